This design comes from an exercise in tuning for small area on the open sky130 flow, not from production work.
RTL that was checked went through simulation tests only; none was proved equivalent to the original.
Runs are listed by start time; runs that overlapped did not see each other's results, and the first one shown may already differ from the original design.
The series may have gaps, and a smaller design here may also do less where the tests do not look.
The RTL of runs 3 to 5 and 15 was laid out without a check of its function.
Power is estimated from default activity; no workload was simulated.

`flow/design.v`:
```
module byte_ring #(
    parameter N = 4
) (
    input  wire       clk,
    input  wire       rst,
    input  wire       pop,        
    input  wire       clear,      
    input  wire       push,       
    input  wire [7:0] wr_data,
    output wire [7:0] rd_data,
    output wire       empty,
    output wire       push_ok,    
    output reg [15:0] ovf
);
    localparam CAP = 1 << N;
    reg [N:0] head;
    reg [N:0] tail;
    reg [7:0] mem [0:CAP-1];
    wire [N:0] count = head - tail;
    assign empty   = (count == 0);
    assign rd_data = mem[tail[N-1:0]];
    wire [N:0] tail_p = pop   ? tail + 1'b1 : tail;
    wire [N:0] head_c = clear ? {(N+1){1'b0}} : head;
    wire [N:0] tail_c = clear ? {(N+1){1'b0}} : tail_p;
    wire [N:0] cnt_c  = head_c - tail_c;
    wire       full_c = (cnt_c == CAP);
    assign push_ok = push && !full_c;
    always @(posedge clk) begin
        if (rst) begin
            head <= 0;
            tail <= 0;
            ovf  <= 16'h0000;
        end else begin
            head <= push_ok ? head_c + 1'b1 : head_c;
            tail <= tail_c;
            if (push && full_c && ovf != 16'hFFFF)
                ovf <= ovf + 1'b1;
        end
    end
    always @(posedge clk) begin
        if (push_ok)
            mem[head_c[N-1:0]] <= wr_data;
    end
endmodule
module ps2_serial_core (
    input  wire        clk,
    input  wire        rst,           
    input  wire [1:0]  mode,          
    input  wire        two_stop,      
    input  wire        ps2_valid,
    input  wire        ps2_data,
    input  wire        bt_clk_en,
    input  wire        cmd_valid,
    input  wire [4:0]  cmd_op,
    input  wire [26:0] cmd_arg,
    output wire        cmd_ready,
    output reg         rsp_valid,
    output reg  [3:0]  rsp_code,
    output reg  [7:0]  rsp_data,
    output wire        txd,
    output wire [15:0] rx_ovf,
    output wire [15:0] tx_ovf
);
    localparam OP_RX_START    = 5'h02;
    localparam OP_RX_STOP     = 5'h03;
    localparam OP_RX_POLL     = 5'h04;
    localparam OP_RX_READ     = 5'h05;
    localparam OP_TX_INIT     = 5'h08;
    localparam OP_TX_TEARDOWN = 5'h09;
    localparam OP_TX_ENQUEUE  = 5'h0A;
    localparam OP_ENC_REPORT  = 5'h10;
    localparam OP_ENC_SEND    = 5'h11;
    localparam OP_ENC_RESET   = 5'h12;
    localparam R_OK         = 4'h0;
    localparam R_BYTE       = 4'h1;
    localparam R_EMPTY      = 4'h2;
    localparam R_TIMEOUT    = 4'h3;
    localparam R_DROPPED    = 4'h4;
    localparam R_NOTDUE     = 4'h6;
    localparam R_SUPPRESSED = 4'h7;
    localparam R_SENT       = 4'h8;
    localparam R_FAULT      = 4'h9;
    localparam R_REFUSED    = 4'hA;
    localparam MODE_TWO   = 2'd0;
    localparam MODE_WHEEL = 2'd2;
    reg        rx_armed;
    reg [3:0]  rx_bitpos;
    reg [7:0]  rx_shift;
    reg        rx_parity;
    reg        rx_pbit;
    reg        tx_armed;
    reg [15:0] bt_compare;
    reg [15:0] bt_count;
    reg [3:0]  tx_state;
    reg [7:0]  tx_shift;
    reg        tx_line;
    reg [31:0] tick_count;
    reg signed [15:0] acc_dx;
    reg signed [15:0] acc_dy;
    reg signed [15:0] acc_wheel;
    reg [2:0]  cur_buttons;
    reg [2:0]  last_buttons;
    reg [31:0] last_send_tick;
    reg        send_busy;
    reg [7:0]  pkt [0:3];
    reg [2:0]  pkt_idx;
    reg [2:0]  pkt_len;
    reg [2:0]  pkt_ok;
    reg        read_busy;
    reg [15:0] read_left;
    wire busy = send_busy | read_busy;
    assign cmd_ready = !busy;
    wire accept = cmd_valid && !busy;
    wire is_op_rx_start  = accept && cmd_op == OP_RX_START;
    wire is_op_rx_stop   = accept && cmd_op == OP_RX_STOP;
    wire is_op_rx_poll   = accept && cmd_op == OP_RX_POLL;
    wire is_op_rx_read   = accept && cmd_op == OP_RX_READ;
    wire is_op_tx_init   = accept && cmd_op == OP_TX_INIT;
    wire is_op_tx_down   = accept && cmd_op == OP_TX_TEARDOWN;
    wire is_op_tx_enq    = accept && cmd_op == OP_TX_ENQUEUE;
    wire is_op_report    = accept && cmd_op == OP_ENC_REPORT;
    wire is_op_send      = accept && cmd_op == OP_ENC_SEND;
    wire is_op_enc_reset = accept && cmd_op == OP_ENC_RESET;
    wire rx_start_ok = is_op_rx_start && !rx_armed;
    wire tx_init_ok  = is_op_tx_init  && !tx_armed;
    wire [7:0] rx_rd_data, tx_rd_data;
    wire       rx_empty, tx_empty;
    wire       rx_push_ok, tx_push_ok;
    wire rx_poll_step = is_op_rx_poll || is_op_rx_read || read_busy;
    wire rx_pop       = rx_poll_step && !rx_empty;
    wire rx_push;
    wire tx_pop;
    wire tx_clear = tx_init_ok || is_op_tx_down;
    wire tx_push  = is_op_tx_enq || send_busy;
    wire [7:0] tx_wr_data = send_busy ? pkt[pkt_idx[1:0]] : cmd_arg[7:0];
    byte_ring #(.N(4)) u_rx_ring (
        .clk(clk), .rst(rst),
        .pop(rx_pop), .clear(rx_start_ok), .push(rx_push), .wr_data(rx_shift),
        .rd_data(rx_rd_data), .empty(rx_empty), .push_ok(rx_push_ok), .ovf(rx_ovf)
    );
    byte_ring #(.N(4)) u_tx_ring (
        .clk(clk), .rst(rst),
        .pop(tx_pop), .clear(tx_clear), .push(tx_push), .wr_data(tx_wr_data),
        .rd_data(tx_rd_data), .empty(tx_empty), .push_ok(tx_push_ok), .ovf(tx_ovf)
    );
    wire bt_step = tx_armed && bt_clk_en;
    wire tick    = bt_step && (bt_count == bt_compare);
    wire next_byte = tick && (tx_state == 4'd0 ||
                              (tx_state == 4'd9 && !two_stop) ||
                              tx_state == 4'd10);
    assign tx_pop = next_byte && !tx_empty;
    wire [31:0] tick_count_b = tick ? tick_count + 1'b1 : tick_count;
    reg [15:0] bt_count_b;
    reg [3:0]  tx_state_b;
    reg [7:0]  tx_shift_b;
    reg        tx_line_b;
    always @(*) begin
        bt_count_b = bt_count;
        tx_state_b = tx_state;
        tx_shift_b = tx_shift;
        tx_line_b  = tx_line;
        if (bt_step)
            bt_count_b = tick ? 16'd0 : bt_count + 1'b1;
        if (tick) begin
            if (next_byte) begin
                if (!tx_empty) begin
                    tx_shift_b = tx_rd_data;
                    tx_line_b  = 1'b0;
                    tx_state_b = 4'd1;
                end else begin
                    tx_line_b  = 1'b1;
                    tx_state_b = 4'd0;
                end
            end else if (tx_state >= 4'd1 && tx_state <= 4'd7) begin
                tx_line_b  = tx_shift[0];
                tx_shift_b = tx_shift >> 1;
                tx_state_b = tx_state + 1'b1;
            end else if (tx_state == 4'd8) begin
                tx_line_b  = 1'b1;
                tx_state_b = 4'd9;
            end else if (tx_state == 4'd9) begin
                tx_line_b  = 1'b1;
                tx_state_b = 4'd10;
            end
        end
    end
    always @(posedge clk) begin
        if (rst) begin
            tx_armed   <= 1'b0;
            bt_compare <= 16'd0;
            bt_count   <= 16'd0;
            tx_state   <= 4'd0;
            tx_shift   <= 8'd0;
            tx_line    <= 1'b1;
            tick_count <= 32'd0;
        end else begin
            tick_count <= tick_count_b;
            if (tx_init_ok || is_op_tx_down) begin
                tx_armed <= tx_init_ok;
                if (tx_init_ok)
                    bt_compare <= cmd_arg[15:0];
                bt_count <= 16'd0;
                tx_state <= 4'd0;
                tx_shift <= 8'd0;
                tx_line  <= 1'b1;
            end else begin
                bt_count <= bt_count_b;
                tx_state <= tx_state_b;
                tx_shift <= tx_shift_b;
                tx_line  <= tx_line_b;
            end
        end
    end
    assign txd = tx_line;
    wire frame_reset_a = rx_start_ok || is_op_rx_stop;
    wire       rx_armed_a  = rx_start_ok ? 1'b1 : is_op_rx_stop ? 1'b0 : rx_armed;
    wire [3:0] rx_bitpos_a = frame_reset_a ? 4'd0 : rx_bitpos;
    wire [7:0] rx_shift_a  = frame_reset_a ? 8'd0 : rx_shift;
    wire       rx_parity_a = frame_reset_a ? 1'b0 : rx_parity;
    wire       rx_pbit_a   = frame_reset_a ? 1'b0 : rx_pbit;
    wire edge_step = ps2_valid && rx_armed_a;
    wire at_stop   = (rx_bitpos_a == 4'd10);
    assign rx_push = edge_step && at_stop && ps2_data && (rx_parity_a ^ rx_pbit_a);
    always @(posedge clk) begin
        if (rst) begin
            rx_armed  <= 1'b0;
            rx_bitpos <= 4'd0;
            rx_shift  <= 8'd0;
            rx_parity <= 1'b0;
            rx_pbit   <= 1'b0;
        end else begin
            rx_armed  <= rx_armed_a;
            rx_bitpos <= rx_bitpos_a;
            rx_shift  <= rx_shift_a;
            rx_parity <= rx_parity_a;
            rx_pbit   <= rx_pbit_a;
            if (edge_step) begin
                if (rx_bitpos_a == 4'd0) begin
                    if (!ps2_data)
                        rx_bitpos <= 4'd1;
                end else if (rx_bitpos_a <= 4'd8) begin
                    rx_shift  <= {ps2_data, rx_shift_a[7:1]};
                    rx_parity <= rx_parity_a ^ ps2_data;
                    rx_bitpos <= rx_bitpos_a + 1'b1;
                end else if (rx_bitpos_a == 4'd9) begin
                    rx_pbit   <= ps2_data;
                    rx_bitpos <= 4'd10;
                end else begin
                    rx_bitpos <= 4'd0;
                    rx_shift  <= 8'd0;
                    rx_parity <= 1'b0;
                    rx_pbit   <= 1'b0;
                end
            end
        end
    end
    function signed [15:0] satadd;
        input signed [15:0] a;
        input signed [7:0]  b;
        reg   signed [16:0] s;
        begin
            s = {a[15], a} + {{9{b[7]}}, b};
            if (s > 17'sd32767)
                satadd = 16'sd32767;
            else if (s < -17'sd32767)
                satadd = -16'sd32767;
            else
                satadd = s[15:0];
        end
    endfunction
    function [7:0] clamp127;
        input signed [15:0] v;
        begin
            if (v > 16'sd127)
                clamp127 = 8'd127;
            else if (v < -16'sd127)
                clamp127 = 8'h81;
            else
                clamp127 = v[7:0];
        end
    endfunction
    wire [2:0] pkt_len_m = (mode == MODE_TWO) ? 3'd3 : 3'd4;
    wire [5:0] period    = (mode == MODE_TWO) ? (two_stop ? 6'd30 : 6'd27)
                                              : (two_stop ? 6'd40 : 6'd36);
    wire [31:0] elapsed  = tick_count_b - last_send_tick;
    wire        due      = elapsed >= {26'd0, period};
    wire        moving   = (acc_dx != 0) || (acc_dy != 0) ||
                           (mode == MODE_WHEEL && acc_wheel != 0);
    wire        send_go  = is_op_send && due && (moving || cur_buttons != last_buttons);
    wire [7:0] dx8 = clamp127(acc_dx);
    wire [7:0] dy8 = clamp127(-acc_dy);
    wire [7:0] b0  = {2'b01, cur_buttons[0], cur_buttons[1], dy8[7:6], dx8[7:6]};
    wire [7:0] b1  = {2'b00, dx8[5:0]};
    wire [7:0] b2  = {2'b00, dy8[5:0]};
    wire [7:0] b3  = (mode == MODE_WHEEL) ? {3'b000, cur_buttons[2], acc_wheel[3:0]}
                                          : {2'b00, cur_buttons[2], 5'b00000};
    wire signed [7:0] rep_dx    = cmd_arg[23:16];
    wire signed [7:0] rep_dy    = cmd_arg[15:8];
    wire signed [7:0] rep_wheel = cmd_arg[7:0];
    always @(posedge clk) begin
        if (rst) begin
            acc_dx         <= 16'sd0;
            acc_dy         <= 16'sd0;
            acc_wheel      <= 16'sd0;
            cur_buttons    <= 3'b000;
            last_buttons   <= 3'b000;
            last_send_tick <= 32'd0;
        end else if (is_op_report) begin
            acc_dx <= satadd(acc_dx, rep_dx);
            acc_dy <= satadd(acc_dy, rep_dy);
            if (mode == MODE_WHEEL)
                acc_wheel <= satadd(acc_wheel, rep_wheel);
            cur_buttons <= cmd_arg[26:24];
        end else if (send_go) begin
            acc_dx         <= 16'sd0;
            acc_dy         <= 16'sd0;
            acc_wheel      <= 16'sd0;
            last_buttons   <= cur_buttons;
            last_send_tick <= tick_count_b;
        end else if (is_op_enc_reset) begin
            acc_dx         <= 16'sd0;
            acc_dy         <= 16'sd0;
            acc_wheel      <= 16'sd0;
            cur_buttons    <= 3'b000;
            last_buttons   <= 3'b000;
            last_send_tick <= tick_count_b;
        end
    end
    always @(posedge clk) begin
        if (send_go) begin
            pkt[0] <= b0;
            pkt[1] <= b1;
            pkt[2] <= b2;
            pkt[3] <= b3;
        end
    end
    wire       read_last = read_busy && (read_left == 16'd1);
    always @(posedge clk) begin
        if (rst) begin
            send_busy <= 1'b0;
            pkt_idx   <= 3'd0;
            pkt_len   <= 3'd0;
            pkt_ok    <= 3'd0;
            read_busy <= 1'b0;
            read_left <= 16'd0;
            rsp_valid <= 1'b0;
            rsp_code  <= 4'd0;
            rsp_data  <= 8'd0;
        end else begin
            rsp_valid <= 1'b0;
            if (send_busy) begin
                pkt_idx <= pkt_idx + 1'b1;
                pkt_ok  <= pkt_ok + tx_push_ok;
                if (pkt_idx + 1'b1 == pkt_len) begin
                    send_busy <= 1'b0;
                    rsp_valid <= 1'b1;
                    rsp_code  <= R_SENT;
                    rsp_data  <= {5'd0, pkt_ok + tx_push_ok};
                end
            end else if (read_busy) begin
                if (!rx_empty) begin
                    read_busy <= 1'b0;
                    rsp_valid <= 1'b1;
                    rsp_code  <= R_BYTE;
                    rsp_data  <= rx_rd_data;
                end else if (read_last) begin
                    read_busy <= 1'b0;
                    rsp_valid <= 1'b1;
                    rsp_code  <= R_TIMEOUT;
                    rsp_data  <= 8'd0;
                end else begin
                    read_left <= read_left - 1'b1;
                end
            end else if (accept) begin
                rsp_valid <= 1'b1;
                rsp_data  <= 8'd0;
                case (cmd_op)
                    OP_RX_START:
                        rsp_code <= rx_armed ? R_FAULT : R_OK;
                    OP_RX_STOP:
                        rsp_code <= R_OK;
                    OP_RX_POLL: begin
                        rsp_code <= rx_empty ? R_EMPTY : R_BYTE;
                        rsp_data <= rx_empty ? 8'd0 : rx_rd_data;
                    end
                    OP_RX_READ: begin
                        if (!rx_empty) begin
                            rsp_code <= R_BYTE;
                            rsp_data <= rx_rd_data;
                        end else if (cmd_arg[15:0] == 16'd0) begin
                            rsp_code <= R_TIMEOUT;
                        end else begin
                            rsp_valid <= 1'b0;
                            read_busy <= 1'b1;
                            read_left <= cmd_arg[15:0];
                        end
                    end
                    OP_TX_INIT:
                        rsp_code <= tx_armed ? R_FAULT : R_OK;
                    OP_TX_TEARDOWN:
                        rsp_code <= R_OK;
                    OP_TX_ENQUEUE:
                        rsp_code <= tx_push_ok ? R_OK : R_DROPPED;
                    OP_ENC_REPORT:
                        rsp_code <= R_OK;
                    OP_ENC_SEND: begin
                        if (!due)
                            rsp_code <= R_NOTDUE;
                        else if (!send_go)
                            rsp_code <= R_SUPPRESSED;
                        else begin
                            rsp_valid <= 1'b0;
                            send_busy <= 1'b1;
                            pkt_idx   <= 3'd0;
                            pkt_len   <= pkt_len_m;
                            pkt_ok    <= 3'd0;
                        end
                    end
                    OP_ENC_RESET:
                        rsp_code <= R_OK;
                    default:
                        rsp_code <= R_REFUSED;
                endcase
            end
        end
    end
endmodule
```
`flow/run.sh`:
```
#!/bin/bash
# synth_recipe.tcl (not shown) runs the flow's synth.tcl, then flattens the netlist and writes it again
# the make line also repeats each setting of config.mk as NAME=value (left out here)
make -C /OpenROAD-flow-scripts/flow DESIGN_CONFIG=/design/flow/config.mk WORK_HOME=/design/flow/orfs CLKGATE_MAP_FILE= SYNTH_SCRIPT=/design/flow/synth_recipe.tcl finish
```
`flow/config.mk`:
```
export PLATFORM = sky130hd
export DESIGN_NAME = ps2_serial_core
export DESIGN_NICKNAME = ps2_serial_core
export VERILOG_FILES = /design/flow/design.v
export SDC_FILE = /design/flow/constraint.sdc
export NUM_CORES = 4
export LEC_CHECK = 0
export CAP_MARGIN = 20
export CORE_MARGIN = 2
export CORE_UTILIZATION = 40
export PLACE_DENSITY = 0.6
export SLEW_MARGIN = 20
```
`flow/constraint.sdc`:
```
create_clock -name core_clock -period 10.0 [get_ports {clk}]
set_input_delay 2.0000 -clock core_clock [delete_from_list [all_inputs] [get_ports {clk}]]
set_output_delay 2.0000 -clock core_clock [all_outputs]
set_load 0.01 [all_outputs]
```
==> impl_metrics.toml, run 1 <==
[run_status]
status = "no timing/DRC/antenna violations"

[clocking]
cts_tree = "done"
htree_levels = 2
clkTransAtPathRegs_ps = 60
cts_buffers = 60
cts_root_buf = "clkbuf_16"
clock_latency_ps = 670
clkSinkCount = 550
clockBufferDepth = 3
hold_buffers = 0
cts_resized = 0
post_cts_buffers = 0

[timing]
setup_tns_ps = 0
finalCritPeriodShare_pct = 86.7
hold_viol = 0
tightest_slew_ps = 1090
relSlewSlack_pct = 26.5
fin_ws_ps = 1330
skew_ps = 74.8
fin_crit_ps = 8670
setup_violations = 0
drv_slew = 0
rsz0062_at_grt = "false"
max_freq_ghz = 0.115

[global_routing]
grt_usage_pct = 19.1
grt_pass1_wl_um = 115000
grt_max_degree = 104
grt_pass1_vias = 21200
antenna_found_initial = 1
grt-ovfl-total = 0

[layout]
diodes = 0
fillers = 6620
finalNonFillerCells = 3780
utilization_pct = 45.8
synthToLayoutAreaGrowth_pct = 13.0
drive_above_1_share_pct = 10.2
nets = 2957

[worst_setup_path]
cp-start-kind = "primary input"
worstPathCellList = "clkdlybuf4s50_1 > nand2_1 > nor2_1 > and2_1 > xor2_1 > ha_1 > nand3_1 > and2_2 > a21oi_1 > nor2_1 > ha_1 > a221o_1 > a2111oi_2 > o2111a_1 > nand4_1 > a2111oi_2 > nand4_1 > nor4_2 > or2_2 > inv_2 > a21oi_4 > buf_4 > mux2_2"
end_kind = "register"
crit_fanout = 32
required_ps = 10510
cpPeakStageDelay_ps = 630
cp.arrival_ps = 9180
cpMaxStageDelayCell = "nor4_2"
crit_type = "primary input to register"

[floorplanning]
num_rows = 98
die_area_um2 = 74800
die_w_um = 273
start_util_pct = 40.5
die_h_um = 273
core_area_um2 = 71700
boundaryPins = 88

[pwr]
vdd_drop_max_mv = 0.147
powerDensity_nw_per_um2 = 149
power_leakage_uw = 0.0124

[placed_design]
portBuffers = 87
place_congestion = 0.901
dp_hpwl_um = 51300
dp_worst_setup_slack_ps = 739
placed_cells = 3666

[synth]
seq_area_frac_synth_pct = 47.6
yosysTopAreaCellShare_pct = 29.0
syn_area_per_cell_um2 = 10.6
synth_edf_count = 280
synth_area_leaders = "edfxtp_1, dfxtp_1, mux4_2, ha_1, nor2_1"
synth_seq_cells = 550
ys_top_cells_by_count = "edfxtp_1, dfxtp_1, nor2_1"
synthArstFlopShare_pct = 0
syn_area_um2 = 29000
synth.most_common_cell = "edfxtp_1"
yosysUniqueCellTypes = 93
synth_ff_type = "edfxtp_1"
synth_nets = 2909
yosys.area.top_type = "edfxtp_1"
yosys_warnings = 3
synth_cells = 2730

[detailed_routing]
avgRoutedWirePerCell_um = 19.0
viasPerCell = 5.63
first_iter_violations = 1676
wl_um = 71900
via_count = 21300
route.detailed.drc = 0
first_pass_iters = 7
detail-route-antenna-nets = 0

[hold_path]
min_path_type = "register to register"

[flow_run]
maxCapViolations = 0
[worst paths after layout]
kind | from | to | slack [ps] | cells after the start
worst max-delay path | bt_clk_en | last_send_tick[19] | 1330 | 23
worst min-delay path | bt_compare[1] | bt_compare[1] | 470 | 2
worst max register to register | bt_count[5] | last_send_tick[19] | 2050 | 24
worst min register to register | bt_compare[1] | bt_compare[1] | 470 | 2
[area by class of cell]
cell class | instances | area [µm²] | share of cell area [%]
inverters | 109 | 409 | 1.25
repair buffers | 103 | 992 | 3.02
well taps | 950 | 1190 | 3.62
flip-flops and latches | 550 | 13800 | 42.1
multi-input cells | 1954 | 14300 | 43.6
clock buffers | 70 | 1550 | 4.72
clock inverters | 44 | 542 | 1.65
[registers in the layout (all words and copies together) (netlist names), 4 cells and up]
name and count:
acc_dx 16, acc_dy 16, acc_wheel 16, bt_compare 16, bt_count 16, last_send_tick 32
pkt 24, read_left 16, rsp_code 4, rsp_data 8, rx_bitpos 4, rx_shift 8
tick_count 32, tx_shift 8, tx_state 4, u_rx_ring.head 5, u_rx_ring.mem 128, u_rx_ring.ovf 16
u_rx_ring.tail 5, u_tx_ring.head 5, u_tx_ring.mem 128, u_tx_ring.ovf 16, u_tx_ring.tail 5
[where the power goes]
part	switching, µW	internal (µW)	leakage (µW)	total [µW]
clock	949	1350	0.00101	2300
sequential	6.43	2370	0.00487	2370
combinational	132	68.3	0.00652	200
[layer usage]
| layer | global-route usage, % | up-vias | share of wire, % |
|---|---|---|---|
| met5 | 0 | - | 0.018 |
| met4 | 5.77 | 2 | 2.6 |
| met3 | 3.24 | 116 | 5.0 |
| met2 | 31.7 | 543 | 47 |
| met1 | 25.4 | 10400 | 45 |
| li1 | - | 10200 | - |
[through the flow]
step	cell area, µm²	hold slack (ps)	power [µW]
4_1_cts	32800	471	4920
5_1_grt	32800	501	5040
6_report	32800	467	4880
3_3_place_gp	30700	459	2610
2_1_floorplan	29000	447	2540
3_5_place_dp	30700	463	2620
[cells in the final DEF (no fill, tap or decap), drive strengths merged, types with 44 or more instances in the layout]
cell type      synthesis  layout
dfxtp                270     270
mux2                  44      44
mux4                  80      80
a21oi                165     165
nand3                 71      71
clkdlybuf4s50          0      86
xnor2                 90      90
nand2                213     213
ha                   134     134
nor3                  76      76
nor2                 262     262
nand4                 48      48
xor2                  87      87
edfxtp               280     280
inv                  109     111
o21ai                 93      93
clkbuf                91      70
and2                  65      65
[logic make-up (layout without fill, tap and decap cells)]
family / after synthesis / count (layout) / share of synthesized area, %
mux: 140 / 140 / 8.85
flops: 550 / 550 / 47.6
xor+xnor: 177 / 177 / 5.34
simple gates: 957 / 957 / 16.3
fa+ha+maj: 139 / 139 / 6.08
compound gates: 541 / 541 / 12.6
buf+inv: 226 / 326 / 3.18
[critical path, delay by kind of cell]
| kind | cells | cell delay, ps |
|---|---|---|
| compound gates | 6 | 1710 |
| xor+xnor | 1 | 140 |
| fa+ha+maj | 2 | 710 |
| buf+inv | 3 | 1390 |
| mux | 1 | 400 |
| simple gates | 10 | 2770 |
==> run 2, diff against run 1 <==
==> flow/design.v (replaced) <==
module ps2_serial_core (
    input  wire        clk,
    input  wire        rst,           
    input  wire [1:0]  mode,          
    input  wire        two_stop,      
    input  wire        ps2_valid,
    input  wire        ps2_data,
    input  wire        bt_clk_en,
    input  wire        cmd_valid,
    input  wire [4:0]  cmd_op,
    input  wire [26:0] cmd_arg,
    output wire        cmd_ready,
    output reg         rsp_valid,
    output reg  [3:0]  rsp_code,
    output reg  [7:0]  rsp_data,
    output wire        txd,
    output reg  [15:0] rx_ovf,
    output reg  [15:0] tx_ovf
);
    localparam OP_RX_START    = 5'h02;
    localparam OP_RX_STOP     = 5'h03;
    localparam OP_RX_POLL     = 5'h04;
    localparam OP_RX_READ     = 5'h05;
    localparam OP_TX_INIT     = 5'h08;
    localparam OP_TX_TEARDOWN = 5'h09;
    localparam OP_TX_ENQUEUE  = 5'h0A;
    localparam OP_ENC_REPORT  = 5'h10;
    localparam OP_ENC_SEND    = 5'h11;
    localparam OP_ENC_RESET   = 5'h12;
    localparam R_OK         = 4'h0;
    localparam R_BYTE       = 4'h1;
    localparam R_EMPTY      = 4'h2;
    localparam R_TIMEOUT    = 4'h3;
    localparam R_DROPPED    = 4'h4;
    localparam R_NOTDUE     = 4'h6;
    localparam R_SUPPRESSED = 4'h7;
    localparam R_SENT       = 4'h8;
    localparam R_FAULT      = 4'h9;
    localparam R_REFUSED    = 4'hA;
    localparam MODE_TWO   = 2'd0;
    localparam MODE_WHEEL = 2'd2;
    reg        rx_armed;
    reg [9:0]  rx_sr;         
    reg        rx_par;        
    reg        tx_armed;
    reg [15:0] bt_compare;
    reg [15:0] bt_left;       
    reg [9:0]  tx_sr;         
    reg signed [15:0] acc_dx;
    reg signed [15:0] acc_dy;
    reg signed [15:0] acc_wheel;
    reg [2:0]  cur_buttons;
    reg [2:0]  last_buttons;
    reg [5:0]  due_left;      
    reg        send_busy;
    reg        read_busy;
    reg [15:0] left;          
    reg [4:0]  rx_p;          
    reg [7:0]  rx_mem [0:15];
    reg [4:0]  tx_p;          
    reg [6:0]  tx_mem [0:15];
    wire busy = send_busy | read_busy;
    assign cmd_ready = !busy;
    wire accept = cmd_valid && !busy;
    wire is_op_rx_start  = accept && cmd_op == OP_RX_START;
    wire is_op_rx_stop   = accept && cmd_op == OP_RX_STOP;
    wire is_op_rx_poll   = accept && cmd_op == OP_RX_POLL;
    wire is_op_rx_read   = accept && cmd_op == OP_RX_READ;
    wire is_op_tx_init   = accept && cmd_op == OP_TX_INIT;
    wire is_op_tx_down   = accept && cmd_op == OP_TX_TEARDOWN;
    wire is_op_tx_enq    = accept && cmd_op == OP_TX_ENQUEUE;
    wire is_op_report    = accept && cmd_op == OP_ENC_REPORT;
    wire is_op_send      = accept && cmd_op == OP_ENC_SEND;
    wire is_op_enc_reset = accept && cmd_op == OP_ENC_RESET;
    wire rx_start_ok = is_op_rx_start && !rx_armed;
    wire tx_init_ok  = is_op_tx_init  && !tx_armed;
    wire last_step = (left == 16'd1);
    wire bt_step  = tx_armed && bt_clk_en;
    wire bt_zero  = (bt_left == 16'd0);
    wire tick     = bt_step && bt_zero;
    wire tx_idle  = (tx_sr[9:1] == 9'd0);           
    wire tx_empty = tx_p[4];
    wire tx_pop   = tick && tx_idle && !tx_empty;
    wire [6:0] tx_rd = tx_mem[tx_p[3:0]];
    always @(posedge clk) begin
        if (tx_init_ok) begin
            bt_compare <= cmd_arg[15:0];
            bt_left    <= cmd_arg[15:0];
        end else if (bt_step) begin
            bt_left    <= bt_zero ? bt_compare : bt_left - 1'b1;
        end
    end
    always @(posedge clk) begin
        if (rst) begin
            tx_armed <= 1'b0;
            tx_sr    <= 10'd1;
        end else if (tx_init_ok || is_op_tx_down) begin
            tx_armed <= tx_init_ok;
            tx_sr    <= 10'd1;
        end else if (tick) begin
            if (!tx_idle)
                tx_sr <= {1'b0, tx_sr[9:1]};
            else if (!tx_empty)
                tx_sr <= {two_stop, 1'b1, tx_rd, 1'b0};
        end
    end
    assign txd = tx_sr[0];
    function signed [15:0] satadd;
        input signed [15:0] a;
        input signed [7:0]  b;
        reg   signed [16:0] s;
        begin
            s = {a[15], a} + {{9{b[7]}}, b};
            if (s > 17'sd32767)
                satadd = 16'sd32767;
            else if (s < -17'sd32767)
                satadd = -16'sd32767;
            else
                satadd = s[15:0];
        end
    endfunction
    function [7:0] clamp127;
        input signed [15:0] v;
        begin
            if (v > 16'sd127)
                clamp127 = 8'd127;
            else if (v < -16'sd127)
                clamp127 = 8'h81;
            else
                clamp127 = v[7:0];
        end
    endfunction
    wire       two_btn  = (mode == MODE_TWO);
    wire       wheel    = (mode == MODE_WHEEL);
    wire [5:0] period   = two_btn ? (two_stop ? 6'd30 : 6'd27)
                                  : (two_stop ? 6'd40 : 6'd36);
    wire       due      = (due_left == 6'd0) || (due_left == 6'd1 && tick);
    wire       moving   = (acc_dx != 0) || (acc_dy != 0) || (wheel && acc_wheel != 0);
    wire       send_go  = is_op_send && due && (moving || cur_buttons != last_buttons);
    wire       send_end = send_busy && last_step;
    always @(posedge clk) begin
        if (rst || send_go || is_op_enc_reset)
            due_left <= period;
        else if (tick && due_left != 6'd0)
            due_left <= due_left - 1'b1;
    end
    always @(posedge clk) begin
        if (rst || is_op_enc_reset) begin
            acc_dx       <= 16'sd0;
            acc_dy       <= 16'sd0;
            acc_wheel    <= 16'sd0;
            cur_buttons  <= 3'b000;
            last_buttons <= 3'b000;
        end else if (is_op_report) begin
            acc_dx      <= satadd(acc_dx, cmd_arg[23:16]);
            acc_dy      <= satadd(acc_dy, cmd_arg[15:8]);
            acc_wheel   <= satadd(acc_wheel, cmd_arg[7:0]);
            cur_buttons <= cmd_arg[26:24];
        end else if (send_end) begin
            acc_dx    <= 16'sd0;
            acc_dy    <= 16'sd0;
            acc_wheel <= 16'sd0;
        end else if (send_go) begin
            last_buttons <= cur_buttons;
        end
    end
    wire [7:0] dx8 = clamp127(acc_dx);
    wire [7:0] dy8 = clamp127(-acc_dy);
    wire [6:0] b0  = {1'b1, cur_buttons[0], cur_buttons[1], dy8[7:6], dx8[7:6]};
    wire [6:0] b1  = {1'b0, dx8[5:0]};
    wire [6:0] b2  = {1'b0, dy8[5:0]};
    wire [6:0] b3  = wheel ? {2'b00, cur_buttons[2], acc_wheel[3:0]}
                           : {1'b0, cur_buttons[2], 5'b00000};
    reg [6:0] pkt_byte;
    always @(*) begin
        case ({two_btn, left[1:0]})
            3'b000:  pkt_byte = b0;
            3'b011:  pkt_byte = b1;
            3'b010:  pkt_byte = b2;
            3'b001:  pkt_byte = b3;
            3'b111:  pkt_byte = b0;
            3'b110:  pkt_byte = b1;
            default: pkt_byte = b2;
        endcase
    end
    wire       tx_clear = tx_init_ok || is_op_tx_down;
    wire       tx_push  = is_op_tx_enq || send_busy;
    wire [6:0] tx_wdata = send_busy ? pkt_byte : cmd_arg[6:0];
    wire       tx_full  = !tx_clear && !tx_pop && (tx_p == 5'd15);
    wire       tx_push_ok = tx_push && !tx_full;
    integer i;
    always @(posedge clk) begin
        if (rst)
            tx_p <= 5'd31;
        else if (tx_clear)
            tx_p <= tx_push ? 5'd0 : 5'd31;
        else
            tx_p <= tx_p + tx_push_ok - tx_pop;
    end
    always @(posedge clk) begin
        if (tx_push_ok) begin
            tx_mem[0] <= tx_wdata;
            for (i = 1; i < 16; i = i + 1)
                tx_mem[i] <= tx_mem[i-1];
        end
    end
    always @(posedge clk) begin
        if (rst)
            tx_ovf <= 16'h0000;
        else if (tx_push && tx_full && tx_ovf != 16'hFFFF)
            tx_ovf <= tx_ovf + 1'b1;
    end
    wire       rx_armed_a = rx_start_ok ? 1'b1 : is_op_rx_stop ? 1'b0 : rx_armed;
    wire [9:0] rx_sr_a    = rx_start_ok ? 10'd0 : rx_sr;
    wire       rx_par_a   = rx_start_ok ? 1'b0 : rx_par;
    wire       edge_step  = ps2_valid && rx_armed_a;
    wire       at_await   = (rx_sr_a == 10'd0);
    wire       at_stop    = rx_sr_a[0];
    wire       rx_push    = edge_step && at_stop && ps2_data && rx_par_a;
    always @(posedge clk) begin
        if (rst)
            rx_armed <= 1'b0;
        else
            rx_armed <= rx_armed_a;
    end
    always @(posedge clk) begin
        rx_sr  <= rx_sr_a;
        rx_par <= rx_par_a;
        if (edge_step) begin
            if (at_await) begin
                if (!ps2_data)
                    rx_sr <= 10'b10_0000_0000;
            end else if (at_stop) begin
                rx_sr  <= 10'd0;
                rx_par <= 1'b0;
            end else begin
                rx_sr  <= {ps2_data, rx_sr_a[9:1]};
                rx_par <= rx_par_a ^ ps2_data;
            end
        end
    end
    wire       rx_empty = rx_p[4];
    wire [7:0] rx_rd    = rx_mem[rx_p[3:0]];
    wire       rx_pop   = (is_op_rx_poll || is_op_rx_read || read_busy) && !rx_empty;
    wire       rx_full  = !rx_start_ok && !rx_pop && (rx_p == 5'd15);
    wire       rx_push_ok = rx_push && !rx_full;
    always @(posedge clk) begin
        if (rst)
            rx_p <= 5'd31;
        else if (rx_start_ok)
            rx_p <= rx_push ? 5'd0 : 5'd31;
        else
            rx_p <= rx_p + rx_push_ok - rx_pop;
    end
    always @(posedge clk) begin
        if (rx_push_ok) begin
            rx_mem[0] <= rx_sr_a[8:1];
            for (i = 1; i < 16; i = i + 1)
                rx_mem[i] <= rx_mem[i-1];
        end
    end
    always @(posedge clk) begin
        if (rst)
            rx_ovf <= 16'h0000;
        else if (rx_push && rx_full && rx_ovf != 16'hFFFF)
            rx_ovf <= rx_ovf + 1'b1;
    end
    wire rsp_now = send_end || (read_busy && (!rx_empty || last_step)) ||
                   (accept && !((is_op_rx_read && rx_empty && cmd_arg[15:0] != 16'd0) ||
                                send_go));
    always @(posedge clk) begin
        if (rst) begin
            send_busy <= 1'b0;
            read_busy <= 1'b0;
            rsp_valid <= 1'b0;
        end else begin
            rsp_valid <= rsp_now;
            if (send_busy) begin
                if (last_step)
                    send_busy <= 1'b0;
            end else if (read_busy) begin
                if (!rx_empty || last_step)
                    read_busy <= 1'b0;
            end else begin
                if (is_op_rx_read && rx_empty && cmd_arg[15:0] != 16'd0)
                    read_busy <= 1'b1;
                if (send_go)
                    send_busy <= 1'b1;
            end
        end
    end
    always @(posedge clk) begin
        if (busy)
            left <= left - 1'b1;
        else if (is_op_rx_read)
            left <= cmd_arg[15:0];
        else if (is_op_send)
            left <= two_btn ? 16'd3 : 16'd4;
    end
    always @(posedge clk) begin
        if (send_busy) begin
            rsp_data[2:0] <= rsp_data[2:0] + tx_push_ok;
            rsp_code      <= R_SENT;
        end else if (read_busy) begin
            rsp_code <= rx_empty ? R_TIMEOUT : R_BYTE;
            rsp_data <= rx_empty ? 8'd0 : rx_rd;
        end else begin
            rsp_data <= 8'd0;
            case (cmd_op)
                OP_RX_START:
                    rsp_code <= rx_armed ? R_FAULT : R_OK;
                OP_RX_STOP:
                    rsp_code <= R_OK;
                OP_RX_POLL, OP_RX_READ: begin
                    rsp_code <= rx_empty ? (cmd_op[0] ? R_TIMEOUT : R_EMPTY) : R_BYTE;
                    rsp_data <= rx_empty ? 8'd0 : rx_rd;
                end
                OP_TX_INIT:
                    rsp_code <= tx_armed ? R_FAULT : R_OK;
                OP_TX_TEARDOWN:
                    rsp_code <= R_OK;
                OP_TX_ENQUEUE:
                    rsp_code <= tx_push_ok ? R_OK : R_DROPPED;
                OP_ENC_REPORT:
                    rsp_code <= R_OK;
                OP_ENC_SEND:
                    rsp_code <= !due ? R_NOTDUE : R_SUPPRESSED;
                OP_ENC_RESET:
                    rsp_code <= R_OK;
                default:
                    rsp_code <= R_REFUSED;
            endcase
        end
    end
endmodule
==> impl_metrics.toml, run 2 <==
[global_routing]
grt_pass1_wl_um = 85300
grt-ovfl-total = 0
grt_usage_pct = 18.9
busiest_layer = "met2"
antenna_found_initial = 2
grt.met3_usage_pct = 3.14
met2_usage_pct = 31.1
met1_usage_pct = 25.7
grt_pass1_vias = 15400
grt_max_degree = 80

[synth]
yosys.area.top_type = "edfxtp_1"
seq_area_frac_synth_pct = 53.4
synth_nets = 2140
synth_area_leaders = "edfxtp_1, dfxtp_1, ha_1, o21ai_0, a21oi_1"
synthArstFlopShare_pct = 0
synth_edf_count = 299
syn_area_um2 = 21600
synth_ff_type = "edfxtp_1"
syn_area_per_cell_um2 = 10.7
synth.most_common_cell = "edfxtp_1"
yosys_warnings = 3
synth_seq_cells = 428
synth_cells = 2014
yosysTopAreaCellShare_pct = 41.5
ys_top_cells_by_count = "edfxtp_1, nand2_1, nor2_1"
yosysUniqueCellTypes = 92

[clocking]
hold_buffers = 0
clkTransAtPathRegs_ps = 60
cts_buffers = 46
cts_root_buf = "clkbuf_16"
clkSinkCount = 428
cts_resized = 0
clockBufferDepth = 3
cts_tree = "done"
post_cts_buffers = 0
clock_latency_ps = 580
htree_levels = 2

[detailed_routing]
route.detailed.drc = 0
viasPerCell = 5.83
detail-route-antenna-nets = 0
first_iter_violations = 1364
avgRoutedWirePerCell_um = 19.4
first_pass_iters = 5
via_count = 16400
wl_um = 54500

[placed_design]
placed_cells = 2720
dp_worst_setup_slack_ps = 4020
portBuffers = 87
place_congestion = 0.873
dp_hpwl_um = 37500

[timing]
setup_tns_ps = 0
drv_slew = 0
tightest_slew_ps = 988
rsz0062_at_grt = "false"
max_freq_ghz = 0.187
relSlewSlack_pct = 32.4
skew_ps = 12.9
hold_viol = 0
finalCritPeriodShare_pct = 53.6
setup_violations = 0
fin_ws_ps = 4640
fin_crit_ps = 5360

[floorplanning]
die_area_um2 = 56000
boundaryPins = 88
num_rows = 85
core_area_um2 = 53700
die_h_um = 237
die_w_um = 237
start_util_pct = 40.3

[hold_path]
hold_end = "tx_mem[8][4]"
worstHoldPathCells = 0
hold_path.startpoint = "tx_mem[7][4]"
min_path_type = "register to register"

[worst_setup_path]
r2r_start = "bt_left[6]"
cp-start-kind = "primary input"
required_ps = 10200
crit_fanout = 65
crit_type = "primary input to register"
cpMaxStageDelayCell = "buf_4"
ff2ff_setup_slack_ps = 5440
end_kind = "register"
reg2reg_depth = 16
cp.arrival_ps = 5570
worstPathCellList = "clkdlybuf4s50_1 > nor4b_1 > nand3_1 > o211ai_1 > nand2b_1 > inv_4 > buf_4"
cpPeakStageDelay_ps = 770
r2r_end = "tx_p[4]"

[pwr]
power_leakage_uw = 0.00862
fin_total_pwr_uw = 4010
vdd_drop_max_mv = 0.110
powerDensity_nw_per_um2 = 162

[layout]
finalNonFillerCells = 2806
diodes = 0
synthToLayoutAreaGrowth_pct = 14.0
nets = 2198
drive_above_1_share_pct = 7.30
largest_reg_flops = 128
mostFrequentLayoutCells = "edfxtp_1, nand2_1, nor2_1"
layout_commonest_cell = "edfxtp_1"
top_register = "rx_mem"

[flow_run]
maxCapViolations = 0

[run_status]
status = "no timing/DRC/antenna violations"
==> run 2: changes by cell type after synthesis, moves of 32 or more <==
cell,change
a21oi_1,-32
and2_1,-52
dfxtp_1,-141
ha_1,-54
inv_1,-47
mux4_2,-77
nand2_1,-40
nor2_1,-106
nor3_1,-37
o21ai_0,+49
xnor2_1,-33
xor2_1,-33
==> run 2: kinds of logic after synthesis <==
| family | share of synthesized area (%) |
|---|---|
| buffers and inverters | 2.84 |
| adder cells (fa/ha/maj) | 5.27 |
| AND/OR/NAND/NOR | 14.4 |
| multiplexers | 2.19 |
| flip-flops | 53.4 |
| XOR/XNOR | 4.49 |
| AO/OA/AOI/OAI | 17.4 |
==> run 2: how the worst max path moves through the flow <==
stage / startpoint / end / depth (start not counted)
after floorplan: cmd_op[3] / rx_mem[0][0] / 6
after global placement: cmd_arg[15] / acc_dy[3] / 10
after detailed placement: cmd_arg[15] / acc_dy[7] / 10
after CTS: cmd_arg[15] / acc_dy[7] / 10
after global routing: cmd_arg[7] / acc_wheel[3] / 10
final: cmd_op[0] / rx_mem[5][6] / 7
==> run 2: final cells by class <==
type	count	area (µm²)
multi-input combinational	1429	9490
tap	696	871
clock buffer	71	1380
fill	4864	29000
clock inverter	15	124
sequential	428	11600
timing repair buffer	109	1030
inverter	58	223
==> run 2: routing by layer <==
metal | share of wire (%) | routed length [µm]
met1 | 45 | 24400
met2 | 48 | 25900
met3 | 5.4 | 2920
met4 | 2.3 | 1250
met5 | 0.042 | 23
==> run 2: critical path, delay by kind of cell <==
family	cells	cell delay (ps)
buffers and inverters	3	2070
and+or+nand+nor	3	1120
AOI/OAI and AO/OA	1	310
==> run 2: per-stage QoR <==
step / utilization, % / hold WS, ps / area (µm²)
after detailed placement: 43.1 / 431 / 23200
after floorplan: - / 417 / 21600
final: 45.9 / 444 / 24700
after global routing: 45.9 / 448 / 24700
after global placement: 43.1 / 425 / 23200
after CTS: 45.9 / 441 / 24700
==> run 2: power breakdown <==
| group | total [µW] | switching (µW) | internal, µW |
|---|---|---|---|
| clock network | 1680 | 707 | 978 |
| registers | 1920 | 24.0 | 1900 |
| logic | 399 | 240 | 159 |
| total | 4010 | 971 | 3040 |
==> run 3, diff against run 2 <==
--- a/flow/design.v
+++ b/flow/design.v
@@ -40,4 +40,52 @@
     localparam MODE_TWO   = 2'd0;
     localparam MODE_WHEEL = 2'd2;
+    function [15:0] satadd;
+        input [15:0] a;
+        input [7:0]  b;
+        reg   [15:0] s;
+        reg   [16:0] c;
+        reg          bi;
+        integer k;
+        begin
+            c[0] = 1'b0;
+            for (k = 0; k < 16; k = k + 1) begin
+                bi = (k < 8) ? b[k] : b[7];
+                s[k]   = a[k] ^ bi ^ c[k];
+                c[k+1] = (a[k] & bi) | (a[k] & c[k]) | (bi & c[k]);
+            end
+            if (!a[15] && !b[7] && s[15])
+                satadd = 16'h7FFF;
+            else if (a[15] && b[7] && (!s[15] || s[14:0] == 15'd0))
+                satadd = 16'h8001;
+            else
+                satadd = s;
+        end
+    endfunction
+    function [16:0] inc16;
+        input [15:0] a;
+        reg   [16:0] c;
+        integer k;
+        begin
+            c[0] = 1'b1;
+            for (k = 0; k < 16; k = k + 1) begin
+                inc16[k] = a[k] ^ c[k];
+                c[k+1]   = a[k] & c[k];
+            end
+            inc16[16] = c[16];
+        end
+    endfunction
+    function [16:0] dec16;
+        input [15:0] a;
+        reg   [16:0] c;
+        integer k;
+        begin
+            c[0] = 1'b1;
+            for (k = 0; k < 16; k = k + 1) begin
+                dec16[k] = a[k] ^ c[k];
+                c[k+1]   = ~a[k] & c[k];
+            end
+            dec16[16] = c[16];
+        end
+    endfunction
     reg        rx_armed;
     reg [9:0]  rx_sr;         
@@ -75,7 +123,9 @@
     wire rx_start_ok = is_op_rx_start && !rx_armed;
     wire tx_init_ok  = is_op_tx_init  && !tx_armed;
+    wire [16:0] left_dec = dec16(left);
     wire last_step = (left == 16'd1);
     wire bt_step  = tx_armed && bt_clk_en;
-    wire bt_zero  = (bt_left == 16'd0);
+    wire [16:0] bt_dec = dec16(bt_left);
+    wire bt_zero  = bt_dec[16];
     wire tick     = bt_step && bt_zero;
     wire tx_idle  = (tx_sr[9:1] == 9'd0);           
@@ -88,5 +138,5 @@
             bt_left    <= cmd_arg[15:0];
         end else if (bt_step) begin
-            bt_left    <= bt_zero ? bt_compare : bt_left - 1'b1;
+            bt_left    <= bt_zero ? bt_compare : bt_dec[15:0];
         end
     end
@@ -106,29 +156,4 @@
     end
     assign txd = tx_sr[0];
-    function signed [15:0] satadd;
-        input signed [15:0] a;
-        input signed [7:0]  b;
-        reg   signed [16:0] s;
-        begin
-            s = {a[15], a} + {{9{b[7]}}, b};
-            if (s > 17'sd32767)
-                satadd = 16'sd32767;
-            else if (s < -17'sd32767)
-                satadd = -16'sd32767;
-            else
-                satadd = s[15:0];
-        end
-    endfunction
-    function [7:0] clamp127;
-        input signed [15:0] v;
-        begin
-            if (v > 16'sd127)
-                clamp127 = 8'd127;
-            else if (v < -16'sd127)
-                clamp127 = 8'h81;
-            else
-                clamp127 = v[7:0];
-        end
-    endfunction
     wire       two_btn  = (mode == MODE_TWO);
     wire       wheel    = (mode == MODE_WHEEL);
@@ -165,6 +190,11 @@
         end
     end
-    wire [7:0] dx8 = clamp127(acc_dx);
-    wire [7:0] dy8 = clamp127(-acc_dy);
+    wire       dx_hi = !acc_dx[15] && (acc_dx[14:7] != 8'h00);
+    wire       dx_lo =  acc_dx[15] && !(acc_dx[14:7] == 8'hFF && acc_dx[6:0] != 7'd0);
+    wire [7:0] dx8   = dx_hi ? 8'h7F : dx_lo ? 8'h81 : acc_dx[7:0];
+    wire       dy_hi = !acc_dy[15] && (acc_dy[14:7] != 8'h00);
+    wire       dy_lo =  acc_dy[15] && !(acc_dy[14:7] == 8'hFF && acc_dy[6:0] != 7'd0);
+    wire [7:0] dy_n  = ~acc_dy[7:0] + 1'b1;
+    wire [7:0] dy8   = dy_hi ? 8'h81 : dy_lo ? 8'h7F : dy_n;
     wire [6:0] b0  = {1'b1, cur_buttons[0], cur_buttons[1], dy8[7:6], dx8[7:6]};
     wire [6:0] b1  = {1'b0, dx8[5:0]};
@@ -205,9 +235,10 @@
         end
     end
+    wire [16:0] tx_ovf_inc = inc16(tx_ovf);
     always @(posedge clk) begin
         if (rst)
             tx_ovf <= 16'h0000;
-        else if (tx_push && tx_full && tx_ovf != 16'hFFFF)
-            tx_ovf <= tx_ovf + 1'b1;
+        else if (tx_push && tx_full && !tx_ovf_inc[16])
+            tx_ovf <= tx_ovf_inc[15:0];
     end
     wire       rx_armed_a = rx_start_ok ? 1'b1 : is_op_rx_stop ? 1'b0 : rx_armed;
@@ -260,9 +291,10 @@
         end
     end
+    wire [16:0] rx_ovf_inc = inc16(rx_ovf);
     always @(posedge clk) begin
         if (rst)
             rx_ovf <= 16'h0000;
-        else if (rx_push && rx_full && rx_ovf != 16'hFFFF)
-            rx_ovf <= rx_ovf + 1'b1;
+        else if (rx_push && rx_full && !rx_ovf_inc[16])
+            rx_ovf <= rx_ovf_inc[15:0];
     end
     wire rsp_now = send_end || (read_busy && (!rx_empty || last_step)) ||
@@ -292,5 +324,5 @@
     always @(posedge clk) begin
         if (busy)
-            left <= left - 1'b1;
+            left <= left_dec[15:0];
         else if (is_op_rx_read)
             left <= cmd_arg[15:0];
--- a/flow/config.mk
+++ b/flow/config.mk
@@ -9,4 +9,5 @@
 export CORE_MARGIN = 2
 export CORE_UTILIZATION = 40
+export CTS_BUF_LIST = sky130_fd_sc_hd__clkbuf_4
 export PLACE_DENSITY = 0.6
 export SLEW_MARGIN = 20
==> impl_metrics.toml, run 3 <==
[global_routing]
grt_max_degree = 70
grt-ovfl-total = 0
antenna_found_initial = 1
grt_pass1_vias = 13800
grt_usage_pct = 18.1
grt_pass1_wl_um = 76000

[clocking]
clkSinkCount = 428
clockBufferDepth = 3
post_cts_buffers = 0
clkTransAtPathRegs_ps = 70
htree_levels = 3
cts_buffers = 112
cts_tree = "done"
cts_root_buf = "clkbuf_4"
cts_resized = 0
clock_latency_ps = 890
hold_buffers = 0

[worst_setup_path]
end_kind = "register"
cp.arrival_ps = 9580
cp-start-kind = "primary input"
cpPeakStageDelay_ps = 610
crit_type = "primary input to register"
ff2ff_setup_slack_ps = 2690
required_ps = 10810
path_common_cell = "fa_1"
crit_fanout = 15
crit_family = "adder cells"
reg2reg_depth = 21
crit_buf_inv = 1
cpMaxStageDelayCell = "clkdlybuf4s50_1"
r2r_start = "acc_dy[0]"
worstPathCellList = "clkdlybuf4s50_1 > ha_1 > fa_1 > fa_1 > fa_1 > fa_1 > fa_1 > fa_1 > fa_1 > fa_1 > fa_1 > fa_1 > fa_1 > fa_1 > fa_1 > fa_1 > nor4_1 > nand4_1 > a21bo_2 > a21bo_2 > a21oi_1"
r2r_end = "acc_dy[15]"

[synth]
synth_seq_cells = 428
yosysUniqueCellTypes = 84
synth_edf_count = 299
synth.most_common_cell = "edfxtp_1"
ys_top_cells_by_count = "edfxtp_1, dfxtp_1, a21oi_1"
yosysTopAreaCellShare_pct = 44.3
synth_area_leaders = "edfxtp_1, dfxtp_1, ha_1, fa_1, a21oi_1"
synth_compound_area_share_pct = 14.2
synth-simple-area-share_pct = 10.4
synthMuxAreaShare_pct = 3.56
synthArstFlopShare_pct = 0
synthAdderAreaFrac_pct = 10.2
synth_ff_type = "edfxtp_1"
synth_nets = 1799
synth_comb_area_leader = "compound AO/OA/AOI/OAI gates"
yosys_warnings = 3
yosys.area.top_type = "edfxtp_1"
synth_cells = 1620
syn_area_per_cell_um2 = 12.5
synth_xor_area_share_pct = 1.08
seq_area_frac_synth_pct = 57.1
syn_area_um2 = 20200

[hold_path]
hold_path.startpoint = "rx_mem[4][5]"
worstHoldPathCells = 0
min_path_type = "register to register"
hold_end = "rx_mem[5][5]"

[timing]
setup_violations = 0
hold_viol = 0
relSlewSlack_pct = 34.8
rsz0062_at_grt = "false"
setup_tns_ps = 0
drv_slew = 0
finalCritPeriodShare_pct = 87.6
max_freq_ghz = 0.114
fin_crit_ps = 8760
tightest_slew_ps = 977
skew_ps = 94.1

[pwr]
vdd_drop_max_mv = 0.0708
powerDensity_nw_per_um2 = 166
power_leakage_uw = 0.00862

[floorplanning]
boundaryPins = 88
die_area_um2 = 52400
die_w_um = 229
die_h_um = 229
core_area_um2 = 50100
start_util_pct = 40.4
num_rows = 82

[layout]
top_register = "rx_mem"
synthToLayoutAreaGrowth_pct = 14.9
nets = 1929
drive_above_1_share_pct = 14.3
largest_reg_flops = 128
layout_commonest_cell = "edfxtp_1"
post-route-cell-area_um2 = 23300
mostFrequentLayoutCells = "edfxtp_1, clkbuf_4, dfxtp_1"

[detailed_routing]
wl_um = 47300
route.detailed.drc = 0
via_count = 13700
first_iter_violations = 1143
detail-route-antenna-nets = 0
avgRoutedWirePerCell_um = 18.8
viasPerCell = 5.45
first_pass_iters = 8

[placed_design]
portBuffers = 87
placedInstanceArea_um2 = 21700
dp_hpwl_um = 31000
place_congestion = 0.855

[run_status]
status = "no timing/DRC/antenna violations"

[flow_run]
maxCapViolations = 0
run 3: changes by cell type after synthesis, moves of 41 or more:
cell / delta
nand2_1: -86
o21ai_0: -68
o2bb2ai_1: +41
nor2_1: -72
xor2_1: -47
run 3: layer usage:
layer,GRT usage [%],vias up,share of wire (%)
li1,-,6487,-
met1,24.3,6775,45
met2,29.2,390,48
met3,3.64,65,5.7
met4,6.25,0,1.9
met5,0,-,0
run 3: logic make-up after synthesis:
| kind of cell | after synthesis |
|---|---|
| AND/OR/NAND/NOR | 383 |
| buffers and inverters | 171 |
| multiplexers | 64 |
| adder cells (fa/ha/maj) | 138 |
| AO/OA/AOI/OAI | 411 |
| flip-flops | 428 |
| XOR/XNOR | 25 |
run 3: worst reg2reg max path, stage by stage, from the launching register on:
cell and delay (ps):
dfxtp_1 380, ha_1 230, fa_1 410, fa_1 400, fa_1 390, fa_1 390
fa_1 390, fa_1 390, fa_1 390, fa_1 390, fa_1 390, fa_1 390
fa_1 410, fa_1 410, fa_1 400, fa_1 380, xor2_1 230, and2_1 360
buf_4 220, nor2_1 50, a22oi_1 130, nor2_1 50
run 3: power breakdown:
part | total [µW] | leakage (µW) | switching, µW | internal [µW]
logic | 351 | 0.00399 | 206 | 145
registers | 1920 | 0.00373 | 22.8 | 1900
clock network | 1590 | 0.000897 | 738 | 855
total | 3870 | 0.00862 | 966 | 2900
run 3: area by class of cell:
type / instances / area, µm²
fill: 4685 / 26800
sequential: 428 / 11600
multi-input combinational: 1021 / 8010
clock buffer: 171 / 1280
timing repair buffer: 113 / 1060
tap: 672 / 841
inverter: 74 / 283
clock inverter: 35 / 221
antenna: 2 / 5.00
run 3: worst max path at each step:
stage | cells past startpoint | start | slack (ps) | to
2_1_floorplan | 21 | cmd_arg[0] | 1390 | acc_wheel[10]
3_3_place_gp | 22 | cmd_arg[8] | 580 | acc_dy[15]
3_5_place_dp | 21 | cmd_arg[0] | 400 | acc_wheel[0]
4_1_cts | 21 | cmd_arg[0] | 1350 | acc_wheel[0]
5_1_grt | 21 | cmd_arg[0] | 990 | acc_wheel[0]
6_report | 21 | cmd_arg[0] | 1240 | acc_wheel[0]
run 3: stage by stage:
| stage | hold WS [ps] | utilization, % | setup WS, ps | instances | power (µW) |
|---|---|---|---|---|---|
| floorplan | 417 | - | 1390 | 1620 | 2190 |
| global placement | 429 | 43.4 | 584 | 2308 | 2310 |
| detailed placement | 432 | 43.4 | 404 | 2308 | 2310 |
| CTS | 415 | 46.4 | 1350 | 2514 | 3920 |
| global route | 424 | 46.5 | 993 | 2516 | 4040 |
| finish | 404 | 46.5 | 1240 | 2516 | 3870 |
==> run 4, diff against run 3 <==
--- a/flow/config.mk
+++ b/flow/config.mk
@@ -8,6 +8,8 @@
 export CAP_MARGIN = 20
 export CORE_MARGIN = 2
-export CORE_UTILIZATION = 40
-export CTS_BUF_LIST = sky130_fd_sc_hd__clkbuf_4
-export PLACE_DENSITY = 0.6
+export CORE_UTILIZATION = 60
+export CTS_BUF_LIST = sky130_fd_sc_hd__clkbuf_16
+export CTS_CLUSTER_DIAMETER = 80
+export CTS_CLUSTER_SIZE = 30
+export PLACE_DENSITY = 0.7
 export SLEW_MARGIN = 20
==> impl_metrics.toml, run 4 <==
[synth]
synth.most_common_cell = "edfxtp_1"
synth_edf_count = 299
yosys_warnings = 3
synth_area_leaders = "edfxtp_1, dfxtp_1, ha_1, fa_1, a21oi_1"
ys_top_cells_by_count = "edfxtp_1, dfxtp_1, a21oi_1"
synth_nets = 1799
synth_cells = 1620
syn_area_um2 = 20200
synth_seq_cells = 428
yosysUniqueCellTypes = 84
syn_area_per_cell_um2 = 12.5
synthArstFlopShare_pct = 0
yosys.area.top_type = "edfxtp_1"
yosysTopAreaCellShare_pct = 44.3
seq_area_frac_synth_pct = 57.1
synth_ff_type = "edfxtp_1"

[global_routing]
grt.met3_usage_pct = 3.24
grt_max_degree = 84
grt_usage_pct = 24.6
grt_pass1_wl_um = 69800
met2_usage_pct = 39.1
grt-ovfl-total = 0
busiest_layer = "met2"
met1_usage_pct = 35.8
antenna_found_initial = 4
grt_pass1_vias = 12800

[timing]
relSlewSlack_pct = 28.3
rsz0062_at_grt = "false"
skew_ps = 19.7
drv_slew = 0
fin_ws_ps = 1090
finalCritPeriodShare_pct = 89.1
fin_crit_ps = 8910
tightest_slew_ps = 1080
setup_violations = 0
max_freq_ghz = 0.112
setup_tns_ps = 0
hold_viol = 0

[clocking]
htree_levels = 1
hold_buffers = 0
clkTransAtPathRegs_ps = 100
post_cts_buffers = 0
cts_buffers = 23
clock_latency_ps = 560
cts_tree = "done"
cts_resized = 0
clkSinkCount = 428
cts_root_buf = "clkbuf_16"
clockBufferDepth = 3

[layout]
layout_commonest_cell = "edfxtp_1"
multi_input_area_um2 = 8010
largest_reg_flops = 128
top_register = "rx_mem"
drive_above_1_share_pct = 7.27
synthToLayoutAreaGrowth_pct = 10.1
mostFrequentLayoutCells = "edfxtp_1, dfxtp_1, a21oi_1"
seq_area_um2 = 11600
nets = 1841
fillers = 2575

[floorplanning]
die_w_um = 188
start_util_pct = 60.7
core_area_um2 = 33400
die_area_um2 = 35200
die_h_um = 188
num_rows = 67
boundaryPins = 88

[worst_setup_path]
startpoint = "cmd_arg[8]"
crit_fanout = 9
cp.arrival_ps = 9360
required_ps = 10450
crit_buf_inv = 2
cpMaxStageDelayCell = "clkdlybuf4s50_1"
path_common_cell = "fa_1"
crit_family = "adder cells"
r2r_start = "acc_wheel[0]"
cpPeakStageDelay_ps = 540
end_kind = "register"
worstPathCellList = "clkdlybuf4s50_1 > ha_1 > fa_1 > fa_1 > fa_1 > fa_1 > fa_1 > fa_1 > fa_1 > fa_1 > fa_1 > fa_1 > fa_1 > fa_1 > fa_1 > fa_1 > xor2_1 > and2_1 > buf_4 > nor2_1 > a22oi_1 > nor2_1"
cp-start-kind = "primary input"
crit_type = "primary input to register"

[detailed_routing]
avgRoutedWirePerCell_um = 20.4
wl_um = 43400
via_count = 13100
detail-route-antenna-nets = 0
first_pass_iters = 7
viasPerCell = 6.14
first_iter_violations = 1195
route.detailed.drc = 0

[hold_path]
min_path_type = "register to register"
hold_path.startpoint = "tx_mem[12][3]"

[placed_design]
dp_worst_setup_slack_ps = 594
place_congestion = 0.866
portBuffers = 87
dp_hpwl_um = 29300

[pwr]
powerDensity_nw_per_um2 = 152
vdd_drop_max_mv = 0.156
fin_total_pwr_uw = 3400
power_leakage_uw = 0.00814

[run_status]
status = "no timing/DRC/antenna violations"

[flow_run]
maxCapViolations = 0
==> run 4: cell types whose count changed in the layout (fill, tap and decap cells not counted), sizes merged <==
cell / change
clkbuf: -147
clkinv: -24
inv: +11
bufinv: -3
buf: +1
clkinvlp: -1
==> run 4: final cells by class <==
type                       count  share of cell area, %
sequential                   428                   51.8
clock buffer                  24                   2.69
tap                          448                   2.51
clock inverter                18                  0.965
timing repair buffer         114                   4.79
inverter                      74                   1.27
multi-input combinational   1021                   35.9
antenna                        2                 0.0224
==> run 4: final timing paths <==
path,to,slack [ps],cells after the start
worst min register to register,tx_mem[13][3],450,0
worst min-delay path,tx_mem[13][3],450,0
worst max-delay path,acc_dy[15],1090,22
worst max register to register,acc_wheel[6],2690,20
==> run 4: kinds of logic after synthesis <==
kind of cell / share of synthesized area [%]
buf+inv: 3.42
xor+xnor: 1.08
compound gates: 14.2
mux: 3.56
simple gates: 10.4
fa+ha+maj: 10.2
flops: 57.1
==> run 4: stage by stage <==
stage                     cells  hold slack [ps]  utilization [%]  cell area (µm²)
after detailed placement   2085              434             64.4            21500
after CTS                  2127              450             66.8            22300
after global placement     2085              425             64.4            21500
final                      2129              454             66.8            22300
after floorplan            1620              417                -            20200
after global routing       2129              458             66.8            22300
==> run 4: per-layer routing <==
| metal | part of all wire (%) | vias up |
|---|---|---|
| li1 | - | 6213 |
| met1 | 44 | 6412 |
| met2 | 47 | 381 |
| met3 | 5.8 | 73 |
| met4 | 2.9 | 2 |
| met5 | 0.037 | - |
==> run 4: where the power goes <==
part           internal [µW]  switching (µW)
combinational            146             208
sequential              1900            20.7
clock                    484             638
total                   2530             867
==> run 5, diff against run 4 <==
==> flow/flow/run.sh (new file) <==
#!/bin/bash
# Standard ORFS layout (standard.sh, unchanged synthesis, floorplan,
# power grid and routing) with three layout choices changed:
#   - CTS: larger sink clusters, no dummy loads
#   - port buffers: the smallest buffer cell
#   - power recovery: non-critical gates downsized after global routing
# Each tool's full output stays in the ORFS logs folder (orfs/logs/...);
# make's own output goes to make_finish.log here.
set -uo pipefail
bash standard.sh \
  "CTS_ARGS=-sink_clustering_enable -repair_clock_nets -dont_use_dummy_load -buf_list sky130_fd_sc_hd__clkbuf_16 -sink_clustering_size 30 -sink_clustering_max_diameter 80" \
  "BUFFER_PORTS_ARGS=-buffer_cell sky130_fd_sc_hd__buf_1" \
  RECOVER_POWER=100 \
  finish > make_finish.log 2>&1
==> flow/standard.sh (new file) <==
#!/bin/bash
# synth_recipe.tcl (not shown) runs the flow's synth.tcl, then flattens the netlist and writes it again
# the make line also repeats each setting of config.mk as NAME=value (left out here)
make -C /OpenROAD-flow-scripts/flow DESIGN_CONFIG=/design/flow/config.mk WORK_HOME=/design/flow/orfs CLKGATE_MAP_FILE= SYNTH_SCRIPT=/design/flow/synth_recipe.tcl "${@:-finish}"
--- a/flow/config.mk
+++ b/flow/config.mk
@@ -9,7 +9,4 @@
 export CORE_MARGIN = 2
 export CORE_UTILIZATION = 60
-export CTS_BUF_LIST = sky130_fd_sc_hd__clkbuf_16
-export CTS_CLUSTER_DIAMETER = 80
-export CTS_CLUSTER_SIZE = 30
 export PLACE_DENSITY = 0.7
 export SLEW_MARGIN = 20
removed: flow/run.sh
==> impl_metrics.toml, run 5 <==
[worst_setup_path]
end_kind = "register"
r2r_end = "tx_mem[8][6]"
worstPathCellList = "buf_1 > clkbuf_1 > fa_1 > fa_1 > fa_1 > fa_1 > fa_1 > fa_1 > fa_1 > fa_1 > fa_1 > fa_1 > fa_1 > fa_1 > fa_1 > fa_1 > xor2_1 > and2_0 > nor2_1 > a21bo_2 > a21oi_1"
cp.arrival_ps = 9290
crit_type = "primary input to register"
r2r_start = "bt_left[0]"
reg2reg_depth = 20
cpMaxStageDelayCell = "and2_0"
path_common_cell = "fa_1"
cp-start-kind = "primary input"
crit_fanout = 16
crit_family = "adder cells"
crit_buf_inv = 2
cpPeakStageDelay_ps = 690
ff2ff_setup_slack_ps = 2300
required_ps = 10480

[detailed_routing]
viasPerCell = 6.24
route.detailed.drc = 0
first_pass_iters = 6
wl_um = 43200
detail-route-antenna-nets = 0
first_iter_violations = 1144
avgRoutedWirePerCell_um = 20.5
via_count = 13100

[clocking]
cts_root_buf = "clkbuf_16"
post_cts_buffers = 0
hold_buffers = 0
cts_resized = 0
clkTransAtPathRegs_ps = 110
cts_buffers = 22
clock_latency_ps = 560
htree_levels = 1
cts_tree = "done"
clockBufferDepth = 3
clkSinkCount = 428

[placed_design]
place_congestion = 0.888
dp_hpwl_um = 29300
portBuffers = 87
dp_worst_setup_slack_ps = 874

[floorplanning]
start_util_pct = 60.7
die_w_um = 188
num_rows = 67
die_area_um2 = 35200
die_h_um = 188
core_area_um2 = 33400
boundaryPins = 88

[synth]
syn_area_um2 = 20200
syn_area_per_cell_um2 = 12.5
synth_nets = 1799
synthArstFlopShare_pct = 0
synth_seq_cells = 428
synth_area_leaders = "edfxtp_1, dfxtp_1, ha_1, fa_1, a21oi_1"
yosysUniqueCellTypes = 84
yosys_warnings = 3
synth_ff_type = "edfxtp_1"
seq_area_frac_synth_pct = 57.1
synth_cells = 1620
yosysTopAreaCellShare_pct = 44.3
synth.most_common_cell = "edfxtp_1"
yosys.area.top_type = "edfxtp_1"
synth_edf_count = 299
ys_top_cells_by_count = "edfxtp_1, dfxtp_1, a21oi_1"

[global_routing]
grt-ovfl-total = 0
grt_pass1_wl_um = 69800
antenna_found_initial = 3
grt_pass1_vias = 12900
grt_max_degree = 90
grt_usage_pct = 24.6

[flow_run]
maxCapViolations = 3

[run_status]
failed_checks = "max-capacitance violations, max-slew violations"
status = "complete, but fails checks"

[timing]
hold_viol = 0
relSlewSlack_pct = -61.0
tightest_slew_ps = 2400
setup_violations = 0
fin_crit_ps = 8810
setup_tns_ps = 0
finalCritPeriodShare_pct = 88.1
rsz0062_at_grt = "false"
skew_ps = 50.3
drv_slew = 186
max_freq_ghz = 0.113
fin_ws_ps = 1190

[hold_path]
hold_end = "tx_mem[1][5]"
min_path_type = "register to register"
worstHoldPathCells = 0
hold_path.startpoint = "tx_mem[0][5]"

[pwr]
p_clk_share_pct = 29.0
vdd_drop_max_mv = 0.108
netSwitchingPower_uw = 755
switching_share_pct = 23.7
powerDensity_nw_per_um2 = 149
combPwrFrac_pct = 10.6
pwr-share-seq_pct = 60.4
p_int_uw = 2420
power_leakage_uw = 0.00766

[layout]
top_register = "rx_mem"
largest_reg_flops = 128
nets = 1839
drive_above_1_share_pct = 4.70
mostFrequentLayoutCells = "edfxtp_1, dfxtp_1, a21oi_1"
layout_commonest_cell = "edfxtp_1"
synthToLayoutAreaGrowth_pct = 5.48
[run 5: cell counts after synthesis]
No cell type changed its count.
[run 5: stage by stage]
step / area (µm²) / hold slack [ps] / instances / util (%) / total power, µW
global placement: 20900 / 427 / 2084 / 62.7 / 2290
global route: 21400 / 439 / 2107 / 64.0 / 3290
floorplan: 20200 / 417 / 1620 / - / 2190
detailed placement: 20900 / 433 / 2084 / 62.7 / 2300
finish: 21400 / 430 / 2108 / 64.0 / 3180
CTS: 21500 / 437 / 2106 / 64.4 / 3210
[run 5: cell type report]
| cell class | instances | area [µm²] |
|---|---|---|
| fillers | 2698 | 12000 |
| flip-flops and latches | 428 | 11600 |
| multi-input cells | 1021 | 7930 |
| well taps | 448 | 561 |
| clock buffers | 22 | 551 |
| repair buffers | 113 | 477 |
| inverters | 74 | 280 |
| diodes | 2 | 5.00 |
[run 5: kinds of logic (layout without fill, tap and decap cells)]
kind of cell | count (synthesis) | count (layout) | synth area share [%]
other | 0 | 2 | 0
DFF | 428 | 428 | 57.1
xor gates and xnor gates | 25 | 25 | 1.08
muxes | 64 | 64 | 3.56
adders and majority gates | 138 | 138 | 10.2
buffers and inverters | 171 | 209 | 3.42
AOI/OAI and AO/OA | 411 | 411 | 14.2
and+or+nand+nor | 383 | 383 | 10.4
[run 5: power by group through the flow]
stage                     clock network [µW]  registers [µW]  logic, µW
after floorplan                            0            1950        243
after global placement                     0            1960        330
after detailed placement                   0            1960        338
after CTS                                950            1920        340
after global routing                    1000            1920        371
final                                    922            1920        336
[run 5: how the worst max path moves through the flow]
stage,startpoint,endpoint,slack (ps),cells after the start
after global placement,cmd_arg[0],acc_wheel[0],1040,21
after global routing,cmd_arg[1],acc_wheel[0],880,21
after CTS,cmd_arg[0],acc_wheel[0],1440,21
final,cmd_arg[1],acc_wheel[0],1190,21
after detailed placement,cmd_arg[0],acc_wheel[0],870,21
after floorplan,cmd_arg[0],acc_wheel[10],1390,21
[run 5: per-layer routing]
metal	vias to the layer above	part of all wire, %	global-route usage, %
met5	-	0.037	0
met4	2	2.2	6.15
met3	57	5.5	2.73
met2	414	48	40.4
met1	6493	45	35.6
li1	6181	-	-
==> run 6, diff against run 5 <==
--- a/flow/design.v
+++ b/flow/design.v
@@ -100,5 +100,5 @@
     reg [2:0]  cur_buttons;
     reg [2:0]  last_buttons;
-    reg [5:0]  due_left;      
+    reg [5:0]  due_lfsr;      
     reg        send_busy;
     reg        read_busy;
@@ -158,7 +158,8 @@
     wire       two_btn  = (mode == MODE_TWO);
     wire       wheel    = (mode == MODE_WHEEL);
-    wire [5:0] period   = two_btn ? (two_stop ? 6'd30 : 6'd27)
-                                  : (two_stop ? 6'd40 : 6'd36);
-    wire       due      = (due_left == 6'd0) || (due_left == 6'd1 && tick);
+    wire [5:0] due_seed = two_btn ? (two_stop ? 6'b001110 : 6'b110010)
+                                  : (two_stop ? 6'b100111 : 6'b111010);
+    wire       due_end  = (due_lfsr == 6'b111111);
+    wire       due      = due_end || (due_lfsr == 6'b011111 && tick);
     wire       moving   = (acc_dx != 0) || (acc_dy != 0) || (wheel && acc_wheel != 0);
     wire       send_go  = is_op_send && due && (moving || cur_buttons != last_buttons);
@@ -166,7 +167,7 @@
     always @(posedge clk) begin
         if (rst || send_go || is_op_enc_reset)
-            due_left <= period;
-        else if (tick && due_left != 6'd0)
-            due_left <= due_left - 1'b1;
+            due_lfsr <= due_seed;
+        else if (tick && !due_end)
+            due_lfsr <= {due_lfsr[4:0], due_lfsr[5] ^ due_lfsr[4]};
     end
     always @(posedge clk) begin
==> flow/flow/run.sh (replaced) <==
#!/bin/bash
# Standard ORFS layout (standard.sh, unchanged synthesis, floorplan,
# power grid and routing) with two layout choices changed:
#   - CTS: larger sink clusters, no dummy loads
#   - port buffers: the smallest buffer cell
# Each tool's full output stays in the ORFS logs folder (orfs/logs/...);
# make's own output goes to make_finish.log here.
set -uo pipefail
bash standard.sh \
  "CTS_ARGS=-sink_clustering_enable -repair_clock_nets -dont_use_dummy_load -buf_list sky130_fd_sc_hd__clkbuf_16 -sink_clustering_size 30 -sink_clustering_max_diameter 80" \
  "BUFFER_PORTS_ARGS=-buffer_cell sky130_fd_sc_hd__buf_1" \
  finish > make_finish.log 2>&1
==> impl_metrics.toml, run 6 <==
[layout]
layout_commonest_cell = "edfxtp_1"
drive_above_1_share_pct = 5.04
nets = 1807
finalNonFillerCells = 2069
mostFrequentLayoutCells = "edfxtp_1, dfxtp_1, a21oi_1"
largest_reg_flops = 128
post-route-cell-area_um2 = 20900
top_register = "rx_mem"
synthToLayoutAreaGrowth_pct = 5.88
diodes = 0

[synth]
synth_xor_area_share_pct = 1.07
synth_seq_cells = 428
synthArstFlopShare_pct = 0
synthAdderAreaFrac_pct = 10.4
syn_area_um2 = 19700
synth_nets = 1769
seq_area_frac_synth_pct = 58.6
synthMuxAreaShare_pct = 3.70
synth-simple-area-share_pct = 9.12
synth_area_leaders = "edfxtp_1, dfxtp_1, ha_1, fa_1, a21oi_1"
yosys_warnings = 3
synth_compound_area_share_pct = 13.7
synth_cells = 1591
synth_comb_area_leader = "compound AO/OA/AOI/OAI gates"
syn_area_per_cell_um2 = 12.4
synth.most_common_cell = "edfxtp_1"
yosysUniqueCellTypes = 74
ys_top_cells_by_count = "edfxtp_1, dfxtp_1, a21oi_1"
synth_edf_count = 299
yosysTopAreaCellShare_pct = 45.5
yosys.area.top_type = "edfxtp_1"
synth_ff_type = "edfxtp_1"

[pwr]
pwr-share-seq_pct = 61.8
p_int_uw = 2380
powerDensity_nw_per_um2 = 149
power_leakage_uw = 0.00778
switching_share_pct = 23.3
netSwitchingPower_uw = 724
combPwrFrac_pct = 10.1
p_clk_share_pct = 28.1
vdd_drop_max_mv = 0.113
fin_total_pwr_uw = 3100

[clocking]
cts_buffers = 20
cts_root_buf = "clkbuf_16"
clkSinkCount = 428
cts_resized = 0
clock_latency_ps = 540
clockBufferDepth = 3
clkTransAtPathRegs_ps = 110
post_cts_buffers = 0
htree_levels = 1
hold_buffers = 0
cts_tree = "done"

[placed_design]
place_congestion = 0.844
dp_worst_setup_slack_ps = 840
dp_hpwl_um = 27500
portBuffers = 87
placed_cells = 2049
placedInstanceArea_um2 = 20400

[floorplanning]
core_area_um2 = 32500
num_rows = 66
die_area_um2 = 34300
boundaryPins = 88
die_h_um = 185
die_w_um = 185
start_util_pct = 60.7

[global_routing]
grt_max_degree = 92
grt-ovfl-total = 0
met2_usage_pct = 38.6
grt.met3_usage_pct = 3.30
grt_pass1_wl_um = 66000
grt_usage_pct = 24.2
busiest_layer = "met2"
grt_pass1_vias = 12400
met1_usage_pct = 36.3
antenna_found_initial = 1

[worst_setup_path]
required_ps = 10460
crit_fanout = 16
crit_type = "primary input to register"
cp-start-kind = "primary input"
cp.arrival_ps = 9080
ff2ff_setup_slack_ps = 2670
end_kind = "register"

[detailed_routing]
wl_um = 40900
route.detailed.drc = 0
first_iter_violations = 1161
viasPerCell = 6.16
via_count = 12700
first_pass_iters = 8
avgRoutedWirePerCell_um = 19.8
detail-route-antenna-nets = 0

[hold_path]
min_path_type = "register to register"

[timing]
drv_slew = 0
tightest_slew_ps = 1050
hold_viol = 0
finalCritPeriodShare_pct = 86.2
skew_ps = 56.6
max_freq_ghz = 0.116
setup_violations = 0
fin_ws_ps = 1380
fin_crit_ps = 8620
rsz0062_at_grt = "false"
relSlewSlack_pct = 30.0
setup_tns_ps = 0

[flow_run]
maxCapViolations = 0

[run_status]
status = "no timing/DRC/antenna violations"
[run 6: changes by cell type in the layout (fill, tap and decap cells not counted), moves of 6 or more]
cell      delta
inv_1        +6
and2_0      -11
nor2_1      +29
nand2_1     +16
buf_1       +15
clkbuf_1    -26
a22o_1       -7
o22ai_1     +12
a21oi_1     +10
nand2b_1    -28
nand3b_1     -6
[run 6: layout make-up]
class	instances	area, µm²
fillers	2515	11600
flip-flops and latches	428	11600
multi-input cells	994	7480
well taps	442	553
clock buffers	20	500
repair buffers	106	474
inverters	79	302
[run 6: per-stage QoR]
| step | hold slack (ps) | utilization, % |
|---|---|---|
| 3_5_place_dp | 430 | 62.8 |
| 3_3_place_gp | 423 | 62.8 |
| 5_1_grt | 425 | 64.3 |
| 6_report | 426 | 64.3 |
| 4_1_cts | 423 | 64.3 |
| 2_1_floorplan | 417 | - |
[run 6: power groups by stage]
stage	sequential (µW)	clock (µW)	combinational, µW
final	1920	872	312
after CTS	1920	899	311
after global routing	1920	947	349
after floorplan	1950	0	220
after global placement	1960	0	304
after detailed placement	1960	0	309
[run 6: metal layers]
layer / part of all wire (%) / vias up
met5: 0.029 / -
met4: 1.4 / 2
met3: 7.1 / 41
met2: 46 / 407
met1: 46 / 6248
li1: - / 6044
[run 6: worst paths after layout]
check,start,endpoint,cells after the start
setup reg to reg,acc_dy[0],acc_dy[0],21
setup / recovery,cmd_arg[8],acc_dy[0],22
hold / removal,tx_mem[1][1],tx_mem[2][1],0
hold reg to reg,tx_mem[1][1],tx_mem[2][1],0
[run 6: critical path, cell delays in order]
cell,delay (ps)
buf_1,160
ha_1,250
fa_1,380
fa_1,400
fa_1,400
fa_1,390
fa_1,390
fa_1,390
fa_1,380
fa_1,400
fa_1,400
fa_1,390
fa_1,400
fa_1,390
fa_1,390
fa_1,400
xor2_1,240
and2_1,540
nor2_1,80
a21oi_1,160
a21oi_1,50
nor2_1,110
[run 6: cell families after synthesis]
| kind of cell | Yosys count |
|---|---|
| AO/OA/AOI/OAI | 397 |
| XOR/XNOR | 24 |
| adder cells (fa/ha/maj) | 137 |
| buffers and inverters | 169 |
| flip-flops | 428 |
| multiplexers | 63 |
| AND/OR/NAND/NOR | 373 |
==> run 7, diff against run 6 <==
==> flow/run.sh (new file) <==
#!/bin/bash
# synth_recipe.tcl (not shown) runs the flow's synth.tcl, then flattens the netlist and writes it again
# the make line also repeats each setting of config.mk as NAME=value (left out here)
make -C /OpenROAD-flow-scripts/flow DESIGN_CONFIG=/design/flow/config.mk WORK_HOME=/design/flow/orfs CLKGATE_MAP_FILE= SYNTH_SCRIPT=/design/flow/synth_recipe.tcl finish
--- a/flow/config.mk
+++ b/flow/config.mk
@@ -9,4 +9,7 @@
 export CORE_MARGIN = 2
 export CORE_UTILIZATION = 60
+export CTS_BUF_LIST = sky130_fd_sc_hd__clkbuf_16
+export CTS_CLUSTER_DIAMETER = 80
+export CTS_CLUSTER_SIZE = 30
 export PLACE_DENSITY = 0.7
 export SLEW_MARGIN = 20
removed: flow/flow/run.sh
removed: flow/standard.sh
==> impl_metrics.toml, run 7 <==
[run_status]
status = "no timing/DRC/antenna violations"

[timing]
setup_tns_ps = 0
relSlewSlack_pct = 36.4
tightest_slew_ps = 953
max_freq_ghz = 0.112
fin_crit_ps = 8920
finalCritPeriodShare_pct = 89.2
setup_violations = 0
drv_slew = 0
rsz0062_at_grt = "false"
skew_ps = 17.9
hold_viol = 0
whs_ps = 449

[hold_path]
min_path_type = "register to register"
worstHoldPathCells = 0

[synth]
synth_compound_area_share_pct = 13.7
synthArstFlopShare_pct = 0
synth_area_leaders = "edfxtp_1, dfxtp_1, ha_1, fa_1, a21oi_1"
seq_area_frac_synth_pct = 58.6
yosysTopAreaCellShare_pct = 45.5
yosys_warnings = 3
synthAdderAreaFrac_pct = 10.4
synth_comb_area_leader = "compound AO/OA/AOI/OAI gates"
yosysUniqueCellTypes = 74
syn_area_um2 = 19700
yosys.area.top_type = "edfxtp_1"
synth_nets = 1769
synthMuxAreaShare_pct = 3.70
ys_top_cells_by_count = "edfxtp_1, dfxtp_1, a21oi_1"
synth_ff_type = "edfxtp_1"
synth_cells = 1591
syn_area_per_cell_um2 = 12.4
synth_edf_count = 299
synth.most_common_cell = "edfxtp_1"
synth-simple-area-share_pct = 9.12
synth_xor_area_share_pct = 1.07
synth_seq_cells = 428

[flow_run]
maxCapViolations = 0

[worst_setup_path]
end_kind = "register"
cpPeakStageDelay_ps = 520
cp-start-kind = "primary input"
critical_path_depth = 21
crit_family = "adder cells"
required_ps = 10430
crit_fanout = 15
reg2reg_depth = 21
crit_buf_inv = 1
path_common_cell = "fa_1"
worstPathCellList = "clkdlybuf4s50_1 > ha_1 > fa_1 > fa_1 > fa_1 > fa_1 > fa_1 > fa_1 > fa_1 > fa_1 > fa_1 > fa_1 > fa_1 > fa_1 > fa_1 > fa_1 > nor4_1 > nand4_1 > a21bo_2 > a21oi_1 > o2bb2ai_1"
crit_type = "primary input to register"
cpMaxStageDelayCell = "clkdlybuf4s50_1"
cp.arrival_ps = 9350

[clocking]
clkSinkCount = 428
clkTransAtPathRegs_ps = 110
htree_levels = 1
post_cts_buffers = 0
clock_latency_ps = 550
cts_root_buf = "clkbuf_16"
cts_buffers = 20
hold_buffers = 0
cts_tree = "done"
cts_resized = 0
clockBufferDepth = 3

[floorplanning]
die_w_um = 185
num_rows = 66
start_util_pct = 60.7
die_h_um = 185
boundaryPins = 88
core_area_um2 = 32500
die_area_um2 = 34300

[placed_design]
portBuffers = 87
place_congestion = 0.908
dp_hpwl_um = 28000
placedInstanceArea_um2 = 20900

[pwr]
vdd_drop_max_mv = 0.124
power_leakage_uw = 0.00813
powerDensity_nw_per_um2 = 151

[detailed_routing]
wl_um = 41200
first_iter_violations = 1137
detail-route-antenna-nets = 0
viasPerCell = 6.15
via_count = 12900
avgRoutedWirePerCell_um = 19.7
route.detailed.drc = 0
first_pass_iters = 5

[layout]
drive_above_1_share_pct = 5.77
top_register = "rx_mem"
layout_commonest_cell = "edfxtp_1"
nets = 1811
seq_area_um2 = 11600
mostFrequentLayoutCells = "edfxtp_1, dfxtp_1, a21oi_1"
largest_reg_flops = 128
post-route-cell-area_um2 = 21600
multi_input_area_um2 = 7480
synthToLayoutAreaGrowth_pct = 9.73
fillers = 2420

[global_routing]
grt-ovfl-total = 0
antenna_found_initial = 1
grt_max_degree = 93
grt_pass1_wl_um = 65300
grt_pass1_vias = 12200
grt_usage_pct = 24.1
## run 7: final timing paths
check / startpoint / endpoint / slack, ps
setup / recovery: cmd_arg[0] / acc_wheel[7] / 1080
hold / removal: rx_mem[1][7] / rx_mem[2][7] / 450
setup reg to reg: acc_dx[0] / acc_dx[0] / 2620
hold reg to reg: rx_mem[1][7] / rx_mem[2][7] / 450
## run 7: cells by family after synthesis
group                    count (synthesis)
AO/OA/AOI/OAI                          397
XOR/XNOR                                24
adder cells (fa/ha/maj)                137
buffers and inverters                  169
flip-flops                             428
multiplexers                            63
AND/OR/NAND/NOR                        373
## run 7: area by class of cell
class	instances	share of cell area (%)
Clock buffer	23	2.66
Tap cell	442	2.56
Multi-Input combinational cell	994	34.6
Antenna cell	1	0.0116
Clock inverter	13	0.532
Timing Repair Buffer	110	4.82
Inverter	79	1.39
Sequential cell	428	53.4
## run 7: layer usage
| metal | global-route usage (%) | share of wire (%) | wire length, µm | vias to the layer above |
|---|---|---|---|---|
| li1 | - | - | - | 6076 |
| met1 | 35.3 | 44 | 18100 | 6263 |
| met2 | 38.3 | 47 | 19200 | 472 |
| met3 | 4.03 | 7.7 | 3190 | 45 |
| met4 | 4.32 | 1.5 | 616 | 0 |
| met5 | 0 | 0 | 0 | - |
## run 7: power by group
group / switching [µW] / internal (µW)
clock network: 575 / 438
logic: 195 / 132
registers: 18.7 / 1900
total: 788 / 2470
## run 7: metrics by stage
step	setup WS, ps	cells	power, µW	util (%)
2_1_floorplan	1390	1591	2170	-
3_3_place_gp	759	2053	2270	64.5
3_5_place_dp	528	2053	2280	64.5
4_1_cts	1130	2089	3280	66.6
5_1_grt	769	2089	3370	66.7
6_report	1080	2090	3260	66.7
==> run 8, diff against run 7 <==
--- a/flow/design.v
+++ b/flow/design.v
@@ -1,2 +1,27 @@
+module satadd16 (
+    input  wire [15:0] a,
+    input  wire [7:0]  b,
+    output wire [15:0] s
+);
+    wire [15:0] bx = {{8{b[7]}}, b};
+    wire [15:0] r;
+    genvar k;
+    generate
+        for (k = 0; k < 16; k = k + 1) begin : bit_
+            wire ci;
+            wire co;
+            if (k == 0) begin : first
+                assign ci = 1'b0;
+            end else begin : rest
+                assign ci = bit_[k-1].co;
+            end
+            assign r[k] = a[k] ^ bx[k] ^ ci;
+            assign co   = (a[k] & bx[k]) | (a[k] & ci) | (bx[k] & ci);
+        end
+    endgenerate
+    wire pos_sat = !a[15] && !b[7] && r[15];
+    wire neg_sat =  a[15] &&  b[7] && (!r[15] || r[14:0] == 15'd0);
+    assign s = pos_sat ? 16'h7FFF : neg_sat ? 16'h8001 : r;
+endmodule
 module ps2_serial_core (
     input  wire        clk,
@@ -40,32 +65,11 @@
     localparam MODE_TWO   = 2'd0;
     localparam MODE_WHEEL = 2'd2;
-    function [15:0] satadd;
-        input [15:0] a;
-        input [7:0]  b;
-        reg   [15:0] s;
-        reg   [16:0] c;
-        reg          bi;
-        integer k;
-        begin
-            c[0] = 1'b0;
-            for (k = 0; k < 16; k = k + 1) begin
-                bi = (k < 8) ? b[k] : b[7];
-                s[k]   = a[k] ^ bi ^ c[k];
-                c[k+1] = (a[k] & bi) | (a[k] & c[k]) | (bi & c[k]);
-            end
-            if (!a[15] && !b[7] && s[15])
-                satadd = 16'h7FFF;
-            else if (a[15] && b[7] && (!s[15] || s[14:0] == 15'd0))
-                satadd = 16'h8001;
-            else
-                satadd = s;
-        end
-    endfunction
     function [16:0] inc16;
         input [15:0] a;
+        input        ci;
         reg   [16:0] c;
         integer k;
         begin
-            c[0] = 1'b1;
+            c[0] = ci;
             for (k = 0; k < 16; k = k + 1) begin
                 inc16[k] = a[k] ^ c[k];
@@ -77,8 +81,9 @@
     function [16:0] dec16;
         input [15:0] a;
+        input        ci;
         reg   [16:0] c;
         integer k;
         begin
-            c[0] = 1'b1;
+            c[0] = ci;
             for (k = 0; k < 16; k = k + 1) begin
                 dec16[k] = a[k] ^ c[k];
@@ -123,10 +128,9 @@
     wire rx_start_ok = is_op_rx_start && !rx_armed;
     wire tx_init_ok  = is_op_tx_init  && !tx_armed;
-    wire [16:0] left_dec = dec16(left);
+    wire [16:0] left_dec = dec16(left, busy);
     wire last_step = (left == 16'd1);
     wire bt_step  = tx_armed && bt_clk_en;
-    wire [16:0] bt_dec = dec16(bt_left);
-    wire bt_zero  = bt_dec[16];
-    wire tick     = bt_step && bt_zero;
+    wire [16:0] bt_dec = dec16(bt_left, bt_step);
+    wire tick     = bt_dec[16];                      
     wire tx_idle  = (tx_sr[9:1] == 9'd0);           
     wire tx_empty = tx_p[4];
@@ -137,6 +141,6 @@
             bt_compare <= cmd_arg[15:0];
             bt_left    <= cmd_arg[15:0];
-        end else if (bt_step) begin
-            bt_left    <= bt_zero ? bt_compare : bt_dec[15:0];
+        end else begin
+            bt_left    <= tick ? bt_compare : bt_dec[15:0];
         end
     end
@@ -171,20 +175,29 @@
             due_lfsr <= {due_lfsr[4:0], due_lfsr[5] ^ due_lfsr[4]};
     end
+    wire [7:0] add_dx    = is_op_report ? cmd_arg[23:16] : 8'd0;
+    wire [7:0] add_dy    = is_op_report ? cmd_arg[15:8]  : 8'd0;
+    wire [7:0] add_wheel = is_op_report ? cmd_arg[7:0]   : 8'd0;
+    wire       acc_clear = rst || is_op_enc_reset || send_end;
+    wire [15:0] sum_dx, sum_dy, sum_wheel;
+    satadd16 u_add_dx    (.a(acc_dx),    .b(add_dx),    .s(sum_dx));
+    satadd16 u_add_dy    (.a(acc_dy),    .b(add_dy),    .s(sum_dy));
+    satadd16 u_add_wheel (.a(acc_wheel), .b(add_wheel), .s(sum_wheel));
+    always @(posedge clk) begin
+        if (acc_clear) begin
+            acc_dx    <= 16'sd0;
+            acc_dy    <= 16'sd0;
+            acc_wheel <= 16'sd0;
+        end else begin
+            acc_dx    <= sum_dx;
+            acc_dy    <= sum_dy;
+            acc_wheel <= sum_wheel;
+        end
+    end
     always @(posedge clk) begin
         if (rst || is_op_enc_reset) begin
-            acc_dx       <= 16'sd0;
-            acc_dy       <= 16'sd0;
-            acc_wheel    <= 16'sd0;
             cur_buttons  <= 3'b000;
             last_buttons <= 3'b000;
         end else if (is_op_report) begin
-            acc_dx      <= satadd(acc_dx, cmd_arg[23:16]);
-            acc_dy      <= satadd(acc_dy, cmd_arg[15:8]);
-            acc_wheel   <= satadd(acc_wheel, cmd_arg[7:0]);
-            cur_buttons <= cmd_arg[26:24];
-        end else if (send_end) begin
-            acc_dx    <= 16'sd0;
-            acc_dy    <= 16'sd0;
-            acc_wheel <= 16'sd0;
+            cur_buttons  <= cmd_arg[26:24];
         end else if (send_go) begin
             last_buttons <= cur_buttons;
@@ -236,9 +249,9 @@
         end
     end
-    wire [16:0] tx_ovf_inc = inc16(tx_ovf);
+    wire [16:0] tx_ovf_inc = inc16(tx_ovf, tx_push && tx_full && (tx_ovf != 16'hFFFF));
     always @(posedge clk) begin
         if (rst)
             tx_ovf <= 16'h0000;
-        else if (tx_push && tx_full && !tx_ovf_inc[16])
+        else
             tx_ovf <= tx_ovf_inc[15:0];
     end
@@ -292,9 +305,9 @@
         end
     end
-    wire [16:0] rx_ovf_inc = inc16(rx_ovf);
+    wire [16:0] rx_ovf_inc = inc16(rx_ovf, rx_push && rx_full && (rx_ovf != 16'hFFFF));
     always @(posedge clk) begin
         if (rst)
             rx_ovf <= 16'h0000;
-        else if (rx_push && rx_full && !rx_ovf_inc[16])
+        else
             rx_ovf <= rx_ovf_inc[15:0];
     end
@@ -324,10 +337,10 @@
     end
     always @(posedge clk) begin
-        if (busy)
-            left <= left_dec[15:0];
-        else if (is_op_rx_read)
+        if (is_op_rx_read)
             left <= cmd_arg[15:0];
         else if (is_op_send)
             left <= two_btn ? 16'd3 : 16'd4;
+        else
+            left <= left_dec[15:0];
     end
     always @(posedge clk) begin
==> flow/flow/run.sh (new file) <==
#!/bin/bash
# Standard ORFS layout (standard.sh, unchanged synthesis, floorplan,
# power grid and routing) with two layout choices changed:
#   - CTS: larger sink clusters, no dummy loads
#   - port buffers: the smallest buffer cell
# Each tool's full output stays in the ORFS logs folder (orfs/logs/...);
# make's own output goes to make_finish.log here.
set -uo pipefail
bash standard.sh \
  "CTS_ARGS=-sink_clustering_enable -repair_clock_nets -dont_use_dummy_load -buf_list sky130_fd_sc_hd__clkbuf_16 -sink_clustering_size 30 -sink_clustering_max_diameter 80" \
  "BUFFER_PORTS_ARGS=-buffer_cell sky130_fd_sc_hd__buf_1" \
  finish > make_finish.log 2>&1
==> flow/standard.sh (new file) <==
#!/bin/bash
# synth_recipe.tcl (not shown) runs the flow's synth.tcl, then flattens the netlist and writes it again
# the make line also repeats each setting of config.mk as NAME=value (left out here)
make -C /OpenROAD-flow-scripts/flow DESIGN_CONFIG=/design/flow/config.mk WORK_HOME=/design/flow/orfs CLKGATE_MAP_FILE= SYNTH_SCRIPT=/design/flow/synth_recipe.tcl "${@:-finish}"
--- a/flow/config.mk
+++ b/flow/config.mk
@@ -9,7 +9,4 @@
 export CORE_MARGIN = 2
 export CORE_UTILIZATION = 60
-export CTS_BUF_LIST = sky130_fd_sc_hd__clkbuf_16
-export CTS_CLUSTER_DIAMETER = 80
-export CTS_CLUSTER_SIZE = 30
 export PLACE_DENSITY = 0.7
 export SLEW_MARGIN = 20
removed: flow/run.sh
==> impl_metrics.toml, run 8 <==
[layout]
top_register = "rx_mem"
layout_commonest_cell = "edfxtp_1"
fillers = 2464
drive_above_1_share_pct = 5.55
seq_area_um2 = 11200
synthToLayoutAreaGrowth_pct = 6.63
multi_input_area_um2 = 7220
nets = 1802
mostFrequentLayoutCells = "edfxtp_1, dfxtp_1, nand2_1"
diodes = 0
largest_reg_flops = 128

[timing]
fin_crit_ps = 9450
max_freq_ghz = 0.106
rsz0062_at_grt = "false"
whs_ps = 434
setup_violations = 0
skew_ps = 80.2
finalCritPeriodShare_pct = 94.5
hold_viol = 0
tightest_slew_ps = 994
relSlewSlack_pct = 33.8
drv_slew = 0

[synth]
syn_area_per_cell_um2 = 12.2
synth_edf_count = 267
yosysUniqueCellTypes = 73
yosys_warnings = 3
synthArstFlopShare_pct = 0
syn_area_um2 = 19000
synth.most_common_cell = "edfxtp_1"
synth-simple-area-share_pct = 11.7
seq_area_frac_synth_pct = 59.1
synth_cells = 1563
synthMuxAreaShare_pct = 2.53
yosysTopAreaCellShare_pct = 42.2
ys_top_cells_by_count = "edfxtp_1, dfxtp_1, nand2_1"
synth_ff_type = "edfxtp_1"
synth_nets = 1742
yosys.area.top_type = "edfxtp_1"
synth_compound_area_share_pct = 11.7
synth_comb_area_leader = "compound AO/OA/AOI/OAI gates"
synthAdderAreaFrac_pct = 10.8
synth_xor_area_share_pct = 1.15
synth_seq_cells = 428
synth_area_leaders = "edfxtp_1, dfxtp_1, ha_1, fa_1, nand2_1"

[floorplanning]
die_h_um = 182
num_rows = 65
die_area_um2 = 33100
core_area_um2 = 31400
start_util_pct = 60.6
boundaryPins = 88
die_w_um = 182

[worst_setup_path]
required_ps = 10380
reg2reg_depth = 27
end_kind = "register"
crit_fanout = 15
r2r_end = "acc_wheel[4]"
r2r_start = "send_busy"
crit_type = "primary input to register"
cp-start-kind = "primary input"
cp.arrival_ps = 9820
ff2ff_setup_slack_ps = 1290

[global_routing]
grt_pass1_vias = 11900
antenna_found_initial = 0
grt-ovfl-total = 0
grt_pass1_wl_um = 62800
grt_usage_pct = 23.6
grt_max_degree = 70

[pwr]
fin_total_pwr_uw = 3240
power_leakage_uw = 0.00782
vdd_drop_max_mv = 0.104
powerDensity_nw_per_um2 = 160

[clocking]
hold_buffers = 0
clockBufferDepth = 3
cts_buffers = 20
htree_levels = 1
clkTransAtPathRegs_ps = 110
post_cts_buffers = 0
cts_resized = 0
clkSinkCount = 428
cts_tree = "done"
cts_root_buf = "clkbuf_16"
clock_latency_ps = 540

[run_status]
status = "no timing/DRC/antenna violations"

[hold_path]
min_path_type = "register to register"
hold_path.startpoint = "tx_mem[5][4]"
worstHoldPathCells = 0
hold_end = "tx_mem[6][4]"

[flow_run]
maxCapViolations = 0

[detailed_routing]
via_count = 12400
wl_um = 39100
detail-route-antenna-nets = 0
first_pass_iters = 6
route.detailed.drc = 0
first_iter_violations = 1073
avgRoutedWirePerCell_um = 19.3
viasPerCell = 6.11

[placed_design]
portBuffers = 87
place_congestion = 0.880
dp_hpwl_um = 26800
run 8: cell count changes after synthesis, moves of 21 or more:
cell and delta:
mux2i_1 -29, dfxtp_1 +32, and2_1 +21, nor2b_1 +28
o2bb2ai_1 -44, nand2_1 +41, edfxtp_1 -32, nor2_1 -30
run 8: worst max-delay path by stage:
stage	start	cells after the start	to	slack [ps]
after floorplan	cmd_op[3]	30	acc_wheel[10]	210
after global placement	cmd_valid	28	acc_wheel[2]	230
after detailed placement	cmd_op[2]	28	acc_wheel[4]	-10
after CTS	cmd_op[4]	28	acc_wheel[4]	560
after global routing	cmd_op[2]	28	acc_wheel[2]	50
final	cmd_op[2]	28	acc_wheel[4]	550
run 8: cell families after synthesis:
kind of cell,count (synthesis)
multiplexers,37
adder cells (fa/ha/maj),138
buffers and inverters,147
AO/OA/AOI/OAI,339
flip-flops,428
AND/OR/NAND/NOR,449
XOR/XNOR,25
run 8: where the power goes:
group / leakage, µW / switching [µW] / internal, µW
registers: 0.00377 / 42.7 / 1920
logic: 0.00381 / 243 / 163
clock network: 0.000246 / 506 / 360
total: 0.00782 / 792 / 2440
run 8: through the flow:
stage	instance area (µm²)	setup slack (ps)	instances	util, %	setup TNS, ps
4_1_cts	20300	557	2023	64.6	0
3_3_place_gp	19800	230	2003	63.0	0
3_5_place_dp	19800	-14.8	2003	63.0	-61.5
2_1_floorplan	19000	212	1563	-	0
6_report	20300	551	2023	64.6	0
5_1_grt	20300	45.3	2023	64.6	0
run 8: metal layers:
metal | GRT usage, % | vias to the layer above | part of all wire (%)
met5 | 0 | - | 0
met3 | 2.79 | 49 | 5.8
met4 | 4.94 | 0 | 1.9
met2 | 37.2 | 373 | 46
li1 | - | 5862 | -
met1 | 35.6 | 6085 | 46
run 8: cell type report:
type,count,share of cell area (%)
repair buffers,116,2.69
flip-flops and latches,428,55.5
clock buffers,20,2.47
inverters,69,1.28
multi-input cells,988,35.6
well taps,402,2.48
run 8: critical path, stage by stage:
cell and delay [ps]:
buf_1 190, nor2_1 110, nand3_1 110, nor2_2 80, and2_1 180, ha_1 200
fa_1 400, inv_1 80, fa_1 160, inv_1 50, fa_1 410, fa_1 420
fa_1 430, fa_1 430, fa_1 430, fa_1 440, fa_1 440, fa_1 430
fa_1 440, fa_1 420, fa_1 430, fa_1 480, nor4_1 260, nand2_1 80
o21ai_0 160, nand2_1 310, nand2_1 180, a21oi_1 80
==> run 9, diff against run 8 <==
--- a/flow/flow/run.sh
+++ b/flow/flow/run.sh
@@ -8,5 +8,5 @@
 set -uo pipefail
 bash standard.sh \
-  "CTS_ARGS=-sink_clustering_enable -repair_clock_nets -dont_use_dummy_load -buf_list sky130_fd_sc_hd__clkbuf_16 -sink_clustering_size 30 -sink_clustering_max_diameter 80" \
+  "CTS_ARGS=-sink_clustering_enable -repair_clock_nets -dont_use_dummy_load -buf_list sky130_fd_sc_hd__clkbuf_8 -sink_clustering_size 20 -sink_clustering_max_diameter 60" \
   "BUFFER_PORTS_ARGS=-buffer_cell sky130_fd_sc_hd__buf_1" \
   finish > make_finish.log 2>&1
==> impl_metrics.toml, run 9 <==
[worst_setup_path]
crit_type = "primary input to register"
path_common_cell = "fa_1"
end_kind = "register"
crit_fanout = 15
crit_buf_inv = 3
cp.arrival_ps = 9790
crit_family = "adder cells"
cp-start-kind = "primary input"
cpMaxStageDelayCell = "fa_1"
required_ps = 10370
cpPeakStageDelay_ps = 480

[floorplanning]
die_area_um2 = 33100
num_rows = 65
core_area_um2 = 31400
die_h_um = 182
start_util_pct = 60.6
die_w_um = 182
boundaryPins = 88

[clocking]
clockBufferDepth = 3
cts_root_buf = "clkbuf_8"
cts_resized = 0
cts_buffers = 34
post_cts_buffers = 0
clkTransAtPathRegs_ps = 100
hold_buffers = 0
clkSinkCount = 428
htree_levels = 2
clock_latency_ps = 570
cts_tree = "done"

[timing]
hold_viol = 0
max_freq_ghz = 0.106
skew_ps = 56.2
fin_crit_ps = 9420
setup_violations = 0
rsz0062_at_grt = "false"
tightest_slew_ps = 1010
relSlewSlack_pct = 32.5
drv_slew = 0
finalCritPeriodShare_pct = 94.2

[detailed_routing]
via_count = 12500
avgRoutedWirePerCell_um = 19.3
first_iter_violations = 1227
detail-route-antenna-nets = 0
viasPerCell = 6.13
route.detailed.drc = 0
first_pass_iters = 6
wl_um = 39400

[layout]
nets = 1816
synthToLayoutAreaGrowth_pct = 6.46
utilization_pct = 64.5
layout_commonest_cell = "edfxtp_1"
largest_reg_flops = 128
finalNonFillerCells = 2037
top_register = "rx_mem"
mostFrequentLayoutCells = "edfxtp_1, dfxtp_1, nand2_1"
drive_above_1_share_pct = 6.36
fillers = 2483
diodes = 0

[global_routing]
grt_max_degree = 70
grt_pass1_vias = 11900
grt_pass1_wl_um = 63400
grt-ovfl-total = 0
antenna_found_initial = 0
grt_usage_pct = 24.0

[pwr]
vdd_drop_max_mv = 0.0915
powerDensity_nw_per_um2 = 158
power_leakage_uw = 0.00782
fin_total_pwr_uw = 3200

[synth]
yosys.area.top_type = "edfxtp_1"
synth_seq_cells = 428
synth.most_common_cell = "edfxtp_1"
yosysTopAreaCellShare_pct = 42.2
synth_cells = 1563
synth_nets = 1742
seq_area_frac_synth_pct = 59.1
ys_top_cells_by_count = "edfxtp_1, dfxtp_1, nand2_1"
synthArstFlopShare_pct = 0
synth_ff_type = "edfxtp_1"
synth_area_leaders = "edfxtp_1, dfxtp_1, ha_1, fa_1, nand2_1"
synth_edf_count = 267
syn_area_per_cell_um2 = 12.2
syn_area_um2 = 19000
yosysUniqueCellTypes = 73
yosys_warnings = 3

[placed_design]
dp_hpwl_um = 26800
place_congestion = 0.880
placed_cells = 2003
portBuffers = 87

[hold_path]
min_path_type = "register to register"

[flow_run]
maxCapViolations = 0

[run_status]
status = "no timing/DRC/antenna violations"
==> run 9: worst paths after layout <==
check | start | end | slack, ps | cells after the start
max | cmd_op[2] | acc_wheel[2] | 580 | 28
min reg2reg | rx_mem[5][2] | rx_mem[6][2] | 430 | 0
min | rx_mem[5][2] | rx_mem[6][2] | 430 | 0
max reg2reg | send_busy | acc_wheel[2] | 1270 | 27
==> run 9: area by class of cell <==
type                            count  area (µm²)  area share [%]
Sequential cell                   428       11200            55.5
Inverter                           69         259            1.28
Multi-Input combinational cell    988        7220            35.7
Timing Repair Buffer              116         546            2.70
Clock buffer                       34         468            2.31
Tap cell                          402         503            2.49
==> run 9: kinds of logic after synthesis <==
group                    count (synthesis)  synth area share (%)
flip-flops                             428                  59.1
adder cells (fa/ha/maj)                138                  10.8
AO/OA/AOI/OAI                          339                  11.7
buffers and inverters                  147                  2.99
XOR/XNOR                                25                  1.15
AND/OR/NAND/NOR                        449                  11.7
multiplexers                            37                  2.53
==> run 9: routing by layer <==
metal	track usage (%)	vias to the layer above	share of wire, %
met5	0	-	0
met4	6.29	0	2.1
met3	3.17	64	6.7
met2	37.4	407	46
met1	35.9	6126	45
li1	-	5894	-
==> run 9: through the flow <==
step                setup WS, ps  hold slack (ps)  area (µm²)  TNS (ps)
detailed placement         -14.8              427       19800     -61.5
finish                       578              428       20200         0
global placement             230              425       19800         0
global route                33.8              422       20200         0
floorplan                    212              417       19000         0
CTS                          591              415       20200         0
==> run 9: power breakdown <==
part	total, µW	switching (µW)	internal [µW]
Sequential	1960	42.8	1920
Clock	828	521	307
Combinational	405	242	162
==> run 10, diff against run 9 <==
--- a/flow/flow/run.sh
+++ b/flow/flow/run.sh
@@ -8,5 +8,5 @@
 set -uo pipefail
 bash standard.sh \
-  "CTS_ARGS=-sink_clustering_enable -repair_clock_nets -dont_use_dummy_load -buf_list sky130_fd_sc_hd__clkbuf_8 -sink_clustering_size 20 -sink_clustering_max_diameter 60" \
+  "CTS_ARGS=-sink_clustering_enable -repair_clock_nets -dont_use_dummy_load -buf_list sky130_fd_sc_hd__clkbuf_4 -sink_clustering_size 12 -sink_clustering_max_diameter 50" \
   "BUFFER_PORTS_ARGS=-buffer_cell sky130_fd_sc_hd__buf_1" \
   finish > make_finish.log 2>&1
==> impl_metrics.toml, run 10 <==
[synth]
yosys.area.top_type = "edfxtp_1"
synth.most_common_cell = "edfxtp_1"
ys_top_cells_by_count = "edfxtp_1, dfxtp_1, nand2_1"
synthArstFlopShare_pct = 0
syn_area_um2 = 19000
synth_nets = 1742
yosys_warnings = 3
synth_seq_cells = 428
seq_area_frac_synth_pct = 59.1
synth_cells = 1563
yosysUniqueCellTypes = 73
synth_edf_count = 267
synth_area_leaders = "edfxtp_1, dfxtp_1, ha_1, fa_1, nand2_1"
synth_ff_type = "edfxtp_1"
syn_area_per_cell_um2 = 12.2
yosysTopAreaCellShare_pct = 42.2

[worst_setup_path]
cpMaxStageDelayCell = "fa_1"
r2r_end = "acc_wheel[4]"
end_kind = "register"
r2r_start = "send_busy"
required_ps = 10520
startpoint = "cmd_op[2]"
cp-start-kind = "primary input"
crit_fanout = 15
cp.arrival_ps = 9770
path_common_cell = "fa_1"
ff2ff_setup_slack_ps = 1300
critPathCapture = "acc_wheel[4]"
reg2reg_depth = 27
cpPeakStageDelay_ps = 480
crit_type = "primary input to register"

[floorplanning]
die_h_um = 182
core_area_um2 = 31400
die_w_um = 182
start_util_pct = 60.6
boundaryPins = 88
num_rows = 65
die_area_um2 = 33100

[global_routing]
grt_max_degree = 70
grt_usage_pct = 23.8
antenna_found_initial = 1
grt-ovfl-total = 0
grt_pass1_vias = 12000
grt_pass1_wl_um = 63100

[timing]
skew_ps = 82.4
whs_ps = 369
setup_violations = 0
finalCritPeriodShare_pct = 92.6
max_freq_ghz = 0.108
drv_slew = 0
fin_crit_ps = 9260
rsz0062_at_grt = "false"
tightest_slew_ps = 973
relSlewSlack_pct = 35.0
hold_viol = 0

[layout]
post-route-cell-area_um2 = 20100
drive_above_1_share_pct = 6.99
layout_commonest_cell = "edfxtp_1"
synthToLayoutAreaGrowth_pct = 5.80
largest_reg_flops = 128
utilization_pct = 64.1
fillers = 2486
nets = 1827
mostFrequentLayoutCells = "edfxtp_1, dfxtp_1, nand2_1"
top_register = "rx_mem"

[flow_run]
maxCapViolations = 0

[detailed_routing]
avgRoutedWirePerCell_um = 19.1
via_count = 12500
first_iter_violations = 1224
route.detailed.drc = 0
wl_um = 39200
first_pass_iters = 9
detail-route-antenna-nets = 0
viasPerCell = 6.12

[clocking]
htree_levels = 2
cts_buffers = 45
clkSinkCount = 428
cts_tree = "done"
clock_latency_ps = 680
cts_root_buf = "clkbuf_4"
post_cts_buffers = 0
cts_resized = 0
hold_buffers = 0
clkTransAtPathRegs_ps = 120
clockBufferDepth = 3

[placed_design]
portBuffers = 87
dp_hpwl_um = 26800
place_congestion = 0.880
placedInstanceArea_um2 = 19800

[pwr]
vdd_drop_max_mv = 0.0983
fin_total_pwr_uw = 3080
power_leakage_uw = 0.00778
powerDensity_nw_per_um2 = 153

[hold_path]
min_path_type = "register to register"
worstHoldPathCells = 0

[run_status]
status = "no timing/DRC/antenna violations"
-- run 10: worst max-delay path, delay by kind of cell --
kind                     cells  cell delay (ps)
AO/OA/AOI/OAI                2              240
AND/OR/NAND/NOR              8             1290
adder cells (fa/ha/maj)     15             5910
buffers and inverters        3              320
-- run 10: logic make-up after synthesis --
| kind of cell | after synthesis | share of synthesized area (%) |
|---|---|---|
| and+or+nand+nor | 449 | 11.7 |
| DFF | 428 | 59.1 |
| AOI/OAI and AO/OA | 339 | 11.7 |
| buffers and inverters | 147 | 2.99 |
| adders and majority gates | 138 | 10.8 |
| muxes | 37 | 2.53 |
| xor gates and xnor gates | 25 | 1.15 |
-- run 10: routing by layer --
layer / routed length, µm / vias to the layer above / global-route usage, %
li1: - / 5931 / -
met1: 17800 / 6122 / 35.8
met2: 17900 / 428 / 36.7
met3: 2720 / 64 / 3.47
met4: 791 / 0 / 6.35
met5: 0 / - / 0
-- run 10: how the worst min path moves through the flow --
stage | from | end
after floorplan | tx_mem[2][5] | tx_mem[3][5]
after global routing | rx_mem[9][2] | rx_mem[10][2]
after global placement | rx_mem[7][5] | rx_mem[8][5]
after CTS | rx_mem[9][2] | rx_mem[10][2]
after detailed placement | tx_mem[2][5] | tx_mem[3][5]
final | rx_mem[9][2] | rx_mem[10][2]
-- run 10: power breakdown --
part | internal (µW) | switching, µW
clock network | 208 | 505
registers | 1920 | 42.2
logic | 163 | 243
total | 2290 | 790
-- run 10: through the flow --
step	instances	TNS (ps)	setup slack [ps]
after global routing	2050	0	211
after detailed placement	2003	-61.5	-14.8
final	2050	0	743
after floorplan	1563	0	212
after CTS	2048	0	764
after global placement	2003	0	230
-- run 10: final cells by class --
cell class	instances	area, µm²	share of cell area [%]
repair buffers	116	546	2.71
well taps	402	503	2.50
multi-input cells	988	7220	35.9
inverters	69	259	1.29
clock buffers	45	338	1.68
diodes	2	5.00	0.0249
flip-flops and latches	428	11200	55.9
==> run 11, diff against run 10 <==
--- a/flow/flow/run.sh
+++ b/flow/flow/run.sh
@@ -8,5 +8,5 @@
 set -uo pipefail
 bash standard.sh \
-  "CTS_ARGS=-sink_clustering_enable -repair_clock_nets -dont_use_dummy_load -buf_list sky130_fd_sc_hd__clkbuf_4 -sink_clustering_size 12 -sink_clustering_max_diameter 50" \
+  "CTS_ARGS=-sink_clustering_enable -repair_clock_nets -dont_use_dummy_load -buf_list sky130_fd_sc_hd__clkbuf_16 -sink_clustering_size 30 -sink_clustering_max_diameter 80" \
   "BUFFER_PORTS_ARGS=-buffer_cell sky130_fd_sc_hd__buf_1" \
   finish > make_finish.log 2>&1
--- a/flow/config.mk
+++ b/flow/config.mk
@@ -8,5 +8,5 @@
 export CAP_MARGIN = 20
 export CORE_MARGIN = 2
-export CORE_UTILIZATION = 60
-export PLACE_DENSITY = 0.7
+export CORE_UTILIZATION = 70
+export PLACE_DENSITY = 0.8
 export SLEW_MARGIN = 20
==> impl_metrics.toml, run 11 <==
[run_status]
status = "no timing/DRC/antenna violations"

[layout]
multi_input_area_um2 = 7220
fillers = 1757
seq_area_um2 = 11200
drive_above_1_share_pct = 5.37
synthToLayoutAreaGrowth_pct = 5.96
nets = 1800
diodes = 0
top_register = "rx_mem"
layout_commonest_cell = "edfxtp_1"
largest_reg_flops = 128
mostFrequentLayoutCells = "edfxtp_1, dfxtp_1, nand2_1"

[worst_setup_path]
cp-start-kind = "primary input"
crit_fanout = 15
required_ps = 10340
cp.arrival_ps = 9870
end_kind = "register"
crit_type = "primary input to register"

[floorplanning]
die_area_um2 = 28500
num_rows = 60
core_area_um2 = 26800
start_util_pct = 70.9
die_h_um = 169
die_w_um = 169
boundaryPins = 88

[clocking]
cts_resized = 0
cts_tree = "done"
htree_levels = 1
clkSinkCount = 428
post_cts_buffers = 0
hold_buffers = 0
clkTransAtPathRegs_ps = 110
clockBufferDepth = 3
clock_latency_ps = 540
cts_buffers = 18
cts_root_buf = "clkbuf_16"

[flow_run]
maxCapViolations = 0

[timing]
finalCritPeriodShare_pct = 95.3
relSlewSlack_pct = 30.6
setup_violations = 0
drv_slew = 0
rsz0062_at_grt = "false"
whs_ps = 451
skew_ps = 39.3
max_freq_ghz = 0.105
tightest_slew_ps = 1040
fin_crit_ps = 9530
setup_tns_ps = 0
hold_viol = 0

[pwr]
p_int_uw = 2410
power_leakage_uw = 0.00780
netSwitchingPower_uw = 795
pwr-share-seq_pct = 61.3
switching_share_pct = 24.8
powerDensity_nw_per_um2 = 159
combPwrFrac_pct = 12.9
p_clk_share_pct = 25.8
vdd_drop_max_mv = 0.150

[global_routing]
grt_pass1_wl_um = 62700
grt_max_degree = 64
antenna_found_initial = 1
grt_usage_pct = 27.6
grt_pass1_vias = 12000
grt-ovfl-total = 0

[synth]
synth_edf_count = 267
ys_top_cells_by_count = "edfxtp_1, dfxtp_1, nand2_1"
yosys.area.top_type = "edfxtp_1"
synth_area_leaders = "edfxtp_1, dfxtp_1, ha_1, fa_1, nand2_1"
yosysUniqueCellTypes = 73
syn_area_per_cell_um2 = 12.2
syn_area_um2 = 19000
synth_nets = 1742
yosysTopAreaCellShare_pct = 42.2
seq_area_frac_synth_pct = 59.1
synth.most_common_cell = "edfxtp_1"
synth_seq_cells = 428
synthArstFlopShare_pct = 0
synth_cells = 1563
yosys_warnings = 3
synth_ff_type = "edfxtp_1"

[detailed_routing]
avgRoutedWirePerCell_um = 20.3
first_iter_violations = 1421
via_count = 12600
wl_um = 39700
first_pass_iters = 6
route.detailed.drc = 0
viasPerCell = 6.43
detail-route-antenna-nets = 0

[placed_design]
place_congestion = 0.922
dp_hpwl_um = 27300
portBuffers = 87

[hold_path]
min_path_type = "register to register"
[run 11: cell count changes in the layout (fill, tap and decap cells not counted), sizes merged]
cell / delta
clkbuf: -27
diode: -2
[run 11: final timing paths]
check / start / end / slack (ps) / depth (start not counted)
hold reg to reg: tx_mem[14][2] / tx_mem[15][2] / 450 / 0
setup / recovery: cmd_op[2] / acc_wheel[9] / 470 / 28
setup reg to reg: send_busy / acc_wheel[9] / 1140 / 27
hold / removal: tx_mem[14][2] / tx_mem[15][2] / 450 / 0
[run 11: through the flow]
step	instances	utilization (%)	total power, µW	worst slack (ps)	area (µm²)
2_1_floorplan	1563	-	2290	212	19000
3_3_place_gp	1942	73.5	2390	220	19700
3_5_place_dp	1942	73.5	2410	-63.8	19700
4_1_cts	1960	75.1	3210	493	20100
5_1_grt	1960	75.2	3320	41.1	20100
6_report	1960	75.2	3210	469	20100
[run 11: cells by family after synthesis]
kind of cell	count (synthesis)	share of synthesized area, %
xor gates and xnor gates	25	1.15
adders and majority gates	138	10.8
AOI/OAI and AO/OA	339	11.7
muxes	37	2.53
buffers and inverters	147	2.99
and+or+nand+nor	449	11.7
DFF	428	59.1
[run 11: metal layers]
metal / GRT usage (%) / share of wire (%)
met1: 40.5 / 43
met2: 44.4 / 47
met3: 4.23 / 7.2
met4: 6.30 / 2.2
met5: 0 / 0.030
[run 11: layout make-up]
type	count	share of cell area, %
multi-input combinational	988	35.8
inverter	69	1.29
clock buffer	18	2.24
sequential	428	55.8
tap	341	2.12
timing repair buffer	116	2.71
[run 11: power by group through the flow]
stage / clock (µW) / combinational, µW / sequential [µW]
after global routing: 887 / 460 / 1970
after detailed placement: 0 / 405 / 2010
after floorplan: 0 / 293 / 1990
after global placement: 0 / 390 / 2000
final: 827 / 413 / 1970
after CTS: 839 / 408 / 1970
[run 11: worst max-delay path: stages]
cell and delay, ps:
buf_1 190, nor2_1 100, nand3_1 100, nor2_1 120, and2_1 190, ha_1 190, fa_1 390, inv_1 80
fa_1 170, inv_1 50, fa_1 410, fa_1 430, fa_1 440, fa_1 430, fa_1 430, fa_1 420
fa_1 440, fa_1 440, fa_1 440, fa_1 430, fa_1 430, fa_1 490, nor4_1 240, nand2_1 70
o21ai_0 160, nand2_1 310, nand2_1 170, a21oi_1 90
==> run 12, diff against run 11 <==
--- a/flow/flow/run.sh
+++ b/flow/flow/run.sh
@@ -8,5 +8,5 @@
 set -uo pipefail
 bash standard.sh \
-  "CTS_ARGS=-sink_clustering_enable -repair_clock_nets -dont_use_dummy_load -buf_list sky130_fd_sc_hd__clkbuf_16 -sink_clustering_size 30 -sink_clustering_max_diameter 80" \
+  "CTS_ARGS=-sink_clustering_enable -repair_clock_nets -dont_use_dummy_load -buf_list sky130_fd_sc_hd__clkbuf_8 -sink_clustering_size 20 -sink_clustering_max_diameter 50" \
   "BUFFER_PORTS_ARGS=-buffer_cell sky130_fd_sc_hd__buf_1" \
   finish > make_finish.log 2>&1
--- a/flow/config.mk
+++ b/flow/config.mk
@@ -6,7 +6,7 @@
 export NUM_CORES = 4
 export LEC_CHECK = 0
-export CAP_MARGIN = 20
+export CAP_MARGIN = 10
 export CORE_MARGIN = 2
 export CORE_UTILIZATION = 70
 export PLACE_DENSITY = 0.8
-export SLEW_MARGIN = 20
+export SLEW_MARGIN = 10
==> impl_metrics.toml, run 12 <==
[floorplanning]
num_rows = 60
core_area_um2 = 26800
die_w_um = 169
start_util_pct = 70.9
boundaryPins = 88
die_area_um2 = 28500
die_h_um = 169

[worst_setup_path]
crit_fanout = 15
cp-start-kind = "primary input"
required_ps = 10380
path_common_cell = "fa_1"
cpPeakStageDelay_ps = 490
crit_type = "primary input to register"
cpMaxStageDelayCell = "fa_1"
cp.arrival_ps = 9860
r2r_start = "send_busy"
end_kind = "register"
startpoint = "cmd_op[2]"

[layout]
drive_above_1_share_pct = 6.30
fillers = 1764
nets = 1817
layout_commonest_cell = "edfxtp_1"
mostFrequentLayoutCells = "edfxtp_1, dfxtp_1, nand2_1"
top_register = "rx_mem"
largest_reg_flops = 128
synthToLayoutAreaGrowth_pct = 6.11
finalNonFillerCells = 1977
diodes = 0

[clocking]
clock_latency_ps = 580
hold_buffers = 0
clkTransAtPathRegs_ps = 110
clkSinkCount = 428
post_cts_buffers = 0
cts_tree = "done"
cts_root_buf = "clkbuf_8"
htree_levels = 2
cts_resized = 0
cts_buffers = 35
clockBufferDepth = 3

[placed_design]
placed_cells = 1942
dp_hpwl_um = 27300
place_congestion = 0.922
portBuffers = 87

[synth]
synth_seq_cells = 428
synthArstFlopShare_pct = 0
synth_area_leaders = "edfxtp_1, dfxtp_1, ha_1, fa_1, nand2_1"
syn_area_per_cell_um2 = 12.2
synth_cells = 1563
syn_area_um2 = 19000
synth_edf_count = 267
yosysTopAreaCellShare_pct = 42.2
synth_nets = 1742
synth.most_common_cell = "edfxtp_1"
yosys.area.top_type = "edfxtp_1"
synth_ff_type = "edfxtp_1"
yosysUniqueCellTypes = 73
yosys_warnings = 3
seq_area_frac_synth_pct = 59.1
ys_top_cells_by_count = "edfxtp_1, dfxtp_1, nand2_1"

[hold_path]
hold_path.startpoint = "rx_mem[1][0]"
min_path_type = "register to register"

[global_routing]
antenna_found_initial = 1
grt-ovfl-total = 0
grt_usage_pct = 28.0
grt_max_degree = 64
grt_pass1_wl_um = 63200
grt_pass1_vias = 12200

[timing]
tightest_slew_ps = 1120
skew_ps = 55.2
rsz0062_at_grt = "false"
fin_crit_ps = 9480
finalCritPeriodShare_pct = 94.8
max_freq_ghz = 0.105
whs_ps = 436
relSlewSlack_pct = 25.2
drv_slew = 0
hold_viol = 0
setup_violations = 0

[detailed_routing]
route.detailed.drc = 0
first_iter_violations = 1511
first_pass_iters = 9
wl_um = 39900
detail-route-antenna-nets = 0
via_count = 12800
viasPerCell = 6.46
avgRoutedWirePerCell_um = 20.2

[pwr]
power_leakage_uw = 0.00783
combPwrFrac_pct = 12.9
pwr-share-seq_pct = 61.3
powerDensity_nw_per_um2 = 159
switching_share_pct = 25.2
p_clk_share_pct = 25.8
vdd_drop_max_mv = 0.125
netSwitchingPower_uw = 807
p_int_uw = 2400

[run_status]
status = "no timing/DRC/antenna violations"

[flow_run]
maxCapViolations = 0
[run 12: stage by stage]
step	setup slack, ps	setup TNS (ps)	power [µW]	util (%)	cell area (µm²)
3_5_place_dp	-63.8	-493	2410	73.5	19700
5_1_grt	77.7	0	3330	75.3	20200
3_3_place_gp	220	0	2390	73.5	19700
4_1_cts	525	0	3220	75.3	20200
6_report	517	0	3210	75.3	20200
2_1_floorplan	212	0	2290	-	19000
[run 12: final cells by class]
cell class | count | area [µm²] | area share, %
Sequential cell | 428 | 11200 | 55.7
Clock buffer | 35 | 482 | 2.39
Timing Repair Buffer | 116 | 546 | 2.70
Multi-Input combinational cell | 988 | 7220 | 35.8
Tap cell | 341 | 427 | 2.12
Inverter | 69 | 259 | 1.28
[run 12: worst max-delay path: cells and delay by family]
| kind | cells | cell delay [ps] |
|---|---|---|
| fa+ha+maj | 15 | 5970 |
| simple gates | 8 | 1330 |
| buf+inv | 3 | 320 |
| compound gates | 2 | 250 |
[run 12: path summary, 6_finish.rpt]
| check | end | slack [ps] | cells past startpoint |
|---|---|---|---|
| max | acc_wheel[9] | 520 | 28 |
| min reg2reg | rx_mem[2][0] | 440 | 0 |
| max reg2reg | acc_wheel[9] | 1170 | 27 |
| min | rx_mem[2][0] | 440 | 0 |
[run 12: cell families after synthesis]
logic type                 Yosys count  share of synthesized area, %
and+or+nand+nor                    449                          11.7
DFF                                428                          59.1
adders and majority gates          138                          10.8
AOI/OAI and AO/OA                  339                          11.7
muxes                               37                          2.53
buffers and inverters              147                          2.99
xor gates and xnor gates            25                          1.15
[run 12: routing by layer]
metal / part of all wire, % / GRT usage [%]
met1: 42 / 40.3
met2: 47 / 44.4
met3: 8.6 / 4.79
met4: 2.6 / 8.47
met5: 0.030 / 0
[run 12: power by group through the flow]
stage / Clock, µW / Sequential, µW / Combinational (µW)
after CTS: 847 / 1960 / 409
after floorplan: 0 / 1990 / 293
after global routing: 900 / 1970 / 462
after global placement: 0 / 2000 / 390
final: 828 / 1960 / 413
after detailed placement: 0 / 2010 / 405
==> run 13, diff against run 12 <==
--- a/flow/flow/run.sh
+++ b/flow/flow/run.sh
@@ -8,5 +8,5 @@
 set -uo pipefail
 bash standard.sh \
-  "CTS_ARGS=-sink_clustering_enable -repair_clock_nets -dont_use_dummy_load -buf_list sky130_fd_sc_hd__clkbuf_8 -sink_clustering_size 20 -sink_clustering_max_diameter 50" \
+  "CTS_ARGS=-sink_clustering_enable -repair_clock_nets -dont_use_dummy_load -buf_list sky130_fd_sc_hd__clkbuf_4 -sink_clustering_size 10 -sink_clustering_max_diameter 40" \
   "BUFFER_PORTS_ARGS=-buffer_cell sky130_fd_sc_hd__buf_1" \
   finish > make_finish.log 2>&1
--- a/flow/config.mk
+++ b/flow/config.mk
@@ -6,7 +6,7 @@
 export NUM_CORES = 4
 export LEC_CHECK = 0
-export CAP_MARGIN = 10
+export CAP_MARGIN = 20
 export CORE_MARGIN = 2
 export CORE_UTILIZATION = 70
 export PLACE_DENSITY = 0.8
-export SLEW_MARGIN = 10
+export SLEW_MARGIN = 20
==> impl_metrics.toml, run 13 <==
[global_routing]
grt_max_degree = 64
grt-ovfl-total = 0
grt_pass1_vias = 12400
grt_usage_pct = 28.2
grt_pass1_wl_um = 63600
antenna_found_initial = 2

[placed_design]
placedInstanceArea_um2 = 19700
place_congestion = 0.922
dp_hpwl_um = 27300
dp_worst_setup_slack_ps = -63.8
portBuffers = 87
placed_cells = 1942

[clocking]
clkTransAtPathRegs_ps = 110
hold_buffers = 0
cts_root_buf = "clkbuf_4"
clock_latency_ps = 720
cts_buffers = 52
cts_tree = "done"
htree_levels = 2
cts_resized = 0
clkSinkCount = 428
clockBufferDepth = 3
post_cts_buffers = 0

[synth]
yosys.area.top_type = "edfxtp_1"
syn_area_um2 = 19000
synth_area_leaders = "edfxtp_1, dfxtp_1, ha_1, fa_1, nand2_1"
synth_nets = 1742
synthArstFlopShare_pct = 0
synth_edf_count = 267
synth_cells = 1563
syn_area_per_cell_um2 = 12.2
yosys_warnings = 3
yosysUniqueCellTypes = 73
yosysTopAreaCellShare_pct = 42.2
synth.most_common_cell = "edfxtp_1"
seq_area_frac_synth_pct = 59.1
synth_ff_type = "edfxtp_1"
ys_top_cells_by_count = "edfxtp_1, dfxtp_1, nand2_1"
synth_seq_cells = 428

[flow_run]
maxCapViolations = 0

[floorplanning]
core_area_um2 = 26800
boundaryPins = 88
die_area_um2 = 28500
die_w_um = 169
num_rows = 60
start_util_pct = 70.9
die_h_um = 169

[timing]
relSlewSlack_pct = 29.8
hold_viol = 0
skew_ps = 39.8
max_freq_ghz = 0.107
finalCritPeriodShare_pct = 93.5
tightest_slew_ps = 1050
fin_ws_ps = 647
fin_crit_ps = 9350
rsz0062_at_grt = "false"
drv_slew = 0
setup_violations = 0

[run_status]
status = "no timing/DRC/antenna violations"

[hold_path]
hold_path.startpoint = "rx_mem[1][1]"
worstHoldPathCells = 0
min_path_type = "register to register"
hold_end = "rx_mem[2][1]"

[detailed_routing]
via_count = 12900
viasPerCell = 6.44
avgRoutedWirePerCell_um = 20.0
first_iter_violations = 1406
detail-route-antenna-nets = 0
route.detailed.drc = 0
first_pass_iters = 6
wl_um = 39900

[layout]
mostFrequentLayoutCells = "edfxtp_1, dfxtp_1, nand2_1"
largest_reg_flops = 128
drive_above_1_share_pct = 7.32
top_register = "rx_mem"
layout_commonest_cell = "edfxtp_1"
post-route-cell-area_um2 = 20100
nets = 1834
synthToLayoutAreaGrowth_pct = 5.67
fillers = 1808
finalNonFillerCells = 1996
utilization_pct = 75.0

[worst_setup_path]
reg2reg_depth = 27
cp.arrival_ps = 9890
cp-start-kind = "primary input"
end_kind = "register"
r2r_start = "send_busy"
crit_type = "primary input to register"
crit_fanout = 15
required_ps = 10540
r2r_end = "acc_wheel[4]"
ff2ff_setup_slack_ps = 1120

[pwr]
power_leakage_uw = 0.00782
powerDensity_nw_per_um2 = 156
vdd_drop_max_mv = 0.0986
run 13: cell counts after synthesis:
No cell type changed its count.
run 13: critical path: stages:
cell and delay [ps]:
buf_1 190, nor2_1 100, nand3_1 100, nor2_1 130
and2_1 200, ha_1 190, fa_1 390, inv_1 80
fa_1 170, inv_1 50, fa_1 410, fa_1 430
fa_1 440, fa_1 430, fa_1 430, fa_1 430
fa_1 430, fa_1 430, fa_1 440, fa_1 430
fa_1 430, fa_1 490, nor4_1 240, nand2_1 70
o21ai_0 160, nand2_1 320, nand2_1 200, a21oi_1 80
run 13: layout make-up:
class	instances	area, µm²	area share (%)
inverters	69	259	1.29
well taps	341	427	2.12
repair buffers	116	546	2.72
flip-flops and latches	428	11200	56.0
diodes	2	5.00	0.0249
multi-input cells	988	7220	35.9
clock buffers	52	390	1.94
run 13: worst max path at each step:
| stage | cells after the start | slack, ps | endpoint | start |
|---|---|---|---|---|
| floorplan | 30 | 210 | acc_wheel[10] | cmd_op[3] |
| global placement | 28 | 220 | acc_wheel[2] | cmd_op[4] |
| detailed placement | 28 | -60 | acc_wheel[4] | cmd_op[2] |
| CTS | 28 | 690 | acc_wheel[2] | cmd_op[4] |
| global route | 28 | 250 | acc_wheel[4] | cmd_op[2] |
| finish | 28 | 650 | acc_wheel[4] | cmd_op[2] |
run 13: power by group:
group          leakage [µW]  internal [µW]  switching (µW)
Combinational       0.00381            163             250
Clock              0.000239            238             526
Sequential          0.00377           1920            44.8
run 13: metrics by stage:
stage	TNS [ps]	hold slack, ps	total power [µW]
2_1_floorplan	0	417	2290
3_3_place_gp	0	425	2390
3_5_place_dp	-493	433	2410
4_1_cts	0	426	3150
5_1_grt	0	411	3270
6_report	0	421	3140
run 13: metal layers:
metal  global-route usage (%)  up-vias  share of wire, %
li1                         -     5935                 -
met1                     40.1     6239                42
met2                     44.4      571                46
met3                     5.52      104               8.7
met4                     8.96        2               2.9
met5                        0        -             0.030
run 13: kinds of logic after synthesis:
family	count (synthesis)	share of synthesized area (%)
multiplexers	37	2.53
adder cells (fa/ha/maj)	138	10.8
buffers and inverters	147	2.99
flip-flops	428	59.1
AO/OA/AOI/OAI	339	11.7
XOR/XNOR	25	1.15
AND/OR/NAND/NOR	449	11.7
==> run 14, diff against run 13 <==
--- a/flow/flow/run.sh
+++ b/flow/flow/run.sh
@@ -2,5 +2,5 @@
 # Standard ORFS layout (standard.sh, unchanged synthesis, floorplan,
 # power grid and routing) with two layout choices changed:
-#   - CTS: larger sink clusters, no dummy loads
+#   - CTS: small clock buffers in sink clusters of up to 10, no dummy loads
 #   - port buffers: the smallest buffer cell
 # Each tool's full output stays in the ORFS logs folder (orfs/logs/...);
==> impl_metrics.toml, run 14 <==
[synth]
yosys.area.top_type = "edfxtp_1"
synth_cells = 1563
synth_edf_count = 267
synth-simple-area-share_pct = 11.7
synth_ff_type = "edfxtp_1"
synth_xor_area_share_pct = 1.15
synthArstFlopShare_pct = 0
syn_area_um2 = 19000
synthMuxAreaShare_pct = 2.53
seq_area_frac_synth_pct = 59.1
synth_area_leaders = "edfxtp_1, dfxtp_1, ha_1, fa_1, nand2_1"
synthAdderAreaFrac_pct = 10.8
syn_area_per_cell_um2 = 12.2
synth_nets = 1742
synth_comb_area_leader = "compound AO/OA/AOI/OAI gates"
synth_seq_cells = 428
synth_compound_area_share_pct = 11.7
ys_top_cells_by_count = "edfxtp_1, dfxtp_1, nand2_1"
yosys_warnings = 3
yosysTopAreaCellShare_pct = 42.2
synth.most_common_cell = "edfxtp_1"
yosysUniqueCellTypes = 73

[layout]
drive_above_1_share_pct = 7.32
finalNonFillerCells = 1996
synthToLayoutAreaGrowth_pct = 5.67
top_register = "rx_mem"
mostFrequentLayoutCells = "edfxtp_1, dfxtp_1, nand2_1"
layout_commonest_cell = "edfxtp_1"
post-route-cell-area_um2 = 20100
fillers = 1808
largest_reg_flops = 128
utilization_pct = 75.0
nets = 1834

[worst_setup_path]
crit_type = "primary input to register"
end_kind = "register"
crit_fanout = 15
cp-start-kind = "primary input"
cp.arrival_ps = 9890
required_ps = 10540

[clocking]
htree_levels = 2
hold_buffers = 0
clock_latency_ps = 720
post_cts_buffers = 0
clkTransAtPathRegs_ps = 110
cts_tree = "done"
cts_buffers = 52
cts_resized = 0
clkSinkCount = 428
clockBufferDepth = 3
cts_root_buf = "clkbuf_4"

[detailed_routing]
avgRoutedWirePerCell_um = 20.0
wl_um = 39900
viasPerCell = 6.44
first_iter_violations = 1406
via_count = 12900
first_pass_iters = 6
route.detailed.drc = 0
detail-route-antenna-nets = 0

[run_status]
status = "no timing/DRC/antenna violations"

[pwr]
combPwrFrac_pct = 13.1
switching_share_pct = 26.1
power_leakage_uw = 0.00782
netSwitchingPower_uw = 821
powerDensity_nw_per_um2 = 156
vdd_drop_max_mv = 0.0986
p_int_uw = 2320
p_clk_share_pct = 24.3
pwr-share-seq_pct = 62.5

[floorplanning]
boundaryPins = 88
num_rows = 60
start_util_pct = 70.9
die_h_um = 169
core_area_um2 = 26800
die_area_um2 = 28500
die_w_um = 169

[timing]
relSlewSlack_pct = 29.8
fin_crit_ps = 9350
finalCritPeriodShare_pct = 93.5
setup_tns_ps = 0
max_freq_ghz = 0.107
hold_viol = 0
drv_slew = 0
rsz0062_at_grt = "false"
setup_violations = 0
skew_ps = 39.8
tightest_slew_ps = 1050

[hold_path]
min_path_type = "register to register"

[placed_design]
placedInstanceArea_um2 = 19700
placed_cells = 1942
portBuffers = 87
dp_hpwl_um = 27300
place_congestion = 0.922

[global_routing]
grt_max_degree = 64
antenna_found_initial = 2
grt-ovfl-total = 0
grt_usage_pct = 28.2
grt_pass1_vias = 12400
grt_pass1_wl_um = 63600

[flow_run]
maxCapViolations = 0
## run 14: cell counts in the layout (fill, tap and decap cells not counted)
No cell type changed its count.
## run 14: worst max-delay path, cell delays in order
cell	delay (ps)
buf_1	190
nor2_1	100
nand3_1	100
nor2_1	130
and2_1	200
ha_1	190
fa_1	390
inv_1	80
fa_1	170
inv_1	50
fa_1	410
fa_1	430
fa_1	440
fa_1	430
fa_1	430
fa_1	430
fa_1	430
fa_1	430
fa_1	440
fa_1	430
fa_1	430
fa_1	490
nor4_1	240
nand2_1	70
o21ai_0	160
nand2_1	320
nand2_1	200
a21oi_1	80
## run 14: logic make-up after synthesis
group                      Yosys count
xor gates and xnor gates            25
buffers and inverters              147
muxes                               37
adders and majority gates          138
AOI/OAI and AO/OA                  339
DFF                                428
and+or+nand+nor                    449
## run 14: cell type report
type                            count  area, µm²  area share, %
Antenna cell                        2       5.00         0.0249
Clock buffer                       52        390           1.94
Inverter                           69        259           1.29
Multi-Input combinational cell    988       7220           35.9
Sequential cell                   428      11200           56.0
Tap cell                          341        427           2.12
Timing Repair Buffer              116        546           2.72
## run 14: routing by layer
metal	wire (µm)	track usage [%]
met4	1140	8.96
met1	16800	40.1
met2	18500	44.4
met5	12	0
met3	3460	5.52
## run 14: worst paths after layout
check / end / cells after the start / slack [ps] / from
worst max-delay path: acc_wheel[4] / 28 / 650 / cmd_op[2]
worst min-delay path: rx_mem[2][1] / 0 / 420 / rx_mem[1][1]
worst max register to register: acc_wheel[4] / 27 / 1120 / send_busy
worst min register to register: rx_mem[2][1] / 0 / 420 / rx_mem[1][1]
## run 14: power groups by stage
| stage | combinational, µW | sequential (µW) | clock, µW |
|---|---|---|---|
| 2_1_floorplan | 293 | 1990 | 0 |
| 3_3_place_gp | 390 | 2000 | 0 |
| 3_5_place_dp | 405 | 2010 | 0 |
| 4_1_cts | 407 | 1970 | 780 |
| 5_1_grt | 460 | 1970 | 840 |
| 6_report | 412 | 1970 | 765 |
## run 14: through the flow
step / total power (µW) / hold WS [ps] / setup slack, ps
2_1_floorplan: 2290 / 417 / 212
3_3_place_gp: 2390 / 425 / 220
3_5_place_dp: 2410 / 433 / -63.8
4_1_cts: 3150 / 426 / 686
5_1_grt: 3270 / 411 / 247
6_report: 3140 / 421 / 647
==> run 15, diff against run 14 <==
--- a/flow/design.v
+++ b/flow/design.v
@@ -1,8 +1,11 @@
-module satadd16 (
+module satadd16 #(
+    parameter SUB = 0
+) (
     input  wire [15:0] a,
     input  wire [7:0]  b,
     output wire [15:0] s
 );
-    wire [15:0] bx = {{8{b[7]}}, b};
+    wire [15:0] bs = {{8{b[7]}}, b};
+    wire [15:0] bx = SUB ? ~bs : bs;       
     wire [15:0] r;
     genvar k;
@@ -12,5 +15,5 @@
             wire co;
             if (k == 0) begin : first
-                assign ci = 1'b0;
+                assign ci = SUB ? 1'b1 : 1'b0;
             end else begin : rest
                 assign ci = bit_[k-1].co;
@@ -20,6 +23,6 @@
         end
     endgenerate
-    wire pos_sat = !a[15] && !b[7] && r[15];
-    wire neg_sat =  a[15] &&  b[7] && (!r[15] || r[14:0] == 15'd0);
+    wire pos_sat = !a[15] && (SUB ? b[7] : !b[7]) && r[15];
+    wire neg_sat =  a[15] && (SUB ? !b[7] : b[7]) && (!r[15] || r[14:0] == 15'd0);
     assign s = pos_sat ? 16'h7FFF : neg_sat ? 16'h8001 : r;
 endmodule
@@ -101,5 +104,5 @@
     reg [9:0]  tx_sr;         
     reg signed [15:0] acc_dx;
-    reg signed [15:0] acc_dy;
+    reg signed [15:0] acc_ndy;       
     reg signed [15:0] acc_wheel;
     reg [2:0]  cur_buttons;
@@ -166,5 +169,5 @@
     wire       due_end  = (due_lfsr == 6'b111111);
     wire       due      = due_end || (due_lfsr == 6'b011111 && tick);
-    wire       moving   = (acc_dx != 0) || (acc_dy != 0) || (wheel && acc_wheel != 0);
+    wire       moving   = (acc_dx != 0) || (acc_ndy != 0) || (wheel && acc_wheel != 0);
     wire       send_go  = is_op_send && due && (moving || cur_buttons != last_buttons);
     wire       send_end = send_busy && last_step;
@@ -181,14 +184,14 @@
     wire [15:0] sum_dx, sum_dy, sum_wheel;
     satadd16 u_add_dx    (.a(acc_dx),    .b(add_dx),    .s(sum_dx));
-    satadd16 u_add_dy    (.a(acc_dy),    .b(add_dy),    .s(sum_dy));
+    satadd16 #(.SUB(1)) u_sub_dy (.a(acc_ndy), .b(add_dy), .s(sum_dy));
     satadd16 u_add_wheel (.a(acc_wheel), .b(add_wheel), .s(sum_wheel));
     always @(posedge clk) begin
         if (acc_clear) begin
             acc_dx    <= 16'sd0;
-            acc_dy    <= 16'sd0;
+            acc_ndy   <= 16'sd0;
             acc_wheel <= 16'sd0;
         end else begin
             acc_dx    <= sum_dx;
-            acc_dy    <= sum_dy;
+            acc_ndy   <= sum_dy;
             acc_wheel <= sum_wheel;
         end
@@ -207,8 +210,7 @@
     wire       dx_lo =  acc_dx[15] && !(acc_dx[14:7] == 8'hFF && acc_dx[6:0] != 7'd0);
     wire [7:0] dx8   = dx_hi ? 8'h7F : dx_lo ? 8'h81 : acc_dx[7:0];
-    wire       dy_hi = !acc_dy[15] && (acc_dy[14:7] != 8'h00);
-    wire       dy_lo =  acc_dy[15] && !(acc_dy[14:7] == 8'hFF && acc_dy[6:0] != 7'd0);
-    wire [7:0] dy_n  = ~acc_dy[7:0] + 1'b1;
-    wire [7:0] dy8   = dy_hi ? 8'h81 : dy_lo ? 8'h7F : dy_n;
+    wire       dy_hi = !acc_ndy[15] && (acc_ndy[14:7] != 8'h00);
+    wire       dy_lo =  acc_ndy[15] && !(acc_ndy[14:7] == 8'hFF && acc_ndy[6:0] != 7'd0);
+    wire [7:0] dy8   = dy_hi ? 8'h7F : dy_lo ? 8'h81 : acc_ndy[7:0];
     wire [6:0] b0  = {1'b1, cur_buttons[0], cur_buttons[1], dy8[7:6], dx8[7:6]};
     wire [6:0] b1  = {1'b0, dx8[5:0]};
==> impl_metrics.toml, run 15 <==
[hold_path]
hold_path.startpoint = "rx_mem[1][6]"
worstHoldPathCells = 0
hold_end = "rx_mem[2][6]"
min_path_type = "register to register"

[global_routing]
grt-ovfl-total = 0
grt_pass1_wl_um = 65300
antenna_found_initial = 1
grt_usage_pct = 28.4
grt_pass1_vias = 12800
grt_max_degree = 82

[floorplanning]
core_area_um2 = 27000
num_rows = 60
start_util_pct = 71.5
die_h_um = 170
die_w_um = 170
die_area_um2 = 28900
boundaryPins = 88

[layout]
post-route-cell-area_um2 = 20400
top_register = "rx_mem"
utilization_pct = 75.3
mostFrequentLayoutCells = "edfxtp_1, dfxtp_1, nand2_1"
synthToLayoutAreaGrowth_pct = 5.36
finalNonFillerCells = 2062
fillers = 1817
layout_commonest_cell = "edfxtp_1"
nets = 1898
largest_reg_flops = 128
drive_above_1_share_pct = 8.90

[timing]
hold_viol = 0
skew_ps = 83.9
drv_slew = 0
relSlewSlack_pct = 26.5
max_freq_ghz = 0.106
rsz0062_at_grt = "false"
setup_violations = 0
fin_crit_ps = 9400
finalCritPeriodShare_pct = 94.0
tightest_slew_ps = 1100

[detailed_routing]
via_count = 12900
viasPerCell = 6.27
met3_length_um = 2840
detail-route-antenna-nets = 0
wl_um = 39900
route.detailed.drc = 0
highest_layer = "met4"
drt-met1-wl_um = 17600
first_pass_iters = 5
avgRoutedWirePerCell_um = 19.4
first_iter_violations = 1305
wl_met2_um = 18300

[pwr]
vdd_drop_max_mv = 0.109
power_leakage_uw = 0.00780
powerDensity_nw_per_um2 = 158

[placed_design]
place_congestion = 0.888
placedInstanceArea_um2 = 20000
dp_hpwl_um = 27000
placed_cells = 2009
portBuffers = 87

[worst_setup_path]
crit_fanout = 15
end_kind = "register"
cpPeakStageDelay_ps = 500
r2r_start = "send_busy"
reg2reg_depth = 27
r2r_end = "acc_dx[2]"
cp.arrival_ps = 9920
required_ps = 10520
ff2ff_setup_slack_ps = 1070
crit_type = "primary input to register"
path_common_cell = "fa_1"
cpMaxStageDelayCell = "fa_1"
cp-start-kind = "primary input"

[clocking]
clock_latency_ps = 720
cts_root_buf = "clkbuf_4"
clkTransAtPathRegs_ps = 110
post_cts_buffers = 0
clockBufferDepth = 3
cts_buffers = 52
clkSinkCount = 428
cts_resized = 0
hold_buffers = 0
htree_levels = 2
cts_tree = "done"

[synth]
synth_area_leaders = "edfxtp_1, dfxtp_1, ha_1, fa_1, nand2_1"
synth_nets = 1812
synth_cells = 1636
synth.most_common_cell = "edfxtp_1"
synthArstFlopShare_pct = 0
ys_top_cells_by_count = "edfxtp_1, dfxtp_1, nand2_1"
syn_area_per_cell_um2 = 11.8
seq_area_frac_synth_pct = 58.2
synth_edf_count = 267
yosys_warnings = 3
synth_seq_cells = 428
yosysUniqueCellTypes = 76
synth_ff_type = "edfxtp_1"
syn_area_um2 = 19300
yosysTopAreaCellShare_pct = 41.5
yosys.area.top_type = "edfxtp_1"

[flow_run]
maxCapViolations = 0

[run_status]
status = "no timing/DRC/antenna violations"
## run 15: changes by cell type in the layout (fill, tap and decap cells not counted), sizes merged, moves of 6 or more
| cell | previous run | this run |
|---|---|---|
| a222oi | 18 | 11 |
| a22o | 22 | 2 |
| a31oi | 9 | 24 |
| inv | 67 | 96 |
| nand2b | 13 | 7 |
| nor2 | 83 | 122 |
| o21ai | 78 | 97 |
## run 15: logic make-up (layout without fill, tap and decap cells)
logic type,Yosys count,after routing,synth area share [%]
simple gates,477,477,12.4
flops,428,428,58.2
compound gates,347,347,11.3
buf+inv,185,269,3.84
fa+ha+maj,136,136,10.5
mux,43,43,2.82
xor+xnor,20,20,0.907
other cells,0,1,0
## run 15: per-stage QoR
| step | setup TNS (ps) | setup slack (ps) | power [µW] | hold WS [ps] |
|---|---|---|---|---|
| 3_5_place_dp | -921 | -76.5 | 2480 | 434 |
| 6_report | 0 | 602 | 3220 | 445 |
| 5_1_grt | 0 | 202 | 3370 | 460 |
| 3_3_place_gp | 0 | 128 | 2460 | 419 |
| 2_1_floorplan | 0 | 81.7 | 2350 | 418 |
| 4_1_cts | 0 | 612 | 3230 | 453 |
## run 15: final cells by class
class,count,area (µm²),area share [%]
antenna,1,2.50,0.0123
clock buffer,52,390,1.92
inverter,99,374,1.84
multi-input combinational,1023,7340,36.1
sequential,428,11200,55.2
tap,341,427,2.10
timing repair buffer,118,573,2.82
## run 15: where the power goes
part / total, µW / switching, µW / internal, µW / leakage, µW
registers: 1980 / 50.1 / 1930 / 0.00373
logic: 475 / 287 / 188 / 0.00384
clock network: 769 / 531 / 238 / 0.000239
total: 3220 / 868 / 2350 / 0.00780
## run 15: layer usage
metal / GRT usage (%) / vias up
li1: - / 6085
met1: 41.1 / 6252
met2: 43.9 / 493
met3: 4.95 / 102
met4: 9.92 / 0
met5: 0 / -
## run 15: critical path, delay by kind of cell
kind | cells | cell delay [ps]
AND/OR/NAND/NOR | 8 | 1440
adder cells (fa/ha/maj) | 15 | 5970
buffers and inverters | 4 | 420
AO/OA/AOI/OAI | 1 | 80
## run 15: how the worst max path moves through the flow
stage / startpoint / end / depth (start not counted)
finish: cmd_op[4] / acc_dx[2] / 28
global route: cmd_op[4] / acc_dx[6] / 28
CTS: cmd_op[4] / acc_dx[2] / 28
detailed placement: cmd_op[4] / acc_dx[11] / 28
global placement: cmd_op[4] / acc_dx[2] / 28
floorplan: cmd_op[4] / acc_ndy[10] / 29
==> run 16, diff against run 15 <==
==> flow/design.v: back to that of run 8 <==
==> flow/flow/run.sh (replaced) <==
#!/bin/bash
# Standard ORFS layout (standard.sh: its synthesis script, floorplan,
# power grid, placement and routing) with these choices changed:
#   - synthesis: synth_recipe.tcl, but abc maps the logic with flow/area.abc,
#     an area-recovery script (registers are mapped before abc, unchanged)
#   - CTS: small clock buffers in sink clusters of up to 10, no dummy loads
#   - port buffers: the smallest buffer cell
# Each step's full tool output is in orfs/logs/sky130hd/ps2_serial_core/base/*.log and
# is copied next to this flow's own make log (make_finish.log) when done.
set -uo pipefail
export FLOW_WORK_DIR="$PWD"
export AREA_ABC_SCRIPT="$PWD/flow/area.abc"
bash standard.sh \
  "SYNTH_SCRIPT=$PWD/flow/area_synth.tcl" \
  "CTS_ARGS=-sink_clustering_enable -repair_clock_nets -dont_use_dummy_load -buf_list sky130_fd_sc_hd__clkbuf_4 -sink_clustering_size 10 -sink_clustering_max_diameter 40" \
  "BUFFER_PORTS_ARGS=-buffer_cell sky130_fd_sc_hd__buf_1" \
  finish > make_finish.log 2>&1
status=$?
for f in orfs/logs/sky130hd/ps2_serial_core/base/*.log; do
  [[ -f "$f" ]] && cp "$f" "log_$(basename "$f")"
done
exit $status
==> flow/flow/area.abc (new file) <==
&get -n
&st
&dch -f
&nf -R 1000
&put
mfs2
strash
&get -n
&dch -f
&nf -R 1000
&put
==> flow/flow/area_synth.tcl (new file) <==
# The standard synthesis script (synth_recipe.tcl, sourced unchanged),
# with one difference: the combinational mapping call to abc uses the
# area-recovery script flow/area.abc instead of ORFS's abc_speed.script.
# Flip-flop mapping (dfflibmap) happens before abc and is not affected, so
# the registers, their names and cell types are those of the standard run.
proc abc {args} {
  set i [lsearch -exact $args -script]
  if {$i >= 0} {
    lset args [expr {$i + 1}] $::env(AREA_ABC_SCRIPT)
    puts "area_synth.tcl: abc with script $::env(AREA_ABC_SCRIPT)"
  }
  yosys abc {*}$args
}
source $::env(FLOW_WORK_DIR)/synth_recipe.tcl
==> impl_metrics.toml, run 16 <==
[synth]
synth_nets = 1644
yosysTopAreaCellShare_pct = 44.0
synthArstFlopShare_pct = 0
yosysUniqueCellTypes = 47
synth.most_common_cell = "edfxtp_1"
synth_seq_cells = 428
yosys_warnings = 3
synth_cells = 1465
syn_area_per_cell_um2 = 12.4
synth_edf_count = 267
seq_area_frac_synth_pct = 61.7
ys_top_cells_by_count = "edfxtp_1, dfxtp_1, nand2_1"
synth_area_leaders = "edfxtp_1, dfxtp_1, ha_1, fa_1, nand2_1"
yosys.area.top_type = "edfxtp_1"
syn_area_um2 = 18200
synth_ff_type = "edfxtp_1"

[worst_setup_path]
path_common_cell = "fa_1"
cpMaxStageDelayCell = "fa_1"
crit_family = "adder cells"
crit_buf_inv = 4
ff2ff_setup_slack_ps = 1310
required_ps = 10540
cpPeakStageDelay_ps = 500
crit_fanout = 17
crit_type = "primary input to register"
end_kind = "register"
cp-start-kind = "primary input"
cp.arrival_ps = 9920
critical_path_depth = 29
reg2reg_depth = 29

[global_routing]
grt_pass1_wl_um = 60200
grt_usage_pct = 28.3
antenna_found_initial = 1
grt-ovfl-total = 0
grt_pass1_vias = 11700
grt_max_degree = 81

[layout]
post-route-cell-area_um2 = 19500
top_register = "rx_mem"
utilization_pct = 75.7
synthToLayoutAreaGrowth_pct = 7.04
drive_above_1_share_pct = 4.56
nets = 1803
layout_commonest_cell = "edfxtp_1"
mostFrequentLayoutCells = "edfxtp_1, dfxtp_1, nand2_1"
largest_reg_flops = 128

[clocking]
cts_resized = 0
clkSinkCount = 428
htree_levels = 2
clock_latency_ps = 750
cts_root_buf = "clkbuf_4"
post_cts_buffers = 0
hold_buffers = 0
cts_tree = "done"
clkTransAtPathRegs_ps = 100
clockBufferDepth = 3
cts_buffers = 53

[detailed_routing]
first_iter_violations = 1458
viasPerCell = 6.30
avgRoutedWirePerCell_um = 19.4
detail-route-antenna-nets = 0
route.detailed.drc = 0
wl_um = 38100
via_count = 12300
first_pass_iters = 6

[floorplanning]
boundaryPins = 88
start_util_pct = 70.7
die_w_um = 165
core_area_um2 = 25800
num_rows = 59
die_h_um = 165
die_area_um2 = 27300

[timing]
skew_ps = 102
rsz0062_at_grt = "false"
hold_viol = 0
fin_crit_ps = 9380
relSlewSlack_pct = 34.4
setup_violations = 0
max_freq_ghz = 0.107
finalCritPeriodShare_pct = 93.8
tightest_slew_ps = 984
drv_slew = 0

[pwr]
p_clk_share_pct = 25.3
power_leakage_uw = 0.00719
p_int_uw = 2270
netSwitchingPower_uw = 757
switching_share_pct = 25.0
powerDensity_nw_per_um2 = 155
vdd_drop_max_mv = 0.105
combPwrFrac_pct = 10.1
pwr-share-seq_pct = 64.6

[hold_path]
min_path_type = "register to register"
worstHoldPathCells = 0

[placed_design]
place_congestion = 0.957
dp_hpwl_um = 26800
placedInstanceArea_um2 = 19100
portBuffers = 87

[flow_run]
maxCapViolations = 0

[run_status]
status = "no timing/DRC/antenna violations"
## run 16: layout make-up
| type | instances | area [µm²] |
|---|---|---|
| inverters | 83 | 317 |
| diodes | 1 | 2.50 |
| clock buffers | 53 | 398 |
| multi-input cells | 954 | 6660 |
| fillers | 1684 | 6270 |
| repair buffers | 104 | 455 |
| flip-flops and latches | 428 | 11200 |
| well taps | 335 | 419 |
## run 16: layer usage
metal	vias to the layer above	global-route usage [%]	part of all wire (%)	wire (µm)
li1	5799	-	-	-
met1	5923	40.8	43	16200
met2	541	45.2	47	17700
met3	71	4.62	8.8	3340
met4	0	7.67	2.0	771
met5	-	0	0	0
## run 16: cell families (layout without fill, tap and decap cells)
| logic type | after synthesis | count (layout) | share of synthesized area, % |
|---|---|---|---|
| other | 0 | 1 | 0 |
| AO/OA/AOI/OAI | 343 | 343 | 12.0 |
| adder cells (fa/ha/maj) | 138 | 138 | 11.3 |
| AND/OR/NAND/NOR | 450 | 450 | 12.1 |
| XOR/XNOR | 20 | 20 | 0.962 |
| flip-flops | 428 | 428 | 61.7 |
| multiplexers | 3 | 3 | 0.186 |
| buffers and inverters | 83 | 240 | 1.71 |
## run 16: worst reg2reg max path: cells and delay by family (launching register included)
kind / cells / cell delay [ps]
adders and majority gates: 15 / 5930
DFF: 1 / 480
buffers and inverters: 3 / 330
and+or+nand+nor: 9 / 1500
AOI/OAI and AO/OA: 2 / 290
## run 16: worst paths after layout
| kind | start | end |
|---|---|---|
| hold / removal | rx_mem[2][1] | rx_mem[3][1] |
| hold reg to reg | rx_mem[2][1] | rx_mem[3][1] |
| setup reg to reg | read_busy | acc_dy[2] |
| setup / recovery | cmd_valid | acc_dy[2] |
## run 16: power groups by stage
stage | Clock (µW) | Sequential [µW] | Combinational [µW]
floorplan | 0 | 1980 | 208
global placement | 0 | 1990 | 290
detailed placement | 0 | 2000 | 300
CTS | 783 | 1960 | 303
global route | 853 | 1960 | 344
finish | 767 | 1960 | 305
## run 16: through the flow
| stage | instances | setup slack [ps] | TNS [ps] | total power [µW] | hold WS [ps] |
|---|---|---|---|---|---|
| 6_report | 1958 | 616 | 0 | 3030 | 414 |
| 5_1_grt | 1958 | 223 | 0 | 3160 | 412 |
| 4_1_cts | 1957 | 663 | 0 | 3040 | 418 |
| 3_5_place_dp | 1904 | -115 | -1860 | 2300 | 434 |
| 3_3_place_gp | 1904 | 125 | 0 | 2280 | 428 |
| 2_1_floorplan | 1465 | 82.4 | 0 | 2190 | 421 |
==> run 17, diff against run 16 <==
--- a/flow/design.v
+++ b/flow/design.v
@@ -1,8 +1,11 @@
-module satadd16 (
+module satadd16 #(
+    parameter SUB = 0
+) (
     input  wire [15:0] a,
     input  wire [7:0]  b,
     output wire [15:0] s
 );
-    wire [15:0] bx = {{8{b[7]}}, b};
+    wire [15:0] bs = {{8{b[7]}}, b};
+    wire [15:0] bx = SUB ? ~bs : bs;       
     wire [15:0] r;
     genvar k;
@@ -12,5 +15,5 @@
             wire co;
             if (k == 0) begin : first
-                assign ci = 1'b0;
+                assign ci = SUB ? 1'b1 : 1'b0;
             end else begin : rest
                 assign ci = bit_[k-1].co;
@@ -20,6 +23,6 @@
         end
     endgenerate
-    wire pos_sat = !a[15] && !b[7] && r[15];
-    wire neg_sat =  a[15] &&  b[7] && (!r[15] || r[14:0] == 15'd0);
+    wire pos_sat = !a[15] && (SUB ? b[7] : !b[7]) && r[15];
+    wire neg_sat =  a[15] && (SUB ? !b[7] : b[7]) && (!r[15] || r[14:0] == 15'd0);
     assign s = pos_sat ? 16'h7FFF : neg_sat ? 16'h8001 : r;
 endmodule
@@ -93,4 +96,5 @@
         end
     endfunction
+    integer    i;
     reg        rx_armed;
     reg [9:0]  rx_sr;         
@@ -101,5 +105,5 @@
     reg [9:0]  tx_sr;         
     reg signed [15:0] acc_dx;
-    reg signed [15:0] acc_dy;
+    reg signed [15:0] acc_ndy;       
     reg signed [15:0] acc_wheel;
     reg [2:0]  cur_buttons;
@@ -136,5 +140,10 @@
     wire tx_empty = tx_p[4];
     wire tx_pop   = tick && tx_idle && !tx_empty;
-    wire [6:0] tx_rd = tx_mem[tx_p[3:0]];
+    reg  [6:0] tx_rd;
+    always @(*) begin
+        tx_rd = 7'd0;
+        for (i = 0; i < 16; i = i + 1)
+            tx_rd = tx_rd | (tx_mem[i] & {7{tx_p[3:0] == i}});
+    end
     always @(posedge clk) begin
         if (tx_init_ok) begin
@@ -166,5 +175,5 @@
     wire       due_end  = (due_lfsr == 6'b111111);
     wire       due      = due_end || (due_lfsr == 6'b011111 && tick);
-    wire       moving   = (acc_dx != 0) || (acc_dy != 0) || (wheel && acc_wheel != 0);
+    wire       moving   = (acc_dx != 0) || (acc_ndy != 0) || (wheel && acc_wheel != 0);
     wire       send_go  = is_op_send && due && (moving || cur_buttons != last_buttons);
     wire       send_end = send_busy && last_step;
@@ -181,14 +190,14 @@
     wire [15:0] sum_dx, sum_dy, sum_wheel;
     satadd16 u_add_dx    (.a(acc_dx),    .b(add_dx),    .s(sum_dx));
-    satadd16 u_add_dy    (.a(acc_dy),    .b(add_dy),    .s(sum_dy));
+    satadd16 #(.SUB(1)) u_sub_dy (.a(acc_ndy), .b(add_dy), .s(sum_dy));
     satadd16 u_add_wheel (.a(acc_wheel), .b(add_wheel), .s(sum_wheel));
     always @(posedge clk) begin
         if (acc_clear) begin
             acc_dx    <= 16'sd0;
-            acc_dy    <= 16'sd0;
+            acc_ndy   <= 16'sd0;
             acc_wheel <= 16'sd0;
         end else begin
             acc_dx    <= sum_dx;
-            acc_dy    <= sum_dy;
+            acc_ndy   <= sum_dy;
             acc_wheel <= sum_wheel;
         end
@@ -207,8 +216,7 @@
     wire       dx_lo =  acc_dx[15] && !(acc_dx[14:7] == 8'hFF && acc_dx[6:0] != 7'd0);
     wire [7:0] dx8   = dx_hi ? 8'h7F : dx_lo ? 8'h81 : acc_dx[7:0];
-    wire       dy_hi = !acc_dy[15] && (acc_dy[14:7] != 8'h00);
-    wire       dy_lo =  acc_dy[15] && !(acc_dy[14:7] == 8'hFF && acc_dy[6:0] != 7'd0);
-    wire [7:0] dy_n  = ~acc_dy[7:0] + 1'b1;
-    wire [7:0] dy8   = dy_hi ? 8'h81 : dy_lo ? 8'h7F : dy_n;
+    wire       dy_hi = !acc_ndy[15] && (acc_ndy[14:7] != 8'h00);
+    wire       dy_lo =  acc_ndy[15] && !(acc_ndy[14:7] == 8'hFF && acc_ndy[6:0] != 7'd0);
+    wire [7:0] dy8   = dy_hi ? 8'h7F : dy_lo ? 8'h81 : acc_ndy[7:0];
     wire [6:0] b0  = {1'b1, cur_buttons[0], cur_buttons[1], dy8[7:6], dx8[7:6]};
     wire [6:0] b1  = {1'b0, dx8[5:0]};
@@ -233,5 +241,4 @@
     wire       tx_full  = !tx_clear && !tx_pop && (tx_p == 5'd15);
     wire       tx_push_ok = tx_push && !tx_full;
-    integer i;
     always @(posedge clk) begin
         if (rst)
@@ -286,5 +293,10 @@
     end
     wire       rx_empty = rx_p[4];
-    wire [7:0] rx_rd    = rx_mem[rx_p[3:0]];
+    reg  [7:0] rx_rd;
+    always @(*) begin
+        rx_rd = 8'd0;
+        for (i = 0; i < 16; i = i + 1)
+            rx_rd = rx_rd | (rx_mem[i] & {8{rx_p[3:0] == i}});
+    end
     wire       rx_pop   = (is_op_rx_poll || is_op_rx_read || read_busy) && !rx_empty;
     wire       rx_full  = !rx_start_ok && !rx_pop && (rx_p == 5'd15);
==> flow/flow/area.abc (replaced) <==
&get -n
&st
&dch -f
&nf -R 1000
&put
mfs2
strash
&get -n
&dch -f
&nf -R 1000
&put
mfs2
strash
&get -n
&dch -f
&nf -R 1000
&put
==> impl_metrics.toml, run 17 <==
[run_status]
status = "no timing/DRC/antenna violations"

[layout]
utilization_pct = 76.9
layout_commonest_cell = "edfxtp_1"
largest_reg_flops = 128
synthToLayoutAreaGrowth_pct = 7.60
drive_above_1_share_pct = 5.35
finalNonFillerCells = 1920
nets = 1767
post-route-cell-area_um2 = 19400
mostFrequentLayoutCells = "edfxtp_1, dfxtp_1, nand2_1"
top_register = "rx_mem"

[global_routing]
grt_pass1_wl_um = 60800
grt-ovfl-total = 0
grt_usage_pct = 29.0
antenna_found_initial = 1
grt_max_degree = 72
grt_pass1_vias = 11800

[floorplanning]
start_util_pct = 71.5
num_rows = 58
boundaryPins = 88
die_w_um = 164
die_h_um = 164
die_area_um2 = 27000
core_area_um2 = 25200

[pwr]
combPwrFrac_pct = 11.2
switching_share_pct = 25.2
netSwitchingPower_uw = 773
pwr-share-seq_pct = 64.1
p_int_uw = 2290
power_leakage_uw = 0.00704
p_clk_share_pct = 24.8
powerDensity_nw_per_um2 = 158
vdd_drop_max_mv = 0.107

[detailed_routing]
drt-met1-wl_um = 16300
via_count = 12300
wl_met2_um = 17800
route.detailed.drc = 0
first_pass_iters = 8
first_iter_violations = 1620
highest_layer = "met4"
met3_length_um = 3300
detail-route-antenna-nets = 0
viasPerCell = 6.39
avgRoutedWirePerCell_um = 20.0
wl_um = 38400

[timing]
setup_tns_ps = 0
relSlewSlack_pct = 32.9
fin_ws_ps = 712
fin_crit_ps = 9290
finalCritPeriodShare_pct = 92.9
setup_violations = 0
skew_ps = 58.9
hold_viol = 0
rsz0062_at_grt = "false"
max_freq_ghz = 0.108
drv_slew = 0
tightest_slew_ps = 993

[clocking]
post_cts_buffers = 0
clkSinkCount = 428
clock_latency_ps = 720
clockBufferDepth = 3
hold_buffers = 0
cts_buffers = 52
cts_root_buf = "clkbuf_4"
cts_tree = "done"
clkTransAtPathRegs_ps = 100
htree_levels = 2
cts_resized = 0

[flow_run]
maxCapViolations = 0

[worst_setup_path]
cp.arrival_ps = 9860
crit_type = "primary input to register"
required_ps = 10580
crit_fanout = 14
cpPeakStageDelay_ps = 530
path_common_cell = "fa_1"
end_kind = "register"
cpMaxStageDelayCell = "fa_1"
cp-start-kind = "primary input"

[synth]
synthArstFlopShare_pct = 0
synth_seq_cells = 428
synth_cells = 1422
yosys_warnings = 3
yosys.area.top_type = "edfxtp_1"
ys_top_cells_by_count = "edfxtp_1, dfxtp_1, nand2_1"
yosysUniqueCellTypes = 45
seq_area_frac_synth_pct = 62.5
synth_edf_count = 267
syn_area_per_cell_um2 = 12.7
synth_area_leaders = "edfxtp_1, dfxtp_1, ha_1, fa_1, nand2_1"
syn_area_um2 = 18000
synth.most_common_cell = "edfxtp_1"
synth_nets = 1598
yosysTopAreaCellShare_pct = 44.6
synth_ff_type = "edfxtp_1"

[placed_design]
dp_hpwl_um = 27700
placedInstanceArea_um2 = 19000
place_congestion = 0.882
portBuffers = 87
dp_worst_setup_slack_ps = -21.0
placed_cells = 1867

[hold_path]
min_path_type = "register to register"
==> run 17: cell count changes after synthesis, moves of 8 or more <==
cell      previous run  this run
a222oi_1            21        51
a22oi_1             59        38
a21oi_1             91        71
o21ai_0             88       103
and3_1              11        25
nor2_1              81        68
clkinv_1            83        95
a31oi_1             18         7
nand3_1             23        12
a221oi_1            17         7
nand4_1             27        37
nand2_1            147       139
==> run 17: logic make-up after synthesis <==
kind of cell,Yosys count,synth area share (%)
AND/OR/NAND/NOR,431,12.0
flip-flops,428,62.5
AO/OA/AOI/OAI,316,11.5
adder cells (fa/ha/maj),135,11.2
buffers and inverters,95,1.98
XOR/XNOR,15,0.730
multiplexers,2,0.125
==> run 17: metal layers <==
layer,vias to the layer above,GRT usage [%]
li1,5707,-
met3,89,5.51
met1,5872,42.1
met2,594,44.6
met5,-,0
met4,0,9.57
==> run 17: critical path: cells and delay by family <==
family	cells	cell delay, ps
simple gates	7	1030
compound gates	2	260
buf+inv	5	580
fa+ha+maj	15	5990
==> run 17: power groups by stage <==
stage | clock (µW) | sequential (µW) | combinational [µW]
floorplan | 0 | 1990 | 232
global placement | 0 | 2000 | 320
detailed placement | 0 | 2000 | 337
CTS | 775 | 1960 | 339
global route | 839 | 1970 | 382
finish | 760 | 1960 | 342
==> run 17: worst paths after layout <==
check                                  start      endpoint  slack (ps)  depth (start not counted)
worst max register to register     read_busy    acc_ndy[7]        1460                         29
worst min-delay path            rx_mem[1][3]  rx_mem[2][3]         410                          0
worst max-delay path               cmd_op[3]    acc_ndy[7]         710                         29
worst min register to register  rx_mem[1][3]  rx_mem[2][3]         410                          0
==> run 17: cell type report <==
type / instances / area [µm²]
sequential: 428 / 11200
multi-input combinational: 899 / 6410
fill: 1609 / 5820
timing repair buffer: 115 / 546
tap: 330 / 413
clock buffer: 52 / 390
inverter: 95 / 362
antenna: 1 / 2.50
==> run 17: metrics by stage <==
| stage | power [µW] | hold slack (ps) |
|---|---|---|
| final | 3070 | 408 |
| after global routing | 3190 | 418 |
| after CTS | 3080 | 415 |
| after detailed placement | 2340 | 434 |
| after global placement | 2320 | 427 |
| after floorplan | 2230 | 425 |
==> run 18, diff against run 17 <==
--- a/flow/design.v
+++ b/flow/design.v
@@ -96,4 +96,21 @@
         end
     endfunction
+    function [4:0] updn5;
+        input [4:0] a;
+        input       up;
+        input       dn;
+        reg   [5:0] c;
+        reg   [5:0] d;
+        integer k;
+        begin
+            c[0] = up;
+            d[0] = dn;
+            for (k = 0; k < 5; k = k + 1) begin
+                updn5[k] = a[k] ^ (c[k] | d[k]);
+                c[k+1]   = a[k] & c[k];
+                d[k+1]   = ~a[k] & d[k];
+            end
+        end
+    endfunction
     integer    i;
     reg        rx_armed;
@@ -247,5 +264,5 @@
             tx_p <= tx_push ? 5'd0 : 5'd31;
         else
-            tx_p <= tx_p + tx_push_ok - tx_pop;
+            tx_p <= updn5(tx_p, tx_push_ok && !tx_pop, tx_pop && !tx_push_ok);
     end
     always @(posedge clk) begin
@@ -308,5 +325,5 @@
             rx_p <= rx_push ? 5'd0 : 5'd31;
         else
-            rx_p <= rx_p + rx_push_ok - rx_pop;
+            rx_p <= updn5(rx_p, rx_push_ok && !rx_pop, rx_pop && !rx_push_ok);
     end
     always @(posedge clk) begin
==> impl_metrics.toml, run 18 <==
[global_routing]
grt_pass1_wl_um = 62600
grt_usage_pct = 30.0
grt_pass1_vias = 12100
grt-ovfl-total = 0
antenna_found_initial = 1
grt_max_degree = 95

[synth]
syn_area_per_cell_um2 = 12.6
yosysUniqueCellTypes = 49
synth_ff_type = "edfxtp_1"
seq_area_frac_synth_pct = 63.0
synth_cells = 1421
ys_top_cells_by_count = "edfxtp_1, dfxtp_1, nand2_1"
yosys.area.top_type = "edfxtp_1"
yosys_warnings = 3
synth_seq_cells = 428
synth_area_leaders = "edfxtp_1, dfxtp_1, ha_1, fa_1, nand2_1"
synth.most_common_cell = "edfxtp_1"
syn_area_um2 = 17900
yosysTopAreaCellShare_pct = 44.9
synthArstFlopShare_pct = 0
synth_nets = 1583
synth_edf_count = 267

[clocking]
cts_buffers = 53
clkTransAtPathRegs_ps = 100
hold_buffers = 0
cts_root_buf = "clkbuf_4"
post_cts_buffers = 0
cts_resized = 0
cts_tree = "done"
clock_latency_ps = 670
htree_levels = 2
clkSinkCount = 428
clockBufferDepth = 3

[layout]
seq_area_um2 = 11200
post-route-cell-area_um2 = 19400
synthToLayoutAreaGrowth_pct = 8.57
fillers = 1619
largest_reg_flops = 128
drive_above_1_share_pct = 6.80
multi_input_area_um2 = 6370
utilization_pct = 77.2
mostFrequentLayoutCells = "edfxtp_1, dfxtp_1, nand2_1"
nets = 1767
top_register = "rx_mem"
layout_commonest_cell = "edfxtp_1"

[detailed_routing]
viasPerCell = 6.39
route.detailed.drc = 0
detail-route-antenna-nets = 0
via_count = 12400
avgRoutedWirePerCell_um = 20.3
wl_um = 39300
first_pass_iters = 7
first_iter_violations = 1482

[run_status]
status = "no timing/DRC/antenna violations"

[floorplanning]
core_area_um2 = 25100
die_h_um = 164
die_w_um = 164
start_util_pct = 71.1
num_rows = 58
die_area_um2 = 26800
boundaryPins = 88

[timing]
rsz0062_at_grt = "false"
max_freq_ghz = 0.102
finalCritPeriodShare_pct = 97.6
hold_viol = 0
drv_slew = 0
skew_ps = 66.0
tightest_slew_ps = 1090
fin_crit_ps = 9760
relSlewSlack_pct = 27.0
setup_tns_ps = 0
setup_violations = 0

[pwr]
p_clk_share_pct = 25.6
fin_total_pwr_uw = 2960
combPwrFrac_pct = 8.6
netSwitchingPower_uw = 705
vdd_drop_max_mv = 0.121
power_leakage_uw = 0.00709
pwr-share-seq_pct = 65.7
powerDensity_nw_per_um2 = 153
p_int_uw = 2250
switching_share_pct = 23.8

[worst_setup_path]
required_ps = 10540
cp.arrival_ps = 10300
crit_fanout = 13
crit_type = "primary input to register"
end_kind = "register"
cp-start-kind = "primary input"

[flow_run]
maxCapViolations = 0

[placed_design]
placedInstanceArea_um2 = 19000
place_congestion = 0.923
dp_hpwl_um = 28100
portBuffers = 87

[hold_path]
min_path_type = "register to register"
## run 18: power groups by stage
stage | Sequential, µW | Combinational (µW) | Clock [µW]
after global routing | 1950 | 287 | 842
after floorplan | 1970 | 169 | 0
after global placement | 1980 | 243 | 0
after CTS | 1940 | 252 | 779
final | 1950 | 255 | 759
after detailed placement | 1980 | 251 | 0
## run 18: final timing paths
| kind | endpoint | slack (ps) | cells after the start | start |
|---|---|---|---|---|
| worst min-delay path | rx_mem[4][2] | 440 | 0 | rx_mem[3][2] |
| worst max-delay path | acc_ndy[3] | 240 | 26 | cmd_valid |
| worst max register to register | acc_ndy[3] | 910 | 27 | send_busy |
| worst min register to register | rx_mem[4][2] | 440 | 0 | rx_mem[3][2] |
## run 18: through the flow
step / hold slack, ps / instances / setup WS [ps]
5_1_grt: 452 / 1934 / 6.23
3_5_place_dp: 433 / 1880 / -424
4_1_cts: 444 / 1933 / 286
6_report: 436 / 1934 / 242
2_1_floorplan: 422 / 1421 / 7.01
3_3_place_gp: 428 / 1880 / -192
## run 18: worst max-delay path, cell delays in order
cell	delay, ps
buf_1	130
and2_0	190
nand2_2	110
nor2_4	50
and2_0	160
ha_1	200
fa_1	440
fa_1	430
fa_1	440
fa_1	430
fa_1	420
fa_1	450
fa_1	450
fa_1	430
fa_1	440
fa_1	420
fa_1	430
fa_1	420
fa_1	420
fa_1	540
nand3_1	80
or4_1	570
a21boi_4	200
buf_12	140
o21ai_0	90
and3_1	220
## run 18: routing by layer
layer  part of all wire, %  GRT usage, %  vias up  routed length, µm
met5                     0             0        -                  0
met4                   3.4          10.8        0               1320
met3                   8.7          6.21       95               3420
met2                    47          47.6      616              18500
met1                    41          41.7     5922              16000
li1                      -             -     5728                  -
## run 18: final cells by class
cell class	count	share of cell area, %
multi-input combinational	915	32.9
sequential	428	58.0
timing repair buffer	129	3.40
tap	330	2.13
inverter	78	1.54
clock buffer	53	2.05
antenna	1	0.0129
## run 18: cells by family (layout without fill, tap and decap cells)
group	count (synthesis)	in the layout	share of synthesized area, %
compound gates	311	311	11.3
xor+xnor	20	20	0.981
fa+ha+maj	121	121	10.2
buf+inv	78	260	1.64
flops	428	428	63.0
mux	7	7	0.413
other cells	0	1	0
simple gates	456	456	12.5
==> run 19, diff against run 18 <==
--- a/flow/design.v
+++ b/flow/design.v
@@ -129,5 +129,5 @@
     reg        send_busy;
     reg        read_busy;
-    reg [15:0] left;          
+    reg [3:0]  left_hi;
     reg [4:0]  rx_p;          
     reg [7:0]  rx_mem [0:15];
@@ -149,6 +149,9 @@
     wire rx_start_ok = is_op_rx_start && !rx_armed;
     wire tx_init_ok  = is_op_tx_init  && !tx_armed;
+    wire [15:0] left     = {left_hi, rsp_code, rsp_data};
     wire [16:0] left_dec = dec16(left, busy);
-    wire last_step = (left == 16'd1);
+    wire        last_low = (left[11:0] == 12'd1);
+    wire        read_last = last_low && (left_hi == 4'd0);
+    wire        send_last = last_low;
     wire bt_step  = tx_armed && bt_clk_en;
     wire [16:0] bt_dec = dec16(bt_left, bt_step);
@@ -194,5 +197,5 @@
     wire       moving   = (acc_dx != 0) || (acc_ndy != 0) || (wheel && acc_wheel != 0);
     wire       send_go  = is_op_send && due && (moving || cur_buttons != last_buttons);
-    wire       send_end = send_busy && last_step;
+    wire       send_end = send_busy && send_last;
     always @(posedge clk) begin
         if (rst || send_go || is_op_enc_reset)
@@ -243,5 +246,5 @@
     reg [6:0] pkt_byte;
     always @(*) begin
-        case ({two_btn, left[1:0]})
+        case ({two_btn, rsp_data[1:0]})
             3'b000:  pkt_byte = b0;
             3'b011:  pkt_byte = b1;
@@ -341,5 +344,5 @@
             rx_ovf <= rx_ovf_inc[15:0];
     end
-    wire rsp_now = send_end || (read_busy && (!rx_empty || last_step)) ||
+    wire rsp_now = send_end || (read_busy && (!rx_empty || read_last)) ||
                    (accept && !((is_op_rx_read && rx_empty && cmd_arg[15:0] != 16'd0) ||
                                 send_go));
@@ -352,8 +355,8 @@
             rsp_valid <= rsp_now;
             if (send_busy) begin
-                if (last_step)
+                if (send_last)
                     send_busy <= 1'b0;
             end else if (read_busy) begin
-                if (!rx_empty || last_step)
+                if (!rx_empty || read_last)
                     read_busy <= 1'b0;
             end else begin
@@ -365,19 +368,30 @@
         end
     end
-    always @(posedge clk) begin
-        if (is_op_rx_read)
-            left <= cmd_arg[15:0];
-        else if (is_op_send)
-            left <= two_btn ? 16'd3 : 16'd4;
-        else
-            left <= left_dec[15:0];
-    end
+    wire [2:0] sent_k = left_hi[2:0] + tx_push_ok;
     always @(posedge clk) begin
         if (send_busy) begin
-            rsp_data[2:0] <= rsp_data[2:0] + tx_push_ok;
-            rsp_code      <= R_SENT;
+            left_hi[2:0] <= sent_k;
+            if (send_last) begin
+                rsp_code <= R_SENT;
+                rsp_data <= {5'd0, sent_k};
+            end else begin
+                {rsp_code, rsp_data} <= left_dec[11:0];
+            end
         end else if (read_busy) begin
-            rsp_code <= rx_empty ? R_TIMEOUT : R_BYTE;
-            rsp_data <= rx_empty ? 8'd0 : rx_rd;
+            if (!rx_empty) begin
+                rsp_code <= R_BYTE;
+                rsp_data <= rx_rd;
+            end else if (read_last) begin
+                rsp_code <= R_TIMEOUT;
+                rsp_data <= 8'd0;
+            end else begin
+                {left_hi, rsp_code, rsp_data} <= left_dec[15:0];
+            end
+        end else if (is_op_rx_read && rx_empty && cmd_arg[15:0] != 16'd0) begin
+            {left_hi, rsp_code, rsp_data} <= cmd_arg[15:0];
+        end else if (send_go) begin
+            left_hi  <= 4'd0;
+            rsp_code <= 4'd0;
+            rsp_data <= two_btn ? 8'd3 : 8'd4;
         end else begin
             rsp_data <= 8'd0;
==> impl_metrics.toml, run 19 <==
[run_status]
status = "no timing/DRC/antenna violations"

[timing]
relSlewSlack_pct = 24.0
tightest_slew_ps = 1130
hold_viol = 0
rsz0062_at_grt = "false"
setup_violations = 0
finalCritPeriodShare_pct = 95.7
skew_ps = 93.6
fin_crit_ps = 9570
max_freq_ghz = 0.105
whs_ps = 400
drv_slew = 0

[clocking]
clock_latency_ps = 720
hold_buffers = 0
htree_levels = 2
cts_buffers = 50
post_cts_buffers = 0
clkSinkCount = 416
clockBufferDepth = 3
cts_root_buf = "clkbuf_4"
cts_resized = 0
clkTransAtPathRegs_ps = 110
cts_tree = "done"

[worst_setup_path]
crit_type = "primary input to register"
reg2reg_depth = 26
startpoint = "cmd_op[2]"
cp.arrival_ps = 10070
cp-start-kind = "primary input"
ff2ff_setup_slack_ps = 990
crit_fanout = 8
required_ps = 10500
r2r_start = "read_busy"
r2r_end = "acc_ndy[7]"
critPathCapture = "acc_ndy[7]"
end_kind = "register"

[synth]
synth_edf_count = 266
ys_top_cells_by_count = "edfxtp_1, dfxtp_1, nand2_1"
synthArstFlopShare_pct = 0
yosysTopAreaCellShare_pct = 44.9
syn_area_um2 = 17800
synth_nets = 1593
yosys.area.top_type = "edfxtp_1"
yosys_warnings = 3
synth_ff_type = "edfxtp_1"
syn_area_per_cell_um2 = 12.4
synth_area_leaders = "edfxtp_1, dfxtp_1, ha_1, fa_1, nand2_1"
synth_seq_cells = 416
synth.most_common_cell = "edfxtp_1"
seq_area_frac_synth_pct = 61.8
yosysUniqueCellTypes = 44
synth_cells = 1431

[layout]
seq_area_um2 = 11000
layout_commonest_cell = "edfxtp_1"
mostFrequentLayoutCells = "edfxtp_1, dfxtp_1, nand2_1"
multi_input_area_um2 = 6420
top_register = "rx_mem"
drive_above_1_share_pct = 6.20
fillers = 1638
synthToLayoutAreaGrowth_pct = 7.83
largest_reg_flops = 128
utilization_pct = 76.6
nets = 1761

[global_routing]
grt-ovfl-total = 0
grt_pass1_wl_um = 63300
grt_max_degree = 94
grt_usage_pct = 30.7
grt_pass1_vias = 12100
antenna_found_initial = 1

[placed_design]
place_congestion = 0.926
portBuffers = 87
dp_hpwl_um = 29000

[pwr]
vdd_drop_max_mv = 0.115
power_leakage_uw = 0.00684
powerDensity_nw_per_um2 = 147

[detailed_routing]
avgRoutedWirePerCell_um = 21.1
first_pass_iters = 7
viasPerCell = 6.53
route.detailed.drc = 0
first_iter_violations = 1584
wl_um = 40700
via_count = 12600
detail-route-antenna-nets = 0

[floorplanning]
die_area_um2 = 26700
die_h_um = 163
core_area_um2 = 25000
die_w_um = 163
boundaryPins = 88
start_util_pct = 71.0
num_rows = 58

[flow_run]
maxCapViolations = 0

[hold_path]
min_path_type = "register to register"
run 19: how the worst min path moves through the flow:
stage                              from  slack, ps            end  cells past startpoint
final                     rx_mem[13][0]        400  rx_mem[14][0]                      0
after global routing      tx_mem[10][0]        450  tx_mem[11][0]                      0
after CTS                 rx_mem[13][0]        390  rx_mem[14][0]                      0
after detailed placement  tx_mem[13][0]        430  tx_mem[14][0]                      0
after global placement     rx_mem[1][0]        430   rx_mem[2][0]                      0
after floorplan            rx_mem[9][5]        430  rx_mem[10][5]                      0
run 19: report_power, final:
group / total, µW / switching [µW] / internal [µW] / leakage (µW)
clock: 742 / 512 / 230 / 0.000230
sequential: 1860 / 21.4 / 1840 / 0.00358
combinational: 205 / 124 / 80.3 / 0.00303
run 19: per-stage QoR:
| stage | setup TNS, ps | total power [µW] | cells | setup slack [ps] | cell area [µm²] |
|---|---|---|---|---|---|
| floorplan | 0 | 2030 | 1431 | 14.9 | 17800 |
| global placement | -338 | 2090 | 1877 | -32.4 | 18800 |
| detailed placement | -4710 | 2100 | 1877 | -231 | 18800 |
| CTS | 0 | 2820 | 1927 | 451 | 19200 |
| global route | 0 | 2920 | 1929 | 146 | 19200 |
| finish | 0 | 2810 | 1929 | 431 | 19200 |
run 19: area by class of cell:
type                    instances  share of cell area [%]
clock buffers                  50                    1.96
inverters                      81                    1.60
multi-input cells             922                    33.5
diodes                          2                  0.0261
repair buffers                128                    3.40
well taps                     330                    2.15
flip-flops and latches        416                    57.3
run 19: logic make-up (layout without fill, tap and decap cells):
| family | count (synthesis) | in the layout | synth area share [%] |
|---|---|---|---|
| buffers and inverters | 93 | 259 | 2.22 |
| other | 0 | 2 | 0 |
| flip-flops | 416 | 416 | 61.8 |
| AND/OR/NAND/NOR | 459 | 459 | 12.4 |
| AO/OA/AOI/OAI | 316 | 316 | 11.9 |
| multiplexers | 8 | 8 | 0.472 |
| adder cells (fa/ha/maj) | 121 | 121 | 10.3 |
| XOR/XNOR | 18 | 18 | 0.887 |
run 19: critical path, stage by stage:
cell and delay, ps:
buf_1 100, nor2_1 80, nand2_1 140, nor2_4 80, and2_0 170, ha_1 200, fa_1 420, fa_1 440
fa_1 440, fa_1 450, fa_1 430, fa_1 440, fa_1 430, fa_1 430, fa_1 430, fa_1 430
fa_1 430, fa_1 430, fa_1 440, fa_1 550, nand3_1 80, or4_1 560, a21boi_4 160, buf_4 170
o21a_1 130, nor2_1 40
run 19: routing by layer:
metal	vias to the layer above	wire length [µm]	track usage, %
met5	-	0	0
met4	0	1380	12.0
met3	93	4200	6.88
met2	682	18600	47.1
met1	6078	16600	43.4
li1	5747	-	-
==> run 20, diff against run 19 <==
==> flow/flow/area.abc (replaced) <==
&get -n
&st
&dch -f
&nf -R 1000 -p -F 8 -C 32
&put
mfs2
strash
&get -n
&st
&dch -f
&nf -R 1000 -p -F 8 -C 32
&put
mfs2
strash
&get -n
&st
&dch -f
&nf -R 1000 -p -F 8 -C 32
&put
mfs2
strash
&get -n
&st
&dch -f
&nf -R 1000 -p -F 8 -C 32
&put
mfs2
strash
&get -n
&st
&dch -f
&nf -R 1000 -p -F 8 -C 32
&put
==> impl_metrics.toml, run 20 <==
[run_status]
status = "no timing/DRC/antenna violations"

[clocking]
cts_root_buf = "clkbuf_4"
hold_buffers = 0
clkSinkCount = 416
cts_buffers = 51
htree_levels = 2
cts_resized = 0
clkTransAtPathRegs_ps = 100
post_cts_buffers = 0
clockBufferDepth = 3
clock_latency_ps = 710
cts_tree = "done"

[timing]
drv_slew = 0
finalCritPeriodShare_pct = 94.4
max_freq_ghz = 0.106
tightest_slew_ps = 1130
hold_viol = 0
relSlewSlack_pct = 24.2
fin_crit_ps = 9440
whs_ps = 411
rsz0062_at_grt = "false"
setup_violations = 0
skew_ps = 86.9

[synth]
synth.most_common_cell = "edfxtp_1"
synth_seq_cells = 416
synth_cells = 1394
seq_area_frac_synth_pct = 62.1
synth_edf_count = 266
yosysUniqueCellTypes = 50
yosysTopAreaCellShare_pct = 45.2
synthArstFlopShare_pct = 0
syn_area_per_cell_um2 = 12.7
syn_area_um2 = 17700
yosys.area.top_type = "edfxtp_1"
synth_area_leaders = "edfxtp_1, dfxtp_1, ha_1, fa_1, a222oi_1"
synth_ff_type = "edfxtp_1"
synth_nets = 1556
yosys_warnings = 3
ys_top_cells_by_count = "edfxtp_1, dfxtp_1, nand2_1"

[worst_setup_path]
cp-start-kind = "primary input"
cpMaxStageDelayCell = "fa_1"
crit_type = "primary input to register"
r2r_end = "acc_ndy[11]"
crit_fanout = 8
cpPeakStageDelay_ps = 530
cp.arrival_ps = 9980
critPathCapture = "acc_ndy[11]"
critical_path_depth = 25
end_kind = "register"
ff2ff_setup_slack_ps = 1430
startpoint = "cmd_op[2]"
path_common_cell = "fa_1"
required_ps = 10550
crit_family = "adder cells"
reg2reg_depth = 25
r2r_start = "read_busy"
crit_buf_inv = 2

[floorplanning]
start_util_pct = 70.9
core_area_um2 = 25000
die_h_um = 163
boundaryPins = 88
die_w_um = 163
die_area_um2 = 26600
num_rows = 58

[global_routing]
antenna_found_initial = 1
grt_pass1_wl_um = 61800
grt-ovfl-total = 0
grt_pass1_vias = 11700
grt_max_degree = 97
grt_usage_pct = 30.0

[layout]
fillers = 1683
post-route-cell-area_um2 = 19000
top_register = "rx_mem"
largest_reg_flops = 128
mostFrequentLayoutCells = "edfxtp_1, dfxtp_1, nand2_1"
nets = 1720
drive_above_1_share_pct = 6.17
synthToLayoutAreaGrowth_pct = 7.65
layout_commonest_cell = "edfxtp_1"

[detailed_routing]
viasPerCell = 6.49
first_iter_violations = 1676
via_count = 12300
route.detailed.drc = 0
avgRoutedWirePerCell_um = 20.9
wl_um = 39500
first_pass_iters = 8
detail-route-antenna-nets = 0

[placed_design]
place_congestion = 0.878
placedInstanceArea_um2 = 18600
dp_hpwl_um = 27900
portBuffers = 87

[pwr]
power_leakage_uw = 0.00673
powerDensity_nw_per_um2 = 147
vdd_drop_max_mv = 0.112

[hold_path]
worstHoldPathCells = 0
min_path_type = "register to register"

[flow_run]
maxCapViolations = 0
run 20: power breakdown:
part	switching, µW	internal [µW]
Clock	514	234
Combinational	113	74.4
Sequential	18.5	1840
run 20: cells by family after synthesis:
family	count (synthesis)	synth area share, %
simple gates	422	11.6
flops	416	62.1
compound gates	311	12.0
fa+ha+maj	121	10.3
buf+inv	94	2.25
xor+xnor	18	0.891
mux	12	0.707
run 20: cell type report:
class	count	area, µm²	area share (%)
repair buffers	123	602	3.16
clock buffers	51	383	2.01
inverters	82	310	1.63
well taps	330	413	2.17
diodes	1	2.50	0.0131
multi-input cells	884	6340	33.3
flip-flops and latches	416	11000	57.7
run 20: worst register-to-register path, delay by kind of cell (launching register included):
family	cells	cell delay (ps)
fa+ha+maj	15	6240
simple gates	7	1270
compound gates	2	270
buf+inv	1	170
flops	1	510
run 20: how the worst min path moves through the flow:
stage | start | endpoint | slack [ps]
global route | rx_mem[1][5] | rx_mem[2][5] | 430
global placement | rx_mem[12][1] | rx_mem[13][1] | 430
CTS | rx_mem[2][4] | rx_mem[3][4] | 400
floorplan | rx_mem[9][1] | rx_mem[10][1] | 430
detailed placement | rx_mem[8][3] | rx_mem[9][3] | 430
finish | rx_mem[1][1] | rx_mem[2][1] | 410
run 20: stage by stage:
step           TNS, ps  cells  total power [µW]  setup slack, ps  utilization (%)
2_1_floorplan        0   1394              2010             15.2                -
3_3_place_gp      -454   1835              2070            -39.9             74.7
3_5_place_dp     -3130   1835              2080             -175             74.7
4_1_cts              0   1886              2800              562             76.2
5_1_grt              0   1887              2890              272             76.3
6_report             0   1887              2790              564             76.3
run 20: per-layer routing:
| metal | GRT usage (%) | wire length, µm | part of all wire, % | up-vias |
|---|---|---|---|---|
| met3 | 6.49 | 3310 | 8.4 | 117 |
| met1 | 41.1 | 16200 | 41 | 5888 |
| li1 | - | - | - | 5634 |
| met4 | 11.9 | 1560 | 4.0 | 0 |
| met2 | 47.3 | 18400 | 47 | 615 |
| met5 | 0 | 0 | 0 | - |

==> port drivers added, routing unchanged <==
In the flow no input, the clock included, has a driving cell. The finished layouts below were timed again as built, in two steps. Step 1, drivers: a clkbuf_16 drives clk and a buf_2 each remaining input, both assumed. Step 2 adds t to the input delays and takes it off the output delays; t is the mean of the earliest and latest rising clock arrival at the registers after step 1. Input paths then give back, and output paths get back, about the clock's delay inside the block. Three values: no drivers, after step 1, after step 2; two values: the first two.
| run | t (ns) | slack for setup (ns) | slew at the worst register clock pin (ns) |
|---|---|---|---|
| run 1 | 0.695 | 1.331 / 1.340 / 0.646 | 0.07 / 0.07 |
| run 2 | 0.627 | 4.638 / 4.626 / 3.999 | 0.06 / 0.06 |
| run 3 | 0.895 | 1.236 / 1.263 / 0.368 | 0.08 / 0.08 |
| run 4 | 0.611 | 1.090 / 1.123 / 0.512 | 0.11 / 0.11 |
| run 5 | 0.586 | 1.188 / 1.222 / 0.637 | 0.11 / 0.11 |
| run 6 | 0.570 | 1.380 / 1.408 / 0.838 | 0.11 / 0.11 |
| run 7 | 0.592 | 1.081 / 1.101 / 0.509 | 0.11 / 0.11 |
| run 8 | 0.556 | 0.551 / 0.545 / -0.011 | 0.11 / 0.11 |
| run 9 | 0.590 | 0.578 / 0.568 / -0.021 | 0.11 / 0.11 |
| run 10 | 0.691 | 0.743 / 0.732 / 0.041 | 0.12 / 0.12 |
| run 11 | 0.566 | 0.469 / 0.451 / -0.115 | 0.11 / 0.11 |
| run 12 | 0.594 | 0.517 / 0.503 / -0.091 | 0.12 / 0.12 |
| run 13 | 0.748 | 0.647 / 0.640 / -0.109 | 0.11 / 0.11 |
| run 14 | 0.748 | 0.647 / 0.640 / -0.109 | 0.11 / 0.11 |
| run 15 | 0.728 | 0.602 / 0.626 / -0.102 | 0.12 / 0.12 |
| run 16 | 0.748 | 0.616 / 0.638 / -0.109 | 0.11 / 0.11 |
| run 17 | 0.734 | 0.712 / 0.737 / 0.003 | 0.11 / 0.11 |
| run 18 | 0.696 | 0.242 / 0.265 / -0.431 | 0.11 / 0.11 |
| run 19 | 0.724 | 0.431 / 0.455 / -0.269 | 0.11 / 0.11 |
| run 20 | 0.714 | 0.564 / 0.588 / -0.126 | 0.11 / 0.11 |
With both steps, setup timing fails in 11 of these runs, where it was met with ideal ports. The setup slack of run 3, which loses most, moves by +0.027 ns with the drivers and by -0.868 ns with both steps.
